This is an optimization exercise on Yosys and OpenROAD, whose aim is small area, not a production implementation. RTL that was checked went through simulation tests only; none was proved equivalent to the original. The runs stand in the order in which they began. Some may have run side by side, so a run need not build on the results above it, and the first need not be the original design. Not every run is shown, and edits may drop behaviour that the tests do not exercise. The RTL of runs 6, 7, 21, 22, 29 and 31 to 35 was laid out without a check of its function. Power figures rest on the tool's default switching activity, not on a simulated workload.

File: config.mk
export PLATFORM = sky130hd
export DESIGN_NAME = ircore_tx
export DESIGN_NICKNAME = ircore_tx
export VERILOG_FILES = /design/flow/design.v
export SDC_FILE = /design/flow/constraint.sdc
export NUM_CORES = 4
export LEC_CHECK = 0
export CAP_MARGIN = 20
export CORE_MARGIN = 2
export CORE_UTILIZATION = 40
export SLEW_MARGIN = 20
File: constraint.sdc
create_clock -name core_clock -period 10.0 [get_ports {clk}]
set_input_delay 2.0000 -clock core_clock [delete_from_list [all_inputs] [get_ports {clk}]]
set_output_delay 2.0000 -clock core_clock [all_outputs]
set_load 0.01 [all_outputs]
File: design.v
module ircore_tx (
    input  wire        clk,
    input  wire        rst,             
    input  wire        enq_valid,       
    input  wire        enq_rc6,         
    input  wire [2:0]  enq_mode,        
    input  wire [7:0]  enq_a,           
    input  wire [7:0]  enq_b,           
    output wire        enq_ready,       
    output wire        tx,              
    output wire        tx_idle          
);
    localparam [1:0] ST_IDLE = 2'd0, ST_HDR = 2'd1, ST_DAT = 2'd2, ST_TRL = 2'd3;
    reg  [19:0] q [0:8];
    reg  [8:0]  v;              
    wire [8:0]  fr;             
    wire        pop;            
    assign fr[8] = ~v[8] | pop;
    genvar gi;
    generate
        for (gi = 0; gi < 8; gi = gi + 1) begin : g_fr
            assign fr[gi] = ~v[gi] | fr[gi + 1];
        end
    endgenerate
    assign enq_ready = fr[0];
    assign tx_idle   = ~|v;
    always @(posedge clk) begin
        if (fr[0]) q[0] <= {enq_rc6, enq_mode, enq_a, enq_b};
    end
    generate
        for (gi = 1; gi < 9; gi = gi + 1) begin : g_q
            always @(posedge clk) begin
                if (fr[gi]) q[gi] <= q[gi - 1];
            end
        end
    endgenerate
    always @(posedge clk) begin
        if (rst) v <= 9'd0;
        else     v <= (fr & {v[7:0], enq_valid}) | (~fr & v);
    end
    wire [19:0] hd  = q[8];
    wire        rc6 = hd[19];
    reg [1:0]  st;
    reg        h;               
    reg [4:0]  n;               
    reg [3:0]  u;               
    reg [10:0] pre;             
    reg        tg;              
    wire tick = rc6 ? (pre == 11'd887) : (pre == 11'd1124);
    wire [7:0] src = n[4] ? hd[7:0] : hd[15:8];
    wire       sb  = src[~n[2:0]];
    wire [3:0] mt  = {tg, hd[16], hd[17], hd[18]};
    wire       b   = rc6 ? ((n[4:3] == 2'b00) ? (n[2] ? mt[n[1:0]] : 1'b1) : sb)
                         : sb ^ n[3];
    wire       w2  = rc6 & (n[4:2] == 3'b001);    
    wire       last = rc6 ? (n == 5'd23) : (n == 5'd31);
    reg [3:0] lm1;              
    reg       lvl;
    always @* begin
        case (st)
            ST_HDR:  begin lm1 = h ? (rc6 ? 4'd1 : 4'd7) : (rc6 ? 4'd5 : 4'd15); lvl = ~h; end
            ST_DAT:  begin lm1 = rc6 ? {3'd0, w2} : ((h & b) ? 4'd2 : 4'd0);   lvl = rc6 ? (b ^ h) : ~h; end
            ST_TRL:  begin lm1 = rc6 ? 4'd5 : 4'd0; lvl = ~rc6; end
            default: begin lm1 = 4'd0; lvl = 1'b0; end
        endcase
    end
    wire idle = (st == ST_IDLE);
    wire hend = tick & (u == lm1);
    assign pop = (st == ST_TRL) & hend;
    assign tx  = lvl;
    always @(posedge clk) begin
        pre <= (idle | tick) ? 11'd0 : pre + 11'd1;
        u   <= (idle | hend) ? 4'd0 : (tick ? u + 4'd1 : u);
        h   <= idle ? 1'b0 : (hend ? ~h : h);
        if (hend & h) n <= (st == ST_HDR) ? (rc6 ? 5'd3 : 5'd0) : n + 5'd1;
    end
    always @(posedge clk) begin
        if (rst) begin
            st <= ST_IDLE;
            tg <= 1'b0;
        end else begin
            case (st)
                ST_IDLE: if (v[8]) st <= ST_HDR;
                ST_HDR:  if (hend & h) st <= ST_DAT;
                ST_DAT:  if (hend & h & last) st <= ST_TRL;
                ST_TRL:  if (hend) begin
                             st <= ST_IDLE;
                             if (rc6) tg <= ~tg;
                         end
            endcase
        end
    end
endmodule
File: run.sh
#!/bin/bash
# synth_recipe.tcl (not shown) runs the flow's synth.tcl, then flattens the netlist and writes it again
# the make line also repeats each setting of config.mk as NAME=value (left out here)
make -C /OpenROAD-flow-scripts/flow DESIGN_CONFIG=/design/flow/config.mk WORK_HOME=/design/flow/orfs CLKGATE_MAP_FILE= SYNTH_SCRIPT=/design/flow/synth_recipe.tcl finish
==> flow_summary.toml, run 1 <==
[grt]
grt_usage_pct = 9.79
grtUsageMet2_pct = 17.0
grt.overflow.total = 0
antenna_found_initial = 0
grt_pass1_wl_um = 15800
grtUsageMet3_pct = 2.22
grt_max_degree = 27
grt_pass1_vias = 3373
grtUsageMet1_pct = 11.5
gr-max-usage-layer = "met2"

[routing]
ant_nets = 0
vias_per_cell = 4.77
drt-total-wl_um = 9210
drc = 0
wl_per_cell_um = 13.5
vias = 3262
drt_pass1_iterations = 4
drtIter0Drc = 191

[critical_path]
worstPathArrival_ns = 5.33
crit_fanout = 26
crit_path_end_kind = "output pin"
worst_ep_required_time_ns = 8.00
cp-start-kind = "flip-flop"
worstSetupPathType = "flip-flop to output pin"

[floorplan]
die-area_sq_um = 19600
rows = 49
pin_count = 26
core-area_sq_um = 18100
die_w_um = 140
die_y_um = 140
start_util_pct = 41.0

[clocking]
clock_sinks = 213
cts_setup_buffers = 0
cts_tree = "done"
clk_path_buf_depth = 3
cts_buffers = 23
clk_pin_slew_worst_paths_ns = 0.06
h-tree-depth = 1
clk_latency_ns = 0.50
cts-root-buf = "clkbuf_16"
cts.repair.resized = 0
cts_hold_buf = 0

[power_and_ir_drop]
power.density_nw_per_um2 = 216
total_power_mw = 1.85
p_leak_nw = 2.97
ir_drop_mv = 0.144

[yosys]
synthFlopType = "edfxtp_1"
yosysTopAreaCellShare_pct = 75.0
synth_edf_count = 185
syn_area_per_cell_sq_um = 18.6
yosysWarnings = 2
synthTopCellsByArea = "edfxtp_1 (75%), dfxtp_1 (7.6%), mux4_2 (1.8%), ha_1 (1.4%), nor2_1 (1.3%)"
yosys-top-cells-count = "edfxtp_1 (185), dfxtp_1 (28), nor2_1 (25), nand2_1 (16), inv_1 (11)"
syn-num-nets = 429
synth_async_sr_flop_share_pct = 0
yosysTopAreaCell = "edfxtp_1"
synth_area_sq_um = 7410
yosysSeqAreaShare_pct = 82.5
yosys.cell_count.top_type = "edfxtp_1"
syn_inst = 398
synth.distinct_cells = 56
synth_seq_cells = 213

[place]
dp.cells = 642
gp_routability_congestion = 0.785
hpwl_um = 6120
post_dp_cell_area_sq_um = 7900
port_buffers = 25

[sta]
final.setup.tns_ns = 0
timing.hold.ws_ns = 0.403
layout_min_cycle_time_ns = 7.33
worstMarginPinSlew_ns = 1.01
rsz0062_at_grt = "no"
slew_violations = 0
fmax_ghz = 0.136
fin_skew_ns = 0.0210
min_period_over_period_pct = 73.3
setup_violations = 0
finalHoldViolCount = 0
slew_headroom_pct = 32.8

[final_layout]
final_area_sq_um = 8600
nets = 470
instances_no_fill = 684
antennaDiodeCount = 0
area_growth_pct = 16.0
drive_gt1_share_pct = 12.1
fillers = 1501

[run]
cap_violations = 0

[status]
outcome = "no timing/DRC/antenna violations"

[min_path]
hold_class = "flip-flop to flip-flop"
==> critical path, cell delays in order, from the launching register on <==
cell and delay [ns]:
edfxtp_1 0.58, mux4_2 0.56, mux4_2 0.52, o221ai_1 0.18, o21ai_0 0.12, ha_1 0.22, a21oi_1 0.18, nor4_1 0.06
nor3_1 0.48, and4_1 0.33, a21oi_2 0.12, inv_2 0.40, or3_1 0.22, buf_4 0.26, clkdlybuf4s50_1 0.59
==> registers in the layout, summed over array words and instances (netlist names), named ones only <==
register  count
h             1
u             4
tg            1
n             5
st            2
q           180
pre          11
==> worst paths after layout <==
| kind | from | endpoint | slack (ns) | cells past startpoint |
|---|---|---|---|---|
| max | n[4] | enq_ready | 2.67 | 14 |
| min | q[6][12] | q[7][12] | 0.40 | 0 |
| max reg2reg | n[4] | q[0][17] | 5.43 | 13 |
| min reg2reg | q[6][12] | q[7][12] | 0.40 | 0 |
==> power breakdown <==
group          total, mW  internal, mW  switching, mW  leakage [nW]
clock              0.756         0.451          0.305         0.339
combinational     0.0721        0.0319         0.0402         0.452
sequential          1.03          1.01         0.0171          2.18
total               1.85          1.49          0.362          2.97
==> routing by layer <==
metal	wire length (um)	part of all wire, %
met2	4650	51
met5	0	0
met1	3800	41
met3	460	5.0
met4	301	3.3
==> per-stage QoR <==
step	setup WS [ns]	util, %
final	2.67	47.5
after CTS	2.57	47.5
after detailed placement	3.14	43.7
after global routing	2.13	47.5
after floorplan	4.11	-
after global placement	3.27	43.7
==> layout make-up <==
cell class / instances / area [sq um] / share of cell area (%)
multi-input cells: 161 / 1180 / 13.8
well taps: 229 / 287 / 3.33
clock buffers: 31 / 606 / 7.05
inverters: 12 / 45.0 / 0.524
flip-flops and latches: 213 / 6120 / 71.2
clock inverters: 10 / 81.3 / 0.946
repair buffers: 28 / 277 / 3.22
==> logic make-up after synthesis <==
logic type	count (synthesis)	share of synthesized area, %
AO/OA/AOI/OAI	35	3.50
AND/OR/NAND/NOR	90	6.62
XOR/XNOR	20	2.36
buffers and inverters	24	1.54
adder cells (fa/ha/maj)	8	1.35
flip-flops	213	82.5
multiplexers	8	2.11
==> cell usage in the layout (no fill, tap or decap), types with 2 or more instances in the layout <==
| cell | Yosys | layout |
|---|---|---|
| or3_1 | 2 | 2 |
| xor2_1 | 10 | 10 |
| and2_1 | 2 | 2 |
| a21oi_1 | 9 | 9 |
| clkbuf_1 | 5 | 8 |
| nor3_1 | 8 | 8 |
| nand3_1 | 9 | 9 |
| clkbuf_16 | 0 | 23 |
| clkdlybuf4s50_1 | 0 | 25 |
| o21ai_0 | 4 | 4 |
| a311oi_1 | 2 | 2 |
| inv_1 | 11 | 11 |
| clkinv_1 | 0 | 2 |
| dfxtp_1 | 28 | 28 |
| nand4_1 | 6 | 6 |
| nand2b_1 | 5 | 5 |
| o31ai_1 | 2 | 2 |
| buf_4 | 1 | 2 |
| nor2_1 | 25 | 25 |
| xnor2_1 | 10 | 10 |
| nor4_1 | 4 | 4 |
| nand2_1 | 16 | 16 |
| ha_1 | 8 | 8 |
| edfxtp_1 | 185 | 185 |
| a21oi_2 | 2 | 2 |
| mux4_2 | 6 | 6 |
| clkinv_2 | 0 | 4 |
| and4_1 | 2 | 2 |
==> run 2: changes to the inputs <==
--- a/config.mk
+++ b/config.mk
@@ -8,4 +8,5 @@
 export CAP_MARGIN = 20
 export CORE_MARGIN = 2
 export CORE_UTILIZATION = 40
+export CTS_BUF_LIST = sky130_fd_sc_hd__clkbuf_4
 export SLEW_MARGIN = 20
==> flow_summary.toml, run 2 <==
[critical_path]
cp_cell_sequence = "mux4_2, mux4_2, o221ai_1, o21ai_0, ha_1, a21oi_1, nor4_1, nor3_1, and4_1, a21oi_2, inv_2, or3_1, buf_4, clkdlybuf4s50_1"
reg2reg_from = "n[4]"
r2r_slack_ns = 5.43
critPathMostFrequentCell = "mux4_2"
crit_path_end_kind = "output pin"
crit_slowest_cell = "clkdlybuf4s50_1"
worst_ep_required_time_ns = 8.00
slowest_delay_ns = 0.59
path_delay_family = "buffers and inverters"
path_buf_inv = 3
r2r-end = "q[0][9]"
cp-start-kind = "flip-flop"
crit_fanout = 26
worstSetupPathType = "flip-flop to output pin"
worstPathArrival_ns = 5.45
rr_worst_depth = 13

[yosys]
synth_edf_count = 185
yosysTopAreaCell = "edfxtp_1"
yosysWarnings = 2
syn_area_per_cell_sq_um = 18.6
syn-num-nets = 429
yosys.cell_count.top_type = "edfxtp_1"
synth_seq_cells = 213
syn_inst = 398
synth_async_sr_flop_share_pct = 0
yosysSeqAreaShare_pct = 82.5
synth_area_sq_um = 7410
yosysTopAreaCellShare_pct = 75.0
synthFlopType = "edfxtp_1"
yosys-top-cells-count = "edfxtp_1 (185), dfxtp_1 (28), nor2_1 (25), nand2_1 (16), inv_1 (11)"
synthTopCellsByArea = "edfxtp_1 (75%), dfxtp_1 (7.6%), mux4_2 (1.8%), ha_1 (1.4%), nor2_1 (1.3%)"
synth.distinct_cells = 56

[routing]
drc = 0
wl_per_cell_um = 12.9
vias_per_cell = 4.66
drt_pass1_iterations = 4
drtIter0Drc = 157
ant_nets = 0
drt-total-wl_um = 9620
vias = 3470

[sta]
rsz0062_at_grt = "no"
setup_violations = 0
slew_headroom_pct = 31.7
worstMarginPinSlew_ns = 1.02
finalHoldViolCount = 0
timing.hold.ws_ns = 0.405
fin_skew_ns = 0.0227
fmax_ghz = 0.134
final.setup.tns_ns = 0
worst_slack_ns = 2.55
layout_min_cycle_time_ns = 7.45
min_period_over_period_pct = 74.5
slew_violations = 0

[grt]
grt_pass1_wl_um = 16500
grt.overflow.total = 0
antenna_found_initial = 1
grt_max_degree = 27
grtUsageMet3_pct = 3.32
gr-max-usage-layer = "met2"
grtUsageMet1_pct = 11.4
grt_usage_pct = 10.4
grtUsageMet2_pct = 17.5
grt_pass1_vias = 3635

[final_layout]
nets = 500
final_cell_mix = "edfxtp_1 (185), clkbuf_4 (84), dfxtp_1 (28), nor2_1 (25), clkdlybuf4s50_1 (25)"
layout_commonest_cell = "edfxtp_1"
instances_no_fill = 744
regMostFlops = "q"
reg_top3 = "q: 180 flops, pre: 11 flops, n: 5 flops"
utilization_pct = 47.7
area_growth_pct = 16.5
drive_gt1_share_pct = 21.6
largest_reg_flops = 180

[place]
place_ws_ns = 3.14
gp_routability_congestion = 0.785
port_buffers = 25
hpwl_um = 6120
dp.cells = 642

[power_and_ir_drop]
power_frac_comb_pct = 3.9
p_leak_nw = 3.05
seqPwrFrac_pct = 56.2
switching_share_pct = 20.6
ir_drop_mv = 0.112
intPower_mw = 1.45
p_clk_share_pct = 39.8
power.density_nw_per_um2 = 211
p_switching_mw = 0.375

[floorplan]
rows = 49
die-area_sq_um = 19600
die_w_um = 140
die_y_um = 140
core-area_sq_um = 18100
pin_count = 26
start_util_pct = 41.0

[clocking]
cts-root-buf = "clkbuf_4"
clk_path_buf_depth = 3
cts_buffers = 53
clock_sinks = 213
cts_setup_buffers = 0
h-tree-depth = 2
cts_hold_buf = 0
clk_pin_slew_worst_paths_ns = 0.06
cts_tree = "done"
clk_latency_ns = 0.62
cts.repair.resized = 0

[min_path]
holdPathEnd = "q[6][5]"
hold_depth = 0
hold_class = "flip-flop to flip-flop"
hp-start = "q[5][5]"

[run]
cap_violations = 0

[status]
outcome = "no timing/DRC/antenna violations"
## run 2: cell counts after synthesis
Identical to the previous run, type by type.
## run 2: stage by stage
step / power (mW) / area (sq um)
2_1_floorplan: 1.09 / 7410
3_3_place_gp: 1.11 / 7900
3_5_place_dp: 1.12 / 7900
4_1_cts: 1.86 / 8620
5_1_grt: 1.91 / 8630
6_report: 1.82 / 8630
## run 2: layout make-up
| class | count | area [sq um] |
|---|---|---|
| inverter | 12 | 45.0 |
| clock inverter | 16 | 91.3 |
| clock buffer | 84 | 631 |
| timing repair buffer | 28 | 277 |
| fill | 1520 | 9450 |
| sequential | 213 | 6120 |
| tap | 229 | 287 |
| antenna | 1 | 2.50 |
| multi-input combinational | 161 | 1180 |
## run 2: worst max path at each step
stage	start	endpoint	slack [ns]	cells after the start
final	n[4]	enq_ready	2.55	14
after global routing	n[4]	enq_ready	1.98	14
after CTS	n[4]	enq_ready	2.43	14
after detailed placement	n[4]	enq_ready	3.14	14
after global placement	n[4]	enq_ready	3.27	14
after floorplan	n[4]	enq_ready	4.11	13
## run 2: logic make-up (layout without fill, tap and decap cells)
group	after synthesis	count (layout)	synth area share, %
flops	213	213	82.5
simple gates	90	90	6.62
compound gates	35	35	3.50
buf+inv	24	140	1.54
xor+xnor	20	20	2.36
fa+ha+maj	8	8	1.35
mux	8	8	2.11
other cells	0	1	0
## run 2: per-layer routing
metal / wire length [um] / part of all wire, %
met2: 4870 / 51
met1: 4000 / 42
met3: 487 / 5.1
met5: 0 / 0
met4: 261 / 2.7
## run 2: power by group through the flow
stage	sequential [mW]	clock, mW	combinational [mW]
floorplan	1.04	0	0.0516
global placement	1.04	0	0.0696
detailed placement	1.04	0	0.0720
CTS	1.03	0.760	0.0725
global route	1.03	0.803	0.0808
finish	1.02	0.726	0.0717
==> run 3: changes to the inputs <==
--- a/config.mk
+++ b/config.mk
@@ -8,5 +8,7 @@
 export CAP_MARGIN = 20
 export CORE_MARGIN = 2
 export CORE_UTILIZATION = 40
-export CTS_BUF_LIST = sky130_fd_sc_hd__clkbuf_4
+export CTS_BUF_LIST = sky130_fd_sc_hd__clkbuf_16
+export CTS_CLUSTER_DIAMETER = 100
+export CTS_CLUSTER_SIZE = 30
 export SLEW_MARGIN = 20
==> flow_summary.toml, run 3 <==
[grt]
grtUsageMet3_pct = 1.54
antenna_found_initial = 0
grt_max_degree = 32
grtUsageMet1_pct = 11.9
grt.overflow.total = 0
grtUsageMet2_pct = 16.5
grt_pass1_vias = 3182
grt_pass1_wl_um = 15200
grt_usage_pct = 9.42
gr-max-usage-layer = "met2"

[clocking]
cts_setup_buffers = 0
clk_latency_ns = 0.45
cts_buffers = 11
clock_sinks = 213
cts-root-buf = "clkbuf_16"
clk_path_buf_depth = 3
cts_hold_buf = 0
h-tree-depth = 1
cts_tree = "done"
clk_pin_slew_worst_paths_ns = 0.11
cts.repair.resized = 0

[final_layout]
utilization_pct = 45.5
ff_latch_area_sq_um = 6120
nets = 458
final_cell_mix = "edfxtp_1 (185), dfxtp_1 (28), nor2_1 (25), clkdlybuf4s50_1 (25), nand2_1 (16)"
fillers = 1520
multiInputGateArea_sq_um = 1180
regMostFlops = "q"
drive_gt1_share_pct = 8.86
area_growth_pct = 10.9
antennaDiodeCount = 0
reg_top3 = "q: 180 flops, pre: 11 flops, n: 5 flops"
largest_reg_flops = 180
layout_commonest_cell = "edfxtp_1"

[floorplan]
rows = 49
pin_count = 26
core-area_sq_um = 18100
die_w_um = 140
start_util_pct = 41.0
die_y_um = 140
die-area_sq_um = 19600

[power_and_ir_drop]
power.density_nw_per_um2 = 189
ir_drop_mv = 0.114
p_leak_nw = 2.79

[yosys]
synthFlopType = "edfxtp_1"
yosysWarnings = 2
synth.distinct_cells = 56
synth_area_sq_um = 7410
synthTopCellsByArea = "edfxtp_1 (75%), dfxtp_1 (7.6%), mux4_2 (1.8%), ha_1 (1.4%), nor2_1 (1.3%)"
synth_async_sr_flop_share_pct = 0
yosysTopAreaCell = "edfxtp_1"
yosysSeqAreaShare_pct = 82.5
syn_area_per_cell_sq_um = 18.6
synth_edf_count = 185
syn_inst = 398
yosys.cell_count.top_type = "edfxtp_1"
yosysTopAreaCellShare_pct = 75.0
syn-num-nets = 429
synth_seq_cells = 213
yosys-top-cells-count = "edfxtp_1 (185), dfxtp_1 (28), nor2_1 (25), nand2_1 (16), inv_1 (11)"

[routing]
vias = 3146
drc = 0
drt-total-wl_um = 9010
drt_pass1_iterations = 4
drtIter0Drc = 188
wl_per_cell_um = 13.7
vias_per_cell = 4.78
ant_nets = 0

[sta]
rsz0062_at_grt = "no"
layout_min_cycle_time_ns = 7.32
worstMarginPinSlew_ns = 1.02
setup_violations = 0
final.setup.tns_ns = 0
fin_skew_ns = 0.0165
fmax_ghz = 0.137
min_period_over_period_pct = 73.2
finalHoldViolCount = 0
slew_violations = 0
slew_headroom_pct = 31.7

[critical_path]
crit_path_end_kind = "output pin"
cp-start-kind = "flip-flop"
r2r_slack_ns = 5.41
worst_ep_required_time_ns = 8.00
worstSetupPathType = "flip-flop to output pin"
critPathMostFrequentCell = "mux4_2"
slowest_delay_ns = 0.60
crit_fanout = 26
rr_worst_depth = 13
cp_cell_sequence = "mux4_2, mux4_2, o221ai_1, o21ai_0, ha_1, a21oi_1, nor4_1, nor3_1, and4_1, a21oi_2, inv_2, or3_1, buf_4, clkdlybuf4s50_1"
worstPathArrival_ns = 5.32
crit_slowest_cell = "edfxtp_1"

[place]
gp_routability_congestion = 0.785
hpwl_um = 6120
port_buffers = 25

[run]
cap_violations = 0

[min_path]
hold_depth = 0
hold_class = "flip-flop to flip-flop"

[status]
outcome = "no timing/DRC/antenna violations"
[run 3: critical path, delay by kind of cell, from the launching register on]
kind                     cells  cell delay (ns)
AO/OA/AOI/OAI                4             0.60
adder cells (fa/ha/maj)      1             0.22
buffers and inverters        3             1.26
flip-flops                   1             0.60
multiplexers                 2             1.08
AND/OR/NAND/NOR              4             1.10
[run 3: kinds of logic after synthesis]
kind of cell               Yosys count  share of synthesized area, %
xor gates and xnor gates            20                          2.36
muxes                                8                          2.11
buffers and inverters               24                          1.54
and+or+nand+nor                     90                          6.62
DFF                                213                          82.5
adders and majority gates            8                          1.35
AOI/OAI and AO/OA                   35                          3.50
[run 3: final timing paths]
kind              startpoint        end
setup / recovery        n[4]  enq_ready
hold / removal      q[0][17]   q[1][17]
setup reg to reg        n[4]   q[0][11]
hold reg to reg     q[0][17]   q[1][17]
[run 3: layout make-up]
| cell class | count | share of cell area (%) |
|---|---|---|
| Clock buffer | 11 | 3.35 |
| Clock inverter | 4 | 0.457 |
| Inverter | 12 | 0.548 |
| Multi-Input combinational cell | 161 | 14.4 |
| Sequential cell | 213 | 74.4 |
| Tap cell | 229 | 3.49 |
| Timing Repair Buffer | 28 | 3.36 |
[run 3: where the power goes]
part / switching, mW / internal (mW) / leakage (nW)
registers: 0.0170 / 1.01 / 2.18
logic: 0.0399 / 0.0318 / 0.452
clock network: 0.253 / 0.206 / 0.156
total: 0.310 / 1.24 / 2.79
[run 3: metrics by stage]
stage / setup slack (ns) / power (mW) / cells / hold WS (ns) / area [sq um]
after floorplan: 4.11 / 1.09 / 398 / 0.400 / 7410
after CTS: 2.62 / 1.58 / 657 / 0.420 / 8210
after global placement: 3.27 / 1.11 / 642 / 0.401 / 7900
after detailed placement: 3.14 / 1.12 / 642 / 0.405 / 7900
final: 2.68 / 1.55 / 658 / 0.420 / 8220
after global routing: 2.16 / 1.62 / 658 / 0.424 / 8220
[run 3: metal layers]
| metal | vias up | share of wire [%] |
|---|---|---|
| met5 | - | 0 |
| met3 | 15 | 3.7 |
| met2 | 49 | 50 |
| li1 | 1564 | - |
| met1 | 1518 | 44 |
| met4 | 0 | 2.5 |
==> run 4: changes to the inputs <==
--- a/config.mk
+++ b/config.mk
@@ -8,7 +8,7 @@
 export CAP_MARGIN = 20
 export CORE_MARGIN = 2
 export CORE_UTILIZATION = 40
-export CTS_BUF_LIST = sky130_fd_sc_hd__clkbuf_16
-export CTS_CLUSTER_DIAMETER = 100
-export CTS_CLUSTER_SIZE = 30
+export CTS_BUF_LIST = sky130_fd_sc_hd__clkbuf_4 sky130_fd_sc_hd__clkbuf_8
+export CTS_CLUSTER_DIAMETER = 50
+export CTS_CLUSTER_SIZE = 15
 export SLEW_MARGIN = 20
==> flow_summary.toml, run 4 <==
[status]
outcome = "no timing/DRC/antenna violations"

[grt]
grt_pass1_wl_um = 15600
grt_max_degree = 27
grt_usage_pct = 9.66
grt_pass1_vias = 3289
antenna_found_initial = 0
grt.overflow.total = 0

[final_layout]
nets = 467
area_growth_pct = 11.7
ff_latch_area_sq_um = 6120
fillers = 1516
regMostFlops = "q"
largest_reg_flops = 180
layout_commonest_cell = "edfxtp_1"
drive_gt1_share_pct = 12.2
antennaDiodeCount = 0
multiInputGateArea_sq_um = 1180
final_cell_mix = "edfxtp_1 (185), dfxtp_1 (28), nor2_1 (25), clkdlybuf4s50_1 (25), clkbuf_8 (21)"
reg_top3 = "q: 180 flops, pre: 11 flops, n: 5 flops"

[sta]
slew_violations = 0
fmax_ghz = 0.136
min_period_over_period_pct = 73.5
rsz0062_at_grt = "no"
final.setup.tns_ns = 0
setup_violations = 0
worstMarginPinSlew_ns = 1.04
finalHoldViolCount = 0
slew_headroom_pct = 30.8
layout_min_cycle_time_ns = 7.35
fin_skew_ns = 0.0129

[yosys]
synthTopCellsByArea = "edfxtp_1 (75%), dfxtp_1 (7.6%), mux4_2 (1.8%), ha_1 (1.4%), nor2_1 (1.3%)"
synthAdderAreaFrac_pct = 1.35
synthXorXnorAreaFrac_pct = 2.36
synth_async_sr_flop_share_pct = 0
synth_area_sq_um = 7410
synth_seq_cells = 213
synth_edf_count = 185
yosysWarnings = 2
yosysTopAreaCell = "edfxtp_1"
synth-compound-area-share_pct = 3.49
yosysTopAreaCellShare_pct = 75.0
synth-simple-area-share_pct = 6.62
syn-num-nets = 429
muxShareOfSynthArea_pct = 2.11
yosys.cell_count.top_type = "edfxtp_1"
yosys-top-cells-count = "edfxtp_1 (185), dfxtp_1 (28), nor2_1 (25), nand2_1 (16), inv_1 (11)"
syn_area_per_cell_sq_um = 18.6
synthFlopType = "edfxtp_1"
syn_inst = 398
yosysSeqAreaShare_pct = 82.5
synth_comb_area_leader = "simple AND/OR/NAND/NOR gates"
synth.distinct_cells = 56

[clocking]
h-tree-depth = 1
cts_setup_buffers = 0
cts_tree = "done"
clock_sinks = 213
clk_path_buf_depth = 3
cts_hold_buf = 0
cts-root-buf = "clkbuf_8"
clk_pin_slew_worst_paths_ns = 0.09
cts_buffers = 20
clk_latency_ns = 0.49
cts.repair.resized = 0

[routing]
wl_per_cell_um = 13.7
wl_met1_um = 3920
top_layer = "met4"
vias_per_cell = 4.79
drt-total-wl_um = 9210
route.met2.wl_um = 4640
vias = 3221
drc = 0
ant_nets = 0
route.met3.wl_um = 440
drt_pass1_iterations = 4
drtIter0Drc = 169

[place]
port_buffers = 25
gp_routability_congestion = 0.785
hpwl_um = 6120

[critical_path]
cp-start-kind = "flip-flop"
worst_ep_required_time_ns = 8.00
crit_fanout = 26
worstSetupPathType = "flip-flop to output pin"
crit_path_end_kind = "output pin"
worstPathArrival_ns = 5.35

[power_and_ir_drop]
p_leak_nw = 2.82
total_power_mw = 1.58
ir_drop_mv = 0.121
power.density_nw_per_um2 = 191

[floorplan]
rows = 49
pin_count = 26
die_y_um = 140
start_util_pct = 41.0
die_w_um = 140
die-area_sq_um = 19600
core-area_sq_um = 18100

[min_path]
hold_class = "flip-flop to flip-flop"

[run]
cap_violations = 0
==> run 4: cell count changes in the layout (fill, tap and decap cells not counted), moves of 2 or more <==
cell / previous run / this run
clkbuf_16: 11 / 0
inv_6: 1 / 3
clkbuf_8: 0 / 21
clkbuf_4: 0 / 3
==> run 4: path summary, 6_finish.rpt <==
path / start / to / slack (ns) / cells after the start
min reg2reg: q[2][17] / q[3][17] / 0.42 / 0
max reg2reg: n[4] / q[0][19] / 5.41 / 13
min: q[2][17] / q[3][17] / 0.42 / 0
max: n[4] / enq_ready / 2.65 / 14
==> run 4: cell type report <==
class / count / share of cell area, %
clock buffer: 24 / 3.76
clock inverter: 6 / 0.665
inverter: 12 / 0.544
multi-input combinational: 161 / 14.3
sequential: 213 / 73.9
tap: 229 / 3.46
timing repair buffer: 28 / 3.34
==> run 4: power by group <==
part	switching, mW	internal (mW)
clock	0.271	0.212
sequential	0.0171	1.01
combinational	0.0398	0.0318
==> run 4: logic make-up after synthesis <==
group,Yosys count
DFF,213
AOI/OAI and AO/OA,35
buffers and inverters,24
xor gates and xnor gates,20
muxes,8
adders and majority gates,8
and+or+nand+nor,90
==> run 4: critical path, cell delays in order, from the launching register on <==
cell             delay (ns)
edfxtp_1               0.59
mux4_2                 0.56
mux4_2                 0.52
xnor2_1                0.14
o21ai_0                0.17
ha_1                   0.19
a21oi_1                0.08
o31a_1                 0.25
nor3_1                 0.42
and4_1                 0.33
a21oi_2                0.12
inv_2                  0.41
or3_1                  0.23
buf_4                  0.26
clkdlybuf4s50_1        0.59
==> run 4: metal layers <==
metal / up-vias / global-route usage (%)
met3: 17 / 1.98
met5: - / 0
li1: 1585 / -
met2: 61 / 16.9
met1: 1558 / 11.7
met4: 0 / 4.04
==> run 4: metrics by stage <==
step / util, % / setup slack [ns] / hold WS (ns) / cells / cell area [sq um]
floorplan: - / 4.11 / 0.400 / 398 / 7410
global route: 45.8 / 2.12 / 0.423 / 673 / 8280
detailed placement: 43.7 / 3.14 / 0.405 / 642 / 7900
CTS: 45.7 / 2.57 / 0.416 / 672 / 8260
finish: 45.8 / 2.65 / 0.416 / 673 / 8280
global placement: 43.7 / 3.27 / 0.401 / 642 / 7900
==> run 5: changes to the inputs <==
--- a/config.mk
+++ b/config.mk
@@ -8,7 +8,7 @@
 export CAP_MARGIN = 20
 export CORE_MARGIN = 2
 export CORE_UTILIZATION = 40
-export CTS_BUF_LIST = sky130_fd_sc_hd__clkbuf_4 sky130_fd_sc_hd__clkbuf_8
-export CTS_CLUSTER_DIAMETER = 50
-export CTS_CLUSTER_SIZE = 15
+export CTS_BUF_LIST = sky130_fd_sc_hd__clkbuf_8
+export CTS_CLUSTER_DIAMETER = 60
+export CTS_CLUSTER_SIZE = 20
 export SLEW_MARGIN = 20
==> flow_summary.toml, run 5 <==
[critical_path]
crit_path_end_kind = "output pin"
crit_slowest_cell = "edfxtp_1"
cp-start-kind = "flip-flop"
crit_fanout = 26
cp_cell_sequence = "mux4_2, mux4_2, o221ai_1, o21ai_0, ha_1, a21oi_1, nor4_1, nor3_1, and4_1, a21oi_2, inv_2, or3_1, buf_4, clkdlybuf4s50_1"
worst_ep_required_time_ns = 8.00
r2r_slack_ns = 5.41
worstPathArrival_ns = 5.33
worstSetupPathType = "flip-flop to output pin"
critPathMostFrequentCell = "mux4_2"
slowest_delay_ns = 0.60

[grt]
grt.overflow.total = 0
grt_max_degree = 27
grt_pass1_wl_um = 15200
grt_pass1_vias = 3211
grt_usage_pct = 9.42
antenna_found_initial = 0

[place]
gp_routability_congestion = 0.785
port_buffers = 25
hpwl_um = 6120
dp.cells = 642

[final_layout]
instances_no_fill = 664
regMostFlops = "q"
fillers = 1528
final_cell_mix = "edfxtp_1 (185), dfxtp_1 (28), nor2_1 (25), clkdlybuf4s50_1 (25), nand2_1 (16)"
multiInputGateArea_sq_um = 1180
reg_top3 = "q: 180 flops, pre: 11 flops, n: 5 flops"
drive_gt1_share_pct = 9.89
area_growth_pct = 10.3
largest_reg_flops = 180
ff_latch_area_sq_um = 6120
antennaDiodeCount = 0
nets = 462
layout_commonest_cell = "edfxtp_1"

[power_and_ir_drop]
ir_drop_mv = 0.112
p_leak_nw = 2.77
power.density_nw_per_um2 = 185

[sta]
fmax_ghz = 0.136
rsz0062_at_grt = "no"
layout_min_cycle_time_ns = 7.33
fin_skew_ns = 0.0121
worstMarginPinSlew_ns = 1.03
setup_violations = 0
slew_violations = 0
final.setup.tns_ns = 0
min_period_over_period_pct = 73.3
slew_headroom_pct = 31.4
finalHoldViolCount = 0

[yosys]
synth_edf_count = 185
syn_area_per_cell_sq_um = 18.6
synth_area_sq_um = 7410
muxShareOfSynthArea_pct = 2.11
synthAdderAreaFrac_pct = 1.35
yosysSeqAreaShare_pct = 82.5
yosysTopAreaCell = "edfxtp_1"
yosysTopAreaCellShare_pct = 75.0
synth.distinct_cells = 56
yosysWarnings = 2
synth_async_sr_flop_share_pct = 0
synth_comb_area_leader = "simple AND/OR/NAND/NOR gates"
syn-num-nets = 429
synthFlopType = "edfxtp_1"
synth-compound-area-share_pct = 3.49
yosys.cell_count.top_type = "edfxtp_1"
syn_inst = 398
yosys-top-cells-count = "edfxtp_1 (185), dfxtp_1 (28), nor2_1 (25), nand2_1 (16), inv_1 (11)"
synth_seq_cells = 213
synthXorXnorAreaFrac_pct = 2.36
synthTopCellsByArea = "edfxtp_1 (75%), dfxtp_1 (7.6%), mux4_2 (1.8%), ha_1 (1.4%), nor2_1 (1.3%)"
synth-simple-area-share_pct = 6.62

[clocking]
cts.repair.resized = 0
cts-root-buf = "clkbuf_8"
h-tree-depth = 1
cts_hold_buf = 0
clk_path_buf_depth = 3
clk_latency_ns = 0.47
cts_buffers = 15
cts_setup_buffers = 0
clk_pin_slew_worst_paths_ns = 0.11
cts_tree = "done"
clock_sinks = 213

[routing]
top_layer = "met4"
vias_per_cell = 4.77
vias = 3165
route.met3.wl_um = 495
drtIter0Drc = 178
drc = 0
wl_met1_um = 3830
drt_pass1_iterations = 4
route.met2.wl_um = 4480
ant_nets = 0
wl_per_cell_um = 13.6
drt-total-wl_um = 9020

[status]
outcome = "no timing/DRC/antenna violations"

[floorplan]
die_w_um = 140
core-area_sq_um = 18100
rows = 49
die_y_um = 140
start_util_pct = 41.0
die-area_sq_um = 19600
pin_count = 26

[min_path]
hold_class = "flip-flop to flip-flop"

[run]
cap_violations = 0
[run 5: cell counts after synthesis]
No cell type changed its count.
[run 5: power by group]
part	internal (mW)	switching [mW]
Combinational	0.0318	0.0398
Clock	0.169	0.247
Sequential	1.01	0.0169
Total	1.21	0.304
[run 5: final cells by class]
| cell class | instances | area share, % |
|---|---|---|
| clock buffer | 15 | 2.52 |
| timing repair buffer | 28 | 3.38 |
| inverter | 12 | 0.551 |
| tap | 229 | 3.50 |
| multi-input combinational | 161 | 14.5 |
| clock inverter | 6 | 0.765 |
| sequential | 213 | 74.8 |
[run 5: per-layer routing]
metal	track usage, %	vias up
met5	0	-
met4	3.46	0
met3	2.09	15
met2	16.6	59
met1	11.5	1517
li1	-	1574
[run 5: cells by family (layout without fill, tap and decap cells)]
| group | after synthesis | in the layout |
|---|---|---|
| adder cells (fa/ha/maj) | 8 | 8 |
| buffers and inverters | 24 | 61 |
| XOR/XNOR | 20 | 20 |
| AO/OA/AOI/OAI | 35 | 35 |
| flip-flops | 213 | 213 |
| multiplexers | 8 | 8 |
| AND/OR/NAND/NOR | 90 | 90 |
[run 5: worst paths after layout]
check	startpoint	cells past startpoint	to
worst max-delay path	n[4]	14	enq_ready
worst min-delay path	q[1][10]	0	q[2][10]
worst max register to register	n[4]	13	q[0][9]
worst min register to register	q[1][10]	0	q[2][10]
[run 5: metrics by stage]
step / hold WS, ns / power (mW) / setup slack [ns] / util, % / instance area [sq um]
after global routing: 0.431 / 1.58 / 2.12 / 45.2 / 8180
after detailed placement: 0.405 / 1.12 / 3.14 / 43.7 / 7900
final: 0.420 / 1.51 / 2.67 / 45.2 / 8180
after floorplan: 0.400 / 1.09 / 4.11 / - / 7410
after CTS: 0.422 / 1.53 / 2.58 / 45.2 / 8170
after global placement: 0.401 / 1.11 / 3.27 / 43.7 / 7900
[run 5: worst max-delay path: cells and delay by family, from the launching register on]
| family | cells | cell delay (ns) |
|---|---|---|
| AND/OR/NAND/NOR | 4 | 1.11 |
| AO/OA/AOI/OAI | 4 | 0.60 |
| multiplexers | 2 | 1.08 |
| adder cells (fa/ha/maj) | 1 | 0.22 |
| buffers and inverters | 3 | 1.25 |
| flip-flops | 1 | 0.60 |
==> run 6: changes to the inputs <==
==> design.v (replaced) <==
module ircore_tx (
    input  wire        clk,
    input  wire        rst,             
    input  wire        enq_valid,       
    input  wire        enq_rc6,         
    input  wire [2:0]  enq_mode,        
    input  wire [7:0]  enq_a,           
    input  wire [7:0]  enq_b,           
    output wire        enq_ready,       
    output wire        tx,              
    output wire        tx_idle          
);
    localparam [1:0] ST_IDLE = 2'd0, ST_HDR = 2'd1, ST_DAT = 2'd2, ST_TRL = 2'd3;
    reg  [19:0] q [0:8];
    reg  [8:0]  v;              
    wire [8:0]  fr;             
    wire        pop;            
    assign fr[8] = ~v[8] | pop;
    genvar gi;
    generate
        for (gi = 0; gi < 8; gi = gi + 1) begin : g_fr
            assign fr[gi] = ~v[gi] | fr[gi + 1];
        end
    endgenerate
    assign enq_ready = fr[0];
    assign tx_idle   = ~|v;
    always @(posedge clk) begin
        if (fr[0]) q[0] <= {enq_rc6, enq_mode, enq_a, enq_b};
    end
    generate
        for (gi = 1; gi < 9; gi = gi + 1) begin : g_q
            always @(posedge clk) begin
                if (fr[gi]) q[gi] <= q[gi - 1];
            end
        end
    endgenerate
    always @(posedge clk) begin
        if (rst) v <= 9'd0;
        else     v <= (fr & {v[7:0], enq_valid}) | (~fr & v);
    end
    wire [19:0] hd  = q[8];
    wire        rc6 = hd[19];
    reg        act;             
    reg [5:0]  n;               
    reg [1:0]  c;               
    reg [10:0] pre;             
    reg        tg;              
    wire tick = rc6 ? (pre == 11'b01010001111) : (pre == 11'b11101011101);
    wire [7:0] src = n[4] ? hd[7:0] : hd[15:8];
    wire       sb  = src[~n[2:0]];
    wire [3:0] mt  = {tg, hd[16], hd[17], hd[18]};
    wire       b   = rc6 ? ((n[4:3] == 2'b00) ? (n[2] ? mt[n[1:0]] : 1'b1) : sb)
                         : sb ^ n[3];
    wire       w2  = (n[4:3] == 2'b00) & (n[2] | (n[1] ^ n[0]));
    wire lvl = rc6 ? ((n[4:0] == 5'd1) | (~(n[4] & n[3]) & (b ^ (w2 ? c[1] : c[0]))))
                   : (n[5] ? ~(n[2] & n[1]) : (c == 2'd0));
    wire cl   = rc6 ? w2 : (n[5] | b);
    wire send = c[0] & (c[1] == cl);
    wire fend = rc6 ? ((n[4:0] == 5'd26) & c[0]) : n[5] & ~n[4];
    assign pop = act & tick & fend;
    assign tx  = act & lvl;
    always @(posedge clk) begin
        pre <= (~act | tick) ? 11'd0 : {pre[9:0], ~(pre[10] ^ pre[8])};
        if (~act) begin
            n <= rc6 ? 6'd1 : 6'd58;
            c <= 2'd0;
        end else if (tick) begin
            if (send) begin
                n <= n + 6'd1;
                c <= 2'd0;
            end else begin
                c <= c + 2'd1;
            end
        end
    end
    always @(posedge clk) begin
        if (rst) begin
            act <= 1'b0;
            tg  <= 1'b0;
        end else begin
            if (~act) act <= v[8];
            else if (pop) begin
                act <= 1'b0;
                if (rc6) tg <= ~tg;
            end
        end
    end
endmodule
==> flow_summary.toml, run 6 <==
[critical_path]
worst_ep_required_time_ns = 8.00
r2r_slack_ns = 6.95
crit_fanout = 21
worstPathArrival_ns = 3.78
cp-start-kind = "flip-flop"
crit_path_end_kind = "output pin"
worstSetupPathType = "flip-flop to output pin"

[yosys]
synth_edf_count = 186
synth_async_sr_flop_share_pct = 0
syn_inst = 377
synth_area_sq_um = 7190
yosysWarnings = 2
syn_area_per_cell_sq_um = 19.1
yosysTopAreaCellShare_pct = 77.6
synthFlopType = "edfxtp_1"
synth.distinct_cells = 50
yosysSeqAreaShare_pct = 84.3
synthTopCellsByArea = "edfxtp_1 (78%), dfxtp_1 (6.7%), and2_1 (1.1%), a21oi_1 (1.0%), mux4_2 (0.94%)"
synth_seq_cells = 210
yosysTopAreaCell = "edfxtp_1"
yosys.cell_count.top_type = "edfxtp_1"
yosys-top-cells-count = "edfxtp_1 (186), dfxtp_1 (24), nor2_1 (16), a21oi_1 (15), and2_1 (13)"
syn-num-nets = 404

[power_and_ir_drop]
total_power_mw = 1.43
ir_drop_mv = 0.113
p_leak_nw = 2.78
power.density_nw_per_um2 = 180

[clocking]
cts_setup_buffers = 0
h-tree-depth = 1
cts_hold_buf = 0
cts-root-buf = "clkbuf_8"
clk_pin_slew_worst_paths_ns = 0.11
clk_latency_ns = 0.48
clk_path_buf_depth = 3
cts_tree = "done"
cts.repair.resized = 0
cts_buffers = 15
clock_sinks = 210

[sta]
slew_headroom_pct = 40.8
fin_skew_ns = 0.0180
fmax_ghz = 0.173
worstMarginPinSlew_ns = 0.886
rsz0062_at_grt = "no"
setup_violations = 0
min_period_over_period_pct = 57.8
slew_violations = 0
finalHoldViolCount = 0
final.setup.tns_ns = 0
layout_min_cycle_time_ns = 5.78

[floorplan]
start_util_pct = 40.5
die_y_um = 138
core-area_sq_um = 17800
pin_count = 26
die_w_um = 138
die-area_sq_um = 19100
rows = 49

[place]
post_dp_cell_area_sq_um = 7690
hpwl_um = 5280
port_buffers = 25
dp.cells = 620
gp_routability_congestion = 0.793

[routing]
drc = 0
vias = 3062
ant_nets = 0
wl_per_cell_um = 12.6
vias_per_cell = 4.76
drt-total-wl_um = 8110
drt_pass1_iterations = 4
drtIter0Drc = 163

[grt]
grt.overflow.total = 0
grt_max_degree = 24
grt_pass1_vias = 3022
antenna_found_initial = 0
grt_usage_pct = 8.46
grt_pass1_wl_um = 13700

[final_layout]
fillers = 1535
multiInputGateArea_sq_um = 1020
area_growth_pct = 10.7
drive_gt1_share_pct = 8.45
reg_top3 = "q: 180 flops, pre: 11 flops, n: 6 flops"
layout_commonest_cell = "edfxtp_1"
final_area_sq_um = 7960
instances_no_fill = 643
final_cell_mix = "edfxtp_1 (186), clkdlybuf4s50_1 (25), dfxtp_1 (24), nor2_1 (16)"
nets = 437
ff_latch_area_sq_um = 6070
largest_reg_flops = 180
regMostFlops = "q"
antennaDiodeCount = 0

[status]
outcome = "no timing/DRC/antenna violations"

[min_path]
hold_class = "flip-flop to flip-flop"

[run]
cap_violations = 0
==> run 6: logic make-up after synthesis <==
family	after synthesis	share of synthesized area (%)
AOI/OAI and AO/OA	36	3.11
adders and majority gates	4	0.696
buffers and inverters	27	1.57
muxes	12	2.99
and+or+nand+nor	79	6.23
DFF	210	84.3
xor gates and xnor gates	9	1.10
==> run 6: metrics by stage <==
stage | hold WS (ns) | utilization [%] | setup slack (ns)
after global placement | 0.400 | 43.2 | 4.13
after CTS | 0.418 | 44.7 | 3.48
after detailed placement | 0.405 | 43.2 | 4.05
after floorplan | 0.400 | - | 5.01
final | 0.420 | 44.8 | 4.22
after global routing | 0.428 | 44.8 | 3.88
==> run 6: layer usage <==
layer	routed length (um)	GRT usage (%)	part of all wire (%)	vias to the layer above
met4	177	2.58	2.2	0
li1	-	-	-	1494
met1	3390	9.94	42	1490
met2	4130	15.4	51	60
met3	404	1.97	5.0	18
met5	0	0	0	-
==> run 6: worst max-delay path: stages (launching register included) <==
cell             delay [ns]
edfxtp_1               0.56
clkinv_1               0.29
ha_1                   0.27
nand2_1                0.06
nor3_1                 0.04
a22o_1                 0.28
a31oi_1                0.20
buf_4                  0.21
nand4_1                0.33
or2_1                  0.34
buf_4                  0.22
clkdlybuf4s50_1        0.50
==> run 6: final timing paths <==
kind	to	cells after the start	startpoint
worst max-delay path	enq_ready	11	n[0]
worst min-delay path	q[7][7]	0	q[6][7]
worst max register to register	n[3]	6	n[4]
worst min register to register	q[7][7]	0	q[6][7]
==> run 6: final cells by class <==
type | instances | share of cell area, %
tap | 229 | 3.60
clock inverter | 6 | 0.597
clock buffer | 15 | 2.59
inverter | 14 | 0.676
multi-input combinational | 140 | 12.8
sequential | 210 | 76.2
timing repair buffer | 29 | 3.61
==> run 6: where the power goes <==
group          leakage [nW]  switching (mW)  total, mW  internal (mW)
Sequential             2.17          0.0144       1.01          0.991
Combinational         0.479          0.0130     0.0331         0.0202
Clock                 0.134           0.248      0.395          0.147
Total                  2.78           0.275       1.43           1.16
==> run 7: changes to the inputs <==
--- a/config.mk
+++ b/config.mk
@@ -8,7 +8,7 @@
 export CAP_MARGIN = 20
 export CORE_MARGIN = 2
 export CORE_UTILIZATION = 40
-export CTS_BUF_LIST = sky130_fd_sc_hd__clkbuf_8
-export CTS_CLUSTER_DIAMETER = 60
-export CTS_CLUSTER_SIZE = 20
+export CTS_BUF_LIST = sky130_fd_sc_hd__clkbuf_16
+export CTS_CLUSTER_DIAMETER = 100
+export CTS_CLUSTER_SIZE = 40
 export SLEW_MARGIN = 20
==> flow_summary.toml, run 7 <==
[status]
outcome = "no timing/DRC/antenna violations"

[yosys]
synthTopCellsByArea = "edfxtp_1 (78%), dfxtp_1 (6.7%), and2_1 (1.1%), a21oi_1 (1.0%), mux4_2 (0.94%)"
synthFlopType = "edfxtp_1"
syn-num-nets = 404
yosysTopAreaCell = "edfxtp_1"
synth_async_sr_flop_share_pct = 0
yosysSeqAreaShare_pct = 84.3
synth_edf_count = 186
synth_area_sq_um = 7190
yosysTopAreaCellShare_pct = 77.6
syn_area_per_cell_sq_um = 19.1
yosys.cell_count.top_type = "edfxtp_1"
synth_seq_cells = 210
yosysWarnings = 2
syn_inst = 377
synth.distinct_cells = 50
yosys-top-cells-count = "edfxtp_1 (186), dfxtp_1 (24), nor2_1 (16), a21oi_1 (15), and2_1 (13)"

[floorplan]
rows = 49
die-area_sq_um = 19100
core-area_sq_um = 17800
die_y_um = 138
start_util_pct = 40.5
die_w_um = 138
pin_count = 26

[routing]
ant_nets = 0
drt_pass1_iterations = 4
wl_per_cell_um = 12.5
drtIter0Drc = 189
vias_per_cell = 4.78
drc = 0
vias = 3029
drt-total-wl_um = 7920

[sta]
min_period_over_period_pct = 57.6
rsz0062_at_grt = "no"
slew_violations = 0
finalHoldViolCount = 0
fin_skew_ns = 0.00929
setup_violations = 0
worstMarginPinSlew_ns = 0.892
final.setup.tns_ns = 0
layout_min_cycle_time_ns = 5.76
slew_headroom_pct = 40.3
worst_slack_ns = 4.24
fmax_ghz = 0.174

[final_layout]
final_cell_mix = "edfxtp_1 (186), clkdlybuf4s50_1 (25), dfxtp_1 (24), nor2_1 (16), a21oi_1 (15)"
regMostFlops = "q"
reg_top3 = "q: 180 flops, pre: 11 flops, n: 6 flops"
nets = 431
utilization_pct = 44.8
area_growth_pct = 10.7
instances_no_fill = 634
layout_commonest_cell = "edfxtp_1"
largest_reg_flops = 180
drive_gt1_share_pct = 6.67
antennaDiodeCount = 0

[grt]
grtUsageMet3_pct = 1.59
grt_pass1_wl_um = 13400
grt_usage_pct = 8.24
grtUsageMet2_pct = 15.0
grt.overflow.total = 0
gr-max-usage-layer = "met2"
grtUsageMet1_pct = 9.87
grt_pass1_vias = 2922
antenna_found_initial = 0
grt_max_degree = 41

[critical_path]
crit_path_end_kind = "output pin"
worst_ep_required_time_ns = 8.00
cp-start-kind = "flip-flop"
worstPathArrival_ns = 3.76
crit_fanout = 21
worstSetupPathType = "flip-flop to output pin"

[place]
gp_routability_congestion = 0.793
dp.cells = 620
port_buffers = 25
hpwl_um = 5280
place_ws_ns = 4.05

[power_and_ir_drop]
power.density_nw_per_um2 = 182
total_power_mw = 1.45
ir_drop_mv = 0.101
p_leak_nw = 2.77

[clocking]
cts_hold_buf = 0
cts_buffers = 9
cts_setup_buffers = 0
clk_latency_ns = 0.46
cts_tree = "done"
clk_pin_slew_worst_paths_ns = 0.12
clk_path_buf_depth = 3
h-tree-depth = 1
cts-root-buf = "clkbuf_16"
cts.repair.resized = 0
clock_sinks = 210

[run]
cap_violations = 0

[min_path]
hold_class = "flip-flop to flip-flop"
==> run 7: changes by cell type in the layout (fill, tap and decap cells not counted) <==
cell | before | now
clkinvlp_4 | 1 | 0
clkbuf_8 | 15 | 0
inv_1 | 12 | 11
clkinv_2 | 2 | 1
clkbuf_16 | 0 | 9
==> run 7: cell type report <==
| type | instances | area (sq um) |
|---|---|---|
| tap | 229 | 287 |
| fill | 1528 | 9810 |
| sequential | 210 | 6070 |
| clock buffer | 9 | 225 |
| timing repair buffer | 29 | 288 |
| inverter | 14 | 53.8 |
| multi-input combinational | 140 | 1020 |
| clock inverter | 3 | 31.3 |
==> run 7: cells by family (layout without fill, tap and decap cells) <==
logic type	Yosys count	count (layout)	share of synthesized area, %
compound gates	36	36	3.11
xor+xnor	9	9	1.10
fa+ha+maj	4	4	0.696
buf+inv	27	55	1.57
flops	210	210	84.3
mux	12	12	2.99
simple gates	79	79	6.23
==> run 7: path summary, 6_finish.rpt <==
path | start | endpoint | slack [ns] | cells past startpoint
max | n[0] | enq_ready | 4.24 | 11
min | q[1][17] | q[2][17] | 0.43 | 0
max reg2reg | n[0] | q[6][15] | 6.95 | 8
min reg2reg | q[1][17] | q[2][17] | 0.43 | 0
==> run 7: routing by layer <==
layer,vias to the layer above,part of all wire (%)
met5,-,0
met4,0,2.2
met3,13,4.5
met2,66,52
met1,1469,42
li1,1481,-
==> run 7: report_power, final <==
group	internal, mW	leakage, nW	total (mW)	switching, mW
clock	0.172	0.128	0.412	0.239
sequential	0.991	2.17	1.01	0.0141
combinational	0.0202	0.479	0.0331	0.0130
==> run 7: worst max-delay path, cell delays in order (launching register included) <==
cell	delay (ns)
edfxtp_1	0.56
clkinv_1	0.29
ha_1	0.27
nand2_1	0.06
nor3_1	0.04
a22o_1	0.28
a31oi_1	0.20
buf_4	0.21
nand4_1	0.32
or2_1	0.34
buf_4	0.22
clkdlybuf4s50_1	0.50
==> run 7: through the flow <==
stage	hold slack [ns]	instance area, sq um
5_1_grt	0.439	7970
3_3_place_gp	0.400	7690
6_report	0.428	7970
2_1_floorplan	0.400	7190
3_5_place_dp	0.405	7690
4_1_cts	0.429	7940
==> run 8: changes to the inputs <==
--- a/design.v
+++ b/design.v
@@ -45,7 +45,7 @@
     reg [1:0]  c;               
     reg [10:0] pre;             
     reg        tg;              
-    wire tick = rc6 ? (pre == 11'b01010001111) : (pre == 11'b11101011101);
+    wire tick = rc6 ? (pre == 11'b11001111010) : (pre == 11'b01011001011);
     wire [7:0] src = n[4] ? hd[7:0] : hd[15:8];
     wire       sb  = src[~n[2:0]];
     wire [3:0] mt  = {tg, hd[16], hd[17], hd[18]};
@@ -60,7 +60,7 @@
     assign pop = act & tick & fend;
     assign tx  = act & lvl;
     always @(posedge clk) begin
-        pre <= (~act | tick) ? 11'd0 : {pre[9:0], ~(pre[10] ^ pre[8])};
+        pre <= (~act | tick) ? 11'd0 : {~pre[9:0], ~(pre[10] ^ pre[8])};
         if (~act) begin
             n <= rc6 ? 6'd1 : 6'd58;
             c <= 2'd0;
--- a/config.mk
+++ b/config.mk
@@ -8,7 +8,7 @@
 export CAP_MARGIN = 20
 export CORE_MARGIN = 2
 export CORE_UTILIZATION = 40
-export CTS_BUF_LIST = sky130_fd_sc_hd__clkbuf_16
-export CTS_CLUSTER_DIAMETER = 100
-export CTS_CLUSTER_SIZE = 40
+export CTS_BUF_LIST = sky130_fd_sc_hd__clkbuf_8
+export CTS_CLUSTER_DIAMETER = 60
+export CTS_CLUSTER_SIZE = 20
 export SLEW_MARGIN = 20
==> flow_summary.toml, run 8 <==
[sta]
layout_min_cycle_time_ns = 5.82
setup_violations = 0
worstMarginPinSlew_ns = 0.965
slew_violations = 0
fmax_ghz = 0.172
final.setup.tns_ns = 0
min_period_over_period_pct = 58.2
timing.hold.ws_ns = 0.420
finalHoldViolCount = 0
fin_skew_ns = 0.00797
rsz0062_at_grt = "no"
worst_slack_ns = 4.18
slew_headroom_pct = 35.5

[critical_path]
worstPathArrival_ns = 3.82
cp-start-kind = "flip-flop"
worstSetupPathType = "flip-flop to output pin"
r2r_slack_ns = 6.80
crit_path_end_kind = "output pin"
crit_fanout = 22
worst_ep_required_time_ns = 8.00

[routing]
drt-total-wl_um = 7780
vias = 2955
vias_per_cell = 4.68
drtIter0Drc = 165
drt_pass1_iterations = 4
wl_per_cell_um = 12.3
ant_nets = 0
drc = 0

[place]
place_ws_ns = 4.68
port_buffers = 25
hpwl_um = 5210
gp_routability_congestion = 0.823

[yosys]
syn-num-nets = 394
synth_area_sq_um = 7080
synth_edf_count = 186
yosysWarnings = 2
yosysTopAreaCellShare_pct = 78.9
synthTopCellsByArea = "edfxtp_1 (79%), dfxtp_1 (6.8%), nor2_1 (1.4%), a21oi_1 (0.99%), mux4_2 (0.95%)"
syn_area_per_cell_sq_um = 19.3
yosys.cell_count.top_type = "edfxtp_1"
synth_async_sr_flop_share_pct = 0
synthFlopType = "edfxtp_1"
synth_seq_cells = 210
yosys-top-cells-count = "edfxtp_1 (186), nor2_1 (26), dfxtp_1 (24), a21oi_1 (14), inv_1 (12)"
yosysTopAreaCell = "edfxtp_1"
synth.distinct_cells = 52
yosysSeqAreaShare_pct = 85.7
syn_inst = 367

[min_path]
hold_class = "flip-flop to flip-flop"

[grt]
grt.overflow.total = 0
grt_max_degree = 23
grt_pass1_vias = 2901
antenna_found_initial = 0
grt_usage_pct = 8.75
grt_pass1_wl_um = 13200

[final_layout]
area_growth_pct = 10.9
reg_top3 = "q: 180 flops, pre: 11 flops, n: 6 flops"
nets = 426
utilization_pct = 45.4
fillers = 1467
regMostFlops = "q"
final_cell_mix = "edfxtp_1 (186), nor2_1 (26), clkdlybuf4s50_1 (25), dfxtp_1 (24), inv_1 (18)"
layout_commonest_cell = "edfxtp_1"
antennaDiodeCount = 0
largest_reg_flops = 180
drive_gt1_share_pct = 7.13

[status]
outcome = "no timing/DRC/antenna violations"

[floorplan]
pin_count = 26
die_w_um = 137
die_y_um = 137
die-area_sq_um = 18800
start_util_pct = 40.9
rows = 48
core-area_sq_um = 17300

[power_and_ir_drop]
p_leak_nw = 2.78
switching_share_pct = 18.1
power_frac_comb_pct = 1.9
p_switching_mw = 0.261
seqPwrFrac_pct = 69.9
p_clk_share_pct = 28.1
ir_drop_mv = 0.109
intPower_mw = 1.18
power.density_nw_per_um2 = 183

[clocking]
clk_pin_slew_worst_paths_ns = 0.11
cts_buffers = 14
cts_hold_buf = 0
cts_setup_buffers = 0
clk_latency_ns = 0.48
clock_sinks = 210
h-tree-depth = 1
clk_path_buf_depth = 3
cts-root-buf = "clkbuf_8"
cts.repair.resized = 0
cts_tree = "done"

[run]
cap_violations = 0
[run 8: power groups by stage]
| stage | logic, mW | registers [mW] | clock network, mW |
|---|---|---|---|
| finish | 0.0279 | 1.01 | 0.405 |
| global placement | 0.0273 | 1.02 | 0 |
| floorplan | 0.0189 | 1.02 | 0 |
| CTS | 0.0281 | 1.01 | 0.425 |
| global route | 0.0309 | 1.01 | 0.459 |
| detailed placement | 0.0278 | 1.03 | 0 |
[run 8: layer usage]
metal	GRT usage, %	share of wire (%)	wire length (um)
met1	10.3	41	3190
met2	15.5	52	4060
met3	2.22	5.1	394
met4	3.21	1.8	141
met5	0	0	0
[run 8: layout make-up]
cell class,instances,area [sq um],area share [%]
Clock buffer,15,206,2.63
Clock inverter,9,66.3,0.845
Inverter,13,48.8,0.622
Multi-Input combinational cell,134,916,11.7
Sequential cell,210,6070,77.3
Tap cell,225,282,3.59
Timing Repair Buffer,26,262,3.33
[run 8: worst max-delay path: stages (launching register included)]
cell	delay (ns)
edfxtp_1	0.57
inv_1	0.18
ha_1	0.17
nand4b_1	0.09
o2bb2a_1	0.34
o41a_1	0.53
nand3_1	0.77
clkdlybuf4s50_1	0.69
[run 8: worst paths after layout]
path,from,endpoint,depth (start not counted)
setup / recovery,n[0],enq_ready,7
hold / removal,pre[9],pre[10],1
setup reg to reg,q[8][19],q[2][2],4
hold reg to reg,pre[9],pre[10],1
[run 8: cells by family after synthesis]
kind of cell | after synthesis | synth area share, %
mux | 14 | 2.65
simple gates | 73 | 5.27
buf+inv | 23 | 1.34
fa+ha+maj | 4 | 0.707
compound gates | 37 | 3.57
flops | 210 | 85.7
xor+xnor | 6 | 0.743
[run 8: through the flow]
stage | power (mW) | cells | area (sq um)
2_1_floorplan | 1.04 | 367 | 7080
3_3_place_gp | 1.05 | 607 | 7560
3_5_place_dp | 1.05 | 607 | 7560
4_1_cts | 1.46 | 631 | 7840
5_1_grt | 1.50 | 632 | 7850
6_report | 1.44 | 632 | 7850
==> run 9: changes to the inputs <==
==> flow/run.sh (new file) <==
#!/bin/bash
# The standard layout (standard.sh), with smaller port buffers and a clock
# tree built without dummy balancing loads.
set -euo pipefail
export BUFFER_PORTS_ARGS="-buffer_cell sky130_fd_sc_hd__buf_1"
export CTS_ARGS="-sink_clustering_enable -repair_clock_nets -buf_list sky130_fd_sc_hd__clkbuf_8 -sink_clustering_size 20 -sink_clustering_max_diameter 60 -dont_use_dummy_load"
bash standard.sh > standard.log 2>&1
==> standard.sh (new file) <==
#!/bin/bash
# synth_recipe.tcl (not shown) runs the flow's synth.tcl, then flattens the netlist and writes it again
# the make line also repeats each setting of config.mk as NAME=value (left out here)
make -C /OpenROAD-flow-scripts/flow DESIGN_CONFIG=/design/flow/config.mk WORK_HOME=/design/flow/orfs CLKGATE_MAP_FILE= SYNTH_SCRIPT=/design/flow/synth_recipe.tcl "${@:-finish}"
removed: run.sh
==> flow_summary.toml, run 9 <==
[status]
outcome = "no timing/DRC/antenna violations"

[floorplan]
die_w_um = 137
pin_count = 26
core-area_sq_um = 17300
rows = 48
die_y_um = 137
start_util_pct = 40.9
die-area_sq_um = 18800

[clocking]
cts.repair.resized = 0
cts_tree = "done"
cts_hold_buf = 0
clk_pin_slew_worst_paths_ns = 0.11
cts_setup_buffers = 0
clock_sinks = 210
h-tree-depth = 1
clk_path_buf_depth = 3
cts-root-buf = "clkbuf_8"
clk_latency_ns = 0.49
cts_buffers = 15

[critical_path]
crit_fanout = 22
reg2reg_from = "q[8][19]"
worst_ep_required_time_ns = 8.00
cp-endpoint = "enq_ready"
r2r-end = "q[6][18]"
cp-startpoint = "q[8][19]"
cp-start-kind = "flip-flop"
crit_path_end_kind = "output pin"
worstSetupPathType = "flip-flop to output pin"
worstPathArrival_ns = 3.36
rr_worst_depth = 4
r2r_slack_ns = 6.90

[yosys]
synth.distinct_cells = 52
synth_async_sr_flop_share_pct = 0
yosys.cell_count.top_type = "edfxtp_1"
syn_area_per_cell_sq_um = 19.3
yosys-top-cells-count = "edfxtp_1 (186), nor2_1 (26), dfxtp_1 (24), a21oi_1 (14), inv_1 (12)"
syn_inst = 367
synthFlopType = "edfxtp_1"
yosysTopAreaCellShare_pct = 78.9
synth_edf_count = 186
yosysTopAreaCell = "edfxtp_1"
yosysWarnings = 2
syn-num-nets = 394
synthTopCellsByArea = "edfxtp_1 (79%), dfxtp_1 (6.8%), nor2_1 (1.4%), a21oi_1 (0.99%), mux4_2 (0.95%)"
synth_area_sq_um = 7080
yosysSeqAreaShare_pct = 85.7
synth_seq_cells = 210

[final_layout]
fillers = 1488
area_growth_pct = 7.94
layout_commonest_cell = "edfxtp_1"
final_area_sq_um = 7640
final_cell_mix = "edfxtp_1 (186), nor2_1 (26), buf_1 (25), dfxtp_1 (24), clkbuf_8 (15)"
utilization_pct = 44.2
regMostFlops = "q"
largest_reg_flops = 180
reg_top3 = "q: 180 flops, pre: 11 flops, n: 6 flops"
drive_gt1_share_pct = 6.77
antennaDiodeCount = 0
nets = 428

[power_and_ir_drop]
p_switching_mw = 0.253
seqPwrFrac_pct = 72.3
power.density_nw_per_um2 = 182
p_leak_nw = 2.67
switching_share_pct = 18.1
power_frac_comb_pct = 1.6
ir_drop_mv = 0.127
p_clk_share_pct = 26.1
intPower_mw = 1.14

[routing]
vias_per_cell = 4.77
wl_per_cell_um = 13.0
drt-total-wl_um = 8110
drc = 0
ant_nets = 0
drt_pass1_iterations = 4
vias = 2977
drtIter0Drc = 184

[place]
post_dp_cell_area_sq_um = 7410
port_buffers = 25
hpwl_um = 5310
gp_routability_congestion = 0.810

[sta]
setup_violations = 0
fmax_ghz = 0.187
worstMarginPinSlew_ns = 0.924
layout_min_cycle_time_ns = 5.36
slew_violations = 0
rsz0062_at_grt = "no"
min_period_over_period_pct = 53.6
slew_headroom_pct = 38.3
final.setup.tns_ns = 0
finalHoldViolCount = 0
fin_skew_ns = 0.0708

[grt]
grt_pass1_wl_um = 13900
grt.overflow.total = 0
antenna_found_initial = 0
grt_usage_pct = 9.17
grt_max_degree = 23
grt_pass1_vias = 3023

[run]
cap_violations = 0

[min_path]
hold_class = "flip-flop to flip-flop"
run 9: changes by cell type in the layout (fill, tap and decap cells not counted), sizes merged:
cell	delta
bufinv	-1
clkdlybuf4s50	-25
buf	+26
clkinv	-1
inv	-7
run 9: worst min-delay path by stage:
stage / depth (start not counted) / startpoint / end
CTS: 0 / q[6][18] / q[7][18]
floorplan: 1 / pre[3] / pre[4]
global route: 0 / q[6][18] / q[7][18]
detailed placement: 0 / q[0][15] / q[1][15]
finish: 0 / q[6][18] / q[7][18]
global placement: 1 / pre[6] / pre[7]
run 9: worst max-delay path, stage by stage (launching register included):
cell	delay (ns)
edfxtp_1	0.57
and4b_1	0.27
a22oi_1	0.37
o41a_1	0.60
nand3_1	0.78
buf_1	0.32
run 9: final cells by class:
| cell class | instances | area (sq um) | area share (%) |
|---|---|---|---|
| Clock buffer | 15 | 206 | 2.70 |
| Inverter | 13 | 48.8 | 0.639 |
| Multi-Input combinational cell | 134 | 916 | 12.0 |
| Sequential cell | 210 | 6070 | 79.4 |
| Tap cell | 225 | 282 | 3.69 |
| Timing Repair Buffer | 27 | 120 | 1.57 |
run 9: kinds of logic after synthesis:
logic type / Yosys count / synth area share (%)
XOR/XNOR: 6 / 0.743
AO/OA/AOI/OAI: 37 / 3.57
adder cells (fa/ha/maj): 4 / 0.707
buffers and inverters: 23 / 1.34
AND/OR/NAND/NOR: 73 / 5.27
flip-flops: 210 / 85.7
multiplexers: 14 / 2.65
run 9: power groups by stage:
stage               sequential, mW  combinational, mW  clock [mW]
floorplan                     1.02             0.0189           0
global placement              1.02             0.0214           0
detailed placement            1.03             0.0218           0
CTS                           1.01             0.0221       0.383
global route                  1.01             0.0247       0.412
finish                        1.01             0.0221       0.364
run 9: metrics by stage:
step	power (mW)	std cells	setup slack (ns)	hold WS [ns]
finish	1.39	624	4.64	0.401
global route	1.45	624	4.21	0.405
CTS	1.41	622	4.60	0.401
detailed placement	1.05	607	5.10	0.405
global placement	1.05	607	5.23	0.391
floorplan	1.04	367	5.57	0.383
run 9: layer usage:
layer	vias up	GRT usage [%]	part of all wire (%)
met5	-	0	0
met4	0	2.86	2.2
met3	16	2.15	5.4
met2	72	16.2	50
met1	1429	11.1	42
li1	1460	-	-
==> run 10: changes to the inputs <==
--- a/design.v
+++ b/design.v
@@ -45,7 +45,7 @@
     reg [1:0]  c;               
     reg [10:0] pre;             
     reg        tg;              
-    wire tick = rc6 ? (pre == 11'b11001111010) : (pre == 11'b01011001011);
+    wire tick = (pre == {5'b00001, rc6, 5'b00110});
     wire [7:0] src = n[4] ? hd[7:0] : hd[15:8];
     wire       sb  = src[~n[2:0]];
     wire [3:0] mt  = {tg, hd[16], hd[17], hd[18]};
@@ -60,7 +60,7 @@
     assign pop = act & tick & fend;
     assign tx  = act & lvl;
     always @(posedge clk) begin
-        pre <= (~act | tick) ? 11'd0 : {~pre[9:0], ~(pre[10] ^ pre[8])};
+        pre <= (~act | tick) ? 11'b01011011001 : {pre[9:0], pre[10] ^ pre[1]};
         if (~act) begin
             n <= rc6 ? 6'd1 : 6'd58;
             c <= 2'd0;
==> flow_summary.toml, run 10 <==
[sta]
fin_skew_ns = 0.0548
rsz0062_at_grt = "no"
min_period_over_period_pct = 50.3
final.setup.tns_ns = 0
timing.hold.ws_ns = 0.413
worstMarginPinSlew_ns = 0.896
finalHoldViolCount = 0
layout_min_cycle_time_ns = 5.03
slew_violations = 0
fmax_ghz = 0.199
worst_slack_ns = 4.97
slew_headroom_pct = 40.1
setup_violations = 0

[yosys]
synth-simple-area-share_pct = 4.14
yosysTopAreaCellShare_pct = 80.4
muxShareOfSynthArea_pct = 2.30
synth.distinct_cells = 40
synth_comb_area_leader = "simple AND/OR/NAND/NOR gates"
syn_inst = 335
yosysSeqAreaShare_pct = 87.3
yosys-top-cells-count = "edfxtp_1 (186), dfxtp_1 (24), nor2_1 (14), a21oi_1 (12), inv_1 (12)"
synthAdderAreaFrac_pct = 0.720
synth_edf_count = 186
syn-num-nets = 362
yosysWarnings = 2
synth_seq_cells = 210
syn_area_per_cell_sq_um = 20.7
synth-compound-area-share_pct = 2.48
synthFlopType = "edfxtp_1"
yosysTopAreaCell = "edfxtp_1"
synth_async_sr_flop_share_pct = 0
synth_area_sq_um = 6950
synthTopCellsByArea = "edfxtp_1 (80%), dfxtp_1 (6.9%), mux4_1 (1.5%), xnor2_1 (0.88%), a21oi_1 (0.86%)"
yosys.cell_count.top_type = "edfxtp_1"
synthXorXnorAreaFrac_pct = 1.64

[routing]
drt_pass1_iterations = 4
vias = 2675
drc = 0
ant_nets = 0
vias_per_cell = 4.53
wl_per_cell_um = 12.6
drtIter0Drc = 120
drt-total-wl_um = 7460

[grt]
grt_pass1_wl_um = 12500
grt_max_degree = 23
grt_usage_pct = 8.55
grt.overflow.total = 0
antenna_found_initial = 0
grt_pass1_vias = 2741

[status]
outcome = "no timing/DRC/antenna violations"

[final_layout]
final_cell_mix = "edfxtp_1 (186), buf_1 (25), dfxtp_1 (24), nor2_1 (14), clkbuf_8 (14)"
utilization_pct = 43.7
largest_reg_flops = 180
reg_top3 = "q: 180 flops, pre: 11 flops, n: 6 flops"
antennaDiodeCount = 0
layout_commonest_cell = "edfxtp_1"
nets = 395
fillers = 1474
drive_gt1_share_pct = 6.01
area_growth_pct = 7.67
regMostFlops = "q"

[clocking]
clk_pin_slew_worst_paths_ns = 0.11
cts-root-buf = "clkbuf_8"
cts_setup_buffers = 0
cts_hold_buf = 0
clk_path_buf_depth = 3
clk_latency_ns = 0.50
cts_tree = "done"
clock_sinks = 210
h-tree-depth = 1
cts_buffers = 14
cts.repair.resized = 0

[run]
cap_violations = 0

[critical_path]
cp-start-kind = "flip-flop"
r2r_slack_ns = 6.87
worstSetupPathType = "flip-flop to output pin"
reg2reg_from = "n[1]"
cp-startpoint = "q[8][19]"
worstPathArrival_ns = 3.03
worst_ep_required_time_ns = 8.00
crit_fanout = 9
crit_path_end_kind = "output pin"

[place]
hpwl_um = 4980
place_ws_ns = 4.89
port_buffers = 25
gp_routability_congestion = 0.757

[floorplan]
die-area_sq_um = 18400
die_y_um = 136
rows = 48
die_w_um = 136
start_util_pct = 40.6
core-area_sq_um = 17100
pin_count = 26

[min_path]
hold_class = "flip-flop to flip-flop"
hp-start = "q[7][8]"

[power_and_ir_drop]
p_leak_nw = 2.59
power.density_nw_per_um2 = 184
total_power_mw = 1.38
ir_drop_mv = 0.134
run 10: power by group:
part	switching, mW	total, mW	leakage (nW)	internal [mW]
Clock	0.225	0.352	0.101	0.127
Sequential	0.0132	1.00	2.17	0.992
Combinational	0.00871	0.0195	0.323	0.0108
Total	0.247	1.38	2.59	1.13
run 10: area by class of cell:
| type | instances | area (sq um) | area share (%) |
|---|---|---|---|
| timing repair buffer | 26 | 105 | 1.40 |
| tap | 225 | 282 | 3.76 |
| multi-input combinational | 103 | 790 | 10.6 |
| sequential | 210 | 6070 | 81.1 |
| inverter | 13 | 48.8 | 0.652 |
| clock buffer | 14 | 193 | 2.57 |
run 10: worst paths after layout:
| path | to | cells after the start |
|---|---|---|
| max | enq_ready | 6 |
| min | q[8][8] | 0 |
| max reg2reg | n[5] | 6 |
| min reg2reg | q[8][8] | 0 |
run 10: cell families after synthesis:
logic type                 after synthesis
AOI/OAI and AO/OA                       26
and+or+nand+nor                         53
muxes                                    7
adders and majority gates                4
xor gates and xnor gates                13
buffers and inverters                   22
DFF                                    210
run 10: critical path, cell delays in order, from the launching register on:
cell      delay [ns]
edfxtp_1        0.55
xnor2_1         0.20
and4_1          0.29
a311oi_2        0.53
and4_1          0.44
nand4_1         0.35
buf_1           0.22
run 10: metrics by stage:
stage / instance area, sq um / instances
after floorplan: 6950 / 335
final: 7480 / 591
after global placement: 7270 / 576
after CTS: 7470 / 590
after detailed placement: 7270 / 576
after global routing: 7480 / 591
run 10: routing by layer:
layer	global-route usage (%)	wire length [um]	vias to the layer above
li1	-	-	1324
met1	9.55	3030	1290
met2	15.6	3890	44
met3	2.16	322	17
met4	3.41	219	0
met5	0	0	-
==> run 11: changes to the inputs <==
==> flow/run.sh (replaced) <==
#!/bin/bash
# The standard layout (standard.sh), with smaller port buffers and a clock
# tree built without dummy balancing loads.
set -euo pipefail
export BUFFER_PORTS_ARGS="-buffer_cell sky130_fd_sc_hd__buf_1"
export CTS_ARGS="-sink_clustering_enable -repair_clock_nets -buf_list sky130_fd_sc_hd__clkbuf_8 -root_buf sky130_fd_sc_hd__clkbuf_4 -sink_clustering_size 20 -sink_clustering_max_diameter 60 -dont_use_dummy_load"
bash standard.sh > standard.log 2>&1
==> flow_summary.toml, run 11 <==
[critical_path]
path_delay_family = "simple AND/OR/NAND/NOR gates"
worstSetupPathType = "flip-flop to output pin"
cp_cell_sequence = "xnor2_1, and4_1, a311oi_2, and4_1, nand4_1, buf_1"
worstPathArrival_ns = 3.10
path_buf_inv = 1
crit_path_end_kind = "output pin"
crit_fanout = 9
worst_ep_required_time_ns = 8.00
cp-start-kind = "flip-flop"
slowest_delay_ns = 0.55
crit_slowest_cell = "edfxtp_1"
critPathMostFrequentCell = "and4_1"

[clocking]
clk_latency_ns = 0.59
clock_sinks = 210
cts_hold_buf = 0
cts-root-buf = "clkbuf_4"
cts_setup_buffers = 0
cts_buffers = 14
clk_pin_slew_worst_paths_ns = 0.11
clk_path_buf_depth = 3
h-tree-depth = 1
cts_tree = "done"
cts.repair.resized = 0

[final_layout]
reg_top3 = "q: 180 flops, pre: 11 flops, n: 6 flops"
layout_commonest_cell = "edfxtp_1"
nets = 395
instances_no_fill = 591
regMostFlops = "q"
largest_reg_flops = 180
final_cell_mix = "edfxtp_1 (186), buf_1 (25), dfxtp_1 (24), nor2_1 (14)"
area_growth_pct = 7.40
antennaDiodeCount = 0
drive_gt1_share_pct = 6.01

[yosys]
yosys.cell_count.top_type = "edfxtp_1"
synth_edf_count = 186
synthFlopType = "edfxtp_1"
synth_async_sr_flop_share_pct = 0
syn_inst = 335
yosysTopAreaCell = "edfxtp_1"
synth_area_sq_um = 6950
yosysWarnings = 2
yosysSeqAreaShare_pct = 87.3
synth.distinct_cells = 40
syn-num-nets = 362
yosys-top-cells-count = "edfxtp_1 (186), dfxtp_1 (24), nor2_1 (14), a21oi_1 (12), inv_1 (12)"
synthTopCellsByArea = "edfxtp_1 (80%), dfxtp_1 (6.9%), mux4_1 (1.5%), xnor2_1 (0.88%), a21oi_1 (0.86%)"
synth_seq_cells = 210
syn_area_per_cell_sq_um = 20.7
yosysTopAreaCellShare_pct = 80.4

[routing]
vias = 2680
ant_nets = 0
wl_per_cell_um = 12.6
drt-total-wl_um = 7470
drc = 0
drt_pass1_iterations = 4
vias_per_cell = 4.53
drtIter0Drc = 125

[sta]
fmax_ghz = 0.196
layout_min_cycle_time_ns = 5.10
setup_violations = 0
slew_headroom_pct = 39.4
min_period_over_period_pct = 51.0
final.setup.tns_ns = 0
fin_skew_ns = 0.0761
worstMarginPinSlew_ns = 0.909
timing.hold.ws_ns = 0.413
worst_slack_ns = 4.90
rsz0062_at_grt = "no"
finalHoldViolCount = 0
slew_violations = 0

[place]
hpwl_um = 4980
port_buffers = 25
place_ws_ns = 4.89
dp.cells = 576
gp_routability_congestion = 0.757

[grt]
grt_pass1_vias = 2741
grt_pass1_wl_um = 12500
grt_usage_pct = 8.56
grt.overflow.total = 0
grt_max_degree = 23
antenna_found_initial = 0

[min_path]
hold_class = "flip-flop to flip-flop"

[power_and_ir_drop]
p_clk_share_pct = 24.8
power_frac_comb_pct = 1.4
p_leak_nw = 2.58
ir_drop_mv = 0.134
p_switching_mw = 0.246
seqPwrFrac_pct = 73.8
power.density_nw_per_um2 = 182
total_power_mw = 1.36
intPower_mw = 1.12
switching_share_pct = 18.0

[floorplan]
start_util_pct = 40.6
rows = 48
pin_count = 26
die_y_um = 136
die-area_sq_um = 18400
die_w_um = 136
core-area_sq_um = 17100

[run]
cap_violations = 0

[status]
outcome = "no timing/DRC/antenna violations"
-- run 11: layout make-up --
| class | count | area (sq um) |
|---|---|---|
| tap | 225 | 282 |
| clock buffer | 14 | 174 |
| inverter | 13 | 48.8 |
| fill | 1474 | 9650 |
| sequential | 210 | 6070 |
| timing repair buffer | 26 | 105 |
| multi-input combinational | 103 | 790 |
-- run 11: metal layers --
metal | vias to the layer above | wire, um | track usage (%)
met5 | - | 0 | 0
met4 | 0 | 250 | 3.59
met3 | 17 | 269 | 2.13
met2 | 43 | 3900 | 15.6
met1 | 1294 | 3050 | 9.55
li1 | 1326 | - | -
-- run 11: worst register-to-register path, stage by stage, from the launching register on --
cell and delay, ns:
edfxtp_1 0.59, mux4_1 0.61, mux4_2 0.52, xnor2_1 0.16, a22oi_2 0.24, xnor2_1 0.11
o31ai_2 0.55
-- run 11: final timing paths --
path            start        end  slack (ns)  cells past startpoint
max          q[8][19]  enq_ready        4.90                      6
min           q[7][8]    q[8][8]        0.41                      0
max reg2reg      n[1]       n[5]        6.87                      6
min reg2reg   q[7][8]    q[8][8]        0.41                      0
-- run 11: cell families (layout without fill, tap and decap cells) --
| family | Yosys count | count (layout) | share of synthesized area (%) |
|---|---|---|---|
| compound gates | 26 | 26 | 2.48 |
| xor+xnor | 13 | 13 | 1.64 |
| fa+ha+maj | 4 | 4 | 0.720 |
| buf+inv | 22 | 53 | 1.44 |
| flops | 210 | 210 | 87.3 |
| mux | 7 | 7 | 2.30 |
| simple gates | 53 | 53 | 4.14 |
-- run 11: per-stage QoR --
step	instance area [sq um]	utilization (%)
after floorplan	6950	-
after detailed placement	7270	42.5
final	7460	43.6
after global placement	7270	42.5
after CTS	7450	43.5
after global routing	7460	43.6
-- run 11: power by group through the flow --
stage | Clock [mW] | Sequential, mW | Combinational, mW
3_5_place_dp | 0 | 1.03 | 0.0197
3_3_place_gp | 0 | 1.02 | 0.0195
6_report | 0.337 | 1.00 | 0.0195
4_1_cts | 0.357 | 1.01 | 0.0198
2_1_floorplan | 0 | 1.02 | 0.0167
5_1_grt | 0.385 | 1.01 | 0.0218
==> run 12: changes to the inputs <==
--- a/design.v
+++ b/design.v
@@ -10,13 +10,17 @@
     output wire        tx,              
     output wire        tx_idle          
 );
-    localparam [1:0] ST_IDLE = 2'd0, ST_HDR = 2'd1, ST_DAT = 2'd2, ST_TRL = 2'd3;
     reg  [19:0] q [0:8];
-    reg  [8:0]  v;              
+    wire [8:0]  v;              
     wire [8:0]  fr;             
     wire        pop;            
+    genvar gi;
+    generate
+        for (gi = 0; gi < 9; gi = gi + 1) begin : g_v
+            assign v[gi] = q[gi][19] | ~q[gi][16];
+        end
+    endgenerate
     assign fr[8] = ~v[8] | pop;
-    genvar gi;
     generate
         for (gi = 0; gi < 8; gi = gi + 1) begin : g_fr
             assign fr[gi] = ~v[gi] | fr[gi + 1];
@@ -24,20 +28,20 @@
     endgenerate
     assign enq_ready = fr[0];
     assign tx_idle   = ~|v;
+    wire [19:0] in = {enq_valid & enq_rc6 & ~rst, enq_mode[2:1],
+                      ~enq_valid | (enq_rc6 & enq_mode[0]), enq_a, enq_b};
     always @(posedge clk) begin
-        if (fr[0]) q[0] <= {enq_rc6, enq_mode, enq_a, enq_b};
+        if (rst | fr[0]) q[0] <= in | {3'd0, rst, 16'd0};
     end
     generate
         for (gi = 1; gi < 9; gi = gi + 1) begin : g_q
             always @(posedge clk) begin
-                if (fr[gi]) q[gi] <= q[gi - 1];
+                if (rst | fr[gi])
+                    q[gi] <= {q[gi - 1][19] & ~rst, q[gi - 1][18:17],
+                              q[gi - 1][16] | rst, q[gi - 1][15:0]};
             end
         end
     endgenerate
-    always @(posedge clk) begin
-        if (rst) v <= 9'd0;
-        else     v <= (fr & {v[7:0], enq_valid}) | (~fr & v);
-    end
     wire [19:0] hd  = q[8];
     wire        rc6 = hd[19];
     reg        act;             
==> flow_summary.toml, run 12 <==
[yosys]
yosysWarnings = 2
syn_inst = 344
syn-num-nets = 371
muxShareOfSynthArea_pct = 2.41
synth-simple-area-share_pct = 6.25
synth_async_sr_flop_share_pct = 0
synthFlopType = "edfxtp_1"
synth_comb_area_leader = "simple AND/OR/NAND/NOR gates"
synth_edf_count = 186
synthTopCellsByArea = "edfxtp_1 (82%), dfxtp_1 (4.4%), mux4_2 (2.0%), xnor2_1 (1.2%), ha_1 (0.73%)"
syn_area_per_cell_sq_um = 19.9
synth-compound-area-share_pct = 1.90
synthAdderAreaFrac_pct = 0.731
yosysSeqAreaShare_pct = 85.9
synth.distinct_cells = 43
yosysTopAreaCell = "edfxtp_1"
synth_area_sq_um = 6850
synth_seq_cells = 201
yosys-top-cells-count = "edfxtp_1 (186), dfxtp_1 (15), inv_1 (13), nor2_1 (13), nand2_1 (12)"
yosys.cell_count.top_type = "edfxtp_1"
synthXorXnorAreaFrac_pct = 1.53
yosysTopAreaCellShare_pct = 81.5

[floorplan]
start_util_pct = 41.2
core-area_sq_um = 16600
pin_count = 26
die_w_um = 135
rows = 47
die_y_um = 135
die-area_sq_um = 18200

[sta]
final.setup.tns_ns = 0
layout_min_cycle_time_ns = 4.88
slew_headroom_pct = 27.8
setup_violations = 0
min_period_over_period_pct = 48.8
rsz0062_at_grt = "no"
fmax_ghz = 0.205
finalHoldViolCount = 0
worstMarginPinSlew_ns = 1.07
fin_skew_ns = 0.0784
slew_violations = 0

[routing]
drtIter0Drc = 117
route.met2.wl_um = 3890
drc = 0
ant_nets = 0
top_layer = "met4"
vias_per_cell = 4.60
wl_met1_um = 3120
drt_pass1_iterations = 4
drt-total-wl_um = 7540
route.met3.wl_um = 334
wl_per_cell_um = 12.7
vias = 2738

[grt]
grt_pass1_wl_um = 12800
grt_usage_pct = 8.81
grt.overflow.total = 0
grt_max_degree = 23
antenna_found_initial = 0
grt_pass1_vias = 2678

[power_and_ir_drop]
p_switching_mw = 0.231
switching_share_pct = 17.7
ir_drop_mv = 0.130
p_leak_nw = 2.51
seqPwrFrac_pct = 73.3
total_power_mw = 1.31
p_clk_share_pct = 25.8
intPower_mw = 1.08
power_frac_comb_pct = 0.9
power.density_nw_per_um2 = 178

[place]
gp_routability_congestion = 0.778
port_buffers = 25
post_dp_cell_area_sq_um = 7180
hpwl_um = 5130

[final_layout]
drive_gt1_share_pct = 7.73
utilization_pct = 44.3
reg_top3 = "q: 180 flops, pre: 11 flops, n: 6 flops"
nets = 404
area_growth_pct = 7.58
fillers = 1403
final_cell_mix = "edfxtp_1 (186), buf_1 (25), dfxtp_1 (15), inv_1 (13), nor2_1 (13)"
layout_commonest_cell = "edfxtp_1"
antennaDiodeCount = 0
final_area_sq_um = 7370
regMostFlops = "q"
largest_reg_flops = 180

[critical_path]
worst_ep_required_time_ns = 8.00
worstSetupPathType = "flip-flop to output pin"
cp-startpoint = "n[1]"
reg2reg_from = "n[1]"
cp-start-kind = "flip-flop"
crit_path_end_kind = "output pin"
crit_fanout = 10
worstPathArrival_ns = 2.88

[clocking]
clk_latency_ns = 0.57
cts_hold_buf = 0
cts-root-buf = "clkbuf_4"
cts_setup_buffers = 0
cts_buffers = 15
clock_sinks = 201
clk_path_buf_depth = 3
cts.repair.resized = 0
clk_pin_slew_worst_paths_ns = 0.11
cts_tree = "done"
h-tree-depth = 1

[run]
cap_violations = 0

[status]
outcome = "no timing/DRC/antenna violations"

[min_path]
hold_class = "flip-flop to flip-flop"
hp-start = "q[7][3]"
==> run 12: logic make-up (layout without fill, tap and decap cells) <==
logic type               Yosys count  in the layout
adder cells (fa/ha/maj)            4              4
buffers and inverters             22             53
multiplexers                       9              9
flip-flops                       201            201
AND/OR/NAND/NOR                   76             76
XOR/XNOR                          12             12
AO/OA/AOI/OAI                     20             20
==> run 12: metal layers <==
layer / GRT usage (%) / vias up
met3: 2.52 / 14
met2: 15.9 / 55
met4: 2.92 / 0
met1: 10.1 / 1316
li1: - / 1353
met5: 0 / -
==> run 12: path summary, 6_finish.rpt <==
check,slack [ns],end,cells past startpoint
min,0.41,q[8][3],0
min reg2reg,0.41,q[8][3],0
max,5.12,tx,6
max reg2reg,6.46,n[3],6
==> run 12: stage by stage <==
| step | hold WS, ns | worst slack (ns) | std cells |
|---|---|---|---|
| floorplan | 0.400 | 5.97 | 344 |
| global placement | 0.402 | 5.73 | 580 |
| detailed placement | 0.405 | 5.71 | 580 |
| CTS | 0.413 | 5.06 | 595 |
| global route | 0.410 | 4.84 | 595 |
| finish | 0.408 | 5.12 | 595 |
==> run 12: layout make-up <==
type	instances	area [sq um]	share of cell area [%]
well taps	220	275	3.74
clock buffers	15	188	2.55
multi-input cells	121	878	11.9
repair buffers	25	93.8	1.27
flip-flops and latches	201	5890	79.9
inverters	13	48.8	0.662
==> run 12: power groups by stage <==
stage | clock [mW] | sequential (mW) | combinational (mW)
after floorplan | 0 | 0.974 | 0.00721
after global placement | 0 | 0.977 | 0.0115
after detailed placement | 0 | 0.979 | 0.0120
after CTS | 0.359 | 0.960 | 0.0120
after global routing | 0.388 | 0.963 | 0.0136
final | 0.338 | 0.959 | 0.0118
==> run 12: worst max-delay path: stages (launching register included) <==
cell	delay, ns
edfxtp_1	0.64
mux4_2	0.55
mux4_2	0.52
xnor2_1	0.14
o21ai_0	0.11
a41o_1	0.24
buf_1	0.12
==> run 13: changes to the inputs <==
--- a/design.v
+++ b/design.v
@@ -20,7 +20,7 @@
             assign v[gi] = q[gi][19] | ~q[gi][16];
         end
     endgenerate
-    assign fr[8] = ~v[8] | pop;
+    assign fr[8] = ~v[8] | pop | rst;
     generate
         for (gi = 0; gi < 8; gi = gi + 1) begin : g_fr
             assign fr[gi] = ~v[gi] | fr[gi + 1];
@@ -31,12 +31,12 @@
     wire [19:0] in = {enq_valid & enq_rc6 & ~rst, enq_mode[2:1],
                       ~enq_valid | (enq_rc6 & enq_mode[0]), enq_a, enq_b};
     always @(posedge clk) begin
-        if (rst | fr[0]) q[0] <= in | {3'd0, rst, 16'd0};
+        if (fr[0]) q[0] <= in | {3'd0, rst, 16'd0};
     end
     generate
         for (gi = 1; gi < 9; gi = gi + 1) begin : g_q
             always @(posedge clk) begin
-                if (rst | fr[gi])
+                if (fr[gi])
                     q[gi] <= {q[gi - 1][19] & ~rst, q[gi - 1][18:17],
                               q[gi - 1][16] | rst, q[gi - 1][15:0]};
             end
==> flow_summary.toml, run 13 <==
[power_and_ir_drop]
total_power_mw = 1.30
seqPwrFrac_pct = 73.9
p_switching_mw = 0.228
intPower_mw = 1.07
p_clk_share_pct = 25.2
p_leak_nw = 2.53
switching_share_pct = 17.6
ir_drop_mv = 0.102
power_frac_comb_pct = 0.9
power.density_nw_per_um2 = 177

[clocking]
cts_buffers = 14
clk_latency_ns = 0.55
clock_sinks = 201
cts.repair.resized = 0
cts-root-buf = "clkbuf_4"
cts_setup_buffers = 0
cts_hold_buf = 0
h-tree-depth = 1
clk_path_buf_depth = 3
clk_pin_slew_worst_paths_ns = 0.11
cts_tree = "done"

[critical_path]
rr_worst_depth = 7
r2r_slack_ns = 5.80
cp-start-kind = "primary input"
crit_path_end_kind = "output pin"
worstSetupPathType = "primary input to output pin"
crit_fanout = 21
worstPathArrival_ns = 5.22
worst_ep_required_time_ns = 8.00
reg2reg_from = "n[1]"
r2r-end = "q[2][4]"
cp-startpoint = "rst"

[run]
cap_violations = 0

[sta]
fin_skew_ns = 0.0319
worstMarginPinSlew_ns = 0.991
finalHoldViolCount = 0
final.setup.tns_ns = 0
slew_headroom_pct = 33.4
slew_violations = 0
min_period_over_period_pct = 72.2
layout_min_cycle_time_ns = 7.22
rsz0062_at_grt = "no"
setup_violations = 0
fmax_ghz = 0.139
worst_slack_ns = 2.78

[floorplan]
die_w_um = 135
die_y_um = 135
pin_count = 26
die-area_sq_um = 18200
rows = 47
core-area_sq_um = 16600
start_util_pct = 41.1

[final_layout]
fillers = 1424
layout_commonest_cell = "edfxtp_1"
antennaDiodeCount = 0
regMostFlops = "q"
drive_gt1_share_pct = 7.57
area_growth_pct = 7.39
final_area_sq_um = 7340
largest_reg_flops = 180
ff_latch_area_sq_um = 5890
final_cell_mix = "edfxtp_1 (186), buf_1 (25), dfxtp_1 (15)"
multiInputGateArea_sq_um = 876
nets = 399
reg_top3 = "q: 180 flops, pre: 11 flops, n: 6 flops"

[place]
post_dp_cell_area_sq_um = 7170
gp_routability_congestion = 0.763
port_buffers = 25
hpwl_um = 4800
place_ws_ns = 2.67

[routing]
ant_nets = 0
wl_per_cell_um = 12.3
drt_pass1_iterations = 4
drt-total-wl_um = 7280
vias_per_cell = 4.55
drtIter0Drc = 129
vias = 2687
drc = 0

[yosys]
syn_area_per_cell_sq_um = 20.1
synth_comb_area_leader = "simple AND/OR/NAND/NOR gates"
syn_inst = 340
yosysTopAreaCellShare_pct = 81.7
synth_area_sq_um = 6840
yosysSeqAreaShare_pct = 86.1
synth-compound-area-share_pct = 1.67
synth_seq_cells = 201
synth_edf_count = 186
synth_async_sr_flop_share_pct = 0
yosysTopAreaCell = "edfxtp_1"
synthAdderAreaFrac_pct = 0.732
yosys-top-cells-count = "edfxtp_1 (186), dfxtp_1 (15), nand2_1 (11), nor2_1 (11)"
muxShareOfSynthArea_pct = 2.42
synth.distinct_cells = 40
synth-simple-area-share_pct = 6.46
synthFlopType = "edfxtp_1"
synthXorXnorAreaFrac_pct = 1.54
yosys.cell_count.top_type = "edfxtp_1"
synthTopCellsByArea = "edfxtp_1 (82%), dfxtp_1 (4.4%), mux4_2 (2.0%), xnor2_1 (1.0%), nand2b_1 (0.92%)"
yosysWarnings = 2
syn-num-nets = 367

[min_path]
hold_depth = 0
hp-start = "q[1][0]"
holdPathEnd = "q[2][0]"
hold_class = "flip-flop to flip-flop"

[grt]
grt_pass1_vias = 2681
grt.overflow.total = 0
grt_max_degree = 22
antenna_found_initial = 0
grt_pass1_wl_um = 12400
grt_usage_pct = 8.53

[status]
outcome = "no timing/DRC/antenna violations"
[run 13: changes by cell type in the layout (fill, tap and decap cells not counted), moves of 2 or more]
cell	delta
a311oi_1	+2
nand3_1	+2
nand2b_1	+3
inv_1	-3
nor2b_1	+4
a21oi_1	-2
nor2_1	-2
[run 13: metal layers]
metal | wire [um] | track usage [%]
met4 | 192 | 3.04
met5 | 0 | 0
met1 | 3040 | 10.3
met3 | 380 | 2.36
met2 | 3660 | 14.7
[run 13: cell families (layout without fill, tap and decap cells)]
| logic type | count (synthesis) | count (layout) |
|---|---|---|
| flops | 201 | 201 |
| simple gates | 78 | 78 |
| buf+inv | 19 | 49 |
| compound gates | 17 | 17 |
| xor+xnor | 12 | 12 |
| mux | 9 | 9 |
| fa+ha+maj | 4 | 4 |
[run 13: metrics by stage]
stage,hold slack [ns],utilization (%),std cells
after floorplan,0.400,-,340
after global placement,0.402,43.1,576
after detailed placement,0.405,43.1,576
after CTS,0.423,44.1,590
after global routing,0.430,44.1,590
final,0.422,44.1,590
[run 13: worst max-delay path: stages]
cell and delay (ns):
buf_1 0.32, a311oi_1 0.48, nand3_1 0.74, nor2_1 0.63, nand3_1 0.72, buf_1 0.31
[run 13: power groups by stage]
stage / sequential (mW) / combinational (mW) / clock (mW)
floorplan: 0.974 / 0.00723 / 0
global placement: 0.976 / 0.0117 / 0
detailed placement: 0.978 / 0.0121 / 0
CTS: 0.959 / 0.0121 / 0.347
global route: 0.962 / 0.0135 / 0.376
finish: 0.958 / 0.0118 / 0.328
[run 13: how the worst max path moves through the flow]
stage | endpoint | depth (start not counted)
3_3_place_gp | enq_ready | 6
4_1_cts | enq_ready | 6
2_1_floorplan | enq_ready | 4
5_1_grt | enq_ready | 6
6_report | enq_ready | 6
3_5_place_dp | enq_ready | 6
[run 13: cell type report]
| type | instances | share of cell area [%] |
|---|---|---|
| Sequential cell | 201 | 80.2 |
| Multi-Input combinational cell | 120 | 11.9 |
| Timing Repair Buffer | 25 | 1.28 |
| Tap cell | 220 | 3.75 |
| Clock buffer | 14 | 2.37 |
| Inverter | 10 | 0.511 |
==> run 14: changes to the inputs <==
==> flow/run.sh (replaced) <==
#!/bin/bash
# The standard layout (standard.sh) with three changes: an area-oriented ABC
# script for the combinational logic (the flip-flops are mapped before ABC, as
# in the standard synthesis), smaller port buffers, and a clock tree built
# without dummy balancing loads.
set -euo pipefail
rm -rf scripts_area
cp -r "$FLOW_HOME/scripts" scripts_area
printf 'strash\ndch -f\nmap -a\nmfs2\nstrash\ndch -f\nmap -a\ntopo\ndnsize -c\n' > scripts_area/abc_speed.script
export SCRIPTS_DIR="$PWD/scripts_area"
export BUFFER_PORTS_ARGS="-buffer_cell sky130_fd_sc_hd__buf_1"
export CTS_ARGS="-sink_clustering_enable -repair_clock_nets -buf_list sky130_fd_sc_hd__clkbuf_8 -root_buf sky130_fd_sc_hd__clkbuf_4 -sink_clustering_size 20 -sink_clustering_max_diameter 60 -dont_use_dummy_load"
bash standard.sh > standard.log 2>&1
==> flow_summary.toml, run 14 <==
[status]
outcome = "no timing/DRC/antenna violations"

[yosys]
syn_area_per_cell_sq_um = 17.4
yosysTopAreaCell = "edfxtp_1"
syn_inst = 390
synth_async_sr_flop_share_pct = 0
synthXorXnorAreaFrac_pct = 0.517
synthTopCellsByArea = "edfxtp_1 (82%), dfxtp_1 (4.4%), nor2_1 (2.4%), clkinv_1 (2.3%), nand2_1 (1.8%)"
synth_comb_area_leader = "simple AND/OR/NAND/NOR gates"
yosysWarnings = 2
syn-num-nets = 417
muxShareOfSynthArea_pct = 0
yosysSeqAreaShare_pct = 86.8
yosys.cell_count.top_type = "edfxtp_1"
synth_edf_count = 186
synth_seq_cells = 201
synthAdderAreaFrac_pct = 0.738
synth-simple-area-share_pct = 6.24
synth.distinct_cells = 24
synth_area_sq_um = 6780
synth-compound-area-share_pct = 3.38
synthFlopType = "edfxtp_1"
yosys-top-cells-count = "edfxtp_1 (186), nor2_1 (44), clkinv_1 (42), nand2_1 (33), o21ai_0 (16)"
yosysTopAreaCellShare_pct = 82.4

[floorplan]
die_w_um = 134
die-area_sq_um = 18000
core-area_sq_um = 16600
rows = 47
start_util_pct = 40.9
pin_count = 26
die_y_um = 134

[clocking]
cts_buffers = 15
cts_tree = "done"
cts_hold_buf = 0
clk_pin_slew_worst_paths_ns = 0.10
cts.repair.resized = 0
clock_sinks = 201
cts_setup_buffers = 0
clk_path_buf_depth = 3
clk_latency_ns = 0.55
h-tree-depth = 1
cts-root-buf = "clkbuf_4"

[grt]
antenna_found_initial = 0
grt_pass1_vias = 2835
grt.overflow.total = 0
grt_pass1_wl_um = 13300
grt_max_degree = 22
grt_usage_pct = 9.08

[routing]
vias = 2951
wl_per_cell_um = 12.0
ant_nets = 0
drt_pass1_iterations = 4
drc = 0
vias_per_cell = 4.52
drtIter0Drc = 172
drt-total-wl_um = 7820

[power_and_ir_drop]
p_leak_nw = 2.54
total_power_mw = 1.31
ir_drop_mv = 0.127
power.density_nw_per_um2 = 178

[final_layout]
final_cell_mix = "edfxtp_1 (186), nor2_1 (44), clkinv_1 (42), nand2_1 (33), buf_1 (25)"
drive_gt1_share_pct = 6.00
nets = 462
area_growth_pct = 8.54
antennaDiodeCount = 0
regMostFlops = "q"
layout_commonest_cell = "edfxtp_1"
largest_reg_flops = 180
reg_top3 = "q: 180 flops, pre: 11 flops, n: 6 flops"
final_area_sq_um = 7360
instances_no_fill = 653

[sta]
slew_headroom_pct = 47.2
fmax_ghz = 0.110
finalHoldViolCount = 0
worstMarginPinSlew_ns = 0.791
final.setup.tns_ns = 0
setup_violations = 0
min_period_over_period_pct = 90.6
rsz0062_at_grt = "no"
fin_skew_ns = 0.0543
slew_violations = 0
layout_min_cycle_time_ns = 9.06
timing.hold.ws_ns = 0.376

[run]
cap_violations = 0

[critical_path]
cp-start-kind = "primary input"
worst_ep_required_time_ns = 8.00
r2r_slack_ns = 3.79
worstPathArrival_ns = 7.06
crit_fanout = 21
cp-startpoint = "rst"
reg2reg_from = "n[0]"
crit_path_end_kind = "output pin"
rr_worst_depth = 20
worstSetupPathType = "primary input to output pin"
r2r-end = "q[0][13]"
cp-endpoint = "enq_ready"

[place]
dp.cells = 638
port_buffers = 25
gp_routability_congestion = 0.809
post_dp_cell_area_sq_um = 7170
hpwl_um = 5490

[min_path]
hold_class = "flip-flop to flip-flop"
[run 14: cell count changes in the layout (fill, tap and decap cells not counted), sizes merged, moves of 10 or more]
| cell | change |
|---|---|
| o21ai | +12 |
| inv | -10 |
| clkinv | +42 |
| nand2b | -10 |
| nand2 | +22 |
| nor2 | +33 |
| nor2b | -10 |
[run 14: worst min path at each step]
stage	startpoint	to	slack [ns]	depth (start not counted)
after floorplan	q[0][0]	q[1][0]	0.40	0
after global placement	q[1][18]	q[2][18]	0.41	0
after detailed placement	q[0][12]	q[1][12]	0.40	0
after CTS	q[1][13]	q[2][13]	0.38	0
after global routing	q[1][13]	q[2][13]	0.38	0
final	q[1][13]	q[2][13]	0.38	0
[run 14: worst max-delay path, cell delays in order]
cell and delay [ns]:
buf_1 0.08, buf_4 0.17, clkinv_1 0.17, nand2_1 0.10, clkinv_1 0.07, nand3_1 0.07
buf_4 0.22, nor2_1 0.12, clkinv_1 0.52, nor2_1 0.27, clkinv_1 0.09, buf_4 0.22
nor2_1 0.12, clkinv_1 0.54, nor2_1 0.35, nand2_1 0.52, or2_2 0.68, or2_2 0.53
buf_1 0.19
[run 14: area by class of cell]
type	instances	area (sq um)
repair buffers	28	116
inverters	42	158
clock buffers	15	188
flip-flops and latches	201	5890
multi-input cells	147	737
well taps	220	275
fillers	1480	9220
[run 14: metal layers]
metal / track usage, % / up-vias / wire, um
met5: 0 / - / 0
met3: 1.78 / 24 / 317
met1: 11.4 / 1352 / 3300
met2: 15.5 / 78 / 3880
met4: 3.74 / 0 / 317
li1: - / 1497 / -
[run 14: kinds of logic after synthesis]
logic type / Yosys count
AOI/OAI and AO/OA: 38
and+or+nand+nor: 101
buffers and inverters: 42
DFF: 201
adders and majority gates: 4
xor gates and xnor gates: 4
[run 14: power breakdown]
part           total [mW]  switching, mW  internal [mW]
logic              0.0132        0.00801        0.00522
clock network       0.339          0.217          0.122
registers           0.959        0.00935          0.950
total                1.31          0.234           1.08
[run 14: metrics by stage]
stage | utilization (%) | setup slack, ns
4_1_cts | 44.4 | 0.810
5_1_grt | 44.4 | 0.351
3_5_place_dp | 43.2 | 0.845
3_3_place_gp | 43.2 | 1.06
6_report | 44.4 | 0.942
2_1_floorplan | - | 1.40
==> run 15: changes to the inputs <==
==> flow/run.sh (replaced) <==
#!/bin/bash
# The standard layout (standard.sh), with smaller port buffers and a clock
# tree built without dummy balancing loads.
set -euo pipefail
export BUFFER_PORTS_ARGS="-buffer_cell sky130_fd_sc_hd__buf_1"
export CTS_ARGS="-sink_clustering_enable -repair_clock_nets -buf_list sky130_fd_sc_hd__clkbuf_8 -root_buf sky130_fd_sc_hd__clkbuf_4 -sink_clustering_size 24 -sink_clustering_max_diameter 40 -dont_use_dummy_load"
bash standard.sh > standard.log 2>&1
==> flow_summary.toml, run 15 <==
[clocking]
clk_pin_slew_worst_paths_ns = 0.07
clk_latency_ns = 0.65
cts-root-buf = "clkbuf_4"
cts.repair.resized = 0
cts_hold_buf = 0
clock_sinks = 201
cts_buffers = 23
clk_path_buf_depth = 3
cts_tree = "done"
h-tree-depth = 1
cts_setup_buffers = 0

[critical_path]
cp-start-kind = "primary input"
worstSetupPathType = "primary input to output pin"
crit_fanout = 21
worst_ep_required_time_ns = 8.00
worstPathArrival_ns = 5.24
crit_path_end_kind = "output pin"

[floorplan]
die-area_sq_um = 18200
core-area_sq_um = 16600
start_util_pct = 41.1
rows = 47
die_w_um = 135
die_y_um = 135
pin_count = 26

[routing]
wl_per_cell_um = 12.3
drc = 0
drtIter0Drc = 106
vias_per_cell = 4.58
drt_pass1_iterations = 4
ant_nets = 0
vias = 2742
drt-total-wl_um = 7370

[yosys]
synth_area_sq_um = 6840
synthTopCellsByArea = "edfxtp_1 (82%), dfxtp_1 (4.4%), mux4_2 (2.0%), xnor2_1 (1.0%), nand2b_1 (0.92%)"
yosysSeqAreaShare_pct = 86.1
yosys-top-cells-count = "edfxtp_1 (186), dfxtp_1 (15), nand2_1 (11), nor2_1 (11)"
synthFlopType = "edfxtp_1"
synth_async_sr_flop_share_pct = 0
synth_seq_cells = 201
synth_edf_count = 186
yosysTopAreaCellShare_pct = 81.7
synth.distinct_cells = 40
yosysWarnings = 2
yosys.cell_count.top_type = "edfxtp_1"
syn-num-nets = 367
syn_inst = 340
yosysTopAreaCell = "edfxtp_1"
syn_area_per_cell_sq_um = 20.1

[sta]
finalHoldViolCount = 0
worstMarginPinSlew_ns = 0.985
layout_min_cycle_time_ns = 7.24
min_period_over_period_pct = 72.4
rsz0062_at_grt = "no"
fin_skew_ns = 0.125
timing.hold.ws_ns = 0.409
slew_violations = 0
fmax_ghz = 0.138
setup_violations = 0
slew_headroom_pct = 33.8
final.setup.tns_ns = 0
worst_slack_ns = 2.76

[grt]
grt_pass1_wl_um = 12700
antenna_found_initial = 0
grt.overflow.total = 0
grt_usage_pct = 8.59
grt_max_degree = 22
grt_pass1_vias = 2747

[final_layout]
area_growth_pct = 9.21
regMostFlops = "q"
nets = 408
antennaDiodeCount = 0
largest_reg_flops = 180
drive_gt1_share_pct = 9.76
fillers = 1415
layout_commonest_cell = "edfxtp_1"
utilization_pct = 44.9
final_cell_mix = "edfxtp_1 (186), buf_1 (25), clkbuf_8 (20), dfxtp_1 (15)"
ff_latch_area_sq_um = 5890
reg_top3 = "q: 180 flops, pre: 11 flops, n: 6 flops"
multiInputGateArea_sq_um = 876

[power_and_ir_drop]
p_leak_nw = 2.59
ir_drop_mv = 0.122
power.density_nw_per_um2 = 187

[place]
place_ws_ns = 2.67
hpwl_um = 4800
port_buffers = 25
gp_routability_congestion = 0.763

[min_path]
hold_class = "flip-flop to flip-flop"

[status]
outcome = "no timing/DRC/antenna violations"

[run]
cap_violations = 0
[run 15: changes by cell type after synthesis, moves of 10 or more]
cell	change
nor2_1	-33
inv_1	+10
nand2_1	-22
o21ai_0	-13
nor2b_1	+10
clkinv_1	-42
nand2b_1	+10
[run 15: cell families after synthesis]
group / count (synthesis) / share of synthesized area [%]
adder cells (fa/ha/maj): 4 / 0.732
XOR/XNOR: 12 / 1.54
buffers and inverters: 19 / 1.10
flip-flops: 201 / 86.1
multiplexers: 9 / 2.42
AO/OA/AOI/OAI: 17 / 1.67
AND/OR/NAND/NOR: 78 / 6.46
[run 15: path summary, 6_finish.rpt]
check	from	endpoint	slack, ns	cells past startpoint
hold reg to reg	q[7][18]	q[8][18]	0.41	0
setup reg to reg	n[1]	q[2][6]	5.92	7
hold / removal	q[7][18]	q[8][18]	0.41	0
setup / recovery	rst	enq_ready	2.76	6
[run 15: routing by layer]
layer / vias to the layer above / wire length [um] / share of wire, % / global-route usage, %
met5: - / 0 / 0 / 0
met4: 0 / 231 / 3.1 / 3.27
met3: 23 / 365 / 5.0 / 2.63
met2: 56 / 3710 / 50 / 14.8
met1: 1306 / 3070 / 42 / 10.1
li1: 1357 / - / - / -
[run 15: area by class of cell]
| cell class | instances | share of cell area [%] |
|---|---|---|
| clock buffer | 23 | 3.99 |
| sequential | 201 | 78.8 |
| multi-input combinational | 120 | 11.7 |
| inverter | 10 | 0.503 |
| timing repair buffer | 25 | 1.26 |
| tap | 220 | 3.69 |
[run 15: critical path, stage by stage]
cell,delay [ns]
buf_1,0.33
a311oi_1,0.49
nand3_1,0.74
nor2_1,0.62
nand3_1,0.73
buf_1,0.32
[run 15: per-stage QoR]
step	area (sq um)	total power, mW	instances
2_1_floorplan	6840	0.981	340
3_3_place_gp	7170	0.988	576
3_5_place_dp	7170	0.990	576
4_1_cts	7470	1.41	599
5_1_grt	7470	1.45	599
6_report	7470	1.39	599
[run 15: power by group]
part	internal (mW)	switching [mW]
Sequential	0.951	0.00856
Clock	0.189	0.233
Combinational	0.00638	0.00544
Total	1.15	0.247
==> run 16: changes to the inputs <==
==> flow/run.sh (replaced) <==
#!/bin/bash
# The standard layout (standard.sh), with smaller port buffers and a clock
# tree built without dummy balancing loads.
set -euo pipefail
export BUFFER_PORTS_ARGS="-buffer_cell sky130_fd_sc_hd__buf_1"
export CTS_ARGS="-sink_clustering_enable -repair_clock_nets -buf_list sky130_fd_sc_hd__clkbuf_8 -root_buf sky130_fd_sc_hd__clkbuf_4 -sink_clustering_size 22 -sink_clustering_max_diameter 50 -dont_use_dummy_load"
bash standard.sh > standard.log 2>&1
==> flow_summary.toml, run 16 <==
[routing]
drt-total-wl_um = 7270
drtIter0Drc = 122
drt_pass1_iterations = 4
ant_nets = 0
vias_per_cell = 4.53
wl_per_cell_um = 12.3
drc = 0
vias = 2684

[sta]
worstMarginPinSlew_ns = 0.991
finalHoldViolCount = 0
fmax_ghz = 0.138
rsz0062_at_grt = "no"
layout_min_cycle_time_ns = 7.22
worst_slack_ns = 2.78
slew_headroom_pct = 33.4
min_period_over_period_pct = 72.2
final.setup.tns_ns = 0
setup_violations = 0
fin_skew_ns = 0.0430
slew_violations = 0

[clocking]
cts-root-buf = "clkbuf_4"
clk_pin_slew_worst_paths_ns = 0.11
cts_tree = "done"
cts_hold_buf = 0
cts_buffers = 16
clk_path_buf_depth = 3
clock_sinks = 201
cts_setup_buffers = 0
h-tree-depth = 1
cts.repair.resized = 0
clk_latency_ns = 0.57

[floorplan]
pin_count = 26
start_util_pct = 41.1
die_y_um = 135
die-area_sq_um = 18200
rows = 47
core-area_sq_um = 16600
die_w_um = 135

[grt]
grt_usage_pct = 8.50
grt_max_degree = 23
antenna_found_initial = 0
grt_pass1_wl_um = 12500
grt_pass1_vias = 2680
grt.overflow.total = 0

[final_layout]
antennaDiodeCount = 0
area_growth_pct = 7.80
nets = 401
regMostFlops = "q"
drive_gt1_share_pct = 8.06
fillers = 1419
layout_commonest_cell = "edfxtp_1"
final_cell_mix = "edfxtp_1 (186), buf_1 (25), dfxtp_1 (15), clkbuf_8 (13)"
largest_reg_flops = 180
utilization_pct = 44.3
reg_top3 = "q: 180 flops, pre: 11 flops, n: 6 flops"

[yosys]
synth_seq_cells = 201
yosys.cell_count.top_type = "edfxtp_1"
synthTopCellsByArea = "edfxtp_1 (82%), dfxtp_1 (4.4%), mux4_2 (2.0%), xnor2_1 (1.0%), nand2b_1 (0.92%)"
yosysTopAreaCell = "edfxtp_1"
yosysWarnings = 2
syn-num-nets = 367
synth_area_sq_um = 6840
synthFlopType = "edfxtp_1"
synth_async_sr_flop_share_pct = 0
yosys-top-cells-count = "edfxtp_1 (186), dfxtp_1 (15), nand2_1 (11), nor2_1 (11)"
yosysTopAreaCellShare_pct = 81.7
syn_area_per_cell_sq_um = 20.1
synth.distinct_cells = 40
syn_inst = 340
yosysSeqAreaShare_pct = 86.1
synth_edf_count = 186

[critical_path]
crit_fanout = 21
worst_ep_required_time_ns = 8.00
crit_path_end_kind = "output pin"
worstSetupPathType = "primary input to output pin"
worstPathArrival_ns = 5.22
cp-start-kind = "primary input"

[power_and_ir_drop]
total_power_mw = 1.32
ir_drop_mv = 0.139
power.density_nw_per_um2 = 179
p_leak_nw = 2.54

[status]
outcome = "no timing/DRC/antenna violations"

[run]
cap_violations = 0

[place]
hpwl_um = 4800
port_buffers = 25
gp_routability_congestion = 0.763
place_ws_ns = 2.67

[min_path]
hold_class = "flip-flop to flip-flop"
[run 16: changes by cell type in the layout (fill, tap and decap cells not counted)]
cell      change
clkbuf_8      -7
[run 16: cells by family (layout without fill, tap and decap cells)]
| family | Yosys count | after routing | synth area share (%) |
|---|---|---|---|
| and+or+nand+nor | 78 | 78 | 6.46 |
| xor gates and xnor gates | 12 | 12 | 1.54 |
| muxes | 9 | 9 | 2.42 |
| DFF | 201 | 201 | 86.1 |
| buffers and inverters | 19 | 51 | 1.10 |
| adders and majority gates | 4 | 4 | 0.732 |
| AOI/OAI and AO/OA | 17 | 17 | 1.67 |
[run 16: final timing paths]
check / from / slack [ns] / to / depth (start not counted)
min: q[3][0] / 0.40 / q[4][0] / 0
max: rst / 2.78 / enq_ready / 6
max reg2reg: n[1] / 5.82 / q[2][16] / 7
min reg2reg: q[3][0] / 0.40 / q[4][0] / 0
[run 16: worst max-delay path, cell delays in order]
cell	delay [ns]
buf_1	0.32
a311oi_1	0.49
nand3_1	0.74
nor2_1	0.62
nand3_1	0.72
buf_1	0.32
[run 16: per-stage QoR]
stage                     hold WS [ns]  cell area, sq um  std cells
after floorplan                  0.400              6840        340
after global placement           0.402              7170        576
after detailed placement         0.405              7170        576
after CTS                        0.404              7370        592
after global routing             0.412              7370        592
final                            0.402              7370        592
[run 16: where the power goes]
part / internal, mW / switching, mW
Sequential: 0.950 / 0.00859
Clock: 0.130 / 0.218
Combinational: 0.00638 / 0.00543
Total: 1.09 / 0.232
[run 16: per-layer routing]
layer	share of wire (%)	up-vias	routed length, um	GRT usage (%)
li1	-	1341	-	-
met1	43	1281	3130	10.3
met2	50	48	3640	14.7
met3	4.3	14	315	2.40
met4	2.5	0	180	2.81
met5	0	-	0	0
[run 16: layout make-up]
type | count | area, sq um | area share, %
Clock buffer | 16 | 201 | 2.73
Inverter | 10 | 37.5 | 0.509
Multi-Input combinational cell | 120 | 876 | 11.9
Sequential cell | 201 | 5890 | 79.9
Tap cell | 220 | 275 | 3.74
Timing Repair Buffer | 25 | 93.8 | 1.27
==> run 17: changes to the inputs <==
==> flow/run.sh (replaced) <==
#!/bin/bash
# The standard layout (standard.sh), with smaller port buffers and a clock
# tree built without dummy balancing loads.
set -euo pipefail
export BUFFER_PORTS_ARGS="-buffer_cell sky130_fd_sc_hd__buf_1"
export CTS_ARGS="-sink_clustering_enable -repair_clock_nets -buf_list sky130_fd_sc_hd__clkbuf_8 -root_buf sky130_fd_sc_hd__clkbuf_4 -sink_clustering_size 20 -sink_clustering_max_diameter 60 -dont_use_dummy_load"
bash standard.sh > standard.log 2>&1
--- a/config.mk
+++ b/config.mk
@@ -7,8 +7,5 @@
 export LEC_CHECK = 0
 export CAP_MARGIN = 20
 export CORE_MARGIN = 2
-export CORE_UTILIZATION = 40
-export CTS_BUF_LIST = sky130_fd_sc_hd__clkbuf_8
-export CTS_CLUSTER_DIAMETER = 60
-export CTS_CLUSTER_SIZE = 20
+export CORE_UTILIZATION = 60
 export SLEW_MARGIN = 20
==> flow_summary.toml, run 17 <==
[status]
outcome = "no timing/DRC/antenna violations"

[routing]
vias_per_cell = 5.37
drt-total-wl_um = 7370
ant_nets = 0
wl_per_cell_um = 14.5
drtIter0Drc = 214
drc = 0
drt_pass1_iterations = 4
vias = 2741

[yosys]
synthFlopType = "edfxtp_1"
syn-num-nets = 367
yosysTopAreaCellShare_pct = 81.7
syn_inst = 340
yosysTopAreaCell = "edfxtp_1"
synthTopCellsByArea = "edfxtp_1 (82%), dfxtp_1 (4.4%), mux4_2 (2.0%), xnor2_1 (1.0%), nand2b_1 (0.92%)"
synth_async_sr_flop_share_pct = 0
synth_seq_cells = 201
yosysSeqAreaShare_pct = 86.1
yosys-top-cells-count = "edfxtp_1 (186), dfxtp_1 (15), nand2_1 (11), nor2_1 (11)"
synth_area_sq_um = 6840
synth_edf_count = 186
yosys.cell_count.top_type = "edfxtp_1"
synth.distinct_cells = 40
syn_area_per_cell_sq_um = 20.1
yosysWarnings = 2

[grt]
grt_pass1_wl_um = 12300
grt.overflow.total = 0
grt_pass1_vias = 2700
antenna_found_initial = 0
grt_usage_pct = 12.1
grt_max_degree = 22

[final_layout]
largest_reg_flops = 180
final_area_sq_um = 7240
antennaDiodeCount = 0
fillers = 743
nets = 399
layout_commonest_cell = "edfxtp_1"
reg_top3 = "q: 180 flops, pre: 11 flops, n: 6 flops"
drive_gt1_share_pct = 7.57
utilization_pct = 65.9
regMostFlops = "q"
area_growth_pct = 5.93
final_cell_mix = "edfxtp_1 (186), buf_1 (25), dfxtp_1 (15)"

[place]
hpwl_um = 4900
port_buffers = 25
post_dp_cell_area_sq_um = 7070
gp_routability_congestion = 0.776

[sta]
min_period_over_period_pct = 72.3
layout_min_cycle_time_ns = 7.23
setup_violations = 0
slew_headroom_pct = 31.5
finalHoldViolCount = 0
final.setup.tns_ns = 0
slew_violations = 0
rsz0062_at_grt = "no"
worstMarginPinSlew_ns = 1.02
fmax_ghz = 0.138
fin_skew_ns = 0.0360

[clocking]
clk_path_buf_depth = 3
clk_latency_ns = 0.54
clk_pin_slew_worst_paths_ns = 0.11
cts-root-buf = "clkbuf_4"
cts.repair.resized = 0
cts_setup_buffers = 0
cts_buffers = 14
cts_hold_buf = 0
cts_tree = "done"
clock_sinks = 201
h-tree-depth = 1

[critical_path]
crit_path_end_kind = "output pin"
cp-start-kind = "primary input"
path_delay_family = "simple AND/OR/NAND/NOR gates"
worstPathArrival_ns = 5.23
path_buf_inv = 2
cp_cell_sequence = "buf_1, a311oi_1, nand3_1, nor2_1, nand3_1, buf_1"
worstSetupPathType = "primary input to output pin"
slowest_delay_ns = 0.76
crit_fanout = 21
worst_ep_required_time_ns = 8.00
crit_slowest_cell = "nand3_1"

[power_and_ir_drop]
ir_drop_mv = 0.121
p_leak_nw = 2.53
power.density_nw_per_um2 = 179

[floorplan]
pin_count = 26
die_w_um = 111
rows = 38
die_y_um = 111
core-area_sq_um = 11000
start_util_pct = 62.2
die-area_sq_um = 12300

[run]
cap_violations = 0

[min_path]
hold_class = "flip-flop to flip-flop"
[run 17: stage by stage]
step	setup WS, ns	hold WS, ns	power [mW]	std cells
2_1_floorplan	4.02	0.400	0.981	340
3_3_place_gp	2.86	0.401	0.987	496
3_5_place_dp	2.70	0.405	0.990	496
4_1_cts	2.66	0.402	1.31	510
5_1_grt	2.27	0.416	1.35	510
6_report	2.77	0.403	1.29	510
[run 17: power by group]
group | internal, mW | total, mW | switching [mW]
clock network | 0.113 | 0.323 | 0.210
registers | 0.950 | 0.958 | 0.00857
logic | 0.00639 | 0.0119 | 0.00549
[run 17: area by class of cell]
class                      instances  area (sq um)  share of cell area, %
clock buffer                      14           174                   2.40
inverter                          10          37.5                  0.518
multi-input combinational        120           876                   12.1
sequential                       201          5890                   81.3
tap                              140           175                   2.42
timing repair buffer              25          93.8                   1.30
[run 17: path summary, 6_finish.rpt]
check,startpoint,to,slack (ns),cells after the start
worst min-delay path,q[7][5],q[8][5],0.40,0
worst max register to register,n[1],q[2][14],5.74,7
worst min register to register,q[7][5],q[8][5],0.40,0
worst max-delay path,rst,enq_ready,2.77,6
[run 17: metal layers]
| layer | GRT usage, % | vias up | wire [um] |
|---|---|---|---|
| li1 | - | 1340 | - |
| met5 | 0 | - | 0 |
| met2 | 20.8 | 59 | 3680 |
| met4 | 4.33 | 0 | 151 |
| met3 | 2.24 | 16 | 371 |
| met1 | 15.6 | 1326 | 3170 |
[run 17: cells by family (layout without fill, tap and decap cells)]
kind of cell	Yosys count	after routing	share of synthesized area, %
AND/OR/NAND/NOR	78	78	6.46
multiplexers	9	9	2.42
AO/OA/AOI/OAI	17	17	1.67
adder cells (fa/ha/maj)	4	4	0.732
flip-flops	201	201	86.1
XOR/XNOR	12	12	1.54
buffers and inverters	19	49	1.10
==> run 18: changes to the inputs <==
--- a/config.mk
+++ b/config.mk
@@ -7,5 +7,5 @@
 export LEC_CHECK = 0
 export CAP_MARGIN = 20
 export CORE_MARGIN = 2
-export CORE_UTILIZATION = 60
+export CORE_UTILIZATION = 75
 export SLEW_MARGIN = 20
==> flow_summary.toml, run 18 <==
[sta]
finalHoldViolCount = 0
fin_skew_ns = 0.0556
rsz0062_at_grt = "no"
slew_headroom_pct = 35.9
layout_min_cycle_time_ns = 7.30
final.setup.tns_ns = 0
fmax_ghz = 0.137
min_period_over_period_pct = 73.0
setup_violations = 0
worstMarginPinSlew_ns = 0.953
slew_violations = 0
timing.hold.ws_ns = 0.363

[yosys]
synth_area_sq_um = 6840
synth.distinct_cells = 40
yosysWarnings = 2
muxShareOfSynthArea_pct = 2.42
syn_inst = 340
synthFlopType = "edfxtp_1"
syn-num-nets = 367
yosys.cell_count.top_type = "edfxtp_1"
yosys-top-cells-count = "edfxtp_1 (186), dfxtp_1 (15), nand2_1 (11), nor2_1 (11)"
synthAdderAreaFrac_pct = 0.732
yosysSeqAreaShare_pct = 86.1
yosysTopAreaCellShare_pct = 81.7
yosysTopAreaCell = "edfxtp_1"
syn_area_per_cell_sq_um = 20.1
synth-simple-area-share_pct = 6.46
synth_async_sr_flop_share_pct = 0
synth_edf_count = 186
synth-compound-area-share_pct = 1.67
synthTopCellsByArea = "edfxtp_1 (82%), dfxtp_1 (4.4%), mux4_2 (2.0%), xnor2_1 (1.0%), nand2b_1 (0.92%)"
synthXorXnorAreaFrac_pct = 1.54
synth_comb_area_leader = "simple AND/OR/NAND/NOR gates"
synth_seq_cells = 201

[clocking]
cts-root-buf = "clkbuf_4"
cts.repair.resized = 0
clock_sinks = 201
clk_pin_slew_worst_paths_ns = 0.09
h-tree-depth = 1
cts_hold_buf = 0
clk_path_buf_depth = 3
cts_tree = "done"
cts_buffers = 14
clk_latency_ns = 0.55
cts_setup_buffers = 0

[floorplan]
start_util_pct = 78.0
rows = 34
die_w_um = 99.5
die_y_um = 99.5
pin_count = 26
core-area_sq_um = 8760
die-area_sq_um = 9900

[final_layout]
nets = 399
largest_reg_flops = 180
fillers = 414
regMostFlops = "q"
antennaDiodeCount = 0
reg_top3 = "q: 180 flops, pre: 11 flops, n: 6 flops"
final_cell_mix = "edfxtp_1 (186), buf_1 (25), dfxtp_1 (15)"
final_area_sq_um = 7200
drive_gt1_share_pct = 7.57
area_growth_pct = 5.34
layout_commonest_cell = "edfxtp_1"

[critical_path]
crit_slowest_cell = "nand3_1"
cp-start-kind = "primary input"
path_buf_inv = 2
cp.depth = 6
cp_cell_sequence = "buf_1, a311oi_1, nand3_1, nor2_1, nand3_1, buf_1"
worstSetupPathType = "primary input to output pin"
slowest_delay_ns = 0.76
worstPathArrival_ns = 5.30
path_delay_family = "simple AND/OR/NAND/NOR gates"
worst_ep_required_time_ns = 8.00
crit_fanout = 21
rr_worst_depth = 7
crit_path_end_kind = "output pin"

[power_and_ir_drop]
seqPwrFrac_pct = 74.5
intPower_mw = 1.07
switching_share_pct = 17.0
ir_drop_mv = 0.156
power_frac_comb_pct = 0.9
p_switching_mw = 0.219
power.density_nw_per_um2 = 179
p_leak_nw = 2.53
p_clk_share_pct = 24.5

[routing]
drtIter0Drc = 99
vias = 2767
vias_per_cell = 5.79
drt_pass1_iterations = 4
wl_per_cell_um = 16.8
ant_nets = 0
drt-total-wl_um = 8020
drc = 0

[status]
outcome = "no timing/DRC/antenna violations"

[min_path]
hold_depth = 0
hold_class = "flip-flop to flip-flop"

[grt]
grt_pass1_vias = 2906
antenna_found_initial = 0
grt_usage_pct = 16.8
grt.overflow.total = 0
grt_max_degree = 22
grt_pass1_wl_um = 13000

[place]
gp_routability_congestion = 0.812
port_buffers = 25
hpwl_um = 5610
post_dp_cell_area_sq_um = 7030

[run]
cap_violations = 0
[run 18: cell counts after synthesis]
No cell type changed its count.
[run 18: kinds of logic after synthesis]
family / Yosys count
buffers and inverters: 19
adder cells (fa/ha/maj): 4
AO/OA/AOI/OAI: 17
multiplexers: 9
flip-flops: 201
AND/OR/NAND/NOR: 78
XOR/XNOR: 12
[run 18: worst paths after layout]
check / from / to / slack [ns]
max: rst / enq_ready / 2.70
min: q[2][8] / q[3][8] / 0.36
max reg2reg: n[1] / q[0][8] / 5.71
min reg2reg: q[2][8] / q[3][8] / 0.36
[run 18: final cells by class]
class                      instances  area, sq um  share of cell area (%)
sequential                       201         5890                    81.7
multi-input combinational        120          876                    12.2
clock buffer                      14          174                    2.41
tap                              108          135                    1.88
timing repair buffer              25         93.8                    1.30
inverter                          10         37.5                   0.521
[run 18: metal layers]
metal / GRT usage [%] / vias up / part of all wire (%)
li1: - / 1337 / -
met1: 20.3 / 1352 / 41
met2: 30.7 / 59 / 53
met3: 3.09 / 19 / 3.9
met4: 5.69 / 0 / 2.3
met5: 0 / - / 0
[run 18: power by group through the flow]
stage	logic [mW]	registers, mW	clock network [mW]
after detailed placement	0.0124	0.980	0
final	0.0122	0.960	0.316
after floorplan	0.00723	0.974	0
after global placement	0.0114	0.976	0
after CTS	0.0124	0.961	0.328
after global routing	0.0132	0.964	0.355
[run 18: per-stage QoR]
step	total power, mW	cells	setup WS, ns	utilization (%)
6_report	1.29	478	2.70	82.2
5_1_grt	1.33	478	2.29	82.2
4_1_cts	1.30	478	2.68	82.2
3_5_place_dp	0.992	464	2.67	80.2
3_3_place_gp	0.987	464	2.96	80.2
2_1_floorplan	0.981	340	4.02	-
==> run 19: changes to the inputs <==
==> flow/run.sh (replaced) <==
#!/bin/bash
# The standard layout (standard.sh) with three changes: an area-oriented ABC
# script for the combinational logic (the flip-flops are mapped before ABC, as
# in the standard synthesis), smaller port buffers, and a clock tree built
# without dummy balancing loads.
set -euo pipefail
rm -rf scripts_area
cp -r "$FLOW_HOME/scripts" scripts_area
printf 'strash\ndch -f\nmap\nmfs2\nstrash\ndch -f\nmap\ntopo\ndnsize -c\n' > scripts_area/abc_speed.script
export SCRIPTS_DIR="$PWD/scripts_area"
export BUFFER_PORTS_ARGS="-buffer_cell sky130_fd_sc_hd__buf_1"
export CTS_ARGS="-sink_clustering_enable -repair_clock_nets -buf_list sky130_fd_sc_hd__clkbuf_8 -root_buf sky130_fd_sc_hd__clkbuf_4 -sink_clustering_size 20 -sink_clustering_max_diameter 60 -dont_use_dummy_load"
bash standard.sh > standard.log 2>&1
--- a/config.mk
+++ b/config.mk
@@ -7,5 +7,8 @@
 export LEC_CHECK = 0
 export CAP_MARGIN = 20
 export CORE_MARGIN = 2
-export CORE_UTILIZATION = 75
+export CORE_UTILIZATION = 40
+export CTS_BUF_LIST = sky130_fd_sc_hd__clkbuf_8
+export CTS_CLUSTER_DIAMETER = 60
+export CTS_CLUSTER_SIZE = 20
 export SLEW_MARGIN = 20
==> flow_summary.toml, run 19 <==
[status]
outcome = "no timing/DRC/antenna violations"

[sta]
finalHoldViolCount = 0
slew_headroom_pct = 30.9
min_period_over_period_pct = 68.3
slew_violations = 0
worstMarginPinSlew_ns = 1.03
final.setup.tns_ns = 0
rsz0062_at_grt = "no"
setup_violations = 0
fin_skew_ns = 0.0684
layout_min_cycle_time_ns = 6.83
fmax_ghz = 0.146

[routing]
drt-total-wl_um = 7940
vias_per_cell = 4.60
drtIter0Drc = 141
wl_per_cell_um = 11.6
ant_nets = 0
drt_pass1_iterations = 4
vias = 3159
drc = 0

[clocking]
cts_hold_buf = 0
clk_latency_ns = 0.56
cts_buffers = 15
clock_sinks = 201
h-tree-depth = 1
clk_pin_slew_worst_paths_ns = 0.09
cts.repair.resized = 0
clk_path_buf_depth = 3
cts-root-buf = "clkbuf_4"
cts_setup_buffers = 0
cts_tree = "done"

[yosys]
synth_seq_cells = 201
syn_area_per_cell_sq_um = 16.4
syn-num-nets = 449
synth_async_sr_flop_share_pct = 0
synth_area_sq_um = 6940
yosysTopAreaCell = "edfxtp_1"
synth.distinct_cells = 24
yosysTopAreaCellShare_pct = 80.5
syn_inst = 422
synthFlopType = "edfxtp_1"
synth_edf_count = 186
yosysSeqAreaShare_pct = 84.8
yosys.cell_count.top_type = "edfxtp_1"
yosys-top-cells-count = "edfxtp_1 (186), nand2_1 (48), clkinv_1 (43), nor2_1 (39), nand3_1 (24)"
synthTopCellsByArea = "edfxtp_1 (81%), dfxtp_1 (4.3%), nand2_1 (2.6%), clkinv_1 (2.3%), nor2_1 (2.1%)"
yosysWarnings = 2

[power_and_ir_drop]
p_clk_share_pct = 25.6
power_frac_comb_pct = 1.1
intPower_mw = 1.08
seqPwrFrac_pct = 73.3
switching_share_pct = 17.7
ir_drop_mv = 0.121
power.density_nw_per_um2 = 174
p_leak_nw = 2.57
total_power_mw = 1.31
p_switching_mw = 0.231

[grt]
grt.overflow.total = 0
grt_pass1_vias = 3175
grt_pass1_wl_um = 14000
grt_usage_pct = 9.22
antenna_found_initial = 0
grt_max_degree = 24

[critical_path]
cp-startpoint = "rst"
crit_path_end_kind = "output pin"
worst_ep_required_time_ns = 8.00
rr_worst_depth = 7
cp-start-kind = "primary input"
crit_fanout = 22
critPathMostFrequentCell = "buf_1"
slowest_delay_ns = 0.94
r2r_slack_ns = 5.84
worstSetupPathType = "primary input to output pin"
r2r-end = "q[0][4]"
cp_cell_sequence = "buf_1, a31oi_1, nand3_1, nand3b_1, buf_1"
cp-endpoint = "enq_ready"
reg2reg_from = "n[0]"
worstPathArrival_ns = 4.83
crit_slowest_cell = "nand3b_1"

[floorplan]
rows = 48
die_y_um = 136
start_util_pct = 40.5
core-area_sq_um = 17100
die-area_sq_um = 18400
pin_count = 26
die_w_um = 136

[final_layout]
nets = 491
final_area_sq_um = 7500
layout_commonest_cell = "edfxtp_1"
reg_top3 = "q: 180 flops, pre: 11 flops, n: 6 flops"
final_cell_mix = "edfxtp_1 (186), nand2_1 (48), clkinv_1 (43), nor2_1 (39), buf_1 (25)"
area_growth_pct = 8.12
fillers = 1516
drive_gt1_share_pct = 4.76
largest_reg_flops = 180
regMostFlops = "q"
antennaDiodeCount = 0

[place]
hpwl_um = 5540
port_buffers = 25
gp_routability_congestion = 0.834
post_dp_cell_area_sq_um = 7310

[min_path]
hold_depth = 0
hold_class = "flip-flop to flip-flop"

[run]
cap_violations = 0
run 19: layout make-up:
class | instances | area (sq um) | area share [%]
inverter | 43 | 161 | 2.15
sequential | 201 | 5890 | 78.5
clock buffer | 15 | 188 | 2.50
timing repair buffer | 25 | 93.8 | 1.25
multi-input combinational | 178 | 891 | 11.9
tap | 225 | 282 | 3.75
run 19: worst min path at each step:
stage / start / end / slack (ns)
6_report: q[6][3] / q[7][3] / 0.38
5_1_grt: q[6][3] / q[7][3] / 0.40
4_1_cts: q[6][11] / q[7][11] / 0.38
3_5_place_dp: q[0][10] / q[1][10] / 0.40
3_3_place_gp: q[5][17] / q[6][17] / 0.40
2_1_floorplan: q[0][0] / q[1][0] / 0.40
run 19: cell families (layout without fill, tap and decap cells):
kind of cell	after synthesis	after routing	synth area share [%]
flip-flops	201	201	84.8
AND/OR/NAND/NOR	134	134	8.48
adder cells (fa/ha/maj)	4	4	0.721
buffers and inverters	43	83	2.33
AO/OA/AOI/OAI	38	38	3.39
XOR/XNOR	2	2	0.253
run 19: metal layers:
| layer | global-route usage, % | vias up | part of all wire [%] | routed length [um] |
|---|---|---|---|---|
| met1 | 10.8 | 1489 | 43 | 3390 |
| met5 | 0 | - | 0 | 0 |
| met2 | 16.6 | 51 | 51 | 4010 |
| met3 | 1.98 | 17 | 4.6 | 364 |
| li1 | - | 1602 | - | - |
| met4 | 3.53 | 0 | 2.2 | 178 |
run 19: stage by stage:
step / setup slack (ns) / utilization, % / std cells / hold WS (ns)
5_1_grt: 2.63 / 43.8 / 687 / 0.396
3_3_place_gp: 3.18 / 42.7 / 672 / 0.401
3_5_place_dp: 3.06 / 42.7 / 672 / 0.405
2_1_floorplan: 4.25 / - / 422 / 0.400
6_report: 3.17 / 43.8 / 687 / 0.382
4_1_cts: 3.04 / 43.8 / 687 / 0.378
run 19: critical path: cells and delay by family:
kind,cells,cell delay [ns]
buffers and inverters,2,0.57
AO/OA/AOI/OAI,1,0.52
AND/OR/NAND/NOR,2,1.73
run 19: power groups by stage:
stage	combinational, mW	sequential [mW]	clock (mW)
global route	0.0161	0.963	0.383
detailed placement	0.0139	0.979	0
global placement	0.0134	0.977	0
finish	0.0138	0.959	0.335
floorplan	0.00763	0.975	0
CTS	0.0140	0.960	0.353
==> run 20: changes to the inputs <==
--- a/flow/run.sh
+++ b/flow/run.sh
@@ -6,7 +6,7 @@
 set -euo pipefail
 rm -rf scripts_area
 cp -r "$FLOW_HOME/scripts" scripts_area
-printf 'strash\ndch -f\nmap\nmfs2\nstrash\ndch -f\nmap\ntopo\ndnsize -c\n' > scripts_area/abc_speed.script
+printf '&get -n\n&st\n&dch\n&nf\n&st\n&syn2\n&if -g -K 6\n&synch2\n&nf\n&st\n&syn2\n&if -g -K 6\n&synch2\n&nf\n&st\n&syn2\n&if -g -K 6\n&synch2\n&nf\n&st\n&syn2\n&if -g -K 6\n&synch2\n&nf\n&st\n&syn2\n&if -g -K 6\n&synch2\n&nf\n&put\ntopo\ndnsize -c\n' > scripts_area/abc_speed.script
 export SCRIPTS_DIR="$PWD/scripts_area"
 export BUFFER_PORTS_ARGS="-buffer_cell sky130_fd_sc_hd__buf_1"
 export CTS_ARGS="-sink_clustering_enable -repair_clock_nets -buf_list sky130_fd_sc_hd__clkbuf_8 -root_buf sky130_fd_sc_hd__clkbuf_4 -sink_clustering_size 20 -sink_clustering_max_diameter 60 -dont_use_dummy_load"
==> flow_summary.toml, run 20 <==
[clocking]
clk_path_buf_depth = 3
h-tree-depth = 1
cts-root-buf = "clkbuf_4"
cts.repair.resized = 0
clk_pin_slew_worst_paths_ns = 0.11
cts_setup_buffers = 0
cts_buffers = 15
clock_sinks = 201
cts_hold_buf = 0
cts_tree = "done"
clk_latency_ns = 0.56

[power_and_ir_drop]
total_power_mw = 1.31
ir_drop_mv = 0.121
power_frac_comb_pct = 0.9
p_switching_mw = 0.230
p_clk_share_pct = 25.8
seqPwrFrac_pct = 73.3
switching_share_pct = 17.6
intPower_mw = 1.08
power.density_nw_per_um2 = 178
p_leak_nw = 2.52

[sta]
fmax_ghz = 0.140
worstMarginPinSlew_ns = 0.977
slew_violations = 0
rsz0062_at_grt = "no"
slew_headroom_pct = 34.3
finalHoldViolCount = 0
final.setup.tns_ns = 0
min_period_over_period_pct = 71.3
fin_skew_ns = 0.0762
layout_min_cycle_time_ns = 7.13
setup_violations = 0
timing.hold.ws_ns = 0.398
worst_slack_ns = 2.87

[yosys]
synth_seq_cells = 201
yosysSeqAreaShare_pct = 86.6
synth_edf_count = 186
yosys.cell_count.top_type = "edfxtp_1"
yosysTopAreaCellShare_pct = 82.1
synth_area_sq_um = 6800
yosys-top-cells-count = "edfxtp_1 (186), dfxtp_1 (15), nand2_1 (11), nor2_1 (11)"
syn-num-nets = 358
synth.distinct_cells = 37
syn_inst = 331
yosysWarnings = 2
synthTopCellsByArea = "edfxtp_1 (82%), dfxtp_1 (4.4%), mux4_2 (2.0%), xnor2_1 (1.0%), nand2b_1 (0.92%)"
yosysTopAreaCell = "edfxtp_1"
synthFlopType = "edfxtp_1"
synth_async_sr_flop_share_pct = 0
syn_area_per_cell_sq_um = 20.5

[routing]
vias = 2684
drc = 0
wl_per_cell_um = 12.7
drt_pass1_iterations = 4
vias_per_cell = 4.53
drt-total-wl_um = 7490
drtIter0Drc = 122
ant_nets = 0

[grt]
antenna_found_initial = 0
grt_max_degree = 22
grt_pass1_wl_um = 12700
grt_usage_pct = 8.72
grt_pass1_vias = 2765
grt.overflow.total = 0

[final_layout]
nets = 401
regMostFlops = "q"
instances_no_fill = 592
drive_gt1_share_pct = 5.91
largest_reg_flops = 180
fillers = 1432
layout_commonest_cell = "edfxtp_1"
reg_top3 = "q: 180 flops, pre: 11 flops, n: 6 flops"
antennaDiodeCount = 0
final_cell_mix = "edfxtp_1 (186), buf_1 (25), dfxtp_1 (15), clkbuf_8 (12)"
area_growth_pct = 8.30

[critical_path]
crit_fanout = 21
worstPathArrival_ns = 5.13
cp-startpoint = "rst"
cp-start-kind = "primary input"
crit_path_end_kind = "output pin"
r2r_slack_ns = 5.77
reg2reg_from = "n[1]"
worstSetupPathType = "primary input to output pin"
worst_ep_required_time_ns = 8.00

[floorplan]
rows = 47
die-area_sq_um = 18100
core-area_sq_um = 16600
die_y_um = 134
pin_count = 26
start_util_pct = 41.0
die_w_um = 134

[min_path]
hp-start = "q[6][1]"
hold_class = "flip-flop to flip-flop"

[place]
gp_routability_congestion = 0.703
place_ws_ns = 2.86
port_buffers = 25
dp.cells = 577
hpwl_um = 4980

[run]
cap_violations = 0

[status]
outcome = "no timing/DRC/antenna violations"
run 20: stage by stage:
stage               util (%)  instance area, sq um
floorplan                  -                  6800
global placement        43.3                  7180
detailed placement      43.3                  7180
CTS                     44.4                  7360
global route            44.4                  7360
finish                  44.4                  7360
run 20: worst max-delay path, stage by stage:
cell	delay [ns]
buf_1	0.07
buf_4	0.19
a311oi_1	0.38
nand3_1	0.75
nor2_1	0.66
nand3_1	0.76
buf_1	0.32
run 20: power groups by stage:
stage	clock [mW]	combinational, mW	sequential, mW
after floorplan	0	0.00617	0.974
after detailed placement	0	0.0123	0.979
final	0.338	0.0122	0.959
after CTS	0.360	0.0123	0.960
after global placement	0	0.0120	0.976
after global routing	0.387	0.0135	0.963
run 20: logic make-up after synthesis:
family	after synthesis	synth area share [%]
AOI/OAI and AO/OA	17	1.67
xor gates and xnor gates	12	1.55
adders and majority gates	4	0.736
buffers and inverters	10	0.552
DFF	201	86.6
muxes	9	2.43
and+or+nand+nor	78	6.50
run 20: routing by layer:
layer  vias up  share of wire, %  GRT usage, %
li1       1343                 -             -
met1      1278                42          10.2
met2        48                52          15.6
met3        15               3.9          2.27
met4         0               2.1          2.98
met5         -                 0             0
run 20: final cells by class:
cell class                 instances  area (sq um)  share of cell area, %
tap                              220           275                   3.74
multi-input combinational        120           876                   11.9
inverter                          10          37.5                  0.510
timing repair buffer              26           101                   1.38
clock buffer                      15           188                   2.55
sequential                       201          5890                   79.9
run 20: path summary, 6_finish.rpt:
kind               end  depth (start not counted)
max          enq_ready                          7
min            q[7][1]                          0
max reg2reg   q[2][12]                          7
min reg2reg    q[7][1]                          0
==> run 21: changes to the inputs <==
--- a/design.v
+++ b/design.v
@@ -60,22 +60,14 @@
                    : (n[5] ? ~(n[2] & n[1]) : (c == 2'd0));
     wire cl   = rc6 ? w2 : (n[5] | b);
     wire send = c[0] & (c[1] == cl);
-    wire fend = rc6 ? ((n[4:0] == 5'd26) & c[0]) : n[5] & ~n[4];
-    assign pop = act & tick & fend;
+    wire fend = rc6 ? (n[4] & n[3] & n[1] & c[0]) : n[5] & ~n[4];
+    assign pop = tick & fend;
     assign tx  = act & lvl;
+    wire nx = tick & send;      
     always @(posedge clk) begin
         pre <= (~act | tick) ? 11'b01011011001 : {pre[9:0], pre[10] ^ pre[1]};
-        if (~act) begin
-            n <= rc6 ? 6'd1 : 6'd58;
-            c <= 2'd0;
-        end else if (tick) begin
-            if (send) begin
-                n <= n + 6'd1;
-                c <= 2'd0;
-            end else begin
-                c <= c + 2'd1;
-            end
-        end
+        n   <= ~act ? (rc6 ? 6'd1 : 6'd58) : n + {5'd0, nx};
+        c   <= (~act | nx) ? 2'd0 : c + {1'b0, tick};
     end
     always @(posedge clk) begin
         if (rst) begin
==> flow/run.sh (replaced) <==
#!/bin/bash
# The standard layout (standard.sh), with smaller port buffers and a clock
# tree built without dummy balancing loads.
set -euo pipefail
export BUFFER_PORTS_ARGS="-buffer_cell sky130_fd_sc_hd__buf_1"
export CTS_ARGS="-sink_clustering_enable -repair_clock_nets -buf_list sky130_fd_sc_hd__clkbuf_8 -root_buf sky130_fd_sc_hd__clkbuf_4 -sink_clustering_size 20 -sink_clustering_max_diameter 60 -dont_use_dummy_load"
bash standard.sh > standard.log 2>&1
==> flow_summary.toml, run 21 <==
[status]
outcome = "no timing/DRC/antenna violations"

[grt]
grt_pass1_vias = 2877
grt_max_degree = 23
grt_pass1_wl_um = 13000
grt_usage_pct = 8.84
grt.overflow.total = 0
antenna_found_initial = 0

[place]
post_dp_cell_area_sq_um = 7170
port_buffers = 25
dp.cells = 586
gp_routability_congestion = 0.706
hpwl_um = 4980

[sta]
fmax_ghz = 0.152
final.setup.tns_ns = 0
layout_min_cycle_time_ns = 6.58
fin_skew_ns = 0.0837
slew_headroom_pct = 41.9
rsz0062_at_grt = "no"
worstMarginPinSlew_ns = 0.869
finalHoldViolCount = 0
setup_violations = 0
slew_violations = 0
min_period_over_period_pct = 65.8

[final_layout]
nets = 411
antennaDiodeCount = 0
regMostFlops = "q"
final_cell_mix = "edfxtp_1 (180), buf_1 (25), dfxtp_1 (21), nor2b_1 (16)"
final_area_sq_um = 7370
fillers = 1428
instances_no_fill = 602
layout_commonest_cell = "edfxtp_1"
area_growth_pct = 7.71
drive_gt1_share_pct = 9.42
largest_reg_flops = 180
reg_top3 = "q: 180 flops, pre: 11 flops, n: 6 flops"

[yosys]
synth_async_sr_flop_share_pct = 0
synthXorXnorAreaFrac_pct = 1.28
synthTopCellsByArea = "edfxtp_1 (79%), dfxtp_1 (6.1%), nor2b_1 (1.5%), or2_2 (1.1%), mux4_2 (0.99%)"
synth.distinct_cells = 48
syn_inst = 349
synth_seq_cells = 201
syn_area_per_cell_sq_um = 19.6
muxShareOfSynthArea_pct = 1.90
yosysTopAreaCellShare_pct = 79.0
yosys-top-cells-count = "edfxtp_1 (180), dfxtp_1 (21), nor2b_1 (16), or2_2 (12), nor2_1 (11)"
synth_edf_count = 180
synthAdderAreaFrac_pct = 0.731
synth_comb_area_leader = "simple AND/OR/NAND/NOR gates"
yosysSeqAreaShare_pct = 85.1
yosysTopAreaCell = "edfxtp_1"
synth_area_sq_um = 6840
synth-simple-area-share_pct = 7.26
yosysWarnings = 2
yosys.cell_count.top_type = "edfxtp_1"
synth-compound-area-share_pct = 2.52
synthFlopType = "edfxtp_1"
syn-num-nets = 376

[run]
cap_violations = 0

[routing]
drt-total-wl_um = 7520
vias = 2760
wl_per_cell_um = 12.5
drc = 0
drt_pass1_iterations = 4
drtIter0Drc = 117
ant_nets = 0
vias_per_cell = 4.58

[critical_path]
worst_ep_required_time_ns = 8.00
worstSetupPathType = "primary input to output pin"
cp-start-kind = "primary input"
slowest_delay_ns = 0.66
critPathMostFrequentCell = "buf_1"
path_buf_inv = 3
crit_slowest_cell = "a211o_1"
crit_path_end_kind = "output pin"
worstPathArrival_ns = 4.58
r2r_slack_ns = 6.36
path_delay_family = "buffers and inverters"
cp_cell_sequence = "buf_1, nor2b_1, o211ai_1, buf_4, a211o_1, nor2_1, nand4_1, buf_1"
crit_fanout = 22

[clocking]
h-tree-depth = 1
cts_tree = "done"
cts_setup_buffers = 0
clk_latency_ns = 0.57
cts-root-buf = "clkbuf_4"
cts_hold_buf = 0
clk_path_buf_depth = 3
cts.repair.resized = 0
clock_sinks = 201
clk_pin_slew_worst_paths_ns = 0.10
cts_buffers = 15

[power_and_ir_drop]
p_leak_nw = 2.59
total_power_mw = 1.31
ir_drop_mv = 0.129
power.density_nw_per_um2 = 177

[floorplan]
start_util_pct = 41.1
die_w_um = 135
pin_count = 26
core-area_sq_um = 16600
rows = 47
die-area_sq_um = 18200
die_y_um = 135

[min_path]
hold_class = "flip-flop to flip-flop"
==> run 21: changes by cell type after synthesis, moves of 4 or more <==
cell / previous run / this run
or2_2: 0 / 12
and2_1: 0 / 6
or2_0: 8 / 0
nor2b_1: 10 / 16
and2_0: 4 / 0
dfxtp_1: 15 / 21
edfxtp_1: 186 / 180
clkbuf_1: 0 / 6
inv_1: 0 / 7
clkinv_1: 10 / 0
xnor2_1: 8 / 4
==> run 21: path summary, 6_finish.rpt <==
kind                 start   endpoint  cells past startpoint
setup / recovery       rst  enq_ready                      8
hold / removal    q[3][15]   q[4][15]                      0
setup reg to reg  q[8][19]   q[1][12]                      7
hold reg to reg   q[3][15]   q[4][15]                      0
==> run 21: layout make-up <==
type	instances	area (sq um)	area share, %
Sequential cell	201	5830	79.0
Multi-Input combinational cell	131	937	12.7
Inverter	7	26.3	0.356
Clock buffer	15	188	2.55
Timing Repair Buffer	28	120	1.63
Tap cell	220	275	3.73
==> run 21: worst reg2reg max path, cell delays in order, from the launching register on <==
cell and delay, ns:
edfxtp_1 0.60, xnor2_1 0.23, nand4_1 0.27, o211ai_1 0.27, buf_4 0.31, a211o_1 0.67
nor2_1 0.23, nand3_1 0.72
==> run 21: stage by stage <==
step	utilization [%]	hold slack (ns)	setup WS (ns)
2_1_floorplan	-	0.400	3.65
4_1_cts	44.2	0.420	2.90
6_report	44.3	0.418	3.42
3_5_place_dp	43.1	0.405	2.91
3_3_place_gp	43.1	0.401	3.05
5_1_grt	44.3	0.433	3.03
==> run 21: report_power, final <==
group / internal, mW / switching [mW]
clock: 0.122 / 0.219
sequential: 0.946 / 0.00870
combinational: 0.00576 / 0.00565
total: 1.07 / 0.234
==> run 21: metal layers <==
metal	track usage [%]	wire length, um
met3	2.59	305
met4	3.27	244
met5	0	0
met2	15.7	3830
met1	10.1	3140
==> run 21: kinds of logic after synthesis <==
kind of cell | after synthesis
mux | 9
xor+xnor | 10
simple gates | 85
flops | 201
buf+inv | 17
compound gates | 23
fa+ha+maj | 4
==> run 22: changes to the inputs <==
--- a/design.v
+++ b/design.v
@@ -63,11 +63,19 @@
     wire fend = rc6 ? (n[4] & n[3] & n[1] & c[0]) : n[5] & ~n[4];
     assign pop = tick & fend;
     assign tx  = act & lvl;
-    wire nx = tick & send;      
     always @(posedge clk) begin
         pre <= (~act | tick) ? 11'b01011011001 : {pre[9:0], pre[10] ^ pre[1]};
-        n   <= ~act ? (rc6 ? 6'd1 : 6'd58) : n + {5'd0, nx};
-        c   <= (~act | nx) ? 2'd0 : c + {1'b0, tick};
+        if (~act) begin
+            n <= rc6 ? 6'd1 : 6'd58;
+            c <= 2'd0;
+        end else if (tick) begin
+            if (send) begin
+                n <= n + 6'd1;
+                c <= 2'd0;
+            end else begin
+                c <= c + 2'd1;
+            end
+        end
     end
     always @(posedge clk) begin
         if (rst) begin
==> flow_summary.toml, run 22 <==
[final_layout]
fillers = 1520
reg_top3 = "q: 180 flops, pre: 11 flops, n: 6 flops"
largest_reg_flops = 180
final_cell_mix = "edfxtp_1 (186), buf_1 (25), dfxtp_1 (15), or2_2 (13), nor2b_1 (12)"
utilization_pct = 43.6
area_growth_pct = 7.21
ff_latch_area_sq_um = 5890
regMostFlops = "q"
multiInputGateArea_sq_um = 1020
nets = 411
layout_commonest_cell = "edfxtp_1"
antennaDiodeCount = 0
drive_gt1_share_pct = 9.66

[routing]
ant_nets = 0
drt-total-wl_um = 7610
vias = 2851
vias_per_cell = 4.69
drc = 0
drt_pass1_iterations = 4
drtIter0Drc = 120
wl_per_cell_um = 12.5

[clocking]
cts-root-buf = "clkbuf_4"
cts_tree = "done"
clk_pin_slew_worst_paths_ns = 0.11
cts_setup_buffers = 0
clk_latency_ns = 0.54
cts.repair.resized = 0
cts_hold_buf = 0
cts_buffers = 14
clk_path_buf_depth = 3
h-tree-depth = 1
clock_sinks = 201

[critical_path]
worstSetupPathType = "primary input to output pin"
cp_cell_sequence = "buf_1, nor2b_1, o2111ai_2, or2_2, nor2_1, o2111ai_4, buf_1"
path_buf_inv = 2
crit_fanout = 21
crit_slowest_cell = "or2_2"
worstPathArrival_ns = 5.05
slowest_delay_ns = 0.72
critPathMostFrequentCell = "buf_1"
worst_ep_required_time_ns = 8.00
path_delay_family = "simple AND/OR/NAND/NOR gates"
crit_path_end_kind = "output pin"
cp-start-kind = "primary input"

[yosys]
yosysSeqAreaShare_pct = 84.2
synth_area_sq_um = 6990
synth.distinct_cells = 44
synthTopCellsByArea = "edfxtp_1 (80%), dfxtp_1 (4.3%), or2_2 (1.2%), mux4_1 (1.1%), nor2b_1 (1.1%)"
yosys.cell_count.top_type = "edfxtp_1"
yosysWarnings = 2
synth_edf_count = 186
synth_seq_cells = 201
syn_area_per_cell_sq_um = 19.7
yosys-top-cells-count = "edfxtp_1 (186), dfxtp_1 (15), or2_2 (13), nor2b_1 (12), nand3_1 (11)"
syn-num-nets = 381
yosysTopAreaCellShare_pct = 79.9
synth_async_sr_flop_share_pct = 0
syn_inst = 355
yosysTopAreaCell = "edfxtp_1"
synthFlopType = "edfxtp_1"

[power_and_ir_drop]
ir_drop_mv = 0.127
p_leak_nw = 2.56
power.density_nw_per_um2 = 173

[sta]
finalHoldViolCount = 0
rsz0062_at_grt = "no"
worstMarginPinSlew_ns = 1.03
layout_min_cycle_time_ns = 7.05
slew_headroom_pct = 31.4
slew_violations = 0
min_period_over_period_pct = 70.5
fin_skew_ns = 0.0240
setup_violations = 0
fmax_ghz = 0.142
final.setup.tns_ns = 0

[grt]
grt_pass1_wl_um = 13000
antenna_found_initial = 0
grt_pass1_vias = 2929
grt_max_degree = 23
grt.overflow.total = 0
grt_usage_pct = 8.57

[floorplan]
rows = 48
die_y_um = 136
die-area_sq_um = 18600
pin_count = 26
die_w_um = 136
core-area_sq_um = 17200
start_util_pct = 40.7

[run]
cap_violations = 0

[place]
gp_routability_congestion = 0.716
hpwl_um = 5120
port_buffers = 25

[min_path]
hold_class = "flip-flop to flip-flop"

[status]
outcome = "no timing/DRC/antenna violations"
==> run 22: kinds of logic after synthesis <==
family / count (synthesis) / share of synthesized area [%]
buf+inv: 21 / 1.57
simple gates: 84 / 6.94
fa+ha+maj: 3 / 0.537
mux: 10 / 2.84
flops: 201 / 84.2
compound gates: 27 / 2.81
xor+xnor: 9 / 1.13
==> run 22: worst reg2reg max path, cell delays in order (launching register included) <==
cell and delay, ns:
edfxtp_1 0.64, xnor2_1 0.23, nand4_1 0.39, o2111ai_2 0.63, or2_2 0.72, nor2_1 0.44
nand3b_1 0.72
==> run 22: report_power, final <==
| group | switching, mW | total [mW] | internal (mW) |
|---|---|---|---|
| clock | 0.215 | 0.328 | 0.113 |
| sequential | 0.00889 | 0.959 | 0.950 |
| combinational | 0.00666 | 0.0132 | 0.00656 |
| total | 0.231 | 1.30 | 1.07 |
==> run 22: per-layer routing <==
metal | vias up | part of all wire, % | global-route usage (%)
li1 | 1408 | - | -
met1 | 1373 | 42 | 10.0
met2 | 60 | 52 | 15.7
met3 | 10 | 5.0 | 2.05
met4 | 0 | 1.6 | 2.49
met5 | - | 0 | 0
==> run 22: cell type report <==
type / instances / area share, %
clock buffer: 14 / 2.32
timing repair buffer: 26 / 1.35
multi-input combinational: 133 / 13.6
tap: 225 / 3.76
sequential: 201 / 78.5
inverter: 9 / 0.451
==> run 22: path summary, 6_finish.rpt <==
kind | cells past startpoint | slack [ns] | to | start
worst min register to register | 0 | 0.41 | q[2][13] | q[1][13]
worst max register to register | 6 | 5.72 | q[2][14] | q[8][19]
worst max-delay path | 7 | 2.95 | enq_ready | rst
worst min-delay path | 0 | 0.41 | q[2][13] | q[1][13]
==> run 22: stage by stage <==
step / instances / power [mW] / worst slack (ns) / cell area (sq um) / hold WS [ns]
2_1_floorplan: 355 / 0.983 / 3.42 / 6990 / 0.400
3_3_place_gp: 594 / 0.989 / 2.88 / 7310 / 0.401
3_5_place_dp: 594 / 0.992 / 2.73 / 7310 / 0.405
4_1_cts: 608 / 1.32 / 2.72 / 7490 / 0.417
5_1_grt: 608 / 1.35 / 2.59 / 7500 / 0.430
6_report: 608 / 1.30 / 2.95 / 7500 / 0.414
==> run 23: changes to the inputs <==
--- a/design.v
+++ b/design.v
@@ -60,8 +60,8 @@
                    : (n[5] ? ~(n[2] & n[1]) : (c == 2'd0));
     wire cl   = rc6 ? w2 : (n[5] | b);
     wire send = c[0] & (c[1] == cl);
-    wire fend = rc6 ? (n[4] & n[3] & n[1] & c[0]) : n[5] & ~n[4];
-    assign pop = tick & fend;
+    wire fend = rc6 ? ((n[4:0] == 5'd26) & c[0]) : n[5] & ~n[4];
+    assign pop = act & tick & fend;
     assign tx  = act & lvl;
     always @(posedge clk) begin
         pre <= (~act | tick) ? 11'b01011011001 : {pre[9:0], pre[10] ^ pre[1]};
==> flow/run.sh (replaced) <==
#!/bin/bash
# The standard layout (standard.sh), with smaller port buffers and a clock
# tree built without dummy balancing loads.
set -euo pipefail
export BUFFER_PORTS_ARGS="-buffer_cell sky130_fd_sc_hd__buf_1"
export CTS_ARGS="-sink_clustering_enable -repair_clock_nets -buf_list sky130_fd_sc_hd__clkbuf_8 -root_buf sky130_fd_sc_hd__clkbuf_4 -sink_clustering_size 23 -sink_clustering_max_diameter 60 -dont_use_dummy_load"
bash standard.sh > standard.log 2>&1
==> flow_summary.toml, run 23 <==
[status]
outcome = "no timing/DRC/antenna violations"

[routing]
vias = 2686
drt-total-wl_um = 7220
drtIter0Drc = 117
wl_per_cell_um = 12.3
drc = 0
vias_per_cell = 4.56
drt_pass1_iterations = 4
ant_nets = 0

[critical_path]
cp_cell_sequence = "buf_1, a311oi_1, nand3_1, nor2_1, nand3_1, buf_1"
crit_path_end_kind = "output pin"
crit_fanout = 21
crit_slowest_cell = "nand3_1"
worstSetupPathType = "primary input to output pin"
slowest_delay_ns = 0.74
worstPathArrival_ns = 5.22
cp-start-kind = "primary input"
worst_ep_required_time_ns = 8.00

[grt]
grt_usage_pct = 8.52
grt_max_degree = 24
grt_pass1_wl_um = 12400
antenna_found_initial = 0
grt.overflow.total = 0
grt_pass1_vias = 2673

[yosys]
syn-num-nets = 367
synthFlopType = "edfxtp_1"
synth-simple-area-share_pct = 6.46
syn_area_per_cell_sq_um = 20.1
synth_edf_count = 186
synth_seq_cells = 201
yosys-top-cells-count = "edfxtp_1 (186), dfxtp_1 (15), nand2_1 (11), nor2_1 (11)"
synth_comb_area_leader = "simple AND/OR/NAND/NOR gates"
synth.distinct_cells = 40
yosys.cell_count.top_type = "edfxtp_1"
syn_inst = 340
synthTopCellsByArea = "edfxtp_1 (82%), dfxtp_1 (4.4%), mux4_2 (2.0%), xnor2_1 (1.0%), nand2b_1 (0.92%)"
yosysTopAreaCellShare_pct = 81.7
yosysWarnings = 2
synthXorXnorAreaFrac_pct = 1.54
synth_area_sq_um = 6840
synth_async_sr_flop_share_pct = 0
muxShareOfSynthArea_pct = 2.42
synthAdderAreaFrac_pct = 0.732
yosysTopAreaCell = "edfxtp_1"
yosysSeqAreaShare_pct = 86.1
synth-compound-area-share_pct = 1.67

[sta]
slew_violations = 0
finalHoldViolCount = 0
fin_skew_ns = 0.0525
fmax_ghz = 0.138
layout_min_cycle_time_ns = 7.22
worst_slack_ns = 2.78
final.setup.tns_ns = 0
setup_violations = 0
min_period_over_period_pct = 72.2
rsz0062_at_grt = "no"
worstMarginPinSlew_ns = 0.983
slew_headroom_pct = 33.9

[place]
gp_routability_congestion = 0.763
hpwl_um = 4800
place_ws_ns = 2.67
port_buffers = 25

[clocking]
clk_pin_slew_worst_paths_ns = 0.12
h-tree-depth = 1
cts_hold_buf = 0
cts-root-buf = "clkbuf_4"
cts_buffers = 13
cts.repair.resized = 0
cts_tree = "done"
clock_sinks = 201
cts_setup_buffers = 0
clk_path_buf_depth = 3
clk_latency_ns = 0.56

[floorplan]
pin_count = 26
start_util_pct = 41.1
core-area_sq_um = 16600
die_y_um = 135
rows = 47
die-area_sq_um = 18200
die_w_um = 135

[power_and_ir_drop]
ir_drop_mv = 0.112
p_leak_nw = 2.52
power.density_nw_per_um2 = 176

[final_layout]
regMostFlops = "q"
antennaDiodeCount = 0
layout_commonest_cell = "edfxtp_1"
drive_gt1_share_pct = 7.32
area_growth_pct = 7.19
largest_reg_flops = 180
nets = 398
reg_top3 = "q: 180 flops, pre: 11 flops, n: 6 flops"
final_cell_mix = "edfxtp_1 (186), buf_1 (25), dfxtp_1 (15), nor2_1 (11), nand2_1 (11)"

[min_path]
hold_class = "flip-flop to flip-flop"

[run]
cap_violations = 0
run 23: logic make-up after synthesis:
logic type,count (synthesis)
AOI/OAI and AO/OA,17
xor gates and xnor gates,12
adders and majority gates,4
DFF,201
buffers and inverters,19
muxes,9
and+or+nand+nor,78
run 23: critical path: cells and delay by family:
kind,cells,cell delay (ns)
and+or+nand+nor,3,2.09
buffers and inverters,2,0.64
AOI/OAI and AO/OA,1,0.49
run 23: area by class of cell:
cell class / count / area [sq um]
clock buffers: 13 / 160
inverters: 10 / 37.5
well taps: 220 / 275
fillers: 1422 / 9310
flip-flops and latches: 201 / 5890
repair buffers: 25 / 93.8
multi-input cells: 120 / 876
run 23: worst paths after layout:
check / to / slack [ns] / cells after the start / startpoint
worst min register to register: q[1][8] / 0.42 / 0 / q[0][8]
worst max-delay path: enq_ready / 2.78 / 6 / rst
worst max register to register: q[2][16] / 5.80 / 7 / n[1]
worst min-delay path: q[1][8] / 0.42 / 0 / q[0][8]
run 23: metrics by stage:
stage	total power [mW]	instance area, sq um	hold slack (ns)	instances	utilization, %
final	1.29	7330	0.421	589	44.0
after global routing	1.34	7330	0.427	589	44.0
after CTS	1.31	7330	0.424	589	44.0
after detailed placement	0.990	7170	0.405	576	43.1
after global placement	0.988	7170	0.402	576	43.1
after floorplan	0.981	6840	0.400	340	-
run 23: power by group:
| group | total, mW | switching (mW) | leakage [nW] | internal (mW) |
|---|---|---|---|---|
| Clock | 0.318 | 0.213 | 0.0857 | 0.105 |
| Combinational | 0.0118 | 0.00538 | 0.356 | 0.00638 |
| Sequential | 0.958 | 0.00856 | 2.08 | 0.950 |
run 23: layer usage:
| metal | global-route usage (%) | wire (um) | vias to the layer above |
|---|---|---|---|
| met4 | 3.33 | 225 | 0 |
| met2 | 14.8 | 3690 | 43 |
| met3 | 2.33 | 280 | 19 |
| met1 | 10.1 | 3020 | 1284 |
| met5 | 0 | 0 | - |
| li1 | - | - | 1340 |
==> run 24: changes to the inputs <==
==> flow/run.sh (replaced) <==
#!/bin/bash
# The standard layout (standard.sh), with smaller port buffers and a clock
# tree built without dummy balancing loads.
set -euo pipefail
export BUFFER_PORTS_ARGS="-buffer_cell sky130_fd_sc_hd__buf_1"
export CTS_ARGS="-sink_clustering_enable -repair_clock_nets -buf_list sky130_fd_sc_hd__clkbuf_8 -root_buf sky130_fd_sc_hd__clkbuf_4 -sink_clustering_size 21 -sink_clustering_max_diameter 60 -dont_use_dummy_load"
bash standard.sh > standard.log 2>&1
==> flow_summary.toml, run 24 <==
[floorplan]
die-area_sq_um = 18200
pin_count = 26
core-area_sq_um = 16600
die_y_um = 135
rows = 47
start_util_pct = 41.1
die_w_um = 135

[routing]
vias = 2685
drc = 0
wl_per_cell_um = 12.4
drtIter0Drc = 132
vias_per_cell = 4.56
drt-total-wl_um = 7280
drt_pass1_iterations = 4
ant_nets = 0

[sta]
worstMarginPinSlew_ns = 0.981
slew_headroom_pct = 34.1
fmax_ghz = 0.139
finalHoldViolCount = 0
slew_violations = 0
setup_violations = 0
fin_skew_ns = 0.0421
rsz0062_at_grt = "no"
layout_min_cycle_time_ns = 7.20
min_period_over_period_pct = 72.0
worst_slack_ns = 2.80
final.setup.tns_ns = 0

[grt]
grt_pass1_wl_um = 12400
grt.overflow.total = 0
grt_max_degree = 22
antenna_found_initial = 0
grt_usage_pct = 8.57
grt_pass1_vias = 2670

[final_layout]
area_growth_pct = 7.19
fillers = 1425
multiInputGateArea_sq_um = 876
instances_no_fill = 589
final_area_sq_um = 7330
reg_top3 = "q: 180 flops, pre: 11 flops, n: 6 flops"
final_cell_mix = "edfxtp_1 (186), buf_1 (25), dfxtp_1 (15), nor2_1 (11), nand2_1 (11)"
regMostFlops = "q"
drive_gt1_share_pct = 7.32
layout_commonest_cell = "edfxtp_1"
ff_latch_area_sq_um = 5890
largest_reg_flops = 180
nets = 398
antennaDiodeCount = 0

[critical_path]
worstSetupPathType = "primary input to output pin"
cp.depth = 6
crit_fanout = 21
path_buf_inv = 2
cp-endpoint = "enq_ready"
r2r-end = "q[2][6]"
cp-start-kind = "primary input"
worst_ep_required_time_ns = 8.00
rr_worst_depth = 7
path_delay_family = "simple AND/OR/NAND/NOR gates"
worstPathArrival_ns = 5.20
slowest_delay_ns = 0.74
r2r_slack_ns = 5.81
cp_cell_sequence = "buf_1, a311oi_1, nand3_1, nor2_1, nand3_1, buf_1"
cp-startpoint = "rst"
crit_path_end_kind = "output pin"
reg2reg_from = "n[1]"
crit_slowest_cell = "nand3_1"

[yosys]
syn_inst = 340
yosysTopAreaCellShare_pct = 81.7
yosys.cell_count.top_type = "edfxtp_1"
yosysWarnings = 2
yosysTopAreaCell = "edfxtp_1"
syn_area_per_cell_sq_um = 20.1
synth_area_sq_um = 6840
synth_edf_count = 186
synth_seq_cells = 201
synthFlopType = "edfxtp_1"
yosysSeqAreaShare_pct = 86.1
synthTopCellsByArea = "edfxtp_1 (82%), dfxtp_1 (4.4%), mux4_2 (2.0%), xnor2_1 (1.0%), nand2b_1 (0.92%)"
synth_async_sr_flop_share_pct = 0
syn-num-nets = 367
synth.distinct_cells = 40
yosys-top-cells-count = "edfxtp_1 (186), dfxtp_1 (15), nand2_1 (11), nor2_1 (11)"

[clocking]
cts_setup_buffers = 0
cts_buffers = 13
clk_pin_slew_worst_paths_ns = 0.11
clk_path_buf_depth = 3
cts-root-buf = "clkbuf_4"
cts_tree = "done"
clock_sinks = 201
cts_hold_buf = 0
h-tree-depth = 1
cts.repair.resized = 0
clk_latency_ns = 0.57

[power_and_ir_drop]
power.density_nw_per_um2 = 176
p_leak_nw = 2.52
ir_drop_mv = 0.109

[place]
gp_routability_congestion = 0.763
dp.cells = 576
port_buffers = 25
post_dp_cell_area_sq_um = 7170
hpwl_um = 4800
place_ws_ns = 2.67

[status]
outcome = "no timing/DRC/antenna violations"

[run]
cap_violations = 0

[min_path]
hold_depth = 0
hold_class = "flip-flop to flip-flop"
-- run 24: cell counts after synthesis --
No cell type changed its count.
-- run 24: through the flow --
stage	total power [mW]	hold slack (ns)	utilization [%]
after global placement	0.988	0.402	43.1
after floorplan	0.981	0.400	-
after CTS	1.31	0.426	44.0
after global routing	1.34	0.435	44.0
after detailed placement	0.990	0.405	43.1
final	1.29	0.422	44.0
-- run 24: logic make-up (layout without fill, tap and decap cells) --
logic type,count (synthesis),count (layout),share of synthesized area (%)
xor+xnor,12,12,1.54
fa+ha+maj,4,4,0.732
compound gates,17,17,1.67
buf+inv,19,48,1.10
simple gates,78,78,6.46
flops,201,201,86.1
mux,9,9,2.42
-- run 24: final cells by class --
cell class              instances  area share (%)
flip-flops and latches        201            80.3
multi-input cells             120            12.0
well taps                     220            3.76
clock buffers                  13            2.19
repair buffers                 25            1.28
inverters                      10           0.512
-- run 24: worst min path at each step --
| stage | start | to | slack (ns) |
|---|---|---|---|
| after global routing | q[7][7] | q[8][7] | 0.43 |
| after detailed placement | q[0][18] | q[1][18] | 0.40 |
| after global placement | q[2][0] | q[3][0] | 0.40 |
| after floorplan | q[0][0] | q[1][0] | 0.40 |
| final | q[3][18] | q[4][18] | 0.42 |
| after CTS | q[3][18] | q[4][18] | 0.43 |
-- run 24: worst reg2reg max path, cell delays in order (launching register included) --
cell,delay (ns)
edfxtp_1,0.61
ha_1,0.28
nand4b_1,0.11
o32ai_1,0.12
a311oi_1,0.45
nand3_1,0.74
nor2_1,0.63
nand3_1,0.77
-- run 24: per-layer routing --
layer / vias to the layer above / wire length [um] / GRT usage (%)
met5: - / 0 / 0
met4: 0 / 253 / 3.45
met3: 19 / 301 / 2.25
met2: 47 / 3630 / 14.7
met1: 1281 / 3100 / 10.3
li1: 1338 / - / -
-- run 24: where the power goes --
part           internal [mW]  switching (mW)  total, mW
clock network          0.105           0.216      0.321
registers              0.950         0.00855      0.958
logic                0.00638         0.00538     0.0118
==> run 25: changes to the inputs <==
--- a/design.v
+++ b/design.v
@@ -13,32 +13,34 @@
     reg  [19:0] q [0:8];
     wire [8:0]  v;              
     wire [8:0]  fr;             
+    wire [8:0]  ld;             
+    wire [8:0]  kp;             
     wire        pop;            
     genvar gi;
     generate
         for (gi = 0; gi < 9; gi = gi + 1) begin : g_v
-            assign v[gi] = q[gi][19] | ~q[gi][16];
+            assign v[gi] = q[gi][19] | q[gi][16];
         end
     endgenerate
-    assign fr[8] = ~v[8] | pop | rst;
+    assign fr[8] = ~v[8] | pop;
+    assign kp[8] = ~pop & ~rst;
     generate
         for (gi = 0; gi < 8; gi = gi + 1) begin : g_fr
             assign fr[gi] = ~v[gi] | fr[gi + 1];
+            assign kp[gi] = ~fr[gi + 1] & ~rst;
         end
     endgenerate
+    assign ld = fr & {9{~rst}};
     assign enq_ready = fr[0];
     assign tx_idle   = ~|v;
-    wire [19:0] in = {enq_valid & enq_rc6 & ~rst, enq_mode[2:1],
-                      ~enq_valid | (enq_rc6 & enq_mode[0]), enq_a, enq_b};
+    wire [19:0] in = {enq_rc6, enq_mode[2:1], ~enq_rc6 | enq_mode[0], enq_a, enq_b};
     always @(posedge clk) begin
-        if (fr[0]) q[0] <= in | {3'd0, rst, 16'd0};
+        q[0] <= ({20{ld[0] & enq_valid}} & in) | ({20{kp[0]}} & q[0]);
     end
     generate
         for (gi = 1; gi < 9; gi = gi + 1) begin : g_q
             always @(posedge clk) begin
-                if (fr[gi])
-                    q[gi] <= {q[gi - 1][19] & ~rst, q[gi - 1][18:17],
-                              q[gi - 1][16] | rst, q[gi - 1][15:0]};
+                q[gi] <= ({20{ld[gi]}} & q[gi - 1]) | ({20{kp[gi]}} & q[gi]);
             end
         end
     endgenerate
==> flow_summary.toml, run 25 <==
[grt]
grt_pass1_vias = 4117
antenna_found_initial = 0
grt_pass1_wl_um = 19500
grt.overflow.total = 0
grt_max_degree = 24
grt_usage_pct = 12.7

[clocking]
clk_pin_slew_worst_paths_ns = 0.12
cts_buffers = 15
cts_hold_buf = 0
clk_path_buf_depth = 3
clock_sinks = 201
cts_tree = "done"
cts_setup_buffers = 0
cts-root-buf = "clkbuf_4"
clk_latency_ns = 0.59
h-tree-depth = 1
cts.repair.resized = 0

[routing]
wl_per_cell_um = 14.3
drt-total-wl_um = 11500
vias = 4283
drt_pass1_iterations = 6
vias_per_cell = 5.33
drc = 0
ant_nets = 0
drtIter0Drc = 132

[final_layout]
regMostFlops = "q"
largest_reg_flops = 180
reg_top3 = "q: 180 flops, pre: 11 flops, n: 6 flops"
antennaDiodeCount = 0
nets = 608
fillers = 1636
ff_latch_area_sq_um = 4080
final_cell_mix = "dfxtp_1 (195), a22o_1 (180), buf_1 (25), nor2_1 (24), clkbuf_8 (12)"
layout_commonest_cell = "dfxtp_1"
area_growth_pct = 6.22
drive_gt1_share_pct = 7.43
multiInputGateArea_sq_um = 2570
final_area_sq_um = 7330

[yosys]
yosys-top-cells-count = "dfxtp_1 (195), a22o_1 (180), nor2_1 (28), clkbuf_1 (26), buf_2 (14)"
synthTopCellsByArea = "dfxtp_1 (57%), a22o_1 (23%), edfxtp_1 (2.6%), nor2_1 (1.5%), clkbuf_1 (1.4%)"
synth_seq_cells = 201
synth_area_sq_um = 6900
syn_area_per_cell_sq_um = 12.0
syn-num-nets = 603
synth.distinct_cells = 57
yosysWarnings = 2
yosysSeqAreaShare_pct = 59.2
syn_inst = 576
yosys.cell_count.top_type = "dfxtp_1"
yosysTopAreaCellShare_pct = 56.6
synth_edf_count = 6
yosysTopAreaCell = "dfxtp_1"
synthFlopType = "dfxtp_1"
synth_async_sr_flop_share_pct = 0

[critical_path]
crit_path_end_kind = "output pin"
worstSetupPathType = "flip-flop to output pin"
cp_cell_sequence = "mux2i_1, o22ai_1, nor4_4, a21oi_1, a311oi_1, nand4_1, o211ai_1, buf_1"
crit_fanout = 15
crit_slowest_cell = "edfxtp_1"
slowest_delay_ns = 0.81
worstPathArrival_ns = 3.02
cp-start-kind = "flip-flop"
worst_ep_required_time_ns = 8.00

[floorplan]
pin_count = 26
die_w_um = 135
start_util_pct = 40.5
rows = 48
die_y_um = 135
core-area_sq_um = 17100
die-area_sq_um = 18300

[sta]
layout_min_cycle_time_ns = 5.02
rsz0062_at_grt = "no"
finalHoldViolCount = 0
slew_violations = 0
fin_skew_ns = 0.0678
setup_violations = 0
min_period_over_period_pct = 50.2
worstMarginPinSlew_ns = 0.786
fmax_ghz = 0.199
final.setup.tns_ns = 0
slew_headroom_pct = 47.5

[place]
port_buffers = 25
hpwl_um = 8330
post_dp_cell_area_sq_um = 7130
gp_routability_congestion = 0.810

[power_and_ir_drop]
ir_drop_mv = 0.117
total_power_mw = 1.20
power.density_nw_per_um2 = 164
p_leak_nw = 2.81

[run]
cap_violations = 0

[min_path]
hold_class = "flip-flop to flip-flop"

[status]
outcome = "no timing/DRC/antenna violations"
## run 25: cell families after synthesis
logic type | count (synthesis) | synth area share, %
AO/OA/AOI/OAI | 218 | 27.0
flip-flops | 201 | 59.2
multiplexers | 10 | 1.47
AND/OR/NAND/NOR | 78 | 6.47
XOR/XNOR | 10 | 1.27
buffers and inverters | 55 | 3.93
adder cells (fa/ha/maj) | 4 | 0.725
## run 25: metal layers
metal  share of wire (%)  up-vias  track usage (%)
met1                  47     2004             15.6
met2                  47       66             22.2
li1                    -     2197                -
met4                 2.3        0             4.34
met3                 3.6       16             2.51
met5                   0        -                0
## run 25: cell type report
class	count	area share (%)
Inverter	9	0.461
Timing Repair Buffer	34	2.41
Sequential cell	201	55.7
Multi-Input combinational cell	320	35.0
Clock buffer	15	2.56
Tap cell	225	3.84
## run 25: power by group
part / internal (mW) / switching, mW / total (mW) / leakage [nW]
clock network: 0.121 / 0.232 / 0.354 / 0.100
registers: 0.813 / 0.00559 / 0.818 / 1.63
logic: 0.0127 / 0.0177 / 0.0304 / 1.08
total: 0.947 / 0.255 / 1.20 / 2.81
## run 25: per-stage QoR
| step | util, % | instances | setup slack, ns | hold WS (ns) |
|---|---|---|---|---|
| floorplan | - | 576 | 6.11 | 0.402 |
| global placement | 41.5 | 785 | 5.71 | 0.417 |
| detailed placement | 41.8 | 789 | 5.59 | 0.432 |
| CTS | 42.9 | 804 | 4.94 | 0.446 |
| global route | 43.0 | 804 | 4.74 | 0.459 |
| finish | 43.0 | 804 | 4.98 | 0.444 |
## run 25: worst paths after layout
kind                   to  slack, ns    from  depth (start not counted)
setup reg to reg  q[5][3]       6.81    n[1]                          8
hold reg to reg    pre[7]       0.44  pre[6]                          1
hold / removal     pre[7]       0.44  pre[6]                          1
setup / recovery       tx       4.98    n[1]                          8
## run 25: worst max-delay path, delay by kind of cell, from the launching register on
family                 cells  cell delay, ns
AO/OA/AOI/OAI              4            0.68
flip-flops                 1            0.81
buffers and inverters      1            0.17
AND/OR/NAND/NOR            2            0.49
multiplexers               1            0.27
==> run 26: changes to the inputs <==
--- a/design.v
+++ b/design.v
@@ -13,34 +13,32 @@
     reg  [19:0] q [0:8];
     wire [8:0]  v;              
     wire [8:0]  fr;             
-    wire [8:0]  ld;             
-    wire [8:0]  kp;             
     wire        pop;            
     genvar gi;
     generate
         for (gi = 0; gi < 9; gi = gi + 1) begin : g_v
-            assign v[gi] = q[gi][19] | q[gi][16];
+            assign v[gi] = q[gi][19] | ~q[gi][16];
         end
     endgenerate
-    assign fr[8] = ~v[8] | pop;
-    assign kp[8] = ~pop & ~rst;
+    assign fr[8] = ~v[8] | pop | rst;
     generate
         for (gi = 0; gi < 8; gi = gi + 1) begin : g_fr
             assign fr[gi] = ~v[gi] | fr[gi + 1];
-            assign kp[gi] = ~fr[gi + 1] & ~rst;
         end
     endgenerate
-    assign ld = fr & {9{~rst}};
     assign enq_ready = fr[0];
     assign tx_idle   = ~|v;
-    wire [19:0] in = {enq_rc6, enq_mode[2:1], ~enq_rc6 | enq_mode[0], enq_a, enq_b};
+    wire [19:0] in = {enq_valid & enq_rc6 & ~rst, enq_mode[2:1],
+                      ~enq_valid | (enq_rc6 & enq_mode[0]), enq_a, enq_b};
     always @(posedge clk) begin
-        q[0] <= ({20{ld[0] & enq_valid}} & in) | ({20{kp[0]}} & q[0]);
+        if (fr[0]) q[0] <= in | {3'd0, rst, 16'd0};
     end
     generate
         for (gi = 1; gi < 9; gi = gi + 1) begin : g_q
             always @(posedge clk) begin
-                q[gi] <= ({20{ld[gi]}} & q[gi - 1]) | ({20{kp[gi]}} & q[gi]);
+                if (fr[gi])
+                    q[gi] <= {q[gi - 1][19] & ~rst, q[gi - 1][18:17],
+                              q[gi - 1][16] | rst, q[gi - 1][15:0]};
             end
         end
     endgenerate
==> config.mk (replaced) <==
export PLATFORM = sky130hd
export DESIGN_NAME = ircore_tx
export DESIGN_NICKNAME = ircore_tx
export VERILOG_FILES = /design/flow/design.v
export SDC_FILE = /design/flow/constraint.sdc
export NUM_CORES = 4
export LEC_CHECK = 0
export CAP_MARGIN = 0
export CORE_MARGIN = 2
export CORE_UTILIZATION = 40
export SLEW_MARGIN = 0
==> flow_summary.toml, run 26 <==
[run]
cap_violations = 0

[clocking]
clock_sinks = 201
cts_hold_buf = 0
clk_path_buf_depth = 3
cts-root-buf = "clkbuf_4"
cts.repair.resized = 0
cts_buffers = 13
h-tree-depth = 1
cts_tree = "done"
cts_setup_buffers = 0
clk_pin_slew_worst_paths_ns = 0.11
clk_latency_ns = 0.57

[power_and_ir_drop]
p_clk_share_pct = 24.8
power_frac_comb_pct = 0.9
seqPwrFrac_pct = 74.2
p_leak_nw = 2.52
switching_share_pct = 17.8
intPower_mw = 1.06
ir_drop_mv = 0.109
p_switching_mw = 0.230
power.density_nw_per_um2 = 176

[final_layout]
multiInputGateArea_sq_um = 876
ff_latch_area_sq_um = 5890
reg_top3 = "q: 180 flops, pre: 11 flops, n: 6 flops"
area_growth_pct = 7.19
antennaDiodeCount = 0
regMostFlops = "q"
largest_reg_flops = 180
utilization_pct = 44.0
final_area_sq_um = 7330
nets = 398
layout_commonest_cell = "edfxtp_1"
fillers = 1425
final_cell_mix = "edfxtp_1 (186), buf_1 (25), dfxtp_1 (15), nor2_1 (11), nand2_1 (11)"
drive_gt1_share_pct = 7.32

[floorplan]
start_util_pct = 41.1
die_y_um = 135
die-area_sq_um = 18200
rows = 47
pin_count = 26
core-area_sq_um = 16600
die_w_um = 135

[routing]
drtIter0Drc = 132
ant_nets = 0
vias_per_cell = 4.56
drt-total-wl_um = 7280
drt_pass1_iterations = 4
drc = 0
wl_per_cell_um = 12.4
vias = 2685

[sta]
slew_headroom_pct = 34.1
final.setup.tns_ns = 0
layout_min_cycle_time_ns = 7.20
rsz0062_at_grt = "no"
fmax_ghz = 0.139
slew_violations = 0
worstMarginPinSlew_ns = 0.981
min_period_over_period_pct = 72.0
finalHoldViolCount = 0
setup_violations = 0
fin_skew_ns = 0.0421

[grt]
grt_pass1_vias = 2670
antenna_found_initial = 0
grt_pass1_wl_um = 12400
grt_usage_pct = 8.57
grt.overflow.total = 0
grt_max_degree = 22

[yosys]
synth_seq_cells = 201
yosysTopAreaCell = "edfxtp_1"
synth_async_sr_flop_share_pct = 0
synth_edf_count = 186
syn_area_per_cell_sq_um = 20.1
synth.distinct_cells = 40
yosysWarnings = 2
yosys-top-cells-count = "edfxtp_1 (186), dfxtp_1 (15), nand2_1 (11), nor2_1 (11)"
syn_inst = 340
syn-num-nets = 367
synthFlopType = "edfxtp_1"
synth_area_sq_um = 6840
yosysSeqAreaShare_pct = 86.1
yosys.cell_count.top_type = "edfxtp_1"
synthTopCellsByArea = "edfxtp_1 (82%), dfxtp_1 (4.4%), mux4_2 (2.0%), xnor2_1 (1.0%), nand2b_1 (0.92%)"
yosysTopAreaCellShare_pct = 81.7

[critical_path]
worst_ep_required_time_ns = 8.00
crit_fanout = 21
rr_worst_depth = 7
slowest_delay_ns = 0.74
crit_path_end_kind = "output pin"
path_buf_inv = 2
cp-start-kind = "primary input"
path_delay_family = "simple AND/OR/NAND/NOR gates"
cp.depth = 6
worstPathArrival_ns = 5.20
crit_slowest_cell = "nand3_1"
cp_cell_sequence = "buf_1, a311oi_1, nand3_1, nor2_1, nand3_1, buf_1"
worstSetupPathType = "primary input to output pin"

[place]
hpwl_um = 4800
post_dp_cell_area_sq_um = 7170
port_buffers = 25
gp_routability_congestion = 0.763

[min_path]
hold_depth = 0
hold_class = "flip-flop to flip-flop"

[status]
outcome = "no timing/DRC/antenna violations"
[run 26: cell type report]
| type | count | share of cell area, % |
|---|---|---|
| clock buffers | 13 | 2.19 |
| inverters | 10 | 0.512 |
| multi-input cells | 120 | 12.0 |
| flip-flops and latches | 201 | 80.3 |
| well taps | 220 | 3.76 |
| repair buffers | 25 | 1.28 |
[run 26: stage by stage]
step / power, mW / setup WS, ns / cells / hold WS, ns
final: 1.29 / 2.80 / 589 / 0.422
after global routing: 1.34 / 2.19 / 589 / 0.435
after CTS: 1.31 / 2.64 / 589 / 0.426
after detailed placement: 0.990 / 2.67 / 576 / 0.405
after global placement: 0.988 / 2.87 / 576 / 0.402
after floorplan: 0.981 / 4.02 / 340 / 0.400
[run 26: cell families (layout without fill, tap and decap cells)]
family                     Yosys count  after routing  share of synthesized area, %
xor gates and xnor gates            12             12                          1.54
muxes                                9              9                          2.42
AOI/OAI and AO/OA                   17             17                          1.67
buffers and inverters               19             48                          1.10
DFF                                201            201                          86.1
and+or+nand+nor                     78             78                          6.46
adders and majority gates            4              4                         0.732
[run 26: path summary, 6_finish.rpt]
path	startpoint	to	slack, ns
worst max-delay path	rst	enq_ready	2.80
worst min-delay path	q[3][18]	q[4][18]	0.42
worst max register to register	n[1]	q[2][6]	5.81
worst min register to register	q[3][18]	q[4][18]	0.42
[run 26: per-layer routing]
layer  GRT usage [%]  share of wire, %  vias to the layer above
met1            10.3                43                     1281
met3            2.25               4.1                       19
met5               0                 0                        -
li1                -                 -                     1338
met2            14.7                50                       47
met4            3.45               3.5                        0
[run 26: power by group through the flow]
stage / clock network, mW / logic, mW / registers [mW]
finish: 0.321 / 0.0118 / 0.958
global route: 0.366 / 0.0135 / 0.962
CTS: 0.339 / 0.0121 / 0.959
detailed placement: 0 / 0.0121 / 0.978
global placement: 0 / 0.0117 / 0.976
floorplan: 0 / 0.00723 / 0.974
==> run 27: changes to the inputs <==
--- a/design.v
+++ b/design.v
@@ -13,32 +13,34 @@
     reg  [19:0] q [0:8];
     wire [8:0]  v;              
     wire [8:0]  fr;             
+    wire [8:0]  ld;             
+    wire [8:0]  kp;             
     wire        pop;            
     genvar gi;
     generate
         for (gi = 0; gi < 9; gi = gi + 1) begin : g_v
-            assign v[gi] = q[gi][19] | ~q[gi][16];
+            assign v[gi] = q[gi][19] | q[gi][16];
         end
     endgenerate
-    assign fr[8] = ~v[8] | pop | rst;
+    assign fr[8] = ~v[8] | pop;
+    assign kp[8] = ~pop & ~rst;
     generate
         for (gi = 0; gi < 8; gi = gi + 1) begin : g_fr
             assign fr[gi] = ~v[gi] | fr[gi + 1];
+            assign kp[gi] = ~fr[gi + 1] & ~rst;
         end
     endgenerate
+    assign ld = fr & {9{~rst}};
     assign enq_ready = fr[0];
     assign tx_idle   = ~|v;
-    wire [19:0] in = {enq_valid & enq_rc6 & ~rst, enq_mode[2:1],
-                      ~enq_valid | (enq_rc6 & enq_mode[0]), enq_a, enq_b};
+    wire [19:0] in = {enq_rc6, enq_mode[2:1], ~enq_rc6 | enq_mode[0], enq_a, enq_b};
     always @(posedge clk) begin
-        if (fr[0]) q[0] <= in | {3'd0, rst, 16'd0};
+        q[0] <= ({20{ld[0] & enq_valid}} & in) | ({20{kp[0]}} & q[0]);
     end
     generate
         for (gi = 1; gi < 9; gi = gi + 1) begin : g_q
             always @(posedge clk) begin
-                if (fr[gi])
-                    q[gi] <= {q[gi - 1][19] & ~rst, q[gi - 1][18:17],
-                              q[gi - 1][16] | rst, q[gi - 1][15:0]};
+                q[gi] <= ({20{ld[gi]}} & q[gi - 1]) | ({20{kp[gi]}} & q[gi]);
             end
         end
     endgenerate
==> flow_summary.toml, run 27 <==
[critical_path]
crit_slowest_cell = "edfxtp_1"
rr_worst_depth = 7
reg2reg_from = "n[1]"
r2r_slack_ns = 6.62
cp-start-kind = "flip-flop"
cp_cell_sequence = "mux2i_1, o22ai_1, nor4_4, a21oi_1, a311oi_1, nand4_1, o211ai_1, buf_1"
slowest_delay_ns = 0.80
crit_path_end_kind = "output pin"
worst_ep_required_time_ns = 8.00
r2r-end = "q[1][14]"
crit_fanout = 15
worstSetupPathType = "flip-flop to output pin"
cp-startpoint = "n[1]"
worstPathArrival_ns = 2.98

[clocking]
clk_pin_slew_worst_paths_ns = 0.12
cts_buffers = 14
clock_sinks = 201
cts_setup_buffers = 0
cts.repair.resized = 0
cts_tree = "done"
cts_hold_buf = 0
cts-root-buf = "clkbuf_4"
clk_latency_ns = 0.58
clk_path_buf_depth = 3
h-tree-depth = 1

[sta]
final.setup.tns_ns = 0
layout_min_cycle_time_ns = 4.98
worst_slack_ns = 5.02
fin_skew_ns = 0.0768
fmax_ghz = 0.201
slew_violations = 0
slew_headroom_pct = 15.3
finalHoldViolCount = 0
rsz0062_at_grt = "no"
worstMarginPinSlew_ns = 1.27
min_period_over_period_pct = 49.8
setup_violations = 0

[yosys]
synthFlopType = "dfxtp_1"
syn-num-nets = 603
yosysWarnings = 2
synthTopCellsByArea = "dfxtp_1 (57%), a22o_1 (23%), edfxtp_1 (2.6%), nor2_1 (1.5%), clkbuf_1 (1.4%)"
synth_edf_count = 6
synth.distinct_cells = 57
syn_area_per_cell_sq_um = 12.0
yosysTopAreaCellShare_pct = 56.6
yosysTopAreaCell = "dfxtp_1"
syn_inst = 576
synth_seq_cells = 201
yosysSeqAreaShare_pct = 59.2
yosys.cell_count.top_type = "dfxtp_1"
synth_async_sr_flop_share_pct = 0
synth_area_sq_um = 6900
yosys-top-cells-count = "dfxtp_1 (195), a22o_1 (180), nor2_1 (28), clkbuf_1 (26), buf_2 (14)"

[min_path]
hold_depth = 1
hp-start = "pre[2]"
hold_class = "flip-flop to flip-flop"
holdPathEnd = "pre[3]"

[routing]
drc = 0
drt_pass1_iterations = 4
wl_per_cell_um = 14.0
drtIter0Drc = 133
vias = 4250
drt-total-wl_um = 11200
vias_per_cell = 5.32
ant_nets = 0

[final_layout]
instances_no_fill = 799
regMostFlops = "q"
drive_gt1_share_pct = 6.10
fillers = 1646
antennaDiodeCount = 0
reg_top3 = "q: 180 flops, pre: 11 flops, n: 6 flops"
area_growth_pct = 5.17
nets = 603
final_cell_mix = "dfxtp_1 (195), a22o_1 (180), nor2_1 (27), buf_1 (25), clkbuf_8 (11)"
layout_commonest_cell = "dfxtp_1"
final_area_sq_um = 7260
largest_reg_flops = 180

[place]
hpwl_um = 8270
place_ws_ns = 5.57
post_dp_cell_area_sq_um = 7080
dp.cells = 785
gp_routability_congestion = 0.810
port_buffers = 25

[power_and_ir_drop]
ir_drop_mv = 0.117
power.density_nw_per_um2 = 163
p_leak_nw = 2.76

[grt]
grt_pass1_wl_um = 19300
grt_usage_pct = 12.4
antenna_found_initial = 0
grt.overflow.total = 0
grt_pass1_vias = 4086
grt_max_degree = 24

[floorplan]
pin_count = 26
rows = 48
core-area_sq_um = 17100
die_w_um = 135
die_y_um = 135
die-area_sq_um = 18300
start_util_pct = 40.5

[run]
cap_violations = 0

[status]
outcome = "no timing/DRC/antenna violations"
## run 27: layout make-up
| cell class | instances | area (sq um) | share of cell area (%) |
|---|---|---|---|
| sequential | 201 | 4080 | 56.3 |
| multi-input combinational | 320 | 2550 | 35.2 |
| tap | 225 | 282 | 3.88 |
| clock buffer | 14 | 174 | 2.40 |
| timing repair buffer | 30 | 131 | 1.81 |
| inverter | 9 | 33.8 | 0.465 |
## run 27: metrics by stage
step | hold slack (ns) | total power [mW] | util, %
after floorplan | 0.402 | 0.857 | -
after global placement | 0.417 | 0.864 | 41.5
after detailed placement | 0.431 | 0.866 | 41.5
after CTS | 0.410 | 1.20 | 42.5
after global routing | 0.414 | 1.23 | 42.6
final | 0.404 | 1.18 | 42.6
## run 27: worst max-delay path by stage
| stage | end | slack, ns | depth (start not counted) |
|---|---|---|---|
| after floorplan | tx | 6.11 | 9 |
| after global placement | tx | 5.71 | 8 |
| after detailed placement | tx | 5.57 | 8 |
| after CTS | tx | 4.95 | 8 |
| after global routing | tx | 4.76 | 8 |
| final | tx | 5.02 | 8 |
## run 27: metal layers
metal	share of wire, %	track usage [%]	wire (um)
met1	46	15.7	5200
met2	48	21.9	5350
met3	3.8	2.36	430
met4	1.9	3.30	209
met5	0	0	0
## run 27: report_power, final
| part | switching [mW] | internal (mW) |
|---|---|---|
| logic | 0.0172 | 0.0112 |
| registers | 0.00558 | 0.813 |
| clock network | 0.224 | 0.113 |
## run 27: kinds of logic (layout without fill, tap and decap cells)
group / after synthesis / in the layout / synth area share (%)
AOI/OAI and AO/OA: 218 / 218 / 27.0
DFF: 201 / 201 / 59.2
and+or+nand+nor: 78 / 78 / 6.47
buffers and inverters: 55 / 53 / 3.93
xor gates and xnor gates: 10 / 10 / 1.27
muxes: 10 / 10 / 1.47
adders and majority gates: 4 / 4 / 0.725
## run 27: worst max-delay path, delay by kind of cell, from the launching register on
family	cells	cell delay, ns
buffers and inverters	1	0.17
AND/OR/NAND/NOR	2	0.50
AO/OA/AOI/OAI	4	0.69
flip-flops	1	0.80
multiplexers	1	0.28
==> run 28: changes to the inputs <==
--- a/design.v
+++ b/design.v
@@ -62,8 +62,8 @@
                    : (n[5] ? ~(n[2] & n[1]) : (c == 2'd0));
     wire cl   = rc6 ? w2 : (n[5] | b);
     wire send = c[0] & (c[1] == cl);
-    wire fend = rc6 ? ((n[4:0] == 5'd26) & c[0]) : n[5] & ~n[4];
-    assign pop = act & tick & fend;
+    wire fend = rc6 ? (n[4] & n[3] & n[1] & c[0]) : n[5] & ~n[4];
+    assign pop = tick & fend;
     assign tx  = act & lvl;
     always @(posedge clk) begin
         pre <= (~act | tick) ? 11'b01011011001 : {pre[9:0], pre[10] ^ pre[1]};
==> flow_summary.toml, run 28 <==
[clocking]
h-tree-depth = 1
cts_hold_buf = 0
cts-root-buf = "clkbuf_4"
clk_path_buf_depth = 3
clock_sinks = 201
clk_pin_slew_worst_paths_ns = 0.10
cts_setup_buffers = 0
cts_tree = "done"
cts_buffers = 14
cts.repair.resized = 0
clk_latency_ns = 0.57

[final_layout]
fillers = 1563
final_area_sq_um = 7130
antennaDiodeCount = 0
area_growth_pct = 4.95
layout_commonest_cell = "dfxtp_1"
drive_gt1_share_pct = 6.87
final_cell_mix = "dfxtp_1 (195), a22o_1 (180), nor2_1 (30), buf_1 (25), clkbuf_8 (11)"
regMostFlops = "q"
nets = 581
reg_top3 = "q: 180 flops, pre: 11 flops, n: 6 flops"
largest_reg_flops = 180

[floorplan]
die_y_um = 134
die-area_sq_um = 18000
rows = 47
pin_count = 26
die_w_um = 134
core-area_sq_um = 16600
start_util_pct = 41.0

[grt]
grt.overflow.total = 0
grt_max_degree = 24
grt_pass1_vias = 4028
antenna_found_initial = 0
grt_usage_pct = 12.6
grt_pass1_wl_um = 19300

[sta]
finalHoldViolCount = 0
slew_violations = 0
layout_min_cycle_time_ns = 4.82
rsz0062_at_grt = "no"
setup_violations = 0
min_period_over_period_pct = 48.2
fin_skew_ns = 0.0608
fmax_ghz = 0.207
slew_headroom_pct = 15.6
worstMarginPinSlew_ns = 1.26
final.setup.tns_ns = 0

[yosys]
syn_inst = 555
yosys-top-cells-count = "dfxtp_1 (195), a22o_1 (180), nor2_1 (31), clkbuf_1 (23), buf_2 (12)"
yosys.cell_count.top_type = "dfxtp_1"
synthFlopType = "dfxtp_1"
synth.distinct_cells = 44
synth_area_sq_um = 6800
synth_edf_count = 6
synth_seq_cells = 201
syn_area_per_cell_sq_um = 12.2
yosysSeqAreaShare_pct = 60.1
synthTopCellsByArea = "dfxtp_1 (57%), a22o_1 (23%), edfxtp_1 (2.7%), mux4_2 (2.0%), nor2_1 (1.7%)"
syn-num-nets = 581
yosysTopAreaCellShare_pct = 57.4
yosysTopAreaCell = "dfxtp_1"
yosysWarnings = 2
synth_async_sr_flop_share_pct = 0

[min_path]
hold_class = "flip-flop to flip-flop"
hp-start = "pre[1]"
holdPathEnd = "pre[2]"
hold_depth = 2

[critical_path]
crit_path_end_kind = "output pin"
crit_slowest_cell = "edfxtp_1"
cp.depth = 6
cp-startpoint = "n[4]"
reg2reg_from = "n[4]"
cp_cell_sequence = "mux4_2, mux4_2, xnor2_1, nand2_1, a31oi_1, buf_1"
worstPathArrival_ns = 2.82
worst_ep_required_time_ns = 8.00
r2r_slack_ns = 6.80
path_buf_inv = 1
cp-start-kind = "flip-flop"
r2r-end = "n[3]"
path_delay_family = "multiplexers"
crit_fanout = 9
critPathMostFrequentCell = "mux4_2"
worstSetupPathType = "flip-flop to output pin"
slowest_delay_ns = 0.61
rr_worst_depth = 6

[power_and_ir_drop]
p_leak_nw = 2.62
power.density_nw_per_um2 = 167
ir_drop_mv = 0.140

[routing]
drt-total-wl_um = 10900
drt_pass1_iterations = 4
ant_nets = 0
drtIter0Drc = 183
vias = 4071
drc = 0
vias_per_cell = 5.27
wl_per_cell_um = 14.1

[status]
outcome = "no timing/DRC/antenna violations"

[place]
gp_routability_congestion = 0.735
post_dp_cell_area_sq_um = 6950
port_buffers = 25
hpwl_um = 7930

[run]
cap_violations = 0
==> run 28: cell types whose count changed in the layout (fill, tap and decap cells not counted), sizes merged, moves of 3 or more <==
cell,change
nand3,-3
o32ai,-3
mux2i,-8
nor3,+6
xor2,+3
mux4,+6
nor4,-3
inv,-4
nor2,+6
==> run 28: cell type report <==
type | count | area [sq um] | area share [%]
well taps | 220 | 275 | 3.86
multi-input cells | 305 | 2460 | 34.5
repair buffers | 28 | 120 | 1.68
clock buffers | 14 | 174 | 2.44
flip-flops and latches | 201 | 4080 | 57.3
inverters | 5 | 18.8 | 0.263
==> run 28: kinds of logic after synthesis <==
group	share of synthesized area, %
AO/OA/AOI/OAI	25.6
buffers and inverters	3.81
adder cells (fa/ha/maj)	0.552
flip-flops	60.1
multiplexers	2.14
AND/OR/NAND/NOR	6.28
XOR/XNOR	1.55
==> run 28: worst max path at each step <==
stage	slack [ns]	endpoint
floorplan	6.10	tx
global placement	5.80	tx
detailed placement	5.71	tx
CTS	5.12	tx
global route	5.00	tx
finish	5.18	tx
==> run 28: tightest hold or removal path: cells and delay by family, from the launching register on <==
kind / cells / cell delay (ns)
and+or+nand+nor: 1 / 0.05
DFF: 1 / 0.31
buffers and inverters: 1 / 0.07
==> run 28: where the power goes <==
group / switching, mW / total (mW) / internal, mW
clock network: 0.228 / 0.342 / 0.114
logic: 0.0174 / 0.0285 / 0.0111
registers: 0.00553 / 0.818 / 0.813
==> run 28: stage by stage <==
step	std cells	hold WS (ns)	power (mW)	worst slack, ns	util, %
3_5_place_dp	758	0.424	0.865	5.71	41.9
5_1_grt	773	0.453	1.24	5.00	43.0
6_report	773	0.441	1.19	5.18	43.0
4_1_cts	772	0.445	1.20	5.12	42.9
3_3_place_gp	758	0.416	0.864	5.80	41.9
2_1_floorplan	555	0.402	0.857	6.10	-
==> run 28: per-layer routing <==
| layer | track usage [%] | routed length (um) | vias to the layer above |
|---|---|---|---|
| met3 | 2.42 | 357 | 15 |
| met1 | 16.2 | 5280 | 1880 |
| met5 | 0 | 0 | - |
| met4 | 2.87 | 188 | 0 |
| li1 | - | - | 2104 |
| met2 | 21.9 | 5090 | 72 |
==> run 29: changes to the inputs <==
--- a/design.v
+++ b/design.v
@@ -46,7 +46,7 @@
     endgenerate
     wire [19:0] hd  = q[8];
     wire        rc6 = hd[19];
-    reg        act;             
+    wire ini = fr[8];
     reg [5:0]  n;               
     reg [1:0]  c;               
     reg [10:0] pre;             
@@ -59,16 +59,15 @@
                          : sb ^ n[3];
     wire       w2  = (n[4:3] == 2'b00) & (n[2] | (n[1] ^ n[0]));
     wire lvl = rc6 ? ((n[4:0] == 5'd1) | (~(n[4] & n[3]) & (b ^ (w2 ? c[1] : c[0]))))
-                   : (n[5] ? ~(n[2] & n[1]) : (c == 2'd0));
+                   : ((n[5] & n[4]) ? ~(n[2] & n[1]) : (c == 2'd0));
     wire cl   = rc6 ? w2 : (n[5] | b);
     wire send = c[0] & (c[1] == cl);
-    wire fend = rc6 ? (n[4] & n[3] & n[1] & c[0]) : n[5] & ~n[4];
-    assign pop = tick & fend;
-    assign tx  = act & lvl;
+    assign pop = rc6 ? (tick & n[4] & n[3] & n[1] & c[0]) : (n[5] & ~n[4] & c[0]);
+    assign tx  = v[8] & lvl;
     always @(posedge clk) begin
-        pre <= (~act | tick) ? 11'b01011011001 : {pre[9:0], pre[10] ^ pre[1]};
-        if (~act) begin
-            n <= rc6 ? 6'd1 : 6'd58;
+        pre <= (ini | tick) ? 11'b01011011001 : {pre[9:0], pre[10] ^ pre[1]};
+        if (ini) begin
+            n <= q[7][19] ? 6'd1 : 6'd58;
             c <= 2'd0;
         end else if (tick) begin
             if (send) begin
@@ -80,15 +79,9 @@
         end
     end
     always @(posedge clk) begin
-        if (rst) begin
-            act <= 1'b0;
-            tg  <= 1'b0;
-        end else begin
-            if (~act) act <= v[8];
-            else if (pop) begin
-                act <= 1'b0;
-                if (rc6) tg <= ~tg;
-            end
-        end
+        if (rst)
+            tg <= 1'b0;
+        else if (pop & rc6)
+            tg <= ~tg;
     end
 endmodule
==> flow_summary.toml, run 29 <==
[place]
dp.cells = 759
hpwl_um = 8500
post_dp_cell_area_sq_um = 6990
gp_routability_congestion = 0.753
port_buffers = 25

[sta]
final.setup.tns_ns = 0
timing.hold.ws_ns = 0.430
min_period_over_period_pct = 48.7
setup_violations = 0
rsz0062_at_grt = "no"
fin_skew_ns = 0.0344
slew_headroom_pct = 18.3
layout_min_cycle_time_ns = 4.87
fmax_ghz = 0.205
slew_violations = 0
finalHoldViolCount = 0
worstMarginPinSlew_ns = 1.22

[routing]
ant_nets = 0
drtIter0Drc = 185
wl_per_cell_um = 14.9
vias = 4143
drt_pass1_iterations = 4
wl_met1_um = 5620
top_layer = "met4"
drc = 0
drt-total-wl_um = 11600
route.met2.wl_um = 5370
route.met3.wl_um = 430
vias_per_cell = 5.34

[critical_path]
crit_path_end_kind = "output pin"
worstPathArrival_ns = 2.87
worstSetupPathType = "flip-flop to output pin"
worst_ep_required_time_ns = 8.00
cp-start-kind = "flip-flop"
crit_fanout = 12

[status]
outcome = "no timing/DRC/antenna violations"

[yosys]
synth_seq_cells = 200
synthFlopType = "dfxtp_1"
syn-num-nets = 574
synth_area_sq_um = 6740
synthTopCellsByArea = "dfxtp_1 (58%), a22o_1 (23%), edfxtp_1 (2.7%), buf_2 (2.0%), mux4_2 (1.3%)"
yosysTopAreaCellShare_pct = 57.7
yosysSeqAreaShare_pct = 60.3
yosysTopAreaCell = "dfxtp_1"
yosys.cell_count.top_type = "dfxtp_1"
synth_async_sr_flop_share_pct = 0
yosysWarnings = 2
syn_inst = 548
yosys-top-cells-count = "dfxtp_1 (194), a22o_1 (180), buf_2 (27), nor2_1 (20), a21oi_1 (15)"
syn_area_per_cell_sq_um = 12.3
synth_edf_count = 6
synth.distinct_cells = 44

[final_layout]
area_growth_pct = 7.17
drive_gt1_share_pct = 7.37
final_cell_mix = "dfxtp_1 (194), a22o_1 (180), buf_1 (25), nor2_1 (20), clkbuf_8 (16)"
utilization_pct = 43.7
regMostFlops = "q"
nets = 584
final_area_sq_um = 7220
layout_commonest_cell = "dfxtp_1"
antennaDiodeCount = 0
largest_reg_flops = 180
instances_no_fill = 776
reg_top3 = "q: 180 flops, pre: 11 flops, n: 6 flops"

[clocking]
cts_setup_buffers = 0
clk_latency_ns = 0.59
h-tree-depth = 4
clk_path_buf_depth = 2
cts-root-buf = "clkbuf_4"
clk_pin_slew_worst_paths_ns = 0.07
cts_hold_buf = 0
cts_buffers = 17
cts.repair.resized = 0
clock_sinks = 200
cts_tree = "done"

[min_path]
hold_class = "flip-flop to flip-flop"

[power_and_ir_drop]
ir_drop_mv = 0.116
p_leak_nw = 2.71
power.density_nw_per_um2 = 169

[floorplan]
core-area_sq_um = 16500
die_w_um = 134
die_y_um = 134
die-area_sq_um = 17900
rows = 47
start_util_pct = 40.8
pin_count = 26

[grt]
grt_max_degree = 25
antenna_found_initial = 0
grt_usage_pct = 13.8
grt_pass1_vias = 4002
grt_pass1_wl_um = 20100
grt.overflow.total = 0

[run]
cap_violations = 0
run 29: cell count changes after synthesis, sizes merged, moves of 3 or more:
cell	delta
a21oi	+8
xor2	-3
clkbuf	-9
o21ai	-4
or2	-3
buf	+8
and2	+3
xnor2	+3
nor2	-14
run 29: worst max-delay path, cell delays in order (launching register included):
cell and delay [ns]:
edfxtp_1 0.65, mux4_1 0.63, mux4_2 0.52, xnor2_1 0.15, a31oi_1 0.16, nand2_1 0.07
buf_1 0.13
run 29: worst paths after layout:
kind	start	end	slack [ns]	depth (start not counted)
hold / removal	pre[2]	pre[3]	0.43	1
setup reg to reg	n[4]	n[0]	6.59	6
setup / recovery	n[4]	tx	5.13	6
hold reg to reg	pre[2]	pre[3]	0.43	1
run 29: logic make-up after synthesis:
| family | synth area share (%) |
|---|---|
| AOI/OAI and AO/OA | 26.6 |
| xor gates and xnor gates | 1.67 |
| adders and majority gates | 0.557 |
| buffers and inverters | 3.51 |
| DFF | 60.3 |
| muxes | 2.27 |
| and+or+nand+nor | 5.02 |
run 29: routing by layer:
| metal | vias to the layer above | track usage, % |
|---|---|---|
| met1 | 1938 | 18.0 |
| li1 | 2119 | - |
| met3 | 15 | 3.88 |
| met5 | - | 0 |
| met4 | 0 | 4.49 |
| met2 | 71 | 22.3 |
run 29: where the power goes:
part	total, mW	internal, mW	leakage [nW]	switching, mW
combinational	0.0316	0.0131	0.966	0.0184
clock	0.373	0.145	0.120	0.228
sequential	0.814	0.808	1.63	0.00564
total	1.22	0.966	2.71	0.252
run 29: through the flow:
stage / total power, mW / worst slack (ns)
6_report: 1.22 / 5.13
5_1_grt: 1.27 / 4.96
4_1_cts: 1.23 / 5.09
3_5_place_dp: 0.864 / 5.65
3_3_place_gp: 0.863 / 5.72
2_1_floorplan: 0.853 / 6.07
run 29: cell type report:
cell class	count	area, sq um
Clock buffer	17	228
Timing Repair Buffer	34	161
Fill cell	1527	9310
Tap cell	220	275
Multi-Input combinational cell	298	2460
Sequential cell	200	4060
Inverter	7	26.3
==> run 30: changes to the inputs <==
--- a/design.v
+++ b/design.v
@@ -46,7 +46,7 @@
     endgenerate
     wire [19:0] hd  = q[8];
     wire        rc6 = hd[19];
-    wire ini = fr[8];
+    reg        act;             
     reg [5:0]  n;               
     reg [1:0]  c;               
     reg [10:0] pre;             
@@ -59,15 +59,16 @@
                          : sb ^ n[3];
     wire       w2  = (n[4:3] == 2'b00) & (n[2] | (n[1] ^ n[0]));
     wire lvl = rc6 ? ((n[4:0] == 5'd1) | (~(n[4] & n[3]) & (b ^ (w2 ? c[1] : c[0]))))
-                   : ((n[5] & n[4]) ? ~(n[2] & n[1]) : (c == 2'd0));
+                   : (n[5] ? ~(n[2] & n[1]) : (c == 2'd0));
     wire cl   = rc6 ? w2 : (n[5] | b);
     wire send = c[0] & (c[1] == cl);
-    assign pop = rc6 ? (tick & n[4] & n[3] & n[1] & c[0]) : (n[5] & ~n[4] & c[0]);
-    assign tx  = v[8] & lvl;
+    wire fend = rc6 ? (n[4] & n[3] & n[1] & c[0]) : n[5] & ~n[4];
+    assign pop = tick & fend;
+    assign tx  = act & lvl;
     always @(posedge clk) begin
-        pre <= (ini | tick) ? 11'b01011011001 : {pre[9:0], pre[10] ^ pre[1]};
-        if (ini) begin
-            n <= q[7][19] ? 6'd1 : 6'd58;
+        pre <= (~act | tick) ? 11'b01011011001 : {pre[9:0], pre[10] ^ pre[1]};
+        if (~act) begin
+            n <= rc6 ? 6'd1 : 6'd58;
             c <= 2'd0;
         end else if (tick) begin
             if (send) begin
@@ -79,9 +80,15 @@
         end
     end
     always @(posedge clk) begin
-        if (rst)
-            tg <= 1'b0;
-        else if (pop & rc6)
-            tg <= ~tg;
+        if (rst) begin
+            act <= 1'b0;
+            tg  <= 1'b0;
+        end else begin
+            if (~act) act <= v[8];
+            else if (pop) begin
+                act <= 1'b0;
+                if (rc6) tg <= ~tg;
+            end
+        end
     end
 endmodule
--- a/config.mk
+++ b/config.mk
@@ -7,5 +7,5 @@
 export LEC_CHECK = 0
 export CAP_MARGIN = 0
 export CORE_MARGIN = 2
-export CORE_UTILIZATION = 40
+export CORE_UTILIZATION = 70
 export SLEW_MARGIN = 0
==> flow_summary.toml, run 30 <==
[sta]
slew_headroom_pct = 18.0
fmax_ghz = 0.209
final.setup.tns_ns = 0
slew_violations = 0
fin_skew_ns = 0.0699
min_period_over_period_pct = 47.9
setup_violations = 0
worstMarginPinSlew_ns = 1.23
layout_min_cycle_time_ns = 4.79
finalHoldViolCount = 0
rsz0062_at_grt = "no"
worst_slack_ns = 5.21

[final_layout]
final_area_sq_um = 7040
largest_reg_flops = 180
antennaDiodeCount = 0
fillers = 642
area_growth_pct = 3.53
drive_gt1_share_pct = 7.36
regMostFlops = "q"
reg_top3 = "q: 180 flops, pre: 11 flops, n: 6 flops"
layout_commonest_cell = "dfxtp_1"
nets = 585
multiInputGateArea_sq_um = 2460
utilization_pct = 75.4
ff_latch_area_sq_um = 4080
final_cell_mix = "dfxtp_1 (195), a22o_1 (180), nor2_1 (31), buf_1 (25), clkbuf_8 (10)"
instances_no_fill = 686

[clocking]
cts_buffers = 13
clk_latency_ns = 0.56
cts_hold_buf = 0
cts-root-buf = "clkbuf_4"
cts.repair.resized = 0
clk_pin_slew_worst_paths_ns = 0.11
clk_path_buf_depth = 3
clock_sinks = 201
cts_tree = "done"
cts_setup_buffers = 0
h-tree-depth = 1

[critical_path]
cp-start-kind = "flip-flop"
path_delay_family = "multiplexers"
slowest_delay_ns = 0.62
rr_worst_depth = 6
worst_ep_required_time_ns = 8.00
path_buf_inv = 1
worstPathArrival_ns = 2.79
crit_path_end_kind = "output pin"
reg2reg_from = "n[4]"
critPathMostFrequentCell = "mux4_2"
crit_fanout = 9
crit_slowest_cell = "edfxtp_1"
r2r-end = "n[0]"
cp_cell_sequence = "mux4_2, mux4_2, xnor2_1, nand2_1, a31oi_1, buf_1"
worstSetupPathType = "flip-flop to output pin"
r2r_slack_ns = 6.90

[yosys]
yosysTopAreaCellShare_pct = 57.4
yosys-top-cells-count = "dfxtp_1 (195), a22o_1 (180), nor2_1 (31), clkbuf_1 (23), buf_2 (12)"
syn_area_per_cell_sq_um = 12.2
synthTopCellsByArea = "dfxtp_1 (57%), a22o_1 (23%), edfxtp_1 (2.7%), mux4_2 (2.0%), nor2_1 (1.7%)"
yosysSeqAreaShare_pct = 60.1
yosysWarnings = 2
yosys.cell_count.top_type = "dfxtp_1"
synth_async_sr_flop_share_pct = 0
synth_seq_cells = 201
synthFlopType = "dfxtp_1"
syn-num-nets = 581
synth_edf_count = 6
synth_area_sq_um = 6800
synth.distinct_cells = 44
yosysTopAreaCell = "dfxtp_1"
syn_inst = 555

[place]
hpwl_um = 7870
dp.cells = 673
port_buffers = 25
post_dp_cell_area_sq_um = 6880
place_ws_ns = 5.77
gp_routability_congestion = 0.876

[grt]
grt.overflow.total = 0
grt_usage_pct = 21.3
antenna_found_initial = 0
grt_pass1_vias = 3950
grt_pass1_wl_um = 18300
grt_max_degree = 24

[min_path]
hp-start = "q[2][9]"
hold_class = "flip-flop to flip-flop"
holdPathEnd = "q[3][9]"
hold_depth = 1

[floorplan]
start_util_pct = 72.9
die-area_sq_um = 10500
die_w_um = 103
pin_count = 26
rows = 35
die_y_um = 103
core-area_sq_um = 9330

[power_and_ir_drop]
power_frac_comb_pct = 2.6
intPower_mw = 0.930
seqPwrFrac_pct = 70.1
power.density_nw_per_um2 = 166
ir_drop_mv = 0.168
p_clk_share_pct = 27.3
p_switching_mw = 0.237
switching_share_pct = 20.3
p_leak_nw = 2.64

[routing]
drc = 0
vias_per_cell = 6.11
ant_nets = 0
drt-total-wl_um = 10700
vias = 4192
wl_per_cell_um = 15.6
drt_pass1_iterations = 4
drtIter0Drc = 176

[status]
outcome = "no timing/DRC/antenna violations"

[run]
cap_violations = 0
[run 30: through the flow]
| step | power [mW] | hold WS, ns |
|---|---|---|
| after floorplan | 0.857 | 0.402 |
| after global placement | 0.865 | 0.413 |
| after detailed placement | 0.867 | 0.429 |
| after CTS | 1.18 | 0.412 |
| after global routing | 1.21 | 0.420 |
| final | 1.17 | 0.418 |
[run 30: cells by family after synthesis]
group / after synthesis / share of synthesized area, %
AOI/OAI and AO/OA: 204 / 25.6
xor gates and xnor gates: 12 / 1.55
adders and majority gates: 3 / 0.552
buffers and inverters: 49 / 3.81
DFF: 201 / 60.1
muxes: 7 / 2.14
and+or+nand+nor: 79 / 6.28
[run 30: final cells by class]
cell class / instances / area share [%]
Tap cell: 129 / 2.29
Clock buffer: 13 / 2.28
Multi-Input combinational cell: 305 / 34.9
Inverter: 5 / 0.267
Timing Repair Buffer: 33 / 2.19
Sequential cell: 201 / 58.0
[run 30: worst max-delay path by stage]
stage / start / depth (start not counted) / slack [ns] / to
3_5_place_dp: n[4] / 6 / 5.77 / tx
6_report: n[4] / 6 / 5.21 / tx
2_1_floorplan: n[4] / 6 / 6.10 / tx
5_1_grt: n[4] / 6 / 5.03 / tx
4_1_cts: n[4] / 6 / 5.15 / tx
3_3_place_gp: n[4] / 6 / 5.80 / tx
[run 30: worst register-to-register path, delay by kind of cell (launching register included)]
family / cells / cell delay (ns)
xor gates and xnor gates: 2 / 0.26
DFF: 1 / 0.62
AOI/OAI and AO/OA: 2 / 0.78
muxes: 2 / 1.07
[run 30: routing by layer]
metal,track usage (%),wire [um],vias up
met5,0,0,-
met3,3.39,380,15
met2,38.8,5260,67
met4,5.74,170,0
li1,-,-,2101
met1,26.3,4890,2009
[run 30: power groups by stage]
stage	Sequential, mW	Clock (mW)	Combinational, mW
after floorplan	0.835	0	0.0222
after global placement	0.836	0	0.0290
after detailed placement	0.836	0	0.0303
after CTS	0.818	0.327	0.0304
after global routing	0.820	0.359	0.0334
final	0.818	0.319	0.0301
==> run 31: changes to the inputs <==
--- a/design.v
+++ b/design.v
@@ -46,7 +46,7 @@
     endgenerate
     wire [19:0] hd  = q[8];
     wire        rc6 = hd[19];
-    reg        act;             
+    wire ini = fr[8];
     reg [5:0]  n;               
     reg [1:0]  c;               
     reg [10:0] pre;             
@@ -59,16 +59,15 @@
                          : sb ^ n[3];
     wire       w2  = (n[4:3] == 2'b00) & (n[2] | (n[1] ^ n[0]));
     wire lvl = rc6 ? ((n[4:0] == 5'd1) | (~(n[4] & n[3]) & (b ^ (w2 ? c[1] : c[0]))))
-                   : (n[5] ? ~(n[2] & n[1]) : (c == 2'd0));
+                   : ((n[5] & n[4]) ? ~(n[2] & n[1]) : (c == 2'd0));
     wire cl   = rc6 ? w2 : (n[5] | b);
     wire send = c[0] & (c[1] == cl);
-    wire fend = rc6 ? (n[4] & n[3] & n[1] & c[0]) : n[5] & ~n[4];
-    assign pop = tick & fend;
-    assign tx  = act & lvl;
+    assign pop = rc6 ? (tick & n[4] & n[3] & n[1] & c[0]) : (n[5] & ~n[4] & c[0]);
+    assign tx  = v[8] & lvl;
     always @(posedge clk) begin
-        pre <= (~act | tick) ? 11'b01011011001 : {pre[9:0], pre[10] ^ pre[1]};
-        if (~act) begin
-            n <= rc6 ? 6'd1 : 6'd58;
+        pre <= (ini | tick) ? 11'b01011011001 : {pre[9:0], pre[10] ^ pre[1]};
+        if (ini) begin
+            n <= q[7][19] ? 6'd1 : 6'd58;
             c <= 2'd0;
         end else if (tick) begin
             if (send) begin
@@ -80,15 +79,9 @@
         end
     end
     always @(posedge clk) begin
-        if (rst) begin
-            act <= 1'b0;
-            tg  <= 1'b0;
-        end else begin
-            if (~act) act <= v[8];
-            else if (pop) begin
-                act <= 1'b0;
-                if (rc6) tg <= ~tg;
-            end
-        end
+        if (rst)
+            tg <= 1'b0;
+        else if (pop & rc6)
+            tg <= ~tg;
     end
 endmodule
==> flow_summary.toml, run 31 <==
[sta]
slew_headroom_pct = 16.4
min_period_over_period_pct = 48.6
finalHoldViolCount = 0
setup_violations = 0
worstMarginPinSlew_ns = 1.25
worst_slack_ns = 5.14
rsz0062_at_grt = "no"
slew_violations = 0
fmax_ghz = 0.206
layout_min_cycle_time_ns = 4.86
final.setup.tns_ns = 0
fin_skew_ns = 0.0544

[power_and_ir_drop]
power_frac_comb_pct = 2.7
p_switching_mw = 0.249
ir_drop_mv = 0.143
power.density_nw_per_um2 = 171
p_clk_share_pct = 30.4
p_leak_nw = 2.72
seqPwrFrac_pct = 67.0
switching_share_pct = 20.5
intPower_mw = 0.967

[yosys]
synth_edf_count = 6
synthFlopType = "dfxtp_1"
syn_inst = 548
synth_async_sr_flop_share_pct = 0
yosys-top-cells-count = "dfxtp_1 (194), a22o_1 (180), buf_2 (27), nor2_1 (20), a21oi_1 (15)"
synth_area_sq_um = 6740
yosysSeqAreaShare_pct = 60.3
yosys.cell_count.top_type = "dfxtp_1"
syn_area_per_cell_sq_um = 12.3
synthTopCellsByArea = "dfxtp_1 (58%), a22o_1 (23%), edfxtp_1 (2.7%), buf_2 (2.0%), mux4_2 (1.3%)"
syn-num-nets = 574
yosysTopAreaCellShare_pct = 57.7
yosysTopAreaCell = "dfxtp_1"
synth.distinct_cells = 44
yosysWarnings = 2
synth_seq_cells = 200

[grt]
grt.overflow.total = 0
grt_pass1_vias = 4128
grt_pass1_wl_um = 20300
grt_usage_pct = 24.9
grt_max_degree = 25
antenna_found_initial = 0

[clocking]
h-tree-depth = 4
clk_path_buf_depth = 2
cts-root-buf = "clkbuf_4"
clk_pin_slew_worst_paths_ns = 0.08
cts_tree = "done"
clock_sinks = 200
clk_latency_ns = 0.58
cts.repair.resized = 0
cts_setup_buffers = 0
cts_buffers = 17
cts_hold_buf = 0

[floorplan]
start_util_pct = 72.5
rows = 35
core-area_sq_um = 9280
pin_count = 26
die-area_sq_um = 10400
die_y_um = 102
die_w_um = 102

[routing]
wl_met1_um = 5610
route.met3.wl_um = 388
drc = 0
drtIter0Drc = 195
route.met2.wl_um = 5730
vias = 4330
vias_per_cell = 6.31
drt_pass1_iterations = 5
wl_per_cell_um = 17.2
drt-total-wl_um = 11800
ant_nets = 0
top_layer = "met4"

[run]
cap_violations = 0

[critical_path]
worst_ep_required_time_ns = 8.00
worstSetupPathType = "flip-flop to output pin"
rr_worst_depth = 6
crit_slowest_cell = "edfxtp_1"
cp-start-kind = "flip-flop"
cp_cell_sequence = "mux4_1, mux4_2, xnor2_1, a31oi_1, nand2_1, buf_1"
crit_fanout = 12
slowest_delay_ns = 0.66
r2r-end = "n[0]"
r2r_slack_ns = 6.59
reg2reg_from = "n[4]"
worstPathArrival_ns = 2.86
crit_path_end_kind = "output pin"

[final_layout]
multiInputGateArea_sq_um = 2470
drive_gt1_share_pct = 7.90
largest_reg_flops = 180
regMostFlops = "q"
final_cell_mix = "dfxtp_1 (194), a22o_1 (180), buf_1 (25), nor2_1 (18), clkbuf_8 (16)"
ff_latch_area_sq_um = 4060
fillers = 604
antennaDiodeCount = 0
nets = 585
utilization_pct = 76.7
reg_top3 = "q: 180 flops, pre: 11 flops, n: 6 flops"
layout_commonest_cell = "dfxtp_1"
instances_no_fill = 686
area_growth_pct = 5.72

[place]
gp_routability_congestion = 0.821
hpwl_um = 8480
place_ws_ns = 5.72
dp.cells = 668
port_buffers = 25

[status]
outcome = "no timing/DRC/antenna violations"

[min_path]
hp-start = "pre[6]"
holdPathEnd = "pre[7]"
hold_class = "flip-flop to flip-flop"
hold_depth = 1
## run 31: area by class of cell
class                      count  area share (%)
timing repair buffer          35            2.42
clock buffer                  17            3.20
inverter                       7           0.369
tap                          129            2.27
multi-input combinational    298            34.7
sequential                   200            57.1
## run 31: logic make-up (layout without fill, tap and decap cells)
family | Yosys count | after routing | share of synthesized area [%]
muxes | 7 | 7 | 2.27
adders and majority gates | 3 | 3 | 0.557
AOI/OAI and AO/OA | 212 | 212 | 26.6
DFF | 200 | 200 | 60.3
xor gates and xnor gates | 12 | 12 | 1.67
and+or+nand+nor | 64 | 64 | 5.02
buffers and inverters | 50 | 59 | 3.51
## run 31: how the worst max path moves through the flow
stage / cells after the start / start / to / slack [ns]
detailed placement: 6 / n[4] / tx / 5.72
finish: 6 / n[4] / tx / 5.14
CTS: 6 / n[4] / tx / 5.10
global placement: 6 / n[4] / tx / 5.75
floorplan: 6 / n[4] / tx / 6.07
global route: 6 / n[4] / tx / 5.01
## run 31: power by group through the flow
stage	logic (mW)	registers (mW)	clock network [mW]
after floorplan	0.0230	0.830	0
after global placement	0.0305	0.832	0
after detailed placement	0.0316	0.832	0
after CTS	0.0317	0.814	0.373
after global routing	0.0360	0.815	0.408
final	0.0322	0.814	0.369
## run 31: critical path: cells and delay by family (launching register included)
| family | cells | cell delay [ns] |
|---|---|---|
| AOI/OAI and AO/OA | 1 | 0.16 |
| and+or+nand+nor | 1 | 0.07 |
| xor gates and xnor gates | 1 | 0.15 |
| DFF | 1 | 0.66 |
| buffers and inverters | 1 | 0.13 |
| muxes | 2 | 1.15 |
## run 31: layer usage
layer / GRT usage, % / vias up
met5: 0 / -
met4: 7.59 / 0
met3: 6.36 / 10
met2: 40.5 / 87
met1: 33.0 / 2110
li1: - / 2123
## run 31: through the flow
step	power, mW	hold WS, ns	area (sq um)
after floorplan	0.853	0.402	6740
after global placement	0.862	0.408	6880
after detailed placement	0.864	0.427	6880
after CTS	1.22	0.444	7100
after global routing	1.26	0.464	7120
final	1.22	0.441	7120
==> run 32: changes to the inputs <==
==> flow/run.sh (replaced) <==
#!/bin/bash
# The standard layout (standard.sh), with smaller port buffers and a clock
# tree built without dummy balancing loads.
set -euo pipefail
export BUFFER_PORTS_ARGS="-buffer_cell sky130_fd_sc_hd__buf_1"
export CTS_ARGS="-sink_clustering_enable -repair_clock_nets -buf_list sky130_fd_sc_hd__clkbuf_8 -root_buf sky130_fd_sc_hd__clkbuf_4 -sink_clustering_size 21 -sink_clustering_max_diameter 70 -dont_use_dummy_load"
bash standard.sh > standard.log 2>&1
--- a/config.mk
+++ b/config.mk
@@ -7,5 +7,5 @@
 export LEC_CHECK = 0
 export CAP_MARGIN = 0
 export CORE_MARGIN = 2
-export CORE_UTILIZATION = 70
+export CORE_UTILIZATION = 40
 export SLEW_MARGIN = 0
==> flow_summary.toml, run 32 <==
[status]
outcome = "no timing/DRC/antenna violations"

[clocking]
cts-root-buf = "clkbuf_4"
clock_sinks = 200
cts_tree = "done"
cts_hold_buf = 0
clk_latency_ns = 0.59
h-tree-depth = 4
cts.repair.resized = 0
clk_pin_slew_worst_paths_ns = 0.07
cts_buffers = 17
cts_setup_buffers = 0
clk_path_buf_depth = 2

[final_layout]
drive_gt1_share_pct = 7.37
largest_reg_flops = 180
nets = 584
antennaDiodeCount = 0
area_growth_pct = 7.17
final_cell_mix = "dfxtp_1 (194), a22o_1 (180), buf_1 (25), nor2_1 (20), clkbuf_8 (16)"
regMostFlops = "q"
layout_commonest_cell = "dfxtp_1"
instances_no_fill = 776
fillers = 1527
reg_top3 = "q: 180 flops, pre: 11 flops, n: 6 flops"

[grt]
antenna_found_initial = 0
grt_usage_pct = 13.8
grt_max_degree = 25
grt.overflow.total = 0
grt_pass1_vias = 4002
grt_pass1_wl_um = 20100

[routing]
drt-total-wl_um = 11600
vias_per_cell = 5.34
drc = 0
drt_pass1_iterations = 4
vias = 4143
wl_per_cell_um = 14.9
ant_nets = 0
drtIter0Drc = 185

[sta]
fmax_ghz = 0.205
slew_violations = 0
layout_min_cycle_time_ns = 4.87
fin_skew_ns = 0.0344
worstMarginPinSlew_ns = 1.22
min_period_over_period_pct = 48.7
final.setup.tns_ns = 0
setup_violations = 0
slew_headroom_pct = 18.3
finalHoldViolCount = 0
rsz0062_at_grt = "no"

[yosys]
syn_area_per_cell_sq_um = 12.3
yosys.cell_count.top_type = "dfxtp_1"
synthFlopType = "dfxtp_1"
synth_seq_cells = 200
yosysTopAreaCellShare_pct = 57.7
synthTopCellsByArea = "dfxtp_1 (58%), a22o_1 (23%), edfxtp_1 (2.7%), buf_2 (2.0%), mux4_2 (1.3%)"
synth_edf_count = 6
synth.distinct_cells = 44
syn_inst = 548
yosysSeqAreaShare_pct = 60.3
yosysWarnings = 2
yosysTopAreaCell = "dfxtp_1"
synth_async_sr_flop_share_pct = 0
synth_area_sq_um = 6740
yosys-top-cells-count = "dfxtp_1 (194), a22o_1 (180), buf_2 (27), nor2_1 (20), a21oi_1 (15)"
syn-num-nets = 574

[critical_path]
path_delay_family = "multiplexers"
cp-start-kind = "flip-flop"
worstSetupPathType = "flip-flop to output pin"
worst_ep_required_time_ns = 8.00
worstPathArrival_ns = 2.87
rr_worst_depth = 6
path_buf_inv = 1
cp_cell_sequence = "mux4_1, mux4_2, xnor2_1, a31oi_1, nand2_1, buf_1"
crit_slowest_cell = "edfxtp_1"
slowest_delay_ns = 0.65
crit_fanout = 12
cp.depth = 6
crit_path_end_kind = "output pin"

[run]
cap_violations = 0

[floorplan]
start_util_pct = 40.8
die_y_um = 134
die-area_sq_um = 17900
pin_count = 26
die_w_um = 134
core-area_sq_um = 16500
rows = 47

[place]
dp.cells = 759
gp_routability_congestion = 0.753
hpwl_um = 8500
port_buffers = 25

[power_and_ir_drop]
power.density_nw_per_um2 = 169
p_leak_nw = 2.71
ir_drop_mv = 0.116

[min_path]
hold_class = "flip-flop to flip-flop"
hold_depth = 1
-- run 32: per-layer routing --
| metal | up-vias | track usage [%] | wire length, um |
|---|---|---|---|
| li1 | 2119 | - | - |
| met1 | 1938 | 18.0 | 5620 |
| met2 | 71 | 22.3 | 5370 |
| met3 | 15 | 3.88 | 430 |
| met4 | 0 | 4.49 | 170 |
| met5 | - | 0 | 0 |
-- run 32: cells by family after synthesis --
kind of cell               after synthesis  synth area share [%]
AOI/OAI and AO/OA                      212                  26.6
adders and majority gates                3                 0.557
muxes                                    7                  2.27
DFF                                    200                  60.3
and+or+nand+nor                         64                  5.02
xor gates and xnor gates                12                  1.67
buffers and inverters                   50                  3.51
-- run 32: final timing paths --
path,start,to,slack [ns]
max,n[4],tx,5.13
min,pre[2],pre[3],0.43
max reg2reg,n[4],n[0],6.59
min reg2reg,pre[2],pre[3],0.43
-- run 32: layout make-up --
| class | instances | area, sq um | share of cell area [%] |
|---|---|---|---|
| clock buffers | 17 | 228 | 3.15 |
| well taps | 220 | 275 | 3.81 |
| multi-input cells | 298 | 2460 | 34.1 |
| repair buffers | 34 | 161 | 2.24 |
| flip-flops and latches | 200 | 4060 | 56.3 |
| inverters | 7 | 26.3 | 0.364 |
-- run 32: power breakdown --
part | internal, mW | switching, mW | leakage [nW] | total [mW]
combinational | 0.0131 | 0.0184 | 0.966 | 0.0316
sequential | 0.808 | 0.00564 | 1.63 | 0.814
clock | 0.145 | 0.228 | 0.120 | 0.373
total | 0.966 | 0.252 | 2.71 | 1.22
-- run 32: per-stage QoR --
step | hold slack [ns] | power (mW) | worst slack, ns | utilization [%] | cell area (sq um)
after CTS | 0.433 | 1.23 | 5.09 | 43.7 | 7220
after detailed placement | 0.421 | 0.864 | 5.65 | 42.3 | 6990
after floorplan | 0.402 | 0.853 | 6.07 | - | 6740
after global routing | 0.453 | 1.27 | 4.96 | 43.7 | 7220
after global placement | 0.411 | 0.863 | 5.72 | 42.3 | 6990
final | 0.430 | 1.22 | 5.13 | 43.7 | 7220
==> run 33: changes to the inputs <==
==> flow/run.sh (replaced) <==
#!/bin/bash
# The standard layout (standard.sh), with smaller port buffers and a clock
# tree built without dummy balancing loads.
set -euo pipefail
export BUFFER_PORTS_ARGS="-buffer_cell sky130_fd_sc_hd__buf_1"
export CTS_ARGS="-sink_clustering_enable -repair_clock_nets -buf_list sky130_fd_sc_hd__clkbuf_8 -root_buf sky130_fd_sc_hd__clkbuf_4 -sink_clustering_size 21 -sink_clustering_max_diameter 90 -dont_use_dummy_load"
bash standard.sh > standard.log 2>&1
==> flow_summary.toml, run 33 <==
[routing]
drt-total-wl_um = 11600
drc = 0
drt_pass1_iterations = 4
vias_per_cell = 5.34
wl_per_cell_um = 14.9
ant_nets = 0
drtIter0Drc = 185
vias = 4143

[final_layout]
final_cell_mix = "dfxtp_1 (194), a22o_1 (180), buf_1 (25), nor2_1 (20), clkbuf_8 (16)"
instances_no_fill = 776
regMostFlops = "q"
antennaDiodeCount = 0
largest_reg_flops = 180
drive_gt1_share_pct = 7.37
utilization_pct = 43.7
reg_top3 = "q: 180 flops, pre: 11 flops, n: 6 flops"
final_area_sq_um = 7220
area_growth_pct = 7.17
layout_commonest_cell = "dfxtp_1"
nets = 584

[clocking]
cts-root-buf = "clkbuf_4"
clk_path_buf_depth = 2
clk_pin_slew_worst_paths_ns = 0.07
clk_latency_ns = 0.59
cts_setup_buffers = 0
cts_hold_buf = 0
cts.repair.resized = 0
cts_tree = "done"
clock_sinks = 200
h-tree-depth = 4
cts_buffers = 17

[floorplan]
start_util_pct = 40.8
core-area_sq_um = 16500
die_w_um = 134
die_y_um = 134
die-area_sq_um = 17900
pin_count = 26
rows = 47

[sta]
final.setup.tns_ns = 0
timing.hold.ws_ns = 0.430
setup_violations = 0
finalHoldViolCount = 0
rsz0062_at_grt = "no"
worst_slack_ns = 5.13
slew_violations = 0
layout_min_cycle_time_ns = 4.87
slew_headroom_pct = 18.3
fmax_ghz = 0.205
worstMarginPinSlew_ns = 1.22
min_period_over_period_pct = 48.7
fin_skew_ns = 0.0344

[yosys]
synthFlopType = "dfxtp_1"
yosysWarnings = 2
yosys.cell_count.top_type = "dfxtp_1"
yosysTopAreaCellShare_pct = 57.7
syn_inst = 548
synth_async_sr_flop_share_pct = 0
synth_seq_cells = 200
yosys-top-cells-count = "dfxtp_1 (194), a22o_1 (180), buf_2 (27), nor2_1 (20), a21oi_1 (15)"
synthTopCellsByArea = "dfxtp_1 (58%), a22o_1 (23%), edfxtp_1 (2.7%), buf_2 (2.0%), mux4_2 (1.3%)"
synth_area_sq_um = 6740
synth_edf_count = 6
syn_area_per_cell_sq_um = 12.3
synth.distinct_cells = 44
yosysSeqAreaShare_pct = 60.3
yosysTopAreaCell = "dfxtp_1"
syn-num-nets = 574

[place]
hpwl_um = 8500
gp_routability_congestion = 0.753
dp.cells = 759
post_dp_cell_area_sq_um = 6990
place_ws_ns = 5.65
port_buffers = 25

[grt]
grt_usage_pct = 13.8
grt_pass1_vias = 4002
antenna_found_initial = 0
grt_max_degree = 25
grt_pass1_wl_um = 20100
grt.overflow.total = 0

[critical_path]
crit_slowest_cell = "edfxtp_1"
cp-start-kind = "flip-flop"
slowest_delay_ns = 0.65
crit_fanout = 12
cp_cell_sequence = "mux4_1, mux4_2, xnor2_1, a31oi_1, nand2_1, buf_1"
worstPathArrival_ns = 2.87
worstSetupPathType = "flip-flop to output pin"
crit_path_end_kind = "output pin"
worst_ep_required_time_ns = 8.00

[power_and_ir_drop]
total_power_mw = 1.22
p_leak_nw = 2.71
ir_drop_mv = 0.116
power.density_nw_per_um2 = 169

[min_path]
hold_class = "flip-flop to flip-flop"

[status]
outcome = "no timing/DRC/antenna violations"

[run]
cap_violations = 0
## run 33: cell counts after synthesis
No cell type changed its count.
## run 33: kinds of logic after synthesis
logic type	count (synthesis)	share of synthesized area (%)
xor+xnor	12	1.67
mux	7	2.27
compound gates	212	26.6
fa+ha+maj	3	0.557
buf+inv	50	3.51
flops	200	60.3
simple gates	64	5.02
## run 33: final timing paths
kind                            startpoint  cells after the start  slack, ns      to
worst max register to register        n[4]                      6       6.59    n[0]
worst min-delay path                pre[2]                      1       0.43  pre[3]
worst max-delay path                  n[4]                      6       5.13      tx
worst min register to register      pre[2]                      1       0.43  pre[3]
## run 33: routing by layer
metal	wire length, um	GRT usage (%)
met5	0	0
met3	430	3.88
met2	5370	22.3
met1	5620	18.0
met4	170	4.49
## run 33: cell type report
class,count,area [sq um]
timing repair buffer,34,161
inverter,7,26.3
multi-input combinational,298,2460
clock buffer,17,228
fill,1527,9310
tap,220,275
sequential,200,4060
## run 33: worst max-delay path, delay by kind of cell (launching register included)
kind | cells | cell delay (ns)
AOI/OAI and AO/OA | 1 | 0.16
xor gates and xnor gates | 1 | 0.15
buffers and inverters | 1 | 0.13
DFF | 1 | 0.65
muxes | 2 | 1.15
and+or+nand+nor | 1 | 0.07
## run 33: power breakdown
part	switching, mW	internal, mW
clock network	0.228	0.145
registers	0.00564	0.808
logic	0.0184	0.0131
total	0.252	0.966
==> run 34: changes to the inputs <==
==> flow/run.sh (replaced) <==
#!/bin/bash
# The standard layout (standard.sh), with smaller port buffers and a clock
# tree built without dummy balancing loads.
set -euo pipefail
export BUFFER_PORTS_ARGS="-buffer_cell sky130_fd_sc_hd__buf_1"
export CTS_ARGS="-sink_clustering_enable -repair_clock_nets -buf_list sky130_fd_sc_hd__clkbuf_8 -root_buf sky130_fd_sc_hd__clkbuf_4 -sink_clustering_size 20 -sink_clustering_max_diameter 60 -dont_use_dummy_load"
bash standard.sh > standard.log 2>&1
==> flow_summary.toml, run 34 <==
[yosys]
synthTopCellsByArea = "dfxtp_1 (58%), a22o_1 (23%), edfxtp_1 (2.7%), buf_2 (2.0%), mux4_2 (1.3%)"
synth_area_sq_um = 6740
synth_edf_count = 6
yosysTopAreaCell = "dfxtp_1"
yosys-top-cells-count = "dfxtp_1 (194), a22o_1 (180), buf_2 (27), nor2_1 (20), a21oi_1 (15)"
synthFlopType = "dfxtp_1"
yosysTopAreaCellShare_pct = 57.7
synth.distinct_cells = 44
yosysWarnings = 2
synth_seq_cells = 200
syn-num-nets = 574
syn_area_per_cell_sq_um = 12.3
yosysSeqAreaShare_pct = 60.3
yosys.cell_count.top_type = "dfxtp_1"
synth_async_sr_flop_share_pct = 0
syn_inst = 548

[sta]
fmax_ghz = 0.205
finalHoldViolCount = 0
worst_slack_ns = 5.13
setup_violations = 0
rsz0062_at_grt = "no"
slew_headroom_pct = 18.3
final.setup.tns_ns = 0
slew_violations = 0
timing.hold.ws_ns = 0.430
fin_skew_ns = 0.0344
min_period_over_period_pct = 48.7
worstMarginPinSlew_ns = 1.22
layout_min_cycle_time_ns = 4.87

[routing]
vias = 4143
drt-total-wl_um = 11600
ant_nets = 0
drc = 0
drtIter0Drc = 185
wl_per_cell_um = 14.9
drt_pass1_iterations = 4
vias_per_cell = 5.34

[clocking]
clk_latency_ns = 0.59
cts_hold_buf = 0
cts.repair.resized = 0
clk_pin_slew_worst_paths_ns = 0.07
clock_sinks = 200
cts_setup_buffers = 0
cts_tree = "done"
cts_buffers = 17
clk_path_buf_depth = 2
cts-root-buf = "clkbuf_4"
h-tree-depth = 4

[final_layout]
regMostFlops = "q"
layout_commonest_cell = "dfxtp_1"
area_growth_pct = 7.17
fillers = 1527
final_cell_mix = "dfxtp_1 (194), a22o_1 (180), buf_1 (25), nor2_1 (20), clkbuf_8 (16)"
utilization_pct = 43.7
drive_gt1_share_pct = 7.37
antennaDiodeCount = 0
largest_reg_flops = 180
reg_top3 = "q: 180 flops, pre: 11 flops, n: 6 flops"
nets = 584

[grt]
antenna_found_initial = 0
grt_pass1_vias = 4002
grt_usage_pct = 13.8
grt_max_degree = 25
grt.overflow.total = 0
grt_pass1_wl_um = 20100

[critical_path]
cp-start-kind = "flip-flop"
worstSetupPathType = "flip-flop to output pin"
crit_fanout = 12
crit_path_end_kind = "output pin"
worst_ep_required_time_ns = 8.00
worstPathArrival_ns = 2.87

[floorplan]
die_y_um = 134
core-area_sq_um = 16500
start_util_pct = 40.8
rows = 47
die_w_um = 134
pin_count = 26
die-area_sq_um = 17900

[status]
outcome = "no timing/DRC/antenna violations"

[place]
hpwl_um = 8500
gp_routability_congestion = 0.753
port_buffers = 25
place_ws_ns = 5.65

[run]
cap_violations = 0

[min_path]
hold_class = "flip-flop to flip-flop"

[power_and_ir_drop]
ir_drop_mv = 0.116
power_frac_comb_pct = 2.6
seqPwrFrac_pct = 66.8
intPower_mw = 0.966
power.density_nw_per_um2 = 169
p_leak_nw = 2.71
p_clk_share_pct = 30.6
p_switching_mw = 0.252
switching_share_pct = 20.7
[run 34: critical path, stage by stage (launching register included)]
cell	delay, ns
edfxtp_1	0.65
mux4_1	0.63
mux4_2	0.52
xnor2_1	0.15
a31oi_1	0.16
nand2_1	0.07
buf_1	0.13
[run 34: power by group through the flow]
| stage | Sequential (mW) | Clock [mW] | Combinational [mW] |
|---|---|---|---|
| final | 0.814 | 0.373 | 0.0316 |
| after global routing | 0.815 | 0.419 | 0.0355 |
| after detailed placement | 0.832 | 0 | 0.0317 |
| after floorplan | 0.830 | 0 | 0.0230 |
| after CTS | 0.814 | 0.385 | 0.0318 |
| after global placement | 0.832 | 0 | 0.0308 |
[run 34: routing by layer]
metal / global-route usage (%) / part of all wire, % / vias to the layer above
li1: - / - / 2119
met4: 4.49 / 1.5 / 0
met2: 22.3 / 46 / 71
met1: 18.0 / 49 / 1938
met3: 3.88 / 3.7 / 15
met5: 0 / 0 / -
[run 34: final cells by class]
class                      instances  area [sq um]  area share, %
timing repair buffer              34           161           2.24
clock buffer                      17           228           3.15
sequential                       200          4060           56.3
inverter                           7          26.3          0.364
tap                              220           275           3.81
multi-input combinational        298          2460           34.1
[run 34: path summary, 6_finish.rpt]
| check | endpoint | slack [ns] | from | depth (start not counted) |
|---|---|---|---|---|
| min | pre[3] | 0.43 | pre[2] | 1 |
| max | tx | 5.13 | n[4] | 6 |
| min reg2reg | pre[3] | 0.43 | pre[2] | 1 |
| max reg2reg | n[0] | 6.59 | n[4] | 6 |
[run 34: cell families after synthesis]
group | share of synthesized area [%]
simple gates | 5.02
flops | 60.3
compound gates | 26.6
fa+ha+maj | 0.557
xor+xnor | 1.67
buf+inv | 3.51
mux | 2.27
[run 34: stage by stage]
stage,cell area (sq um),power [mW],instances
finish,7220,1.22,776
global placement,6990,0.863,759
detailed placement,6990,0.864,759
CTS,7220,1.23,776
global route,7220,1.27,776
floorplan,6740,0.853,548
==> run 35: changes to the inputs <==
==> flow/run.sh (replaced) <==
#!/bin/bash
# The standard layout (standard.sh), with smaller port buffers and a clock
# tree built without dummy balancing loads.
set -euo pipefail
export BUFFER_PORTS_ARGS="-buffer_cell sky130_fd_sc_hd__buf_1"
export CTS_ARGS="-sink_clustering_enable -repair_clock_nets -buf_list sky130_fd_sc_hd__clkbuf_8 -root_buf sky130_fd_sc_hd__clkbuf_4 -dont_use_dummy_load"
bash standard.sh > standard.log 2>&1
==> flow_summary.toml, run 35 <==
[clocking]
cts_setup_buffers = 0
cts.repair.resized = 0
clk_latency_ns = 0.59
cts-root-buf = "clkbuf_4"
cts_buffers = 17
cts_hold_buf = 0
clk_path_buf_depth = 2
h-tree-depth = 4
clk_pin_slew_worst_paths_ns = 0.07
cts_tree = "done"
clock_sinks = 200

[sta]
setup_violations = 0
min_period_over_period_pct = 48.7
slew_headroom_pct = 18.3
fin_skew_ns = 0.0344
layout_min_cycle_time_ns = 4.87
final.setup.tns_ns = 0
slew_violations = 0
finalHoldViolCount = 0
fmax_ghz = 0.205
worstMarginPinSlew_ns = 1.22
rsz0062_at_grt = "no"

[status]
outcome = "no timing/DRC/antenna violations"

[yosys]
yosysSeqAreaShare_pct = 60.3
yosysWarnings = 2
synth_seq_cells = 200
yosysTopAreaCell = "dfxtp_1"
yosys-top-cells-count = "dfxtp_1 (194), a22o_1 (180), buf_2 (27), nor2_1 (20), a21oi_1 (15)"
synthFlopType = "dfxtp_1"
syn_inst = 548
synth_area_sq_um = 6740
synth_edf_count = 6
yosys.cell_count.top_type = "dfxtp_1"
syn-num-nets = 574
syn_area_per_cell_sq_um = 12.3
synth_async_sr_flop_share_pct = 0
yosysTopAreaCellShare_pct = 57.7
synth.distinct_cells = 44
synthTopCellsByArea = "dfxtp_1 (58%), a22o_1 (23%), edfxtp_1 (2.7%), buf_2 (2.0%), mux4_2 (1.3%)"

[floorplan]
pin_count = 26
die-area_sq_um = 17900
die_w_um = 134
die_y_um = 134
rows = 47
start_util_pct = 40.8
core-area_sq_um = 16500

[grt]
antenna_found_initial = 0
grt_usage_pct = 13.8
grt_pass1_wl_um = 20100
grtUsageMet3_pct = 3.88
grtUsageMet2_pct = 22.3
gr-max-usage-layer = "met2"
grt_max_degree = 25
grt.overflow.total = 0
grtUsageMet1_pct = 18.0
grt_pass1_vias = 4002

[critical_path]
worstSetupPathType = "flip-flop to output pin"
worstPathArrival_ns = 2.87
cp-start-kind = "flip-flop"
worst_ep_required_time_ns = 8.00
crit_path_end_kind = "output pin"
r2r_slack_ns = 6.59
crit_fanout = 12

[final_layout]
final_area_sq_um = 7220
nets = 584
area_growth_pct = 7.17
reg_top3 = "q: 180 flops, pre: 11 flops, n: 6 flops"
final_cell_mix = "dfxtp_1 (194), a22o_1 (180), buf_1 (25), nor2_1 (20), clkbuf_8 (16)"
antennaDiodeCount = 0
layout_commonest_cell = "dfxtp_1"
regMostFlops = "q"
largest_reg_flops = 180
drive_gt1_share_pct = 7.37

[place]
port_buffers = 25
hpwl_um = 8500
post_dp_cell_area_sq_um = 6990
gp_routability_congestion = 0.753

[min_path]
hold_class = "flip-flop to flip-flop"

[routing]
drc = 0
vias = 4143
ant_nets = 0
drtIter0Drc = 185
drt_pass1_iterations = 4
vias_per_cell = 5.34
drt-total-wl_um = 11600
wl_per_cell_um = 14.9

[power_and_ir_drop]
ir_drop_mv = 0.116
p_leak_nw = 2.71
power.density_nw_per_um2 = 169

[run]
cap_violations = 0
## run 35: cell counts after synthesis
Identical to the previous run, type by type.
## run 35: kinds of logic (layout without fill, tap and decap cells)
| group | Yosys count | after routing | share of synthesized area, % |
|---|---|---|---|
| muxes | 7 | 7 | 2.27 |
| buffers and inverters | 50 | 58 | 3.51 |
| and+or+nand+nor | 64 | 64 | 5.02 |
| xor gates and xnor gates | 12 | 12 | 1.67 |
| adders and majority gates | 3 | 3 | 0.557 |
| DFF | 200 | 200 | 60.3 |
| AOI/OAI and AO/OA | 212 | 212 | 26.6 |
## run 35: critical path, stage by stage (launching register included)
cell,delay (ns)
edfxtp_1,0.65
mux4_1,0.63
mux4_2,0.52
xnor2_1,0.15
a31oi_1,0.16
nand2_1,0.07
buf_1,0.13
## run 35: path summary, 6_finish.rpt
| kind | cells past startpoint | startpoint | end |
|---|---|---|---|
| hold reg to reg | 1 | pre[2] | pre[3] |
| hold / removal | 1 | pre[2] | pre[3] |
| setup reg to reg | 6 | n[4] | n[0] |
| setup / recovery | 6 | n[4] | tx |
## run 35: area by class of cell
type                    count  area [sq um]
fillers                  1527          9310
flip-flops and latches    200          4060
multi-input cells         298          2460
well taps                 220           275
clock buffers              17           228
repair buffers             34           161
inverters                   7          26.3
## run 35: per-layer routing
layer | vias up | share of wire [%] | routed length, um
met5 | - | 0 | 0
met4 | 0 | 1.5 | 170
met2 | 71 | 46 | 5370
met1 | 1938 | 49 | 5620
li1 | 2119 | - | -
met3 | 15 | 3.7 | 430
## run 35: per-stage QoR
stage	instances	hold WS [ns]	power (mW)	util, %	worst slack [ns]
6_report	776	0.430	1.22	43.7	5.13
5_1_grt	776	0.453	1.27	43.7	4.96
3_3_place_gp	759	0.411	0.863	42.3	5.72
3_5_place_dp	759	0.421	0.864	42.3	5.65
2_1_floorplan	548	0.402	0.853	-	6.07
4_1_cts	776	0.433	1.23	43.7	5.09
## run 35: power breakdown
part	switching (mW)	internal, mW
combinational	0.0184	0.0131
clock	0.228	0.145
sequential	0.00564	0.808

==> port drivers added, routing unchanged <==
In the flow no input, the clock included, has a driving cell. The finished layouts below were timed again as built, in two steps.
Step 1 (the two cells are an assumption about what drives the block):
set clk [get_ports {clk}]
set_driving_cell -lib_cell sky130_fd_sc_hd__clkbuf_16 $clk
set_driving_cell -lib_cell sky130_fd_sc_hd__buf_2 [delete_from_list [all_inputs] $clk]
Step 2, shift: input delay + t, output delay - t, t = (earliest + latest rising clock arrival at the registers) / 2. This alone moves slack from input paths to output paths.
Slacks: ideal / step 1 / step 2; pairs: ideal / step 1.
run | shift t [ns] | setup WS [ns] | worst setup path after step 2
run 1 | 0.526 | 2.665 / 2.629 / 3.155 | register to output
run 2 | 0.643 | 2.550 / 2.518 / 3.161 | register to output
run 3 | 0.482 | 2.683 / 2.645 / 3.127 | register to output
run 4 | 0.520 | 2.645 / 2.611 / 3.131 | register to output
run 5 | 0.498 | 2.665 / 2.631 / 3.129 | register to output
run 6 | 0.506 | 4.219 / 4.184 / 4.690 | register to output
run 7 | 0.491 | 4.241 / 4.201 / 4.693 | register to output
run 8 | 0.512 | 4.184 / 4.149 / 4.661 | register to output
run 9 | 0.488 | 4.640 / 4.608 / 5.095 | register to output
run 10 | 0.504 | 4.972 / 4.938 / 5.442 | register to output
run 11 | 0.580 | 4.904 / 4.875 / 5.454 | register to output
run 12 | 0.564 | 5.123 / 5.090 / 5.654 | register to output
run 13 | 0.566 | 2.781 / 2.752 / 2.752 | input to output
run 14 | 0.557 | 0.942 / 0.920 / 0.920 | input to output
run 15 | 0.616 | 2.759 / 2.729 / 2.729 | input to output
run 16 | 0.577 | 2.776 / 2.746 / 2.746 | input to output
run 17 | 0.555 | 2.767 / 2.747 / 2.747 | input to output
run 18 | 0.555 | 2.703 / 2.680 / 2.680 | input to output
run 19 | 0.551 | 3.170 / 3.136 / 3.136 | input to output
run 20 | 0.555 | 2.866 / 2.846 / 2.846 | input to output
run 21 | 0.559 | 3.418 / 3.386 / 3.386 | input to output
run 22 | 0.552 | 2.952 / 2.924 / 2.924 | input to output
run 23 | 0.570 | 2.778 / 2.748 / 2.748 | input to output
run 24 | 0.576 | 2.797 / 2.767 / 2.767 | input to output
run 25 | 0.594 | 4.980 / 4.945 / 5.539 | register to output
run 26 | 0.576 | 2.797 / 2.767 / 2.767 | input to output
run 27 | 0.572 | 5.021 / 4.987 / 5.559 | register to output
run 28 | 0.574 | 5.177 / 5.144 / 5.717 | register to output
run 29 | 0.613 | 5.130 / 5.095 / 5.690 | input to register
run 30 | 0.553 | 5.206 / 5.176 / 5.729 | register to output
run 31 | 0.588 | 5.142 / 5.107 / 5.695 | register to output
run 32 | 0.613 | 5.130 / 5.095 / 5.690 | input to register
run 33 | 0.613 | 5.130 / 5.095 / 5.690 | input to register
run 34 | 0.613 | 5.130 / 5.095 / 5.690 | input to register
run 35 | 0.613 | 5.130 / 5.095 / 5.690 | input to register
After both steps every run listed still meets setup and hold. The setup slack of run 19, which loses most, moves by -0.034 ns with the drivers and by -0.034 ns with both steps.
